Context: an optimization exercise on an open-source flow, tuned for small area. The choices shown serve that exercise and are no tape-out recipe.
At most, simulation tests tie the RTL to the original design; equivalence was not proved.
Order is by start time. A run may have started before the one above it ended, and the first run may already hold edits.
Some runs may be left out. An edit can pass the tests and still lose a function that they never use.
No functional check of the RTL was part of runs 6, 7, 9 and 20.
The clock cells of runs 4 to 20 come from the design's own scripts or RTL, not from TritonCTS.
The clock input has no modelled driver; a real chip could not lean on it and would need a root buffer or a full tree.
Power is estimated from default activity; no workload was simulated.

==> design/flow/design.v <==
module umfm_codec (
    input  wire        clk,
    input  wire        rst,
    input  wire        cmd_valid,
    input  wire [3:0]  cmd_op,
    input  wire [31:0] cmd_arg,
    output reg         rsp_valid,
    output reg  [31:0] rsp_data,
    output reg         rsp_illegal
);
    localparam [3:0] OP_SETMODE = 4'h1;
    localparam [3:0] OP_RESET   = 4'h2;
    localparam [3:0] OP_ENCBIT  = 4'h3;
    localparam [3:0] OP_ENCBYTE = 4'h4;
    localparam [3:0] OP_ENCWORD = 4'h5;
    localparam [3:0] OP_DECBIT  = 4'h6;
    localparam [3:0] OP_DECW16  = 4'h7;
    localparam [3:0] OP_DECW32  = 4'h8;
    localparam [3:0] OP_SYNCBIT = 4'h9;
    localparam MODE_FM  = 1'b0;
    localparam MODE_MFM = 1'b1;
    localparam MODE_POR = MODE_FM;   
    localparam PH_CLOCK = 1'b0;
    localparam PH_DATA  = 1'b1;
    localparam [14:0] SYNC_P = 15'b100100010010001;
    reg       mode;
    reg       last_bit;
    reg       last_phase;
    reg [3:0] sync_progress;
    wire       bit_in = cmd_arg[0];
    wire [1:0] enc_bit = (mode == MODE_FM) ? {1'b1, bit_in}
                                           : {~bit_in & ~last_bit, bit_in};
    reg [15:0] enc_byte_fm;
    reg [15:0] enc_byte_mfm;
    reg [31:0] enc_word_fm;
    reg [31:0] enc_word_mfm;
    reg        prev_byte;
    reg        prev_word;
    integer    k;
    always @(*) begin
        for (k = 0; k < 8; k = k + 1) begin
            enc_byte_fm[2*k+1] = 1'b1;
            enc_byte_fm[2*k]   = cmd_arg[k];
        end
        for (k = 0; k < 16; k = k + 1) begin
            enc_word_fm[2*k+1] = 1'b1;
            enc_word_fm[2*k]   = cmd_arg[k];
        end
        prev_byte = last_bit;
        for (k = 7; k >= 0; k = k - 1) begin
            enc_byte_mfm[2*k+1] = ~cmd_arg[k] & ~prev_byte;
            enc_byte_mfm[2*k]   = cmd_arg[k];
            prev_byte           = cmd_arg[k];
        end
        prev_word = last_bit;
        for (k = 15; k >= 0; k = k - 1) begin
            enc_word_mfm[2*k+1] = ~cmd_arg[k] & ~prev_word;
            enc_word_mfm[2*k]   = cmd_arg[k];
            prev_word           = cmd_arg[k];
        end
    end
    wire [15:0] enc_byte = (mode == MODE_FM) ? enc_byte_fm : enc_byte_mfm;
    wire [31:0] enc_word = (mode == MODE_FM) ? enc_word_fm : enc_word_mfm;
    reg [7:0]  dec_w16;
    reg [15:0] dec_w32;
    always @(*) begin
        for (k = 0; k < 8; k = k + 1)
            dec_w16[k] = cmd_arg[2*k];
        for (k = 0; k < 16; k = k + 1)
            dec_w32[k] = cmd_arg[2*k];
    end
    reg [3:0] sync_next;
    reg       sync_detected;
    always @(*) begin
        sync_detected = 1'b0;
        if (sync_progress == 4'd15) begin
            sync_next = 4'd15;
        end else if (bit_in == SYNC_P[sync_progress]) begin
            sync_next = sync_progress + 4'd1;
            if (sync_progress == 4'd14)
                sync_detected = 1'b1;
        end else begin
            case (sync_progress)
                4'd0, 4'd4, 4'd11: sync_next = 4'd0;
                4'd7, 4'd14:       sync_next = 4'd4;
                default:           sync_next = 4'd1;
            endcase
        end
    end
    always @(posedge clk) begin
        if (rst) begin
            mode          <= MODE_POR;
            last_bit      <= 1'b1;
            last_phase    <= PH_DATA;
            sync_progress <= 4'd0;
            rsp_valid     <= 1'b0;
            rsp_data      <= 32'd0;
            rsp_illegal   <= 1'b0;
        end else begin
            rsp_valid   <= cmd_valid;
            rsp_data    <= 32'd0;
            rsp_illegal <= 1'b0;
            if (cmd_valid) begin
                case (cmd_op)
                    OP_SETMODE: begin
                        mode          <= cmd_arg[0];
                        last_bit      <= 1'b1;
                        last_phase    <= PH_DATA;
                        sync_progress <= 4'd0;
                    end
                    OP_RESET: begin
                        last_bit      <= 1'b1;
                        last_phase    <= PH_DATA;
                        sync_progress <= 4'd0;
                    end
                    OP_ENCBIT: begin
                        rsp_data <= {30'd0, enc_bit};
                        last_bit <= bit_in;
                    end
                    OP_ENCBYTE: begin
                        rsp_data <= {16'd0, enc_byte};
                        last_bit <= cmd_arg[0];
                    end
                    OP_ENCWORD: begin
                        rsp_data <= enc_word;
                        last_bit <= cmd_arg[0];
                    end
                    OP_DECBIT: begin
                        if (last_phase == PH_DATA) begin
                            last_phase <= PH_CLOCK;
                        end else begin
                            last_phase <= PH_DATA;
                            rsp_data   <= {30'd0, 1'b1, bit_in};
                        end
                    end
                    OP_DECW16: begin
                        rsp_data <= {24'd0, dec_w16};
                    end
                    OP_DECW32: begin
                        rsp_data <= {16'd0, dec_w32};
                    end
                    OP_SYNCBIT: begin
                        rsp_data      <= {31'd0, sync_detected};
                        sync_progress <= sync_next;
                    end
                    default: begin
                        rsp_illegal <= 1'b1;
                    end
                endcase
            end
        end
    end
endmodule
==> design/flow/run.sh <==
#!/bin/bash
# synth_recipe.tcl (not shown) runs the flow's synth.tcl, then flattens the netlist and writes it again
# the make line also repeats each setting of config.mk as NAME=value (left out here)
make -C /OpenROAD-flow-scripts/flow DESIGN_CONFIG=/design/flow/config.mk WORK_HOME=/design/flow/orfs CLKGATE_MAP_FILE= SYNTH_SCRIPT=/design/flow/synth_recipe.tcl finish
==> design/flow/config.mk <==
export PLATFORM = sky130hd
export DESIGN_NAME = umfm_codec
export DESIGN_NICKNAME = umfm_codec
export VERILOG_FILES = /design/flow/design.v
export SDC_FILE = /design/flow/constraint.sdc
export NUM_CORES = 4
export LEC_CHECK = 0
export ABC_AREA = 1
export CAP_MARGIN = 20
export CORE_MARGIN = 2
export CORE_UTILIZATION = 30
export SLEW_MARGIN = 20
==> design/flow/constraint.sdc <==
create_clock -name core_clock -period 5.0 [get_ports {clk}]
set_input_delay 1.0000 -clock core_clock [delete_from_list [all_inputs] [get_ports {clk}]]
set_output_delay 1.0000 -clock core_clock [all_outputs]
set_load 0.01 [all_outputs]
==> out/results.ini, run 1 <==
[outcome]
status = finished clean

[routing]
drt-total-wl_mm = 4.55
drt_pass1_iterations = 5
drt_first_iter_violations = 75
num_vias = 1754
drcViolationCount = 0
ant_nets = 0
via_per_inst = 4.47
wl_per_cell_um = 11.6

[yosys]
synth-seq-cells = 41
netlist_top_cells_area = dfxtp_1 45%, nand2_1 12%, a21oi_1 7.5%
synth_cell_types = 27
yosys-top-cells-count = 60 x nand2_1, 41 x dfxtp_1, 35 x inv_1
synth_top_area_share_pct = 45.4
synth_most_common_cell = nand2_1
synth-seq-area-share_pct = 45.4
yosysTopAreaCell = dfxtp_1
netlist_instances = 250
ys.flop_type = dfxtp_1
yosysWarnings = 1
syn-cell-area_mm2 = 0.00181
synth_edf_count = 0
synth_nets = 292
syn_avg_cell_area_um2 = 7.23
async_reset_ff_share_pct = 0

[power_and_ir_drop]
design_power_total_uw = 687
vdd_drop_max_mv = 0.153
p_leak_nw = 1.16
pwr_density_cell_mw_per_mm2 = 261

[timing]
hold_ws_ps = 472
tns_ps = 0
finalClockSkew_ps = 4.21
finalHoldViolCount = 0
rsz0062_at_grt = false
fin_crit_sh_pct = 44.8
period_needed_ps = 2240
relSlewSlack_pct = 70.3
slew_violations = 0
tightest_slew_ps = 445
timing.final.ws_setup_ps = 2760
max_freq_mhz = 446
setup_viol = 0

[worst_setup_path]
critPathRequiredTime_ps = 5220
cp_slowest_cell = clkdlybuf4s50_1
rr_endpoint = sync_progress[0]$_SDFFE_PP0P_
path_max_fanout = 4
crit_top_cell = nand2_1
crit_path_cell_trace = clkdlybuf4s50_1, inv_2, nand2_1, inv_1, nand2_1, inv_1, o21ai_1, nand2_1, a21oi_2
crit_type = in -> reg
crit_arrival_ps = 2460
cp-end-kind = flip-flop
ff2ff_path_depth = 12
slowest_delay_ps = 540
start_kind = input pin
r2r_setup_slack_ps = 3310
reg2reg_from = sync_progress[0]$_SDFFE_PP0P_

[placement]
dpl.cell_count = 384
hpwlAfterDp_mm = 3.45
place_ws_ps = 2480
placed_cell_area_mm2 = 0.00251
gp_congestion = 0.840
io_buffers = 64

[clock_tree]
root_buffer = clkbuf_8
htree_levels = 2
post_cts_buffers = 0
clk_pin_slew_ps = 80
cts_sinks = 41
ctsResizeCount = 0
cts_made_buffers = 5
clk-insertion-delay-late_ps = 290
clockBufferDepth = 2
cts_hold_buf = 0
cts_tree = done

[grt]
gr-usage-met2_pct = 21.8
grt_pass1_wl_mm = 6.92
grt_busiest_layer = met2
grt_max_degree = 17
grt_usage_pct = 13.6
met1_usage_pct = 16.4
grt_pass1_vias = 1530
gr-total-overflow = 0
grt_util_met3_pct = 6.15
antenna_found_initial = 0

[flow_run]
drv_cap = 0

[layout]
instances_no_fill = 392
diodes = 0
nets = 358
fillers = 625
finalCoreUtilization_pct = 44.7
area_growth_pct = 45.5
fin_area_mm2 = 0.00263
drive_above_1_share_pct = 8.83

[min_path]
min_from = last_bit$_SDFFE_PP1P_
hold_class = reg -> reg
hold_end = last_bit$_SDFFE_PP1P_
whs_path_depth = 2

[die]
ios = 73
die_x_um = 81.6
core_mm2 = 0.00589
die_y_um = 81.6
initial_core_util_pct = 30.7
dieArea_mm2 = 0.00666
floorplan.rows = 28

cells in the final DEF (no fill, tap or decap), drive strengths merged, types with 2 or more instances in the layout:
| cell | instances |
|---|---|
| clkdlybuf4s50 | 64 |
| o21ai | 12 |
| a211oi | 2 |
| o22ai | 7 |
| nor2 | 28 |
| nand3 | 8 |
| clkbuf | 6 |
| ha | 3 |
| a21oi | 29 |
| dfxtp | 41 |
| nand2 | 69 |
| inv | 41 |
worst max-delay path by stage:
| stage | startpoint | end | slack, ps | cells after the start |
|---|---|---|---|---|
| 2_1_floorplan | cmd_op[3] | last_bit$_SDFFE_PP1P_ | 3180 | 9 |
| 3_3_place_gp | cmd_op[3] | last_bit$_SDFFE_PP1P_ | 2520 | 10 |
| 3_5_place_dp | cmd_op[1] | sync_progress[0]$_SDFFE_PP0P_ | 2480 | 9 |
| 4_1_cts | cmd_op[1] | sync_progress[0]$_SDFFE_PP0P_ | 2780 | 9 |
| 5_1_grt | cmd_op[1] | sync_progress[2]$_SDFFE_PP0P_ | 2670 | 9 |
| 6_report | cmd_op[1] | sync_progress[0]$_SDFFE_PP0P_ | 2760 | 9 |
critical path, delay by kind of cell:
family	cells	cell delay, ps
buffers and inverters	4	730
AO/OA/AOI/OAI	2	440
AND/OR/NAND/NOR	3	290
sequential cells by signal, summed over array words and instances (netlist names):
| signal | cells |
|---|---|
| rsp_valid | 1 |
| sync_progress | 4 |
| rsp_data | 32 |
| rsp_illegal | 1 |
| last_bit | 1 |
| mode | 1 |
| last_phase | 1 |
metal layers:
metal / vias up / share of wire, % / wire length [um]
met1: 769 / 47 / 2130
met5: - / 0 / 0
met4: 0 / 0.92 / 42
li1: 918 / - / -
met2: 63 / 42 / 1910
met3: 4 / 10 / 463
cells by family after synthesis:
family | after synthesis | share of synthesized area [%]
AND/OR/NAND/NOR | 106 | 25.1
AO/OA/AOI/OAI | 53 | 16.6
buffers and inverters | 46 | 10.3
flip-flops | 41 | 45.4
adder cells (fa/ha/maj) | 3 | 2.08
XOR/XNOR | 1 | 0.485
where the power goes:
part	switching [mW]	total [mW]	internal [mW]
combinational	0.0387	0.0780	0.0392
clock	0.113	0.275	0.162
sequential	0.00198	0.334	0.332
final cells by class:
| type | count | area [um^2] | share of cell area, % |
|---|---|---|---|
| Sequential cell | 41 | 821 | 31.2 |
| Multi-Input combinational cell | 163 | 800 | 30.4 |
| Timing Repair Buffer | 64 | 641 | 24.4 |
| Inverter | 41 | 154 | 5.85 |
| Tap cell | 75 | 93.8 | 3.57 |
| Clock buffer | 6 | 82.6 | 3.14 |
| Clock inverter | 2 | 37.5 | 1.43 |
==> inputs of run 2 (changes only) <==
==> design/flow/flow/run.sh (new file) <==
#!/bin/bash
# Standard layout, but with the smallest buffer on each port.
set -euo pipefail
export BUFFER_PORTS_ARGS="-buffer_cell sky130_fd_sc_hd__buf_1"
bash standard.sh finish > standard_flow.log 2>&1
==> design/flow/standard.sh (new file) <==
#!/bin/bash
# synth_recipe.tcl (not shown) runs the flow's synth.tcl, then flattens the netlist and writes it again
# the make line also repeats each setting of config.mk as NAME=value (left out here)
make -C /OpenROAD-flow-scripts/flow DESIGN_CONFIG=/design/flow/config.mk WORK_HOME=/design/flow/orfs CLKGATE_MAP_FILE= SYNTH_SCRIPT=/design/flow/synth_recipe.tcl "${@:-finish}"
removed: design/flow/run.sh
==> run 2 against run 1 <==
Against the previous run: register-to-register slack improved by 50 ps; cell count did not move; synthesized cell count did not move; critical endpoint is now sync_progress[2]$_SDFFE_PP0P_; largest cell class unchanged; largest power group unchanged; highest routed layer unchanged.
==> out/results.ini, run 2 <==
[die]
core_mm2 = 0.00589  ; unchanged
die_x_um = 81.6  ; unchanged
die_y_um = 81.6  ; unchanged
initial_core_util_pct = 30.7  ; unchanged
dieArea_mm2 = 0.00666  ; unchanged
floorplan.rows = 28  ; unchanged
ios = 73  ; unchanged

[worst_setup_path]
cp-end-kind = flip-flop  ; unchanged
path_max_fanout = 4  ; unchanged
start_kind = input pin  ; unchanged
crit_type = in -> reg  ; unchanged
critPathRequiredTime_ps = 5160  ; was 5220 ps
crit_arrival_ps = 1990  ; was 2460 ps

[clock_tree]
cts_hold_buf = 0  ; unchanged
clk_pin_slew_ps = 70  ; was 80 ps
post_cts_buffers = 0  ; unchanged
cts_made_buffers = 5  ; unchanged
clk-insertion-delay-late_ps = 280  ; was 290 ps
cts_tree = done  ; unchanged
ctsResizeCount = 0  ; unchanged
clockBufferDepth = 2  ; unchanged
cts_sinks = 41  ; unchanged
htree_levels = 2  ; unchanged
root_buffer = clkbuf_8  ; unchanged

[yosys]
netlist_top_cells_area = dfxtp_1 45%, nand2_1 12%, a21oi_1 7.5%  ; unchanged
synth_edf_count = 0  ; unchanged
synth_nets = 292  ; unchanged
synth_cell_types = 27  ; unchanged
netlist_instances = 250  ; unchanged
synth-seq-cells = 41  ; unchanged
synth_top_area_share_pct = 45.4  ; unchanged
yosysTopAreaCell = dfxtp_1  ; unchanged
yosysWarnings = 1  ; unchanged
ys.flop_type = dfxtp_1  ; unchanged
synth_most_common_cell = nand2_1  ; unchanged
syn_avg_cell_area_um2 = 7.23  ; unchanged
async_reset_ff_share_pct = 0  ; unchanged
synth-seq-area-share_pct = 45.4  ; unchanged
syn-cell-area_mm2 = 0.00181  ; unchanged
yosys-top-cells-count = 60 x nand2_1, 41 x dfxtp_1, 35 x inv_1  ; unchanged

[outcome]
status = finished clean  ; unchanged

[layout]
area_growth_pct = 23.1  ; was 45.5%
top_regs = rsp_data: 32 flops, sync_progress: 4 flops  ; unchanged
largest_reg_flops = 32  ; unchanged
top_register = rsp_data  ; unchanged
final_common_cell = buf_1  ; was clkdlybuf4s50_1
fin_area_mm2 = 0.00222  ; was 0.00263 mm^2
fillers = 662  ; was 625
finalCoreUtilization_pct = 37.8  ; was 44.7%
final_cell_mix = 64 x buf_1, 60 x nand2_1, 41 x dfxtp_1, 35 x inv_1  ; was 64 x clkdlybuf4s50_1, 60 x nand2_1, 41 x dfxtp_1, 35 x inv_1
drive_above_1_share_pct = 8.52  ; was 8.83%
diodes = 0  ; unchanged
nets = 358  ; unchanged

[placement]
place_ws_ps = 2880  ; was 2480 ps
io_buffers = 64  ; unchanged
gp_congestion = 0.843  ; was 0.840
hpwlAfterDp_mm = 3.36  ; was 3.45 mm
placed_cell_area_mm2 = 0.00211  ; was 0.00251 mm^2

[timing]
rsz0062_at_grt = false  ; unchanged
finalClockSkew_ps = 3.73  ; was 4.21 ps
max_freq_mhz = 545  ; was 446 MHz
timing.final.ws_setup_ps = 3170  ; was 2760 ps
fin_crit_sh_pct = 36.7  ; was 44.8%
relSlewSlack_pct = 70.3  ; about the same
setup_viol = 0  ; unchanged
period_needed_ps = 1830  ; was 2240 ps
finalHoldViolCount = 0  ; unchanged
tightest_slew_ps = 446  ; was 445 ps
slew_violations = 0  ; unchanged
tns_ps = 0  ; unchanged

[grt]
gr-total-overflow = 0  ; unchanged
antenna_found_initial = 0  ; unchanged
grt_usage_pct = 13.0  ; was 13.6%
grt_pass1_vias = 1494  ; was 1530
grt_pass1_wl_mm = 6.64  ; was 6.92 mm
grt_max_degree = 17  ; unchanged

[min_path]
hold_class = reg -> reg  ; unchanged

[routing]
drt_first_iter_violations = 81  ; was 75
drcViolationCount = 0  ; unchanged
wl_per_cell_um = 11.0  ; was 11.6 um
drt-total-wl_mm = 4.30  ; was 4.55 mm
drt_pass1_iterations = 4  ; was 5
via_per_inst = 4.43  ; was 4.47
ant_nets = 0  ; unchanged
num_vias = 1735  ; was 1754

[power_and_ir_drop]
design_power_total_uw = 659  ; was 687 uW
pwr_density_cell_mw_per_mm2 = 296  ; was 261 mW/mm^2
vdd_drop_max_mv = 0.148  ; was 0.153 mV
p_leak_nw = 1.00  ; was 1.16 nW

[flow_run]
drv_cap = 0  ; unchanged

## run 2: cell type report
cell class | instances | area [um^2] | share of cell area, %
clock buffers | 7 | 86.3 | 3.88
clock inverters | 1 | 30.0 | 1.35
inverters | 41 | 154 | 6.92
multi-input cells | 163 | 800 | 35.9
flip-flops and latches | 41 | 821 | 36.9
well taps | 75 | 93.8 | 4.22
repair buffers | 64 | 240 | 10.8
## run 2: path summary, 6_finish.rpt
check	startpoint	to	slack, ps	cells after the start
worst min-delay path	last_bit$_SDFFE_PP1P_	last_bit$_SDFFE_PP1P_	460	2
worst min register to register	last_bit$_SDFFE_PP1P_	last_bit$_SDFFE_PP1P_	460	2
worst max-delay path	cmd_op[2]	sync_progress[2]$_SDFFE_PP0P_	3170	7
worst max register to register	sync_progress[0]$_SDFFE_PP0P_	sync_progress[0]$_SDFFE_PP0P_	3360	12
## run 2: stage by stage
stage,hold slack [ps],cells
6_report,462,392
5_1_grt,505,392
4_1_cts,468,392
2_1_floorplan,428,250
3_3_place_gp,443,384
3_5_place_dp,450,384
## run 2: report_power, final
part           switching (mW)  internal (mW)
clock network           0.105          0.163
registers             0.00190          0.332
logic                  0.0385         0.0184
## run 2: kinds of logic after synthesis
family / after synthesis / share of synthesized area (%)
AO/OA/AOI/OAI: 53 / 16.6
flip-flops: 41 / 45.4
buffers and inverters: 46 / 10.3
AND/OR/NAND/NOR: 106 / 25.1
adder cells (fa/ha/maj): 3 / 2.08
XOR/XNOR: 1 / 0.485
## run 2: per-layer routing
layer,global-route usage [%],up-vias,share of wire [%]
met2,20.8,60,43
li1,-,920,-
met4,5.00,0,0.72
met3,4.18,2,8.4
met5,0,-,0
met1,16.4,753,47
## run 2: worst max-delay path, cell delays in order
cell and delay [ps]:
buf_1 110, nor2_1 200, nand2_1 100, nor2_1 240
o21ai_1 190, nand2_1 110, a21oi_2 50
==> inputs of run 3 (changes only) <==
==> design/flow/flow/run.sh (replaced) <==
#!/bin/bash
# Standard layout, but with the smallest buffer on each port and a lean clock tree.
set -euo pipefail
export BUFFER_PORTS_ARGS="-buffer_cell sky130_fd_sc_hd__buf_1"
export CTS_ARGS="-sink_clustering_enable -repair_clock_nets -dont_use_dummy_load -sink_clustering_size 50 -sink_clustering_max_diameter 200 -buf_list {sky130_fd_sc_hd__clkbuf_4 sky130_fd_sc_hd__clkbuf_8}"
bash standard.sh finish > standard_flow.log 2>&1
==> run 3 against run 2 <==
Against the previous run: combinational power about the same; via count about the same; non-clock buffer count stayed put.
==> out/results.ini, run 3 <==
[min_path]
hold_class = reg -> reg  ; unchanged

[clock_tree]
clk-insertion-delay-late_ps = 280  ; about the same
post_cts_buffers = 0  ; unchanged
cts_tree = done  ; unchanged
root_buffer = clkbuf_8  ; unchanged
cts_made_buffers = 5  ; unchanged
clockBufferDepth = 2  ; unchanged
cts_hold_buf = 0  ; unchanged
clk_pin_slew_ps = 70  ; about the same
ctsResizeCount = 0  ; unchanged
htree_levels = 2  ; unchanged
cts_sinks = 41  ; unchanged

[grt]
grt_max_degree = 17  ; unchanged
antenna_found_initial = 0  ; unchanged
grt_pass1_wl_mm = 6.64  ; unchanged
gr-total-overflow = 0  ; unchanged
grt_usage_pct = 13.0  ; about the same
grt_pass1_vias = 1498  ; was 1494

[worst_setup_path]
start_kind = input pin  ; unchanged
path_buf_inv = 1  ; unchanged
crit_type = in -> reg  ; unchanged
crit_path_cell_trace = buf_1, nor2_1, nand2_1, nor2_1, o21ai_1, nand2_1, a21oi_2  ; unchanged
crit_family = simple AND/OR/NAND/NOR gates  ; unchanged
crit_arrival_ps = 1990  ; about the same
slowest_delay_ps = 240  ; about the same
cp-end-kind = flip-flop  ; unchanged
cp_slowest_cell = nor2_1  ; unchanged
path_max_fanout = 4  ; unchanged
critPathRequiredTime_ps = 5160  ; about the same

[placement]
hpwlAfterDp_mm = 3.36  ; unchanged
dpl.cell_count = 384  ; unchanged
placed_cell_area_mm2 = 0.00211  ; unchanged
io_buffers = 64  ; unchanged
gp_congestion = 0.843  ; unchanged

[power_and_ir_drop]
seqPwrFrac_pct = 58.0  ; was 50.7%
pwr_density_cell_mw_per_mm2 = 264  ; was 296 mW/mm^2
p_comb_share_pct = 9.9  ; was 8.6%
p_leak_nw = 0.981  ; was 1.00 nW
power_switching_uw = 135  ; was 146 uW
p_sw_share_pct = 23.5  ; was 22.1%
clkPwrFrac_pct = 32.1  ; was 40.7%
intPower_uw = 440  ; was 513 uW
vdd_drop_max_mv = 0.107  ; was 0.148 mV

[die]
dieArea_mm2 = 0.00666  ; unchanged
initial_core_util_pct = 30.7  ; unchanged
ios = 73  ; unchanged
core_mm2 = 0.00589  ; unchanged
die_x_um = 81.6  ; unchanged
die_y_um = 81.6  ; unchanged
floorplan.rows = 28  ; unchanged

[yosys]
yosysWarnings = 1  ; unchanged
synth_cell_types = 27  ; unchanged
synth-seq-area-share_pct = 45.4  ; unchanged
synth-seq-cells = 41  ; unchanged
synth_most_common_cell = nand2_1  ; unchanged
syn-cell-area_mm2 = 0.00181  ; unchanged
yosysTopAreaCell = dfxtp_1  ; unchanged
synth_edf_count = 0  ; unchanged
netlist_instances = 250  ; unchanged
netlist_top_cells_area = dfxtp_1 45%, nand2_1 12%, a21oi_1 7.5%  ; unchanged
yosys-top-cells-count = 60 x nand2_1, 41 x dfxtp_1, 35 x inv_1  ; unchanged
synth_nets = 292  ; unchanged
async_reset_ff_share_pct = 0  ; unchanged
syn_avg_cell_area_um2 = 7.23  ; unchanged
ys.flop_type = dfxtp_1  ; unchanged
synth_top_area_share_pct = 45.4  ; unchanged

[routing]
wl_per_cell_um = 11.0  ; about the same
drt-total-wl_mm = 4.27  ; was 4.30 mm
drcViolationCount = 0  ; unchanged
drt_pass1_iterations = 4  ; unchanged
ant_nets = 0  ; unchanged
drt_first_iter_violations = 82  ; was 81
via_per_inst = 4.46  ; was 4.43
num_vias = 1734  ; was 1735

[layout]
final_common_cell = buf_1  ; unchanged
final_cell_mix = 64 x buf_1, 60 x nand2_1, 41 x dfxtp_1, 35 x inv_1  ; unchanged
nets = 358  ; unchanged
fillers = 667  ; was 662
area_growth_pct = 20.5  ; was 23.1%
top_register = rsp_data  ; unchanged
instances_no_fill = 389  ; was 392
largest_reg_flops = 32  ; unchanged
top_regs = rsp_data: 32 flops, sync_progress: 4 flops  ; unchanged
fin_area_mm2 = 0.00218  ; was 0.00222 mm^2
diodes = 0  ; unchanged
drive_above_1_share_pct = 7.96  ; was 8.52%

[outcome]
status = finished clean  ; unchanged

[timing]
max_freq_mhz = 546  ; was 545 MHz
period_needed_ps = 1830  ; about the same
tns_ps = 0  ; unchanged
rsz0062_at_grt = false  ; unchanged
finalClockSkew_ps = 13.0  ; was 3.73 ps
setup_viol = 0  ; unchanged
finalHoldViolCount = 0  ; unchanged
tightest_slew_ps = 452  ; was 446 ps
fin_crit_sh_pct = 36.6  ; was 36.7%
relSlewSlack_pct = 69.9  ; was 70.3%
slew_violations = 0  ; unchanged

[flow_run]
drv_cap = 0  ; unchanged

## run 3: cell counts after synthesis
Identical to the previous run, type by type.
## run 3: cell type report
type                       count  area [um^2]  share of cell area (%)
clock buffer                   5         68.8                    3.16
inverter                      41          154                    7.07
multi-input combinational    163          800                    36.7
sequential                    41          821                    37.7
tap                           75         93.8                    4.31
timing repair buffer          64          240                    11.0
## run 3: worst paths after layout
kind	from	cells after the start	endpoint	slack [ps]
setup / recovery	cmd_op[2]	7	sync_progress[2]$_SDFFE_PP0P_	3170
hold / removal	last_bit$_SDFFE_PP1P_	2	last_bit$_SDFFE_PP1P_	470
setup reg to reg	sync_progress[0]$_SDFFE_PP0P_	12	sync_progress[0]$_SDFFE_PP0P_	3350
hold reg to reg	last_bit$_SDFFE_PP1P_	2	last_bit$_SDFFE_PP1P_	470
## run 3: power by group through the flow
stage	sequential [mW]	clock, mW	combinational [mW]
after global routing	0.335	0.209	0.0645
after detailed placement	0.342	0	0.0570
after floorplan	0.344	0	0.0328
after CTS	0.334	0.196	0.0572
final	0.334	0.185	0.0569
after global placement	0.342	0	0.0562
## run 3: routing by layer
layer  up-vias  track usage (%)  share of wire (%)
met2        56             20.9                 44
met3         2             4.18                8.5
met1       757             16.4                 47
li1        919                -                  -
met5         -                0                  0
met4         0             4.50               0.73
## run 3: per-stage QoR
stage	hold WS (ps)	utilization (%)	worst slack (ps)	power, mW
after floorplan	428	-	3180	0.377
final	465	37.0	3170	0.576
after CTS	468	37.0	3180	0.587
after detailed placement	450	35.8	2880	0.399
after global routing	505	37.0	3010	0.608
after global placement	443	35.8	2860	0.398
## run 3: kinds of logic after synthesis
kind of cell / after synthesis / synth area share, %
AND/OR/NAND/NOR: 106 / 25.1
AO/OA/AOI/OAI: 53 / 16.6
buffers and inverters: 46 / 10.3
flip-flops: 41 / 45.4
adder cells (fa/ha/maj): 3 / 2.08
XOR/XNOR: 1 / 0.485
## run 3: worst register-to-register path, cell delays in order (launching register included)
cell	delay [ps]
dfxtp_1	400
inv_1	90
ha_1	310
nand2_1	90
o21ai_2	60
nand2_2	90
nand3_2	120
nand2_4	110
nand2_1	50
nand2_1	50
nand2_1	50
nand2_1	70
a21oi_2	50
==> inputs of run 4 (changes only) <==
==> design/flow/flow/run.sh (replaced) <==
#!/bin/bash
# Standard ORFS layout with three changes:
#  - each port gets the smallest buffer (buf_1);
#  - the clock tree is a few clock buffers fed from the clock port, one per
#    cluster of registers (flow/manual_cts.tcl);
#  - power recovery after global routing downsizes non-critical gates.
set -euo pipefail
here=$(pwd)
export BUFFER_PORTS_ARGS="-buffer_cell sky130_fd_sc_hd__buf_1"
export PRE_CTS_TCL=$here/flow/manual_cts.tcl
export MANUAL_CTS_BUF=${MANUAL_CTS_BUF:-sky130_fd_sc_hd__clkbuf_8}
export MANUAL_CTS_N=${MANUAL_CTS_N:-2}
export RECOVER_POWER=100
bash standard.sh finish > standard_flow.log 2>&1
==> design/flow/flow/manual_cts.tcl (new file) <==
rename clock_tree_synthesis orig_clock_tree_synthesis
proc clock_tree_synthesis {args} {
  set cell $::env(MANUAL_CTS_BUF)
  set k $::env(MANUAL_CTS_N)
  set block [ord::get_db_block]
  set dbu [$block getDbUnitsPerMicron]
  set net [$block findNet clk]
  set pins {}
  set px {}
  set py {}
  foreach it [$net getITerms] {
    set bb [[$it getInst] getBBox]
    lappend pins "[[$it getInst] getName]/[[$it getMTerm] getName]"
    lappend px [expr {([$bb xMin] + [$bb xMax]) / 2.0 / $dbu}]
    lappend py [expr {([$bb yMin] + [$bb yMax]) / 2.0 / $dbu}]
  }
  set n [llength $pins]
  # k-means, seeded along x
  set order [lsort -real -indices $px]
  set cx {}; set cy {}
  for {set c 0} {$c < $k} {incr c} {
    set i [lindex $order [expr {int(($c + 0.5) * $n / $k)}]]
    lappend cx [lindex $px $i]; lappend cy [lindex $py $i]
  }
  for {set iter 0} {$iter < 50} {incr iter} {
    set asg {}
    for {set i 0} {$i < $n} {incr i} {
      set best 0; set bd 1e30
      for {set c 0} {$c < $k} {incr c} {
        set d [expr {abs([lindex $px $i] - [lindex $cx $c]) + abs([lindex $py $i] - [lindex $cy $c])}]
        if {$d < $bd} {set bd $d; set best $c}
      }
      lappend asg $best
    }
    for {set c 0} {$c < $k} {incr c} {
      set sx 0; set sy 0; set m 0
      for {set i 0} {$i < $n} {incr i} {
        if {[lindex $asg $i] == $c} {set sx [expr {$sx + [lindex $px $i]}]; set sy [expr {$sy + [lindex $py $i]}]; incr m}
      }
      if {$m > 0} {lset cx $c [expr {$sx / $m}]; lset cy $c [expr {$sy / $m}]}
    }
  }
  for {set c 0} {$c < $k} {incr c} {
    set lp {}
    for {set i 0} {$i < $n} {incr i} {
      if {[lindex $asg $i] == $c} {lappend lp [get_pins [lindex $pins $i]]}
    }
    if {[llength $lp] == 0} continue
    puts "manual CTS: $cell for [llength $lp] sinks at ([lindex $cx $c], [lindex $cy $c])"
    insert_buffer -buffer_cell $cell -net clk -load_pins $lp -location [list [lindex $cx $c] [lindex $cy $c]] -buffer_name clkbuf_leaf_$c -net_name clknet_leaf_$c
  }
  set_propagated_clock [all_clocks]
}
--- a/design/flow/config.mk
+++ b/design/flow/config.mk
@@ -10,3 +10,3 @@
 export CORE_MARGIN = 2
-export CORE_UTILIZATION = 30
+export CORE_UTILIZATION = 45
 export SLEW_MARGIN = 20
==> run 4 against run 3 <==
Against the previous run: still clean; critical path type unchanged; synthesized area is the same; sequential power is essentially flat; wire length shrank 9.2%; fmax shrank 17%; largest cell class unchanged; register-to-register slack is essentially flat; via count shrank 2.7%; first-iteration DRC count shrank 28%; clock power shrank 37%; die area shrank 32%; combinational power shrank 3.7%.
==> out/results.ini, run 4 <==
[outcome]
status = finished clean  ; unchanged

[yosys]
synth-seq-cells = 41  ; unchanged
netlist_instances = 250  ; unchanged
syn-cell-area_mm2 = 0.00181  ; unchanged
yosys.area_share.simple_pct = 25.1  ; unchanged
synth-adder-area-share_pct = 2.08  ; unchanged
syn_avg_cell_area_um2 = 7.23  ; unchanged
synth_most_common_cell = nand2_1  ; unchanged
netlist_top_cells_area = dfxtp_1 45%, nand2_1 12%, a21oi_1 7.5%  ; unchanged
synth_top_area_share_pct = 45.4  ; unchanged
synth-seq-area-share_pct = 45.4  ; unchanged
yosysTopAreaCell = dfxtp_1  ; unchanged
ys.flop_type = dfxtp_1  ; unchanged
async_reset_ff_share_pct = 0  ; unchanged
synth-xor-area-share_pct = 0.485  ; unchanged
synth_cell_types = 27  ; unchanged
synth_edf_count = 0  ; unchanged
synth_comb_area_leader = simple AND/OR/NAND/NOR gates  ; unchanged
synth_nets = 292  ; unchanged
synth_compound_area_share_pct = 16.6  ; unchanged
muxShareOfSynthArea_pct = 0  ; unchanged
yosysWarnings = 1  ; unchanged
yosys-top-cells-count = 60 x nand2_1, 41 x dfxtp_1, 35 x inv_1  ; unchanged

[power_and_ir_drop]
p_leak_nw = 0.959  ; was 0.981 nW
clkPwrFrac_pct = 23.2  ; was 32.1%
intPower_uw = 388  ; was 440 uW
design_power_total_uw = 506  ; was 576 uW
vdd_drop_max_mv = 0.212  ; was 0.107 mV
p_sw_share_pct = 23.3  ; was 23.5%
seqPwrFrac_pct = 66.0  ; was 58.0%
power_switching_uw = 118  ; was 135 uW
p_comb_share_pct = 10.8  ; was 9.9%
pwr_density_cell_mw_per_mm2 = 242  ; was 264 mW/mm^2

[layout]
fin_area_mm2 = 0.00209  ; was 0.00218 mm^2
area_growth_pct = 15.7  ; was 20.5%
largest_reg_flops = 32  ; unchanged
top_regs = rsp_data: 32 flops, sync_progress: 4 flops  ; unchanged
fillers = 437  ; was 667
top_register = rsp_data  ; unchanged
final_cell_mix = 63 x buf_1, 61 x nand2_1, 41 x dfxtp_1, 37 x inv_1  ; was 64 x buf_1, 60 x nand2_1, 41 x dfxtp_1, 35 x inv_1
final_common_cell = buf_1  ; unchanged
drive_above_1_share_pct = 5.47  ; was 7.96%
instances_no_fill = 361  ; was 389
diodes = 0  ; unchanged
nets = 355  ; was 358

[timing]
tightest_slew_ps = 532  ; was 452 ps
max_freq_mhz = 453  ; was 546 MHz
slew_violations = 0  ; unchanged
timing.final.ws_setup_ps = 2790  ; was 3170 ps
setup_viol = 0  ; unchanged
period_needed_ps = 2210  ; was 1830 ps
fin_crit_sh_pct = 44.2  ; was 36.6%
rsz0062_at_grt = false  ; unchanged
relSlewSlack_pct = 64.5  ; was 69.9%
finalHoldViolCount = 0  ; unchanged
finalClockSkew_ps = 3.55  ; was 13.0 ps
tns_ps = 0  ; unchanged

[worst_setup_path]
crit_type = in -> reg  ; unchanged
start_kind = input pin  ; unchanged
critPathRequiredTime_ps = 5100  ; was 5160 ps
crit_arrival_ps = 2310  ; was 1990 ps
path_max_fanout = 16  ; was 4
cp-end-kind = flip-flop  ; unchanged

[routing]
num_vias = 1688  ; was 1734
wl_per_cell_um = 10.7  ; was 11.0 um
drt_pass1_iterations = 5  ; was 4
drt-total-wl_mm = 3.88  ; was 4.27 mm
via_per_inst = 4.68  ; was 4.46
ant_nets = 0  ; unchanged
drcViolationCount = 0  ; unchanged
drt_first_iter_violations = 59  ; was 82

[grt]
grt_pass1_vias = 1499  ; was 1498
grt_usage_pct = 17.0  ; was 13.0%
antenna_found_initial = 0  ; unchanged
grt_max_degree = 22  ; was 17
grt_pass1_wl_mm = 6.29  ; was 6.64 mm
gr-total-overflow = 0  ; unchanged

[die]
core_mm2 = 0.00394  ; was 0.00589 mm^2
die_x_um = 67.4  ; was 81.6 um
die_y_um = 67.4  ; was 81.6 um
initial_core_util_pct = 45.8  ; was 30.7%
floorplan.rows = 23  ; was 28
ios = 73  ; unchanged
dieArea_mm2 = 0.00454  ; was 0.00666 mm^2

[placement]
gp_congestion = 0.831  ; was 0.843
io_buffers = 64  ; unchanged
hpwlAfterDp_mm = 3.05  ; was 3.36 mm
dpl.cell_count = 359  ; was 384
placed_cell_area_mm2 = 0.00208  ; was 0.00211 mm^2
place_ws_ps = 2850  ; was 2880 ps

[clock_tree]
cts_hold_buf = 0  ; unchanged
clk-insertion-delay-late_ps = 170  ; was 280 ps
ctsResizeCount = 0  ; unchanged
post_cts_buffers = 0  ; unchanged
clk_pin_slew_ps = 110  ; was 70 ps

[min_path]
hold_class = reg -> reg  ; unchanged

[flow_run]
drv_cap = 0  ; unchanged

run 4: cell counts after synthesis:
Identical to the previous run, type by type.
run 4: layout make-up, clock buffers not listed:
| type | instances | area (um^2) | share of cell area [%] |
|---|---|---|---|
| multi-input combinational | 163 | 786 | 37.6 |
| timing repair buffer | 64 | 240 | 11.5 |
| inverter | 41 | 154 | 7.36 |
| sequential | 41 | 821 | 39.3 |
| tap | 50 | 62.6 | 2.99 |
run 4: critical path: stages:
cell and delay, ps:
buf_1 160, inv_1 90, nor2_1 400, nand2_1 450
nor2_1 210
run 4: cells by family (layout without fill, tap and decap cells):
family | count (synthesis) | after routing
buffers and inverters | 46 | 107
AO/OA/AOI/OAI | 53 | 53
XOR/XNOR | 1 | 1
adder cells (fa/ha/maj) | 3 | 3
AND/OR/NAND/NOR | 106 | 106
flip-flops | 41 | 41
run 4: final timing paths:
check	slack (ps)	depth (start not counted)	from	endpoint
max	2790	5	cmd_valid	rsp_data[21]$_SDFF_PP0_
max reg2reg	3340	12	sync_progress[0]$_SDFFE_PP0P_	sync_progress[0]$_SDFFE_PP0P_
min	480	2	last_bit$_SDFFE_PP1P_	last_bit$_SDFFE_PP1P_
min reg2reg	480	2	last_bit$_SDFFE_PP1P_	last_bit$_SDFFE_PP1P_
run 4: power groups by stage:
stage	Sequential, mW	Combinational [mW]	Clock, mW
3_3_place_gp	0.341	0.0562	0
2_1_floorplan	0.344	0.0328	0
6_report	0.334	0.0548	0.117
5_1_grt	0.335	0.0629	0.134
3_5_place_dp	0.341	0.0564	0
4_1_cts	0.334	0.0567	0.126
run 4: stage by stage:
stage	utilization, %	hold WS, ps
6_report	53.0	482
2_1_floorplan	-	428
3_3_place_gp	52.7	445
5_1_grt	53.0	507
3_5_place_dp	52.7	453
4_1_cts	53.4	482
run 4: metal layers:
metal | global-route usage (%) | share of wire, %
met5 | 0 | 0
met3 | 3.17 | 8.0
met4 | 1.02 | 0.49
met1 | 21.7 | 47
met2 | 31.1 | 45
==> inputs of run 5 (changes only) <==
--- a/design/flow/config.mk
+++ b/design/flow/config.mk
@@ -10,3 +10,3 @@
 export CORE_MARGIN = 2
-export CORE_UTILIZATION = 45
+export CORE_UTILIZATION = 52
 export SLEW_MARGIN = 20
==> run 5 against run 4 <==
Against the previous run: combinational power barely moved; sequential cell count did not move; fmax down 1.5%; via count is 0.47% lower; core utilization up 9.5 points; power down 0.40%; synthesized area unchanged; worst hold slack worse by 15 ps; synthesized cell count stayed put; setup slack lost 33 ps; critical endpoint is now rsp_data[26]$_SDFF_PP0_; largest cell class unchanged; largest power group unchanged; highest routed layer unchanged.
==> out/results.ini, run 5 <==
[min_path]
whs_path_depth = 2  ; unchanged
hold_end = last_bit$_SDFFE_PP1P_  ; unchanged
hold_class = reg -> reg  ; unchanged
min_from = last_bit$_SDFFE_PP1P_  ; unchanged

[placement]
hpwlAfterDp_mm = 2.90  ; was 3.05 mm
place_ws_ps = 2890  ; was 2850 ps
io_buffers = 64  ; unchanged
gp_congestion = 0.828  ; was 0.831

[timing]
tns_ps = 0  ; unchanged
slew_violations = 0  ; unchanged
finalHoldViolCount = 0  ; unchanged
timing.final.ws_setup_ps = 2760  ; was 2790 ps
max_freq_mhz = 446  ; was 453 MHz
fin_crit_sh_pct = 44.8  ; was 44.2%
relSlewSlack_pct = 63.3  ; was 64.5%
rsz0062_at_grt = false  ; unchanged
tightest_slew_ps = 548  ; was 532 ps
period_needed_ps = 2240  ; was 2210 ps
finalClockSkew_ps = 7.30  ; was 3.55 ps
setup_viol = 0  ; unchanged

[worst_setup_path]
ff2ff_path_depth = 12  ; unchanged
path_max_fanout = 16  ; unchanged
critPathRequiredTime_ps = 5100  ; about the same
critPathLaunch = cmd_valid  ; unchanged
r2r_setup_slack_ps = 3340  ; about the same
crit_type = in -> reg  ; unchanged
start_kind = input pin  ; unchanged
cp-end-kind = flip-flop  ; unchanged
rr_endpoint = sync_progress[2]$_SDFFE_PP0P_  ; was sync_progress[0]$_SDFFE_PP0P_
reg2reg_from = sync_progress[0]$_SDFFE_PP0P_  ; unchanged
crit_arrival_ps = 2340  ; was 2310 ps

[yosys]
synth_edf_count = 0  ; unchanged
synth-seq-cells = 41  ; unchanged
async_reset_ff_share_pct = 0  ; unchanged
synth_top_area_share_pct = 45.4  ; unchanged
yosysWarnings = 1  ; unchanged
yosysTopAreaCell = dfxtp_1  ; unchanged
synth_most_common_cell = nand2_1  ; unchanged
syn_avg_cell_area_um2 = 7.23  ; unchanged
syn-cell-area_mm2 = 0.00181  ; unchanged
netlist_top_cells_area = dfxtp_1 45%, nand2_1 12%, a21oi_1 7.5%  ; unchanged
netlist_instances = 250  ; unchanged
synth-seq-area-share_pct = 45.4  ; unchanged
synth_cell_types = 27  ; unchanged
synth_nets = 292  ; unchanged
ys.flop_type = dfxtp_1  ; unchanged
yosys-top-cells-count = 60 x nand2_1, 41 x dfxtp_1, 35 x inv_1  ; unchanged

[layout]
nets = 355  ; unchanged
drive_above_1_share_pct = 5.47  ; unchanged
final_cell_mix = 64 x buf_1, 62 x nand2_1, 41 x dfxtp_1, 37 x inv_1, 28 x nor2_1  ; was 63 x buf_1, 61 x nand2_1, 41 x dfxtp_1, 37 x inv_1
final_common_cell = buf_1  ; unchanged
top_register = rsp_data  ; unchanged
diodes = 0  ; unchanged
area_growth_pct = 15.5  ; was 15.7%
largest_reg_flops = 32  ; unchanged
top_regs = rsp_data: 32 flops, sync_progress: 4 flops  ; unchanged

[grt]
antenna_found_initial = 0  ; unchanged
gr-total-overflow = 0  ; unchanged
grt_max_degree = 22  ; unchanged
grt_pass1_wl_mm = 6.27  ; was 6.29 mm
grt_pass1_vias = 1445  ; was 1499
grt_usage_pct = 18.6  ; was 17.0%

[routing]
drt_pass1_iterations = 4  ; was 5
drcViolationCount = 0  ; unchanged
drt_first_iter_violations = 83  ; was 59
ant_nets = 0  ; unchanged
wl_per_cell_um = 10.3  ; was 10.7 um
via_per_inst = 4.71  ; was 4.68
drt-total-wl_mm = 3.69  ; was 3.88 mm
num_vias = 1680  ; was 1688

[power_and_ir_drop]
pwr_density_cell_mw_per_mm2 = 241  ; was 242 mW/mm^2
vdd_drop_max_mv = 0.217  ; was 0.212 mV
power_switching_uw = 116  ; was 118 uW
p_sw_share_pct = 23.1  ; was 23.3%
p_comb_share_pct = 10.8  ; about the same
design_power_total_uw = 504  ; was 506 uW
seqPwrFrac_pct = 66.3  ; was 66.0%
p_leak_nw = 0.958  ; was 0.959 nW
clkPwrFrac_pct = 22.9  ; was 23.2%
intPower_uw = 388  ; about the same

[outcome]
status = finished clean  ; unchanged

[die]
die_y_um = 62.9  ; was 67.4 um
dieArea_mm2 = 0.00396  ; was 0.00454 mm^2
ios = 73  ; unchanged
die_x_um = 62.9  ; was 67.4 um
core_mm2 = 0.00334  ; was 0.00394 mm^2
initial_core_util_pct = 54.1  ; was 45.8%
floorplan.rows = 21  ; was 23

[clock_tree]
cts_hold_buf = 0  ; unchanged
post_cts_buffers = 0  ; unchanged
clk-insertion-delay-late_ps = 170  ; about the same
ctsResizeCount = 0  ; unchanged
clk_pin_slew_ps = 110  ; about the same

[flow_run]
drv_cap = 0  ; unchanged

[run 5: cell types whose count changed in the layout (fill, tap and decap cells not counted)]
cell      previous run  this run
o21ai_1              1         2
clkbuf_1             1         0
o21ai_0             10         9
buf_1               63        64
a21oi_2              1         2
a21oi_1             28        27
nand2_2              6         5
nand2_1             61        62
[run 5: layout make-up, clock buffers not listed]
class | instances | area [um^2]
fill | 352 | 1250
sequential | 41 | 821
multi-input combinational | 163 | 787
timing repair buffer | 64 | 240
inverter | 41 | 154
tap | 46 | 57.6
[run 5: stage by stage]
step           cell area [um^2]  hold WS, ps  utilization, %  instances
4_1_cts                    2100          469            62.9        357
3_5_place_dp               2070          442            62.1        355
6_report                   2090          467            62.5        357
5_1_grt                    2090          524            62.5        357
3_3_place_gp               2070          440            62.1        355
2_1_floorplan              1810          428               -        250
[run 5: cells by family after synthesis]
logic type,after synthesis,synth area share [%]
AO/OA/AOI/OAI,53,16.6
flip-flops,41,45.4
adder cells (fa/ha/maj),3,2.08
buffers and inverters,46,10.3
XOR/XNOR,1,0.485
AND/OR/NAND/NOR,106,25.1
[run 5: power groups by stage]
stage	sequential (mW)	combinational, mW	clock (mW)
2_1_floorplan	0.344	0.0328	0
3_3_place_gp	0.341	0.0558	0
3_5_place_dp	0.341	0.0559	0
4_1_cts	0.334	0.0562	0.119
5_1_grt	0.335	0.0627	0.131
6_report	0.334	0.0547	0.115
[run 5: worst max-delay path by stage]
stage / endpoint / slack [ps] / cells after the start
4_1_cts: rsp_data[0]$_SDFF_PP0_ / 3090 / 8
6_report: rsp_data[26]$_SDFF_PP0_ / 2760 / 5
2_1_floorplan: last_bit$_SDFFE_PP1P_ / 3180 / 9
5_1_grt: rsp_data[29]$_SDFF_PP0_ / 2490 / 5
3_3_place_gp: rsp_data[0]$_SDFF_PP0_ / 2880 / 8
3_5_place_dp: rsp_data[0]$_SDFF_PP0_ / 2890 / 8
[run 5: worst max-delay path, cell delays in order]
cell     delay [ps]
buf_1           170
inv_1            80
nor2_1          430
nand2_1         460
nor2_1          200
[run 5: layer usage]
metal	track usage, %	share of wire (%)	vias up
met2	33.6	46	36
li1	-	-	905
met5	0	0	-
met3	1.44	4.5	4
met1	25.3	48	735
met4	1.11	0.57	0
==> inputs of run 6 (changes only) <==
--- a/design/flow/design.v
+++ b/design/flow/design.v
@@ -7,3 +7,3 @@
     output reg         rsp_valid,
-    output reg  [31:0] rsp_data,
+    output wire [31:0] rsp_data,
     output reg         rsp_illegal
@@ -29,2 +29,6 @@
     reg [3:0] sync_progress;
+    reg [15:0] rsp_lo;
+    reg [15:8] hi_bits;      
+    reg        hi_prev;      
+    reg        hi_word;      
     wire       bit_in = cmd_arg[0];
@@ -90,2 +94,15 @@
     always @(posedge clk) begin
+        hi_bits <= cmd_arg[15:8];
+        hi_prev <= last_bit;
+    end
+    reg [15:0] rsp_hi;
+    always @(*) begin
+        for (k = 8; k < 16; k = k + 1) begin
+            rsp_hi[2*k-16]   = hi_word & hi_bits[k];
+            rsp_hi[2*k-15]   = hi_word & ((mode == MODE_FM) |
+                               (~hi_bits[k] & ~((k == 15) ? hi_prev : hi_bits[(k == 15) ? 8 : k+1])));
+        end
+    end
+    assign rsp_data = {rsp_hi, rsp_lo};
+    always @(posedge clk) begin
         if (rst) begin
@@ -96,7 +113,9 @@
             rsp_valid     <= 1'b0;
-            rsp_data      <= 32'd0;
+            rsp_lo        <= 16'd0;
             rsp_illegal   <= 1'b0;
+            hi_word       <= 1'b0;
         end else begin
+            hi_word     <= cmd_valid && (cmd_op == OP_ENCWORD);
             rsp_valid   <= cmd_valid;
-            rsp_data    <= 32'd0;
+            rsp_lo      <= 16'd0;
             rsp_illegal <= 1'b0;
@@ -116,3 +135,3 @@
                     OP_ENCBIT: begin
-                        rsp_data <= {30'd0, enc_bit};
+                        rsp_lo <= {14'd0, enc_bit};
                         last_bit <= bit_in;
@@ -120,3 +139,3 @@
                     OP_ENCBYTE: begin
-                        rsp_data <= {16'd0, enc_byte};
+                        rsp_lo <= enc_byte;
                         last_bit <= cmd_arg[0];
@@ -124,3 +143,3 @@
                     OP_ENCWORD: begin
-                        rsp_data <= enc_word;
+                        rsp_lo <= enc_word[15:0];
                         last_bit <= cmd_arg[0];
@@ -132,3 +151,3 @@
                             last_phase <= PH_DATA;
-                            rsp_data   <= {30'd0, 1'b1, bit_in};
+                            rsp_lo     <= {14'd0, 1'b1, bit_in};
                         end
@@ -136,9 +155,9 @@
                     OP_DECW16: begin
-                        rsp_data <= {24'd0, dec_w16};
+                        rsp_lo <= {8'd0, dec_w16};
                     end
                     OP_DECW32: begin
-                        rsp_data <= {16'd0, dec_w32};
+                        rsp_lo <= dec_w32;
                     end
                     OP_SYNCBIT: begin
-                        rsp_data      <= {31'd0, sync_detected};
+                        rsp_lo        <= {15'd0, sync_detected};
                         sync_progress <= sync_next;
--- a/design/flow/flow/run.sh
+++ b/design/flow/flow/run.sh
@@ -1,3 +1,6 @@
 #!/bin/bash
-# Standard ORFS layout with three changes:
+# Own layout flow: the standard ORFS flow (standard.sh) with these changes:
+#  - after the standard synthesis, the gates between the registers are
+#    re-mapped with a stronger ABC script (flow/resyn.sh); the registers are
+#    untouched, and the new netlist is proven equivalent before it is used;
 #  - each port gets the smallest buffer (buf_1);
@@ -6,4 +9,7 @@
 #  - power recovery after global routing downsizes non-critical gates.
+# Each tool writes its full output to a log file in this folder (and ORFS's
+# own logs under orfs/logs/).
 set -euo pipefail
 here=$(pwd)
+R=$here/orfs/results/sky130hd/umfm_codec/base
 export BUFFER_PORTS_ARGS="-buffer_cell sky130_fd_sc_hd__buf_1"
@@ -13,2 +19,11 @@
 export RECOVER_POWER=100
+
+bash standard.sh synth > standard_synth.log 2>&1
+cp $R/1_2_yosys.v $here/standard_1_2_yosys.v
+if bash flow/resyn.sh $here/standard_1_2_yosys.v $here/resyn/out.v $here/resyn > resyn.log 2>&1; then
+  cp $here/resyn/out.v $R/1_2_yosys.v
+  echo "resyn: using the re-mapped netlist" >> resyn.log
+else
+  echo "resyn: failed, keeping the standard netlist" >> resyn.log
+fi
 bash standard.sh finish > standard_flow.log 2>&1
==> design/flow/flow/resyn.abc (new file) <==
strash; &get -n; &deepsyn -T 20; &dch -f; &nf -R 1000; &put
==> design/flow/flow/resyn.sh (new file) <==
#!/bin/bash
# resyn.sh IN.v OUT.v WORKDIR: re-map the combinational logic of a mapped
# sky130hd netlist with a stronger ABC script. Sequential cells are kept as
# they are (same instances, names and cell types); only the gates between
# them are rebuilt.
set -euo pipefail
IN=$1; OUT=$2; W=$3
here=$(cd "$(dirname "$0")" && pwd)
LIB=${FLOW_HOME:-/OpenROAD-flow-scripts/flow}/platforms/sky130hd/lib/sky130_fd_sc_hd__tt_025C_1v80.lib
DONT="-dont_use *probe* -dont_use *lpflow* -dont_use sky130_fd_sc_hd__clkdly* -dont_use sky130_fd_sc_hd__dlygate* -dont_use sky130_fd_sc_hd__dlymetal* -dont_use sky130_fd_sc_hd__fa_* -dont_use sky130_fd_sc_hd__ha_* -dont_use sky130_fd_sc_hd__fah*"
SEQ="sky130_fd_sc_hd__df* sky130_fd_sc_hd__edf* sky130_fd_sc_hd__sdf* sky130_fd_sc_hd__sedf* sky130_fd_sc_hd__dl* sky130_fd_sc_hd__conb_1"
mkdir -p $W
# 1. cells -> generic gates, registers kept as library cells
cat > $W/resyn_flat.ys <<EOT
read_liberty -ignore_miss_func $LIB
blackbox $SEQ
read_verilog $IN
hierarchy -top umfm_codec
flatten
opt_clean -purge
select umfm_codec
write_verilog -selected -noattr $W/flat.v
EOT
yosys -s $W/resyn_flat.ys > $W/resyn_flat.log 2>&1
# 2. re-map the gates
cat > $W/resyn_map.ys <<EOT
read_liberty -lib $LIB
read_verilog $W/flat.v
hierarchy -top umfm_codec
techmap
opt -fast
tee -o $W/stat_before.txt stat -liberty $LIB
abc -liberty $LIB $DONT -script $here/resyn.abc
opt_clean -purge
hilomap -singleton -hicell sky130_fd_sc_hd__conb_1 HI -locell sky130_fd_sc_hd__conb_1 LO
splitnets
opt_clean -purge
tee -o $W/stat_after.txt stat -liberty $LIB
check -assert
write_verilog -noattr -nohex -nodec $OUT
EOT
yosys -s $W/resyn_map.ys > $W/resyn_map.log 2>&1
# 3. prove the new netlist equals the old one (registers paired by name)
cat > $W/resyn_equiv.ys <<EOT
read_liberty -ignore_miss_func $LIB
read_verilog $IN
rename umfm_codec gold
read_verilog $OUT
rename umfm_codec gate
hierarchy -check
flatten gold gate
opt_clean -purge
equiv_make gold gate equiv
hierarchy -top equiv
equiv_simple -seq 2
equiv_induct -seq 2
equiv_status -assert
EOT
yosys -s $W/resyn_equiv.ys > $W/resyn_equiv.log 2>&1
grep "Chip area" $W/stat_before.txt $W/stat_after.txt
grep "Found" $W/resyn_equiv.log | tail -1
--- a/design/flow/config.mk
+++ b/design/flow/config.mk
@@ -10,3 +10,3 @@
 export CORE_MARGIN = 2
-export CORE_UTILIZATION = 52
+export CORE_UTILIZATION = 45
 export SLEW_MARGIN = 20
==> run 6 against run 5 <==
Against the previous run: setup slack lost 340 ps; clock power fell by 6%; global-route usage fell by 1.5 points; cell count increased by 1.7%; sequential cell count decreased by 6; sequential share of layout area is 3.6 points lower; critical path type unchanged; largest cell class is now multi-input gates.
==> out/results.ini, run 6 <==
[outcome]
status = finished clean  ; unchanged

[yosys]
synth_compound_area_share_pct = 14.3  ; was 16.6%
synth-seq-cells = 35  ; was 41
netlist_instances = 254  ; was 250
synth_cell_types = 28  ; was 27
ys.flop_type = dfxtp_1  ; unchanged
muxShareOfSynthArea_pct = 0  ; unchanged
syn_avg_cell_area_um2 = 6.76  ; was 7.23 um^2
syn-cell-area_mm2 = 0.00172  ; was 0.00181 mm^2
synth_edf_count = 0  ; unchanged
synth-xor-area-share_pct = 0.510  ; was 0.485%
yosysWarnings = 1  ; unchanged
synth_comb_area_leader = simple AND/OR/NAND/NOR gates  ; unchanged
synth_top_area_share_pct = 40.8  ; was 45.4%
synth_nets = 296  ; was 292
synth-seq-area-share_pct = 40.8  ; was 45.4%
yosysTopAreaCell = dfxtp_1  ; unchanged
yosys-top-cells-count = 72 x nand2_1, 38 x inv_1, 35 x dfxtp_1, 35 x nor2_1, 19 x a21oi_1  ; was 60 x nand2_1, 41 x dfxtp_1, 35 x inv_1
yosys.area_share.simple_pct = 31.6  ; was 25.1%
synth-adder-area-share_pct = 2.19  ; was 2.08%
async_reset_ff_share_pct = 0  ; unchanged
synth_most_common_cell = nand2_1  ; unchanged
netlist_top_cells_area = dfxtp_1 41%, nand2_1 16%, inv_1 8.3%  ; was dfxtp_1 45%, nand2_1 12%, a21oi_1 7.5%

[placement]
gp_congestion = 0.804  ; was 0.828
place_ws_ps = 2860  ; was 2890 ps
dpl.cell_count = 361  ; was 355
io_buffers = 64  ; unchanged
hpwlAfterDp_mm = 2.93  ; was 2.90 mm

[clock_tree]
post_cts_buffers = 0  ; unchanged
clk-insertion-delay-late_ps = 170  ; about the same
ctsResizeCount = 0  ; unchanged
clk_pin_slew_ps = 110  ; about the same
cts_hold_buf = 0  ; unchanged

[die]
die_x_um = 65.8  ; was 62.9 um
dieArea_mm2 = 0.00433  ; was 0.00396 mm^2
initial_core_util_pct = 46.9  ; was 54.1%
floorplan.rows = 22  ; was 21
die_y_um = 65.8  ; was 62.9 um
ios = 73  ; unchanged
core_mm2 = 0.00366  ; was 0.00334 mm^2

[routing]
drt_pass1_iterations = 4  ; unchanged
wl_per_cell_um = 10.4  ; was 10.3 um
num_vias = 1666  ; was 1680
via_per_inst = 4.59  ; was 4.71
drcViolationCount = 0  ; unchanged
drt-total-wl_mm = 3.77  ; was 3.69 mm
ant_nets = 0  ; unchanged
drt_first_iter_violations = 53  ; was 83

[timing]
slew_violations = 0  ; unchanged
relSlewSlack_pct = 33.7  ; was 63.3%
period_needed_ps = 2580  ; was 2240 ps
max_freq_mhz = 388  ; was 446 MHz
rsz0062_at_grt = false  ; unchanged
tightest_slew_ps = 984  ; was 548 ps
fin_crit_sh_pct = 51.5  ; was 44.8%
setup_viol = 0  ; unchanged
finalHoldViolCount = 0  ; unchanged
finalClockSkew_ps = 13.2  ; was 7.30 ps
timing.final.ws_setup_ps = 2420  ; was 2760 ps
tns_ps = 0  ; unchanged

[worst_setup_path]
ff2ff_path_depth = 12  ; unchanged
crit_top_cell = inv_1  ; was nor2_1
critPathLaunch = cmd_op[2]  ; was cmd_valid
cp-end-kind = flip-flop  ; unchanged
start_kind = input pin  ; unchanged
slowest_delay_ps = 790  ; was 460 ps
path_max_fanout = 8  ; was 16
r2r_setup_slack_ps = 3290  ; was 3340 ps
crit_arrival_ps = 2700  ; was 2340 ps
rr_endpoint = sync_progress[2]$_SDFFE_PP0P_  ; unchanged
cp_slowest_cell = o21ai_0  ; was nand2_1
crit_type = in -> reg  ; unchanged
crit_path_cell_trace = buf_1, inv_1, nor2_1, inv_1, o21ai_0, nand2_1, o21ai_0, nand2_1, inv_1  ; was buf_1, inv_1, nor2_1, nand2_1, nor2_1
reg2reg_from = sync_progress[0]$_SDFFE_PP0P_  ; unchanged
critPathRequiredTime_ps = 5120  ; was 5100 ps

[grt]
grt_pass1_vias = 1405  ; was 1445
antenna_found_initial = 0  ; unchanged
gr-total-overflow = 0  ; unchanged
grt_max_degree = 20  ; was 22
grt_usage_pct = 17.1  ; was 18.6%
grt_pass1_wl_mm = 6.12  ; was 6.27 mm

[min_path]
min_from = last_bit$_SDFFE_PP1P_  ; unchanged
whs_path_depth = 0  ; was 2
hold_class = reg -> reg  ; unchanged
hold_end = hi_prev$_DFF_P_  ; was last_bit$_SDFFE_PP1P_

[layout]
area_growth_pct = 14.3  ; was 15.5%
largest_reg_flops = 16  ; was 32
top_regs = rsp_lo: 16 flops, hi_bits: 8 flops, sync_progress: 4 flops  ; was rsp_data: 32 flops, sync_progress: 4 flops
final_common_cell = nand2_1  ; was buf_1
multi_input_area_um2 = 787  ; unchanged
drive_above_1_share_pct = 1.59  ; was 5.47%
fillers = 414  ; was 352
nets = 359  ; was 355
final_cell_mix = 74 x nand2_1, 62 x buf_1, 38 x inv_1, 38 x nor2_1, 35 x dfxtp_1  ; was 64 x buf_1, 62 x nand2_1, 41 x dfxtp_1, 37 x inv_1, 28 x nor2_1
instances_no_fill = 363  ; was 357
seq_area_um2 = 701  ; was 821 um^2
diodes = 0  ; unchanged
finalCoreUtilization_pct = 53.6  ; was 62.5%
top_register = rsp_lo  ; was rsp_data

[power_and_ir_drop]
pwr_density_cell_mw_per_mm2 = 230  ; was 241 mW/mm^2
p_leak_nw = 0.895  ; was 0.958 nW
vdd_drop_max_mv = 0.110  ; was 0.217 mV

[flow_run]
drv_cap = 0  ; unchanged

## run 6: cell types whose count changed after synthesis, moves of 4 or more
| cell | change |
|---|---|
| o21ai_0 | +4 |
| nand2_1 | +12 |
| o22ai_1 | -5 |
| dfxtp_1 | -6 |
| inv_2 | -5 |
| nor2_1 | +8 |
| a21oi_1 | -8 |
## run 6: report_power, final
part	internal (mW)	leakage (nW)	switching (mW)
combinational	0.0174	0.594	0.0335
clock	0.0373	0.0144	0.0709
sequential	0.287	0.287	0.00470
total	0.342	0.895	0.109
## run 6: stage by stage
step	power (mW)	cell area, um^2	hold slack (ps)
after CTS	0.459	2010	412
after floorplan	0.332	1720	365
after detailed placement	0.354	1980	397
after global placement	0.353	1980	397
after global routing	0.475	1960	433
final	0.451	1960	411
## run 6: worst max-delay path by stage
stage	to	cells past startpoint	slack (ps)
after floorplan	rsp_data[17]	4	3050
after global placement	rsp_lo[0]$_SDFF_PP0_	8	2860
after detailed placement	sync_progress[3]$_SDFFE_PP0P_	7	2860
after CTS	rsp_data[31]	3	2750
after global routing	rsp_lo[7]$_SDFF_PP0_	9	2230
final	rsp_lo[7]$_SDFF_PP0_	9	2420
## run 6: area by class of cell, clock buffers not listed
type                       instances  area share [%]
sequential                        35            35.7
multi-input combinational        175            40.1
timing repair buffer              64            12.2
tap                               48            3.06
inverter                          39            7.46
## run 6: metal layers
metal  GRT usage (%)  vias up  share of wire, %
met4            1.30        0              0.85
met5               0        -                 0
met1            25.5      708                52
li1                -      915                 -
met3            1.03        3               4.9
met2            28.2       40                42
## run 6: critical path: cells and delay by family
kind	cells	cell delay (ps)
simple gates	3	430
buf+inv	4	350
compound gates	2	910
## run 6: cell families after synthesis
kind of cell,Yosys count
AO/OA/AOI/OAI,43
XOR/XNOR,1
adder cells (fa/ha/maj),3
buffers and inverters,44
flip-flops,35
AND/OR/NAND/NOR,128
==> inputs of run 7 (changes only) <==
==> design/flow/flow/cutregs.py (new file) <==
#!/usr/bin/env python3
"""cutregs.py IN.v OUT.v: turn a flat mapped sky130hd netlist (as Yosys writes it)
into a purely combinational module: each flip-flop instance is removed, its Q
net driven from a new input q__<n> and its D net sent to a new output d__<n>,
where <n> is derived from the instance name. Registers of two netlists with the
same instance names then line up port for port."""
import re, sys

src = open(sys.argv[1]).read()
inst_re = re.compile(r'^\s*(sky130_fd_sc_hd__(?:df|edf|sdf|sedf)\w*)\s+(\\\S+|\w+)\s*\((.*?)\);\s*$', re.S | re.M)
regs = []
def repl(m):
    cell, name, body = m.group(1), m.group(2), m.group(3)
    pins = dict(re.findall(r'\.(\w+)\(([^()]*)\)', body))
    key = re.sub(r'[^A-Za-z0-9_]', '_', name.lstrip('\\'))
    regs.append((key, pins))
    return ''
body = inst_re.sub(repl, src)
ports_in = []
ports_out = []
assigns = []
for key, pins in regs:
    for p, net in pins.items():
        net = net.strip()
        if net.startswith('\\'):
            net += ' '
        if p in ('Q', 'Q_N'):
            ports_in.append(f'q__{key}_{p}')
            assigns.append(f'  assign {net} = q__{key}_{p};')
        elif p == 'CLK':
            continue
        else:
            ports_out.append(f'd__{key}_{p}')
            assigns.append(f'  assign d__{key}_{p} = {net};')
m = re.search(r'module\s+(\w+)\s*\((.*?)\);', body, re.S)
hdr = m.group(2).strip()
newports = ', '.join(ports_in + ports_out)
decl = ''.join(f'  input {p};\n' for p in ports_in) + ''.join(f'  output {p};\n' for p in ports_out)
body = body[:m.start()] + f'module {m.group(1)}({hdr}, {newports});\n' + decl + body[m.end():]
body = body.replace('endmodule', '\n'.join(assigns) + '\nendmodule', 1)
open(sys.argv[2], 'w').write(body)
print(len(regs), 'registers cut')
--- a/design/flow/flow/resyn.sh
+++ b/design/flow/flow/resyn.sh
@@ -42,8 +42,11 @@
 yosys -s $W/resyn_map.ys > $W/resyn_map.log 2>&1
-# 3. prove the new netlist equals the old one (registers paired by name)
+# 3. prove the new netlist equals the old one: cut both at the registers
+#    (paired by instance name) and prove the logic between them equal by SAT
+python3 $here/cutregs.py $IN $W/gold_cut.v > $W/cutregs.log
+python3 $here/cutregs.py $OUT $W/gate_cut.v >> $W/cutregs.log
 cat > $W/resyn_equiv.ys <<EOT
 read_liberty -ignore_miss_func $LIB
-read_verilog $IN
+read_verilog $W/gold_cut.v
 rename umfm_codec gold
-read_verilog $OUT
+read_verilog $W/gate_cut.v
 rename umfm_codec gate
@@ -52,10 +55,9 @@
 opt_clean -purge
-equiv_make gold gate equiv
-hierarchy -top equiv
-equiv_simple -seq 2
-equiv_induct -seq 2
-equiv_status -assert
+miter -equiv -flatten -make_assert gold gate miter
+hierarchy -top miter
+sat -verify -prove-asserts miter
 EOT
 yosys -s $W/resyn_equiv.ys > $W/resyn_equiv.log 2>&1
+grep -q "SUCCESS" $W/resyn_equiv.log
 grep "Chip area" $W/stat_before.txt $W/stat_after.txt
-grep "Found" $W/resyn_equiv.log | tail -1
+grep "SAT proof" $W/resyn_equiv.log
==> run 7 against run 6 <==
Against the previous run: still clean; die area fell by 20%; synthesized cell count decreased by 42%; register-to-register slack improved by 40 ps; fmax shrank 2.5%; clock skew fell by 0.97 ps; largest cell class is now registers; largest power group unchanged.
==> out/results.ini, run 7 <==
[placement]
hpwlAfterDp_mm = 2.38  ; was 2.93 mm
io_buffers = 64  ; unchanged
dpl.cell_count = 244  ; was 361
gp_congestion = 0.828  ; was 0.804

[power_and_ir_drop]
p_comb_share_pct = 10.6  ; was 11.3%
seqPwrFrac_pct = 65.9  ; was 64.7%
design_power_total_uw = 446  ; was 451 uW
p_leak_nw = 0.594  ; was 0.895 nW
clkPwrFrac_pct = 23.5  ; was 24.0%
p_sw_share_pct = 22.7  ; was 24.2%
pwr_density_cell_mw_per_mm2 = 268  ; was 230 mW/mm^2
vdd_drop_max_mv = 0.152  ; was 0.110 mV
power_switching_uw = 101  ; was 109 uW
intPower_uw = 345  ; was 342 uW

[yosys]
syn_avg_cell_area_um2 = 9.15  ; was 6.76 um^2
synth_nets = 187  ; was 296
syn-cell-area_mm2 = 0.00135  ; was 0.00172 mm^2
netlist_instances = 148  ; was 254
yosysWarnings = 1  ; unchanged

[worst_setup_path]
start_kind = input pin  ; unchanged
reg2reg_from = sync_progress[1]$_SDFFE_PP0P_  ; was sync_progress[0]$_SDFFE_PP0P_
rr_endpoint = sync_progress[3]$_SDFFE_PP0P_  ; was sync_progress[2]$_SDFFE_PP0P_
critPathRequiredTime_ps = 5050  ; was 5120 ps
crit_arrival_ps = 2690  ; was 2700 ps
r2r_setup_slack_ps = 3330  ; was 3290 ps
ff2ff_path_depth = 8  ; was 12
crit_type = in -> reg  ; unchanged
path_max_fanout = 9  ; was 8
cp-end-kind = flip-flop  ; unchanged

[layout]
nets = 256  ; was 359
fillers = 275  ; was 414
multi_input_area_um2 = 638  ; was 787 um^2
diodes = 0  ; unchanged
area_growth_pct = 22.9  ; was 14.3%
drive_above_1_share_pct = 0.930  ; was 1.59%
final_cell_mix = 62 x buf_1, 35 x dfxtp_1, 19 x o21ai_0, 16 x nand2_1  ; was 74 x nand2_1, 62 x buf_1, 38 x inv_1, 38 x nor2_1, 35 x dfxtp_1
largest_reg_flops = 16  ; unchanged
instances_no_fill = 246  ; was 363
top_register = rsp_lo  ; unchanged
seq_area_um2 = 701  ; unchanged
final_common_cell = buf_1  ; was nand2_1
top_regs = rsp_lo: 16 flops, hi_bits: 8 flops, sync_progress: 4 flops  ; unchanged

[grt]
antenna_found_initial = 0  ; unchanged
grt_pass1_wl_mm = 4.76  ; was 6.12 mm
grt_usage_pct = 17.0  ; was 17.1%
grt_pass1_vias = 1122  ; was 1405
grt_max_degree = 21  ; was 20
gr-total-overflow = 0  ; unchanged

[timing]
slew_violations = 0  ; unchanged
rsz0062_at_grt = false  ; unchanged
finalClockSkew_ps = 12.2  ; was 13.2 ps
finalHoldViolCount = 0  ; unchanged
tns_ps = 0  ; unchanged
max_freq_mhz = 379  ; was 388 MHz
period_needed_ps = 2640  ; was 2580 ps
fin_crit_sh_pct = 52.8  ; was 51.5%
relSlewSlack_pct = 58.8  ; was 33.7%
tightest_slew_ps = 616  ; was 984 ps
setup_viol = 0  ; unchanged

[routing]
via_per_inst = 5.37  ; was 4.59
ant_nets = 0  ; unchanged
num_vias = 1320  ; was 1666
drt-total-wl_mm = 3.05  ; was 3.77 mm
drcViolationCount = 0  ; unchanged
wl_per_cell_um = 12.4  ; was 10.4 um
drt_first_iter_violations = 48  ; was 53
drt_pass1_iterations = 15  ; was 4

[outcome]
status = finished clean  ; unchanged

[die]
core_mm2 = 0.00281  ; was 0.00366 mm^2
die_y_um = 58.9  ; was 65.8 um
die_x_um = 58.9  ; was 65.8 um
initial_core_util_pct = 48.3  ; was 46.9%
dieArea_mm2 = 0.00346  ; was 0.00433 mm^2
ios = 73  ; unchanged
floorplan.rows = 19  ; was 22

[clock_tree]
clk_pin_slew_ps = 110  ; about the same
ctsResizeCount = 0  ; unchanged
cts_hold_buf = 0  ; unchanged
clk-insertion-delay-late_ps = 160  ; was 170 ps
post_cts_buffers = 0  ; unchanged

[min_path]
hold_class = reg -> reg  ; unchanged
hold_end = hi_prev$_DFF_P_  ; unchanged
whs_path_depth = 0  ; unchanged
min_from = last_bit$_SDFFE_PP1P_  ; unchanged

[flow_run]
drv_cap = 0  ; unchanged

==> run 7: worst max-delay path: stages <==
cell	delay, ps
clkbuf_1	270
nor2_1	170
nor2_1	190
nand2_1	140
nor3_1	160
clkbuf_1	370
nand2b_1	220
o311ai_0	160
==> run 7: power groups by stage <==
stage               clock [mW]  combinational (mW)  sequential, mW
finish                   0.105              0.0473           0.294
global route             0.116              0.0532           0.296
CTS                      0.108              0.0478           0.294
detailed placement           0              0.0474           0.301
global placement             0              0.0463           0.301
floorplan                    0              0.0211           0.302
==> run 7: stage by stage <==
step | utilization, % | instance area, um^2 | hold slack, ps | setup slack, ps
after floorplan | - | 1350 | 355 | 2750
after global placement | 58.5 | 1640 | 370 | 2340
after detailed placement | 58.5 | 1640 | 369 | 2240
after CTS | 59.5 | 1670 | 385 | 2400
after global routing | 59.3 | 1660 | 390 | 2160
final | 59.3 | 1660 | 383 | 2360
==> run 7: final cells by class, clock buffers not listed <==
class	count	share of cell area (%)
Multi-Input combinational cell	109	38.3
Sequential cell	35	42.1
Timing Repair Buffer	65	14.7
Tap cell	31	2.33
Inverter	4	0.902
==> run 7: per-layer routing <==
layer  wire, um  vias to the layer above  global-route usage, %
met5          0                        -                      0
li1           -                      675                      -
met3        187                        3                   1.76
met2       1430                       46                   30.8
met4         19                        0                   2.27
met1       1420                      596                   22.3
==> run 7: how the worst max path moves through the flow <==
stage | startpoint | end
2_1_floorplan | cmd_op[1] | rsp_lo[11]$_SDFF_PP0_
3_3_place_gp | cmd_op[1] | rsp_lo[7]$_SDFF_PP0_
3_5_place_dp | cmd_op[1] | rsp_lo[7]$_SDFF_PP0_
4_1_cts | cmd_op[1] | rsp_lo[7]$_SDFF_PP0_
5_1_grt | cmd_op[1] | rsp_lo[13]$_SDFF_PP0_
6_report | cmd_op[1] | rsp_lo[7]$_SDFF_PP0_
==> inputs of run 8 (changes only) <==
==> design/flow/design.v (replaced) <==
module umfm_codec (
    input  wire        clk,
    input  wire        rst,
    input  wire        cmd_valid,
    input  wire [3:0]  cmd_op,
    input  wire [31:0] cmd_arg,
    output reg         rsp_valid,
    output wire [31:0] rsp_data,
    output reg         rsp_illegal
);
    localparam [3:0] OP_SETMODE = 4'h1;
    localparam [3:0] OP_RESET   = 4'h2;
    localparam [3:0] OP_ENCBIT  = 4'h3;
    localparam [3:0] OP_ENCBYTE = 4'h4;
    localparam [3:0] OP_ENCWORD = 4'h5;
    localparam [3:0] OP_DECBIT  = 4'h6;
    localparam [3:0] OP_DECW16  = 4'h7;
    localparam [3:0] OP_DECW32  = 4'h8;
    localparam [3:0] OP_SYNCBIT = 4'h9;
    localparam MODE_FM  = 1'b0;
    localparam MODE_POR = MODE_FM;   
    localparam PH_CLOCK = 1'b0;
    localparam PH_DATA  = 1'b1;
    localparam [14:0] SYNC_P = 15'b100100010010001;
    reg       mode;
    reg       last_bit;
    reg       last_phase;
    reg [3:0] sync_progress;
    reg [15:0] rsp_lo;       
    reg [15:8] hi_bits;      
    reg        hi_prev;      
    reg        hi_word;      
    wire go      = cmd_valid & ~rst;
    wire c_set   = go & (cmd_op == OP_SETMODE);
    wire c_rst   = go & (cmd_op == OP_RESET);
    wire c_ebit  = go & (cmd_op == OP_ENCBIT);
    wire c_byte  = go & (cmd_op == OP_ENCBYTE);
    wire c_word  = go & (cmd_op == OP_ENCWORD);
    wire c_dbit  = go & (cmd_op == OP_DECBIT);
    wire c_d16   = go & (cmd_op == OP_DECW16);
    wire c_d32   = go & (cmd_op == OP_DECW32);
    wire c_sync  = go & (cmd_op == OP_SYNCBIT);
    wire c_ill   = go & ((cmd_op == 4'h0) | (cmd_op > OP_SYNCBIT));
    wire c_enc   = c_byte | c_word;           
    wire c_dec   = c_d16 | c_d32;             
    wire fm      = (mode == MODE_FM);
    wire bit_in  = cmd_arg[0];
    reg [3:0] sync_next;
    reg       sync_detected;
    always @(*) begin
        sync_detected = 1'b0;
        if (sync_progress == 4'd15) begin
            sync_next = 4'd15;
        end else if (bit_in == SYNC_P[sync_progress]) begin
            sync_next = sync_progress + 4'd1;
            if (sync_progress == 4'd14)
                sync_detected = 1'b1;
        end else begin
            case (sync_progress)
                4'd0, 4'd4, 4'd11: sync_next = 4'd0;
                4'd7, 4'd14:       sync_next = 4'd4;
                default:           sync_next = 4'd1;
            endcase
        end
    end
    reg [15:0] lo_next;
    integer k;
    always @(*) begin
        lo_next[0] = ((c_ebit | c_enc | c_dec) & cmd_arg[0])
                   | (c_dbit & ~last_phase & cmd_arg[0])
                   | (c_sync & sync_detected);
        lo_next[1] = ((c_ebit | c_enc) & fm)
                   | (c_ebit & ~cmd_arg[0] & ~last_bit)
                   | (c_enc  & ~cmd_arg[0] & ~cmd_arg[1])
                   | (c_dbit & ~last_phase)
                   | (c_dec  & cmd_arg[2]);
        for (k = 1; k < 8; k = k + 1) begin
            lo_next[2*k] = (c_enc & cmd_arg[k])
                         | (((2*k < 8) ? c_dec : c_d32) & cmd_arg[4*k]);
            lo_next[2*k+1] = (c_enc & fm)
                           | (c_enc & ~cmd_arg[k] &
                              ~((k == 7) ? (c_word ? cmd_arg[8] : last_bit) : cmd_arg[k+1]))
                           | (((2*k+1 < 8) ? c_dec : c_d32) & cmd_arg[4*k+2]);
        end
    end
    always @(posedge clk) begin
        hi_bits     <= cmd_arg[15:8];
        hi_prev     <= last_bit;
        hi_word     <= c_word;
        rsp_valid   <= go;
        rsp_illegal <= c_ill;
        rsp_lo      <= lo_next;
        if (rst) begin
            mode          <= MODE_POR;
            last_bit      <= 1'b1;
            last_phase    <= PH_DATA;
            sync_progress <= 4'd0;
        end else begin
            if (c_set)
                mode <= cmd_arg[0];
            if (c_set | c_rst) begin
                last_bit      <= 1'b1;
                last_phase    <= PH_DATA;
                sync_progress <= 4'd0;
            end
            if (c_ebit | c_enc)
                last_bit <= cmd_arg[0];
            if (c_dbit)
                last_phase <= ~last_phase;
            if (c_sync)
                sync_progress <= sync_next;
        end
    end
    reg [15:0] rsp_hi;
    always @(*) begin
        for (k = 8; k < 16; k = k + 1) begin
            rsp_hi[2*k-16] = hi_word & hi_bits[k];
            rsp_hi[2*k-15] = hi_word & (fm | (~hi_bits[k] & ~((k == 15) ? hi_prev : hi_bits[(k == 15) ? 8 : k+1])));
        end
    end
    assign rsp_data = {rsp_hi, rsp_lo};
endmodule
--- a/design/flow/config.mk
+++ b/design/flow/config.mk
@@ -9,4 +9,4 @@
 export CAP_MARGIN = 20
-export CORE_MARGIN = 2
-export CORE_UTILIZATION = 45
+export CORE_AREA = 2.3 2.72 62.56 62.56
+export DIE_AREA = 0 0 65 65
 export SLEW_MARGIN = 20
==> run 8 against run 7 <==
Against the previous run: still clean on timing, DRC and antenna; fmax is 2.5% lower; worst hold slack better by 5.2 ps; clock power hardly changed; critical path depth stayed put; first-iteration DRC count is 2.1% lower; wire length is 1.3% lower; combinational power is 25% lower; sequential power hardly changed; cell count is 2.0% higher; critical path type unchanged; largest cell class unchanged; highest routed layer unchanged.
==> out/results.ini, run 8 <==
[outcome]
status = finished clean  ; unchanged

[timing]
setup_viol = 0  ; unchanged
tightest_slew_ps = 611  ; was 616 ps
fin_crit_sh_pct = 54.2  ; was 52.8%
period_needed_ps = 2710  ; was 2640 ps
rsz0062_at_grt = false  ; unchanged
hold_ws_ps = 389  ; was 383 ps
tns_ps = 0  ; unchanged
relSlewSlack_pct = 59.1  ; was 58.8%
max_freq_mhz = 369  ; was 379 MHz
finalHoldViolCount = 0  ; unchanged
timing.final.ws_setup_ps = 2290  ; was 2360 ps
finalClockSkew_ps = 10.6  ; was 12.2 ps
slew_violations = 0  ; unchanged

[placement]
place_ws_ps = 2260  ; was 2240 ps
placed_cell_area_mm2 = 0.00161  ; was 0.00164 mm^2
gp_congestion = 0.785  ; was 0.828
io_buffers = 64  ; unchanged
dpl.cell_count = 249  ; was 244
hpwlAfterDp_mm = 2.36  ; was 2.38 mm

[power_and_ir_drop]
p_sw_share_pct = 21.9  ; was 22.7%
seqPwrFrac_pct = 67.1  ; was 65.9%
intPower_uw = 339  ; was 345 uW
pwr_density_cell_mw_per_mm2 = 266  ; was 268 mW/mm^2
p_leak_nw = 0.544  ; was 0.594 nW
design_power_total_uw = 435  ; was 446 uW
p_comb_share_pct = 8.1  ; was 10.6%
clkPwrFrac_pct = 24.7  ; was 23.5%
vdd_drop_max_mv = 0.154  ; was 0.152 mV
power_switching_uw = 95.4  ; was 101 uW

[routing]
drt-total-wl_mm = 3.01  ; was 3.05 mm
wl_per_cell_um = 12.0  ; was 12.4 um
drt_pass1_iterations = 4  ; was 15
drt_first_iter_violations = 47  ; was 48
drcViolationCount = 0  ; unchanged
num_vias = 1226  ; was 1320
via_per_inst = 4.88  ; was 5.37
ant_nets = 0  ; unchanged

[layout]
drive_above_1_share_pct = 0.985  ; was 0.930%
top_regs = rsp_lo: 16 flops, hi_bits: 8 flops, sync_progress: 4 flops  ; unchanged
fin_area_mm2 = 0.00164  ; was 0.00166 mm^2
finalCoreUtilization_pct = 45.4  ; was 59.3%
diodes = 0  ; unchanged
final_cell_mix = 62 x buf_1, 35 x dfxtp_1, 17 x nand2_1, 14 x o21ai_0  ; was 62 x buf_1, 35 x dfxtp_1, 19 x o21ai_0, 16 x nand2_1
largest_reg_flops = 16  ; unchanged
instances_no_fill = 251  ; was 246
area_growth_pct = 25.4  ; was 22.9%
nets = 244  ; was 256
final_common_cell = buf_1  ; unchanged
top_register = rsp_lo  ; unchanged

[yosys]
yosysWarnings = 1  ; unchanged
synth_nets = 175  ; was 187
syn_avg_cell_area_um2 = 9.59  ; was 9.15 um^2
netlist_instances = 136  ; was 148
syn-cell-area_mm2 = 0.00130  ; was 0.00135 mm^2

[min_path]
hold_class = reg -> reg  ; unchanged
hold_end = hi_prev$_DFF_P_  ; unchanged
whs_path_depth = 0  ; unchanged
min_from = last_bit$_SDFFE_PP1P_  ; unchanged

[die]
die_x_um = 65  ; was 58.9 um
ios = 73  ; unchanged
core_mm2 = 0.00361  ; was 0.00281 mm^2
floorplan.rows = 22  ; was 19
initial_core_util_pct = 36.2  ; was 48.3%
die_y_um = 65  ; was 58.9 um
dieArea_mm2 = 0.00423  ; was 0.00346 mm^2

[worst_setup_path]
start_kind = input pin  ; unchanged
r2r_setup_slack_ps = 3180  ; was 3330 ps
cp-end-kind = flip-flop  ; unchanged
crit_type = in -> reg  ; unchanged
critPathRequiredTime_ps = 5110  ; was 5050 ps
ff2ff_path_depth = 7  ; was 8
path_max_fanout = 9  ; unchanged
reg2reg_from = sync_progress[1]$_SDFFE_PP0P_  ; unchanged
rr_endpoint = sync_progress[3]$_SDFFE_PP0P_  ; unchanged
crit_arrival_ps = 2820  ; was 2690 ps

[grt]
antenna_found_initial = 0  ; unchanged
grt_max_degree = 20  ; was 21
gr-total-overflow = 0  ; unchanged
grt_pass1_wl_mm = 4.95  ; was 4.76 mm
grt_usage_pct = 14.0  ; was 17.0%
grt_pass1_vias = 1124  ; was 1122

[clock_tree]
post_cts_buffers = 0  ; unchanged
cts_hold_buf = 0  ; unchanged
ctsResizeCount = 0  ; unchanged
clk_pin_slew_ps = 100  ; was 110 ps
clk-insertion-delay-late_ps = 160  ; about the same

[flow_run]
drv_cap = 0  ; unchanged

## run 8: final cells by class, clock buffers not listed
| type | count | area [um^2] |
|---|---|---|
| repair buffers | 65 | 244 |
| well taps | 48 | 60.1 |
| multi-input cells | 100 | 599 |
| fillers | 376 | 1970 |
| flip-flops and latches | 35 | 701 |
| inverters | 1 | 3.75 |
## run 8: worst max-delay path, stage by stage
cell	delay (ps)
buf_1	110
nor2b_1	350
nand2_1	120
nor4_1	170
clkbuf_1	360
o21bai_1	340
or2_0	220
o31a_1	140
## run 8: worst max path at each step
stage               startpoint            endpoint  slack, ps  cells after the start
floorplan            cmd_valid   rsp_lo[0]$_DFF_P_       2280                      6
global placement     cmd_valid  rsp_lo[11]$_DFF_P_       2250                      6
detailed placement   cmd_valid   rsp_lo[9]$_DFF_P_       2260                      6
CTS                  cmd_valid   rsp_lo[9]$_DFF_P_       2430                      6
global route         cmd_valid   rsp_lo[0]$_DFF_P_       2100                      8
finish               cmd_valid   rsp_lo[0]$_DFF_P_       2290                      8
## run 8: routing by layer
| layer | global-route usage [%] | up-vias | wire length, um |
|---|---|---|---|
| li1 | - | 638 | - |
| met1 | 19.0 | 546 | 1420 |
| met2 | 25.0 | 39 | 1350 |
| met3 | 1.74 | 3 | 225 |
| met4 | 0.798 | 0 | 25 |
| met5 | 0 | - | 0 |
## run 8: power groups by stage
stage               Clock [mW]  Combinational (mW)  Sequential (mW)
finish                   0.108              0.0354            0.292
global route             0.122              0.0405            0.293
CTS                      0.110              0.0361            0.292
detailed placement           0              0.0359            0.298
global placement             0              0.0359            0.298
floorplan                    0              0.0131            0.300
==> inputs of run 9 (changes only) <==
--- a/design/flow/design.v
+++ b/design/flow/design.v
@@ -28,6 +28,6 @@
     reg [3:0] sync_progress;
-    reg [15:0] rsp_lo;       
-    reg [15:8] hi_bits;      
-    reg        hi_prev;      
-    reg        hi_word;      
+    reg [15:0] r;            
+    reg        prev;         
+    reg        f_blk;        
+    reg        f_word;       
     wire go      = cmd_valid & ~rst;
@@ -65,20 +65,17 @@
     end
-    reg [15:0] lo_next;
+    reg [15:0] r_next;
     integer k;
     always @(*) begin
-        lo_next[0] = ((c_ebit | c_enc | c_dec) & cmd_arg[0])
-                   | (c_dbit & ~last_phase & cmd_arg[0])
-                   | (c_sync & sync_detected);
-        lo_next[1] = ((c_ebit | c_enc) & fm)
-                   | (c_ebit & ~cmd_arg[0] & ~last_bit)
-                   | (c_enc  & ~cmd_arg[0] & ~cmd_arg[1])
-                   | (c_dbit & ~last_phase)
-                   | (c_dec  & cmd_arg[2]);
+        r_next[0] = ((c_ebit | c_enc | c_dec) & cmd_arg[0])
+                  | (c_dbit & ~last_phase & cmd_arg[0])
+                  | (c_sync & sync_detected);
+        r_next[1] = (c_ebit & (fm | (~cmd_arg[0] & ~last_bit)))
+                  | (c_dbit & ~last_phase)
+                  | (c_dec  & cmd_arg[2])
+                  | (c_enc  & cmd_arg[8]);
         for (k = 1; k < 8; k = k + 1) begin
-            lo_next[2*k] = (c_enc & cmd_arg[k])
-                         | (((2*k < 8) ? c_dec : c_d32) & cmd_arg[4*k]);
-            lo_next[2*k+1] = (c_enc & fm)
-                           | (c_enc & ~cmd_arg[k] &
-                              ~((k == 7) ? (c_word ? cmd_arg[8] : last_bit) : cmd_arg[k+1]))
-                           | (((2*k+1 < 8) ? c_dec : c_d32) & cmd_arg[4*k+2]);
+            r_next[2*k]   = (c_enc & cmd_arg[k])
+                          | (((2*k < 8) ? c_dec : c_d32) & cmd_arg[4*k]);
+            r_next[2*k+1] = (c_enc & cmd_arg[8+k])
+                          | (((2*k+1 < 8) ? c_dec : c_d32) & cmd_arg[4*k+2]);
         end
@@ -86,8 +83,8 @@
     always @(posedge clk) begin
-        hi_bits     <= cmd_arg[15:8];
-        hi_prev     <= last_bit;
-        hi_word     <= c_word;
+        r           <= r_next;
+        prev        <= last_bit;
+        f_blk       <= c_enc;
+        f_word      <= c_word;
         rsp_valid   <= go;
         rsp_illegal <= c_ill;
-        rsp_lo      <= lo_next;
         if (rst) begin
@@ -113,10 +110,17 @@
     end
-    reg [15:0] rsp_hi;
+    wire [16:0] v = {prev, r[15], r[13], r[11], r[9], r[7], r[5], r[3],
+                     (f_word ? r[1] : prev), r[14], r[12], r[10], r[8],
+                     r[6], r[4], r[2], r[0]};
+    reg [31:0] rd;
     always @(*) begin
+        for (k = 0; k < 8; k = k + 1) begin
+            rd[2*k]   = r[2*k];
+            rd[2*k+1] = f_blk ? (fm | (~v[k] & ~v[k+1])) : r[2*k+1];
+        end
         for (k = 8; k < 16; k = k + 1) begin
-            rsp_hi[2*k-16] = hi_word & hi_bits[k];
-            rsp_hi[2*k-15] = hi_word & (fm | (~hi_bits[k] & ~((k == 15) ? hi_prev : hi_bits[(k == 15) ? 8 : k+1])));
+            rd[2*k]   = f_word & v[k];
+            rd[2*k+1] = f_word & (fm | (~v[k] & ~v[k+1]));
         end
     end
-    assign rsp_data = {rsp_hi, rsp_lo};
+    assign rsp_data = rd;
 endmodule
==> run 9 against run 8 <==
Against the previous run: power fell by 17%; first-iteration DRC count grew 26%; wire length increased by 2.0%; cell count grew 3.2%; sequential cell count decreased by 7; synthesized area down 3.7%; clock skew increased by 5.1 ps; sequential share of layout area decreased by 7.5 points; die area did not move; setup slack better by 190 ps; sequential power shrank 21%; critical endpoint is now last_bit$_SDFFE_PP1P_; largest power group unchanged.
==> out/results.ini, run 9 <==
[layout]
seq_area_um2 = 561  ; was 701 um^2
nets = 252  ; was 244
top_register = r  ; was rsp_lo
drive_above_1_share_pct = 0.948  ; was 0.985%
diodes = 0  ; unchanged
multi_input_area_um2 = 694  ; was 599 um^2
final_common_cell = buf_1  ; unchanged
largest_reg_flops = 16  ; unchanged
instances_no_fill = 259  ; was 251
area_growth_pct = 26.4  ; was 25.4%
top_regs = r: 16 flops, sync_progress: 4 flops  ; was rsp_lo: 16 flops, hi_bits: 8 flops, sync_progress: 4 flops
final_cell_mix = 64 x buf_1, 28 x dfxtp_1, 21 x o21ai_0, 13 x nor2_1, 13 x a22o_1  ; was 62 x buf_1, 35 x dfxtp_1, 17 x nand2_1, 14 x o21ai_0
fillers = 377  ; was 376

[power_and_ir_drop]
pwr_density_cell_mw_per_mm2 = 227  ; was 266 mW/mm^2
p_leak_nw = 0.549  ; was 0.544 nW
vdd_drop_max_mv = 0.0721  ; was 0.154 mV

[die]
ios = 73  ; unchanged
core_mm2 = 0.00361  ; unchanged
initial_core_util_pct = 34.8  ; was 36.2%
die_y_um = 65  ; unchanged
die_x_um = 65  ; unchanged
floorplan.rows = 22  ; unchanged
dieArea_mm2 = 0.00423  ; unchanged

[grt]
gr-total-overflow = 0  ; unchanged
antenna_found_initial = 0  ; unchanged
grt_max_degree = 21  ; was 20
grt_pass1_vias = 1058  ; was 1124
grt_usage_pct = 13.6  ; was 14.0%
grt_pass1_wl_mm = 4.73  ; was 4.95 mm

[timing]
timing.final.ws_setup_ps = 2480  ; was 2290 ps
finalHoldViolCount = 0  ; unchanged
relSlewSlack_pct = 43.9  ; was 59.1%
period_needed_ps = 2520  ; was 2710 ps
setup_viol = 0  ; unchanged
tightest_slew_ps = 841  ; was 611 ps
finalClockSkew_ps = 15.7  ; was 10.6 ps
fin_crit_sh_pct = 50.3  ; was 54.2%
slew_violations = 0  ; unchanged
hold_ws_ps = 395  ; was 389 ps
rsz0062_at_grt = false  ; unchanged
max_freq_mhz = 397  ; was 369 MHz
tns_ps = 0  ; unchanged

[placement]
hpwlAfterDp_mm = 2.38  ; was 2.36 mm
place_ws_ps = 2460  ; was 2260 ps
io_buffers = 64  ; unchanged
dpl.cell_count = 257  ; was 249
gp_congestion = 0.788  ; was 0.785

[clock_tree]
clk-insertion-delay-late_ps = 150  ; was 160 ps
ctsResizeCount = 0  ; unchanged
clk_pin_slew_ps = 100  ; about the same
cts_hold_buf = 0  ; unchanged
post_cts_buffers = 0  ; unchanged

[worst_setup_path]
start_kind = input pin  ; unchanged
path_max_fanout = 20  ; was 9
crit_arrival_ps = 2540  ; was 2820 ps
critPathRequiredTime_ps = 5030  ; was 5110 ps
crit_type = in -> reg  ; unchanged
cp-end-kind = flip-flop  ; unchanged

[yosys]
synth_nets = 183  ; was 175
netlist_instances = 144  ; was 136
yosysWarnings = 1  ; unchanged
syn_avg_cell_area_um2 = 8.71  ; was 9.59 um^2
syn-cell-area_mm2 = 0.00125  ; was 0.00130 mm^2

[routing]
drt_first_iter_violations = 59  ; was 47
via_per_inst = 5.12  ; was 4.88
ant_nets = 0  ; unchanged
drt_pass1_iterations = 4  ; unchanged
drcViolationCount = 0  ; unchanged
drt-total-wl_mm = 3.07  ; was 3.01 mm
wl_per_cell_um = 11.9  ; was 12.0 um
num_vias = 1326  ; was 1226

[min_path]
hold_class = reg -> reg  ; unchanged

[outcome]
status = finished clean  ; unchanged

[flow_run]
drv_cap = 0  ; unchanged

## run 9: layout make-up, clock buffers not listed
cell class | instances | area share, %
Sequential cell | 28 | 35.3
Timing Repair Buffer | 65 | 15.4
Multi-Input combinational cell | 116 | 43.8
Tap cell | 48 | 3.79
## run 9: report_power, final
| group | internal (mW) | switching (mW) | total (mW) |
|---|---|---|---|
| logic | 0.0156 | 0.0211 | 0.0368 |
| clock network | 0.0369 | 0.0556 | 0.0924 |
| registers | 0.227 | 0.00320 | 0.231 |
## run 9: final timing paths
kind	startpoint	endpoint	slack (ps)	depth (start not counted)
setup reg to reg	sync_progress[1]$_SDFFE_PP0P_	sync_progress[1]$_SDFFE_PP0P_	3640	5
setup / recovery	cmd_valid	last_bit$_SDFFE_PP1P_	2480	8
hold reg to reg	last_bit$_SDFFE_PP1P_	prev$_DFF_P_	400	0
hold / removal	last_bit$_SDFFE_PP1P_	prev$_DFF_P_	400	0
## run 9: layer usage
layer / vias to the layer above / wire [um] / share of wire (%) / track usage [%]
li1: 671 / - / - / -
met1: 607 / 1360 / 44 / 17.3
met2: 44 / 1460 / 47 / 25.3
met3: 4 / 233 / 7.6 / 1.91
met4: 0 / 20 / 0.65 / 0.798
met5: - / 0 / 0 / 0
## run 9: per-stage QoR
step,instance area (um^2),util [%],power [mW]
finish,1590,44.0,0.360
detailed placement,1560,43.3,0.273
global placement,1560,43.3,0.273
global route,1590,44.0,0.374
floorplan,1250,-,0.253
CTS,1590,44.1,0.363
## run 9: critical path, stage by stage
cell and delay [ps]:
buf_1 80, nor2b_1 310, nand3b_1 150, nor2_1 100
clkbuf_1 640, nor2_1 110, nor2_1 110, a21oi_1 50
==> inputs of run 10 (changes only) <==
--- a/design/flow/design.v
+++ b/design/flow/design.v
@@ -29,3 +29,2 @@
     reg [15:0] r;            
-    reg        prev;         
     reg        f_blk;        
@@ -68,3 +67,4 @@
     always @(*) begin
-        r_next[0] = ((c_ebit | c_enc | c_dec) & cmd_arg[0])
+        r_next[0] = ((c_ebit | c_dec) & cmd_arg[0])
+                  | (c_enc  & last_bit)
                   | (c_dbit & ~last_phase & cmd_arg[0])
@@ -74,3 +74,4 @@
                   | (c_dec  & cmd_arg[2])
-                  | (c_enc  & cmd_arg[8]);
+                  | (c_word & cmd_arg[8])
+                  | (c_byte & last_bit);
         for (k = 1; k < 8; k = k + 1) begin
@@ -84,3 +85,2 @@
         r           <= r_next;
-        prev        <= last_bit;
         f_blk       <= c_enc;
@@ -110,5 +110,5 @@
     end
-    wire [16:0] v = {prev, r[15], r[13], r[11], r[9], r[7], r[5], r[3],
-                     (f_word ? r[1] : prev), r[14], r[12], r[10], r[8],
-                     r[6], r[4], r[2], r[0]};
+    wire [16:0] v = {r[0], r[15], r[13], r[11], r[9], r[7], r[5], r[3],
+                     r[1], r[14], r[12], r[10], r[8],
+                     r[6], r[4], r[2], last_bit};
     reg [31:0] rd;
@@ -116,3 +116,3 @@
         for (k = 0; k < 8; k = k + 1) begin
-            rd[2*k]   = r[2*k];
+            rd[2*k]   = (k == 0 && f_blk) ? last_bit : r[2*k];
             rd[2*k+1] = f_blk ? (fm | (~v[k] & ~v[k+1])) : r[2*k+1];
--- a/design/flow/flow/run.sh
+++ b/design/flow/flow/run.sh
@@ -3,4 +3,5 @@
 #  - after the standard synthesis, the gates between the registers are
-#    re-mapped with a stronger ABC script (flow/resyn.sh); the registers are
-#    untouched, and the new netlist is proven equivalent before it is used;
+#    re-mapped with a stronger ABC script, several seeds, keeping the
+#    smallest (flow/resyn_best.sh, flow/resyn.sh); the registers are
+#    untouched, and each new netlist is proven equivalent before it is used;
 #  - each port gets the smallest buffer (buf_1);
@@ -22,3 +23,3 @@
 cp $R/1_2_yosys.v $here/standard_1_2_yosys.v
-if bash flow/resyn.sh $here/standard_1_2_yosys.v $here/resyn/out.v $here/resyn > resyn.log 2>&1; then
+if bash flow/resyn_best.sh $here/standard_1_2_yosys.v $here/resyn/out.v $here/resyn > resyn.log 2>&1; then
   cp $here/resyn/out.v $R/1_2_yosys.v
==> design/flow/flow/resyn.abc (replaced) <==
strash; &get -n; &deepsyn -S @SEED@ -T 20; &dch -f; &nf -R 1000; &put; mfs3 -a; topo
--- a/design/flow/flow/resyn.sh
+++ b/design/flow/flow/resyn.sh
@@ -1,8 +1,8 @@
 #!/bin/bash
-# resyn.sh IN.v OUT.v WORKDIR: re-map the combinational logic of a mapped
-# sky130hd netlist with a stronger ABC script. Sequential cells are kept as
-# they are (same instances, names and cell types); only the gates between
-# them are rebuilt.
+# resyn.sh IN.v OUT.v WORKDIR SCRIPT: re-map the combinational logic of a
+# mapped sky130hd netlist with the ABC script SCRIPT. Sequential cells are
+# kept as they are (same instances, names and cell types); only the gates
+# between them are rebuilt, and the result is proven equal to IN.
 set -euo pipefail
-IN=$1; OUT=$2; W=$3
+IN=$1; OUT=$2; W=$3; SCRIPT=$4
 here=$(cd "$(dirname "$0")" && pwd)
@@ -32,3 +32,3 @@
 tee -o $W/stat_before.txt stat -liberty $LIB
-abc -liberty $LIB $DONT -script $here/resyn.abc
+abc -liberty $LIB $DONT -script $SCRIPT
 opt_clean -purge
@@ -38,3 +38,3 @@
 tee -o $W/stat_after.txt stat -liberty $LIB
-check -assert
+check -assert -mapped
 write_verilog -noattr -nohex -nodec $OUT
==> design/flow/flow/resyn_best.sh (new file) <==
#!/bin/bash
# resyn_best.sh IN.v OUT.v WORKDIR: run resyn.sh with several ABC seeds in
# parallel, keep the smallest proven netlist, then try once more from it.
# Exits non-zero if no candidate was proven equal to IN.
set -uo pipefail
IN=$1; OUT=$2; W=$3
here=$(cd "$(dirname "$0")" && pwd)
mkdir -p $W
best=""; best_area=""
round() {
  local src=$1 tag=$2
  for s in 1 2 3 4; do
    mkdir -p $W/$tag$s
    sed "s/@SEED@/$s/" $here/resyn.abc > $W/$tag$s/script.abc
    bash $here/resyn.sh $src $W/$tag$s/out.v $W/$tag$s $W/$tag$s/script.abc > $W/$tag$s/resyn.log 2>&1 &
  done
  wait
  for s in 1 2 3 4; do
    d=$W/$tag$s
    if grep -q "SUCCESS" $d/resyn_equiv.log 2>/dev/null && [[ -s $d/out.v ]]; then
      a=$(awk '/Chip area/ {print $NF}' $d/stat_after.txt)
      echo "$tag$s: $a" >> $W/summary.txt
      if [[ -z "$best_area" ]] || awk "BEGIN{exit !($a < $best_area)}"; then best=$d/out.v; best_area=$a; fi
    else
      echo "$tag$s: failed" >> $W/summary.txt
    fi
  done
}
round $IN a
[[ -n "$best" ]] || exit 1
round $best b
echo "best: $best ($best_area)" >> $W/summary.txt
cp $best $OUT
==> run 10 against run 9 <==
Against the previous run: still clean on timing, DRC and antenna; critical path depth grew 1; die area unchanged; combinational power grew 2%; largest power group unchanged.
==> out/results.ini, run 10 <==
[grt]
grt_usage_pct = 13.7  ; was 13.6%
antenna_found_initial = 0  ; unchanged
grt_pass1_wl_mm = 4.81  ; was 4.73 mm
gr-total-overflow = 0  ; unchanged
grt_max_degree = 20  ; was 21
grt_pass1_vias = 1050  ; was 1058

[flow_run]
drv_cap = 0  ; unchanged

[routing]
drt_first_iter_violations = 27  ; was 59
drt-total-wl_mm = 3.03  ; was 3.07 mm
wl_per_cell_um = 11.8  ; was 11.9 um
ant_nets = 0  ; unchanged
num_vias = 1276  ; was 1326
drt_pass1_iterations = 4  ; unchanged
via_per_inst = 4.96  ; was 5.12
drcViolationCount = 0  ; unchanged

[min_path]
hold_class = reg -> reg  ; unchanged
whs_path_depth = 2  ; was 0

[yosys]
syn_avg_cell_area_um2 = 8.63  ; was 8.71 um^2
netlist_instances = 142  ; was 144
syn-cell-area_mm2 = 0.00122  ; was 0.00125 mm^2
synth_nets = 181  ; was 183
yosysWarnings = 1  ; unchanged

[timing]
max_freq_mhz = 360  ; was 397 MHz
period_needed_ps = 2780  ; was 2520 ps
finalClockSkew_ps = 8.35  ; was 15.7 ps
setup_viol = 0  ; unchanged
tns_ps = 0  ; unchanged
relSlewSlack_pct = 25.0  ; was 43.9%
hold_ws_ps = 504  ; was 395 ps
fin_crit_sh_pct = 55.6  ; was 50.3%
rsz0062_at_grt = false  ; unchanged
timing.final.ws_setup_ps = 2220  ; was 2480 ps
finalHoldViolCount = 0  ; unchanged
slew_violations = 0  ; unchanged
tightest_slew_ps = 1120  ; was 841 ps

[die]
core_mm2 = 0.00361  ; unchanged
dieArea_mm2 = 0.00423  ; unchanged
die_y_um = 65  ; unchanged
die_x_um = 65  ; unchanged
initial_core_util_pct = 34.0  ; was 34.8%
floorplan.rows = 22  ; unchanged
ios = 73  ; unchanged

[layout]
fin_area_mm2 = 0.00156  ; was 0.00159 mm^2
final_cell_mix = 64 x buf_1, 27 x dfxtp_1, 21 x nor2_1, 14 x o21ai_0  ; was 64 x buf_1, 28 x dfxtp_1, 21 x o21ai_0, 13 x nor2_1, 13 x a22o_1
area_growth_pct = 27.4  ; was 26.4%
top_register = r  ; unchanged
diodes = 0  ; unchanged
fillers = 376  ; was 377
multi_input_area_um2 = 684  ; was 694 um^2
drive_above_1_share_pct = 1.44  ; was 0.948%
seq_area_um2 = 541  ; was 561 um^2
top_regs = r: 16 flops, sync_progress: 4 flops  ; unchanged
final_common_cell = buf_1  ; unchanged
largest_reg_flops = 16  ; unchanged
nets = 250  ; was 252

[worst_setup_path]
crit_type = in -> reg  ; unchanged
ff2ff_path_depth = 7  ; was 5
critPathRequiredTime_ps = 5100  ; was 5030 ps
cp-end-kind = flip-flop  ; unchanged
start_kind = input pin  ; unchanged
path_max_fanout = 19  ; was 20
crit_arrival_ps = 2880  ; was 2540 ps

[power_and_ir_drop]
pwr_density_cell_mw_per_mm2 = 225  ; was 227 mW/mm^2
p_leak_nw = 0.528  ; was 0.549 nW
design_power_total_uw = 352  ; was 360 uW
vdd_drop_max_mv = 0.0796  ; was 0.0721 mV

[placement]
place_ws_ps = 2030  ; was 2460 ps
placed_cell_area_mm2 = 0.00153  ; was 0.00156 mm^2
gp_congestion = 0.808  ; was 0.788
io_buffers = 64  ; unchanged

[clock_tree]
ctsResizeCount = 0  ; unchanged
clk_pin_slew_ps = 90  ; was 100 ps
cts_hold_buf = 0  ; unchanged
post_cts_buffers = 0  ; unchanged
clk-insertion-delay-late_ps = 150  ; about the same

[outcome]
status = finished clean  ; unchanged

==> run 10: where the power goes <==
part           switching [mW]  leakage, nW  internal [mW]
Combinational          0.0208        0.294         0.0168
Clock                  0.0537       0.0144         0.0368
Sequential            0.00403        0.219          0.220
Total                  0.0785        0.528          0.273
==> run 10: layer usage <==
metal | part of all wire [%] | GRT usage, %
met4 | 1.0 | 1.86
met1 | 46 | 18.9
met3 | 7.7 | 1.56
met2 | 45 | 23.6
met5 | 0 | 0
==> run 10: worst max-delay path, stage by stage <==
cell and delay (ps):
buf_1 70, nor2b_1 170, nor2b_1 230, nand2_1 80, nor2_1 850, nand2_1 180
nor2_1 130, a221oi_1 60, nand3_1 110
==> run 10: worst paths after layout <==
| check | from | end | slack [ps] |
|---|---|---|---|
| max | cmd_valid | r[1]$_DFF_P_ | 2220 |
| min | last_phase$_SDFFE_PP1P_ | last_phase$_SDFFE_PP1P_ | 500 |
| max reg2reg | sync_progress[3]$_SDFFE_PP0P_ | sync_progress[0]$_SDFFE_PP0P_ | 3480 |
| min reg2reg | last_phase$_SDFFE_PP1P_ | last_phase$_SDFFE_PP1P_ | 500 |
==> run 10: per-stage QoR <==
stage          instances  util [%]
2_1_floorplan        142         -
3_3_place_gp         255      42.5
3_5_place_dp         255      42.5
4_1_cts              257      43.3
5_1_grt              257      43.3
6_report             257      43.3
==> run 10: area by class of cell, clock buffers not listed <==
type / count / share of cell area [%]
flip-flops and latches: 27 / 34.6
well taps: 48 / 3.85
multi-input cells: 115 / 43.9
repair buffers: 65 / 15.9
==> inputs of run 11 (changes only) <==
--- a/design/flow/flow/run.sh
+++ b/design/flow/flow/run.sh
@@ -17,4 +17,4 @@
 export PRE_CTS_TCL=$here/flow/manual_cts.tcl
-export MANUAL_CTS_BUF=${MANUAL_CTS_BUF:-sky130_fd_sc_hd__clkbuf_8}
-export MANUAL_CTS_N=${MANUAL_CTS_N:-2}
+export MANUAL_CTS_BUF=${MANUAL_CTS_BUF:-sky130_fd_sc_hd__clkbuf_4}
+export MANUAL_CTS_N=${MANUAL_CTS_N:-3}
 export RECOVER_POWER=100
==> run 11 against run 10 <==
Against the previous run: combinational power is 19% higher; worst hold slack worse by 9.9 ps; core utilization is 0.17 points lower; register-to-register slack worse by 500 ps; via count is 0.16% lower; final area is 0.40% lower; clock power is 11% lower; global-route usage is 0.32 points higher; cell count is 0.39% lower; setup slack worse by 380 ps; die area stayed put; sequential power hardly changed.
==> out/results.ini, run 11 <==
[routing]
drt_first_iter_violations = 53  ; was 27
num_vias = 1274  ; was 1276
drcViolationCount = 0  ; unchanged
drt_pass1_iterations = 4  ; unchanged
ant_nets = 0  ; unchanged
drt-total-wl_mm = 3.10  ; was 3.03 mm
via_per_inst = 4.98  ; was 4.96
wl_per_cell_um = 12.1  ; was 11.8 um

[clock_tree]
clk_pin_slew_ps = 90  ; about the same
ctsResizeCount = 0  ; unchanged
post_cts_buffers = 0  ; unchanged
cts_hold_buf = 0  ; unchanged
clk-insertion-delay-late_ps = 170  ; was 150 ps

[timing]
finalClockSkew_ps = 30.6  ; was 8.35 ps
relSlewSlack_pct = 49.2  ; was 25.0%
max_freq_mhz = 317  ; was 360 MHz
hold_ws_ps = 494  ; was 504 ps
finalHoldViolCount = 0  ; unchanged
period_needed_ps = 3160  ; was 2780 ps
fin_crit_sh_pct = 63.2  ; was 55.6%
tightest_slew_ps = 762  ; was 1120 ps
rsz0062_at_grt = false  ; unchanged
tns_ps = 0  ; unchanged
setup_viol = 0  ; unchanged
slew_violations = 0  ; unchanged

[worst_setup_path]
crit_top_cell = nor2_1
path_buf_inv = 1  ; unchanged
ff2ff_path_depth = 9  ; was 7
critPathRequiredTime_ps = 5040  ; was 5100 ps
path_max_fanout = 9  ; was 19
cp-end-kind = flip-flop  ; unchanged
slowest_delay_ps = 490  ; was 850 ps
r2r_setup_slack_ps = 2980  ; was 3480 ps
crit_arrival_ps = 3190  ; was 2880 ps
cp_slowest_cell = nor2_1  ; unchanged
rr_endpoint = sync_progress[2]$_SDFFE_PP0P_  ; was sync_progress[0]$_SDFFE_PP0P_
crit_type = in -> reg  ; unchanged
start_kind = input pin  ; unchanged
reg2reg_from = sync_progress[1]$_SDFFE_PP0P_  ; was sync_progress[3]$_SDFFE_PP0P_
crit_path_cell_trace = buf_1, nor2_1, nand3_1, nor2_1, a31oi_1, nor3b_1, nor2_1, a221oi_1, o21ai_0  ; was buf_1, nor2b_1, nor2b_1, nand2_1, nor2_1, nand2_1, nor2_1, a221oi_1, nand3_1
crit_family = simple AND/OR/NAND/NOR gates  ; unchanged

[grt]
grt_pass1_vias = 1103  ; was 1050
grt_pass1_wl_mm = 4.95  ; was 4.81 mm
grt_usage_pct = 14.1  ; was 13.7%
antenna_found_initial = 0  ; unchanged
gr-total-overflow = 0  ; unchanged
grt_max_degree = 20  ; unchanged

[layout]
fillers = 404  ; was 376
drive_above_1_share_pct = 1.44  ; about the same
final_common_cell = buf_1  ; unchanged
top_regs = r: 16 flops, sync_progress: 4 flops  ; unchanged
nets = 249  ; was 250
multi_input_area_um2 = 683  ; was 684 um^2
area_growth_pct = 26.6  ; was 27.4%
diodes = 0  ; unchanged
seq_area_um2 = 541  ; unchanged
top_register = r  ; unchanged
final_cell_mix = 64 x buf_1, 27 x dfxtp_1, 20 x nor2_1, 14 x o21ai_0, 14 x a22o_1  ; was 64 x buf_1, 27 x dfxtp_1, 21 x nor2_1, 14 x o21ai_0
largest_reg_flops = 16  ; unchanged

[power_and_ir_drop]
vdd_drop_max_mv = 0.113  ; was 0.0796 mV
pwr_density_cell_mw_per_mm2 = 226  ; was 225 mW/mm^2
p_leak_nw = 0.528  ; about the same

[yosys]
synth_nets = 179  ; was 181
yosysWarnings = 1  ; unchanged
syn_avg_cell_area_um2 = 8.77  ; was 8.63 um^2
netlist_instances = 140  ; was 142
syn-cell-area_mm2 = 0.00123  ; was 0.00122 mm^2

[die]
die_y_um = 65  ; unchanged
floorplan.rows = 22  ; unchanged
initial_core_util_pct = 34.0  ; about the same
die_x_um = 65  ; unchanged
core_mm2 = 0.00361  ; unchanged
ios = 73  ; unchanged
dieArea_mm2 = 0.00423  ; unchanged

[outcome]
status = finished clean  ; unchanged

[min_path]
hold_end = last_phase$_SDFFE_PP1P_  ; unchanged
min_from = last_phase$_SDFFE_PP1P_  ; unchanged
hold_class = reg -> reg  ; unchanged
whs_path_depth = 1  ; was 2

[placement]
gp_congestion = 0.797  ; was 0.808
io_buffers = 64  ; unchanged
hpwlAfterDp_mm = 2.39

[flow_run]
drv_cap = 0  ; unchanged

-- run 11: worst register-to-register path, delay by kind of cell (launching register included) --
family | cells | cell delay (ps)
flops | 1 | 460
compound gates | 7 | 1090
simple gates | 2 | 340
-- run 11: where the power goes --
group | internal [mW] | total [mW] | switching [mW] | leakage (nW)
Clock | 0.0287 | 0.0803 | 0.0516 | 0.0138
Combinational | 0.0199 | 0.0449 | 0.0250 | 0.295
Sequential | 0.221 | 0.227 | 0.00538 | 0.219
Total | 0.270 | 0.352 | 0.0820 | 0.528
-- run 11: stage by stage --
stage | cells | util, % | instance area, um^2 | worst slack, ps | total power, mW
global route | 256 | 43.1 | 1550 | 1580 | 0.372
floorplan | 140 | - | 1230 | 1980 | 0.255
finish | 256 | 43.1 | 1550 | 1840 | 0.352
detailed placement | 253 | 42.7 | 1540 | 1620 | 0.277
CTS | 256 | 43.4 | 1560 | 1790 | 0.357
global placement | 253 | 42.7 | 1540 | 1600 | 0.277
-- run 11: final cells by class, clock buffers not listed --
type	count	area share, %
Sequential cell	27	34.8
Multi-Input combinational cell	112	44.0
Tap cell	48	3.86
Inverter	1	0.242
Timing Repair Buffer	65	15.7
-- run 11: worst max path at each step --
stage	slack (ps)	to	cells past startpoint	start
finish	1840	r[1]$_DFF_P_	9	cmd_op[1]
global route	1580	r[1]$_DFF_P_	9	cmd_op[1]
CTS	1790	r[1]$_DFF_P_	9	cmd_op[1]
detailed placement	1620	r[1]$_DFF_P_	9	cmd_op[1]
global placement	1600	r[1]$_DFF_P_	9	cmd_op[1]
floorplan	1980	r[1]$_DFF_P_	4	rst
-- run 11: per-layer routing --
metal | wire length, um | track usage [%]
met2 | 1460 | 25.5
met5 | 0 | 0
met1 | 1370 | 18.0
met4 | 0 | 1.06
met3 | 260 | 2.43
==> inputs of run 12 (changes only) <==
--- a/design/flow/config.mk
+++ b/design/flow/config.mk
@@ -11,2 +11,3 @@
 export DIE_AREA = 0 0 65 65
+export GPL_TIMING_DRIVEN = 0
 export SLEW_MARGIN = 20
==> run 12 against run 11 <==
Against the previous run: core utilization increased by 0.10 points; critical endpoint unchanged; cell count increased by 0.39%; via count increased by 3.3%; still clean on timing, DRC and antenna; global-route usage decreased by 0.12 points; worst hold slack improved by 7.3 ps; setup slack improved by 44 ps; register-to-register slack improved by 20 ps; sequential power about the same; die area unchanged; synthesized area unchanged; largest power group unchanged; synthesized cell count unchanged; largest cell class unchanged.
==> out/results.ini, run 12 <==
[worst_setup_path]
r2r_setup_slack_ps = 3000  ; was 2980 ps
ff2ff_path_depth = 9  ; unchanged
rr_endpoint = sync_progress[2]$_SDFFE_PP0P_  ; unchanged
slowest_delay_ps = 500  ; was 490 ps
crit_family = simple AND/OR/NAND/NOR gates  ; unchanged
cp-end-kind = flip-flop  ; unchanged
path_buf_inv = 1  ; unchanged
crit_path_cell_trace = buf_1, nor2_1, nand3_1, nor2_1, a31oi_1, nor3b_1, nor2_1, a221oi_1, o21ai_0  ; unchanged
crit_top_cell = nor2_1  ; unchanged
path_max_fanout = 9  ; unchanged
crit_type = in -> reg  ; unchanged
critPathRequiredTime_ps = 5040  ; about the same
start_kind = input pin  ; unchanged
reg2reg_from = sync_progress[1]$_SDFFE_PP0P_  ; unchanged
crit_arrival_ps = 3160  ; was 3190 ps
cp_slowest_cell = nor2_1  ; unchanged

[grt]
grt_usage_pct = 13.9  ; was 14.1%
grt_pass1_wl_mm = 4.88  ; was 4.95 mm
antenna_found_initial = 0  ; unchanged
grt_pass1_vias = 1063  ; was 1103
gr-total-overflow = 0  ; unchanged
grt_max_degree = 14  ; was 20

[layout]
final_cell_mix = 63 x buf_1, 27 x dfxtp_1, 20 x nor2_1, 14 x o21ai_0, 14 x a22o_1  ; was 64 x buf_1, 27 x dfxtp_1, 20 x nor2_1, 14 x o21ai_0, 14 x a22o_1
top_regs = r: 16 flops, sync_progress: 4 flops  ; unchanged
area_growth_pct = 26.9  ; was 26.6%
finalCoreUtilization_pct = 43.2  ; was 43.1%
top_register = r  ; unchanged
largest_reg_flops = 16  ; unchanged
diodes = 0  ; unchanged
final_common_cell = buf_1  ; unchanged
nets = 250  ; was 249
drive_above_1_share_pct = 1.44  ; about the same
fillers = 389  ; was 404

[routing]
drt-total-wl_mm = 3.11  ; was 3.10 mm
drcViolationCount = 0  ; unchanged
ant_nets = 0  ; unchanged
via_per_inst = 5.12  ; was 4.98
drt_pass1_iterations = 7  ; was 4
drt_first_iter_violations = 55  ; was 53
num_vias = 1316  ; was 1274
wl_per_cell_um = 12.1  ; about the same

[power_and_ir_drop]
pwr_density_cell_mw_per_mm2 = 228  ; was 226 mW/mm^2
seqPwrFrac_pct = 63.9  ; was 64.4%
power_switching_uw = 84.9  ; was 82.0 uW
p_comb_share_pct = 12.6  ; was 12.8%
intPower_uw = 270  ; about the same
p_leak_nw = 0.529  ; was 0.528 nW
p_sw_share_pct = 23.9  ; was 23.3%
vdd_drop_max_mv = 0.0956  ; was 0.113 mV
clkPwrFrac_pct = 23.4  ; was 22.8%

[yosys]
synth_nets = 179  ; unchanged
syn-cell-area_mm2 = 0.00123  ; unchanged
syn_avg_cell_area_um2 = 8.77  ; unchanged
yosysWarnings = 1  ; unchanged
netlist_instances = 140  ; unchanged

[outcome]
status = finished clean  ; unchanged

[timing]
rsz0062_at_grt = false  ; unchanged
finalClockSkew_ps = 5.81  ; was 30.6 ps
tns_ps = 0  ; unchanged
tightest_slew_ps = 693  ; was 762 ps
period_needed_ps = 3120  ; was 3160 ps
relSlewSlack_pct = 53.4  ; was 49.2%
timing.final.ws_setup_ps = 1880  ; was 1840 ps
fin_crit_sh_pct = 62.3  ; was 63.2%
slew_violations = 0  ; unchanged
max_freq_mhz = 321  ; was 317 MHz
finalHoldViolCount = 0  ; unchanged
setup_viol = 0  ; unchanged

[clock_tree]
clk_pin_slew_ps = 90  ; about the same
clk-insertion-delay-late_ps = 160  ; was 170 ps
ctsResizeCount = 0  ; unchanged
post_cts_buffers = 0  ; unchanged
cts_hold_buf = 0  ; unchanged

[min_path]
whs_path_depth = 1  ; unchanged
hold_class = reg -> reg  ; unchanged
min_from = last_phase$_SDFFE_PP1P_  ; unchanged
hold_end = last_phase$_SDFFE_PP1P_  ; unchanged

[die]
initial_core_util_pct = 34.0  ; unchanged
dieArea_mm2 = 0.00423  ; unchanged
die_y_um = 65  ; unchanged
core_mm2 = 0.00361  ; unchanged
floorplan.rows = 22  ; unchanged
die_x_um = 65  ; unchanged
ios = 73  ; unchanged

[flow_run]
drv_cap = 0  ; unchanged

[placement]
gp_congestion = 0.769  ; was 0.797
io_buffers = 64  ; unchanged
hpwlAfterDp_mm = 2.41  ; was 2.39 mm
place_ws_ps = 1630  ; was 1620 ps

[run 12: cell count changes in the layout (fill, tap and decap cells not counted)]
cell / delta
clkbuf_1: +2
buf_1: -1
[run 12: power by group through the flow]
stage / logic, mW / clock network (mW) / registers (mW)
after global placement: 0.0446 / 0 / 0.232
after CTS: 0.0455 / 0.0861 / 0.227
after detailed placement: 0.0453 / 0 / 0.232
after floorplan: 0.0235 / 0 / 0.231
after global routing: 0.0502 / 0.0964 / 0.228
final: 0.0449 / 0.0832 / 0.227
[run 12: area by class of cell, clock buffers not listed]
| type | instances | area [um^2] | share of cell area [%] |
|---|---|---|---|
| multi-input cells | 112 | 683 | 43.9 |
| flip-flops and latches | 27 | 541 | 34.7 |
| well taps | 48 | 60.1 | 3.86 |
| repair buffers | 66 | 248 | 15.9 |
| inverters | 1 | 3.75 | 0.241 |
[run 12: worst register-to-register path, stage by stage, from the launching register on]
cell,delay [ps]
dfxtp_1,450
nand3_1,180
a21oi_1,170
o22ai_1,120
nor2_1,180
a31oi_1,80
a31oi_1,220
a211oi_1,80
a211o_1,290
a41oi_1,160
[run 12: worst max path at each step]
stage          startpoint           end  slack [ps]  depth (start not counted)
5_1_grt         cmd_op[1]  r[1]$_DFF_P_        1570                          9
2_1_floorplan         rst  r[1]$_DFF_P_        1980                          4
3_3_place_gp          rst  r[1]$_DFF_P_        1100                          5
6_report        cmd_op[1]  r[1]$_DFF_P_        1880                          9
3_5_place_dp    cmd_op[1]  r[1]$_DFF_P_        1630                          9
4_1_cts         cmd_op[1]  r[1]$_DFF_P_        1790                          9
[run 12: layer usage]
metal  vias to the layer above  GRT usage, %  share of wire (%)
met1                       597          17.5                 44
met3                         6          2.78                8.7
li1                        666             -                  -
met4                         0          1.60                1.4
met5                         -             0                  0
met2                        47          25.3                 46
[run 12: stage by stage]
| stage | std cells | cell area [um^2] | power (mW) | hold WS, ps |
|---|---|---|---|---|
| floorplan | 140 | 1230 | 0.255 | 461 |
| global placement | 252 | 1530 | 0.276 | 473 |
| detailed placement | 254 | 1540 | 0.277 | 476 |
| CTS | 257 | 1570 | 0.358 | 506 |
| global route | 257 | 1560 | 0.375 | 541 |
| finish | 257 | 1560 | 0.355 | 502 |
==> inputs of run 13 (changes only) <==
==> design/flow/flow/resyn.abc (replaced) <==
strash; &get -n; &deepsyn -S @SEED@ -T 30; &dch -f; &nf -R 1000; &put; mfs3 -a; topo
--- a/design/flow/flow/resyn_best.sh
+++ b/design/flow/flow/resyn_best.sh
@@ -1,4 +1,4 @@
 #!/bin/bash
-# resyn_best.sh IN.v OUT.v WORKDIR: run resyn.sh with several ABC seeds in
-# parallel, keep the smallest proven netlist, then try once more from it.
+# resyn_best.sh IN.v OUT.v WORKDIR: run resyn.sh with eight ABC seeds, four
+# at a time, and keep the smallest netlist proven equal to IN.
 # Exits non-zero if no candidate was proven equal to IN.
@@ -10,4 +10,4 @@
 round() {
-  local src=$1 tag=$2
-  for s in 1 2 3 4; do
+  local src=$1 tag=$2 seeds=$3
+  for s in $seeds; do
     mkdir -p $W/$tag$s
@@ -17,3 +17,3 @@
   wait
-  for s in 1 2 3 4; do
+  for s in $seeds; do
     d=$W/$tag$s
@@ -28,5 +28,5 @@
 }
-round $IN a
+round $IN a "1 2 3 4"
+round $IN b "5 6 7 8"
 [[ -n "$best" ]] || exit 1
-round $best b
 echo "best: $best ($best_area)" >> $W/summary.txt
--- a/design/flow/config.mk
+++ b/design/flow/config.mk
@@ -11,3 +11,2 @@
 export DIE_AREA = 0 0 65 65
-export GPL_TIMING_DRIVEN = 0
 export SLEW_MARGIN = 20
==> run 13 against run 12 <==
Against the previous run: global-route usage is 0.84 points higher; sequential power fell by 2%; synthesized cell count grew 2.9%; combinational power shrank 11%; sequential share of layout area increased by 0.25 points; power fell by 2.7%; fmax rose by 8.0%; sequential cell count stayed put; first-iteration DRC count is 22% higher; via count is 2.0% lower; final area down 0.72%; register-to-register slack improved by 560 ps.
==> out/results.ini, run 13 <==
[worst_setup_path]
crit_arrival_ps = 2970  ; was 3160 ps
start_kind = input pin  ; unchanged
cp-end-kind = flip-flop  ; unchanged
crit_type = in -> reg  ; unchanged
path_max_fanout = 18  ; was 9
critPathRequiredTime_ps = 5080  ; was 5040 ps

[routing]
drcViolationCount = 0  ; unchanged
ant_nets = 0  ; unchanged
drt-total-wl_mm = 3.18  ; was 3.11 mm
drt_first_iter_violations = 67  ; was 55
num_vias = 1290  ; was 1316
drt_pass1_iterations = 4  ; was 7
via_per_inst = 4.96  ; was 5.12
wl_per_cell_um = 12.2  ; was 12.1 um

[yosys]
netlist_instances = 144  ; was 140
synth_nets = 183  ; was 179
syn-cell-area_mm2 = 0.00122  ; was 0.00123 mm^2
syn_avg_cell_area_um2 = 8.45  ; was 8.77 um^2
yosysWarnings = 1  ; unchanged

[power_and_ir_drop]
clkPwrFrac_pct = 23.7  ; was 23.4%
vdd_drop_max_mv = 0.0970  ; was 0.0956 mV
intPower_uw = 266  ; was 270 uW
pwr_density_cell_mw_per_mm2 = 223  ; was 228 mW/mm^2
seqPwrFrac_pct = 64.7  ; was 63.9%
power_switching_uw = 79.8  ; was 84.9 uW
p_comb_share_pct = 11.6  ; was 12.6%
p_leak_nw = 0.530  ; was 0.529 nW
p_sw_share_pct = 23.1  ; was 23.9%

[clock_tree]
clk-insertion-delay-late_ps = 170  ; was 160 ps
ctsResizeCount = 0  ; unchanged
clk_pin_slew_ps = 90  ; about the same
post_cts_buffers = 0  ; unchanged
cts_hold_buf = 0  ; unchanged

[die]
die_y_um = 65  ; unchanged
die_x_um = 65  ; unchanged
floorplan.rows = 22  ; unchanged
ios = 73  ; unchanged
initial_core_util_pct = 33.7  ; was 34.0%
dieArea_mm2 = 0.00423  ; unchanged
core_mm2 = 0.00361  ; unchanged

[grt]
grt_pass1_vias = 1097  ; was 1063
grt_max_degree = 19  ; was 14
grt_usage_pct = 14.8  ; was 13.9%
grt_pass1_wl_mm = 5.14  ; was 4.88 mm
gr-total-overflow = 0  ; unchanged
antenna_found_initial = 0  ; unchanged

[timing]
finalClockSkew_ps = 16.7  ; was 5.81 ps
rsz0062_at_grt = false  ; unchanged
tns_ps = 0  ; unchanged
slew_violations = 0  ; unchanged
setup_viol = 0  ; unchanged
tightest_slew_ps = 1100  ; was 693 ps
finalHoldViolCount = 0  ; unchanged
fin_crit_sh_pct = 57.7  ; was 62.3%
period_needed_ps = 2880  ; was 3120 ps
relSlewSlack_pct = 26.4  ; was 53.4%
max_freq_mhz = 347  ; was 321 MHz

[placement]
gp_congestion = 0.818  ; was 0.769
io_buffers = 64  ; unchanged
hpwlAfterDp_mm = 2.52  ; was 2.41 mm
placed_cell_area_mm2 = 0.00152  ; was 0.00154 mm^2

[layout]
top_register = r  ; unchanged
area_growth_pct = 27.2  ; was 26.9%
final_common_cell = buf_1  ; unchanged
fillers = 388  ; was 389
largest_reg_flops = 16  ; unchanged
top_regs = r: 16 flops, sync_progress: 4 flops  ; unchanged
drive_above_1_share_pct = 1.89  ; was 1.44%
fin_area_mm2 = 0.00155  ; was 0.00156 mm^2
finalCoreUtilization_pct = 42.9  ; was 43.2%
diodes = 0  ; unchanged
final_cell_mix = 63 x buf_1, 27 x dfxtp_1, 25 x nor2_1, 14 x a22o_1  ; was 63 x buf_1, 27 x dfxtp_1, 20 x nor2_1, 14 x o21ai_0, 14 x a22o_1
nets = 253  ; was 250

[outcome]
status = finished clean  ; unchanged

[min_path]
hold_class = reg -> reg  ; unchanged

[flow_run]
drv_cap = 0  ; unchanged

run 13: final timing paths:
kind	from	end	slack (ps)	cells past startpoint
hold / removal	last_phase$_SDFFE_PP1P_	last_phase$_SDFFE_PP1P_	500	2
hold reg to reg	last_phase$_SDFFE_PP1P_	last_phase$_SDFFE_PP1P_	500	2
setup / recovery	cmd_valid	r[1]$_DFF_P_	2120	8
setup reg to reg	sync_progress[1]$_SDFFE_PP0P_	sync_progress[2]$_SDFFE_PP0P_	3560	8
run 13: area by class of cell, clock buffers not listed:
class	count	area (um^2)	area share (%)
multi-input cells	116	672	43.4
repair buffers	65	248	16.0
inverters	1	3.75	0.243
well taps	48	60.1	3.88
flip-flops and latches	27	541	35.0
run 13: critical path, cell delays in order:
cell and delay [ps]:
buf_1 110, nor2b_1 240, nor2b_1 310, nand2_1 90
nor2_1 830, and2_0 250, nand2_1 60, o211ai_1 80
run 13: power groups by stage:
stage,Combinational (mW),Sequential (mW),Clock [mW]
finish,0.0400,0.223,0.0819
global route,0.0449,0.225,0.0979
CTS,0.0403,0.223,0.0844
detailed placement,0.0401,0.228,0
global placement,0.0399,0.228,0
floorplan,0.0191,0.228,0
run 13: stage by stage:
stage                     hold WS [ps]  setup slack, ps  power, mW  std cells
after floorplan                    459             1990      0.247        144
after global placement             477             1920      0.268        257
after global routing               540             1830      0.367        260
after CTS                          503             2050      0.348        260
after detailed placement           483             1880      0.269        257
final                              497             2120      0.345        260
run 13: routing by layer:
metal  global-route usage, %  vias to the layer above  wire, um
met5                       0                        -         0
met4                    1.06                        0        38
met3                    2.26                        5       325
met2                    25.1                       61      1380
met1                    20.6                      561      1430
li1                        -                      663         -
==> inputs of run 14 (changes only) <==
--- a/design/flow/design.v
+++ b/design/flow/design.v
@@ -8,3 +8,3 @@
     output wire [31:0] rsp_data,
-    output reg         rsp_illegal
+    output wire        rsp_illegal
 );
@@ -30,3 +30,3 @@
     reg        f_blk;        
-    reg        f_word;       
+    reg        f_wi;         
     wire go      = cmd_valid & ~rst;
@@ -86,5 +86,4 @@
         f_blk       <= c_enc;
-        f_word      <= c_word;
+        f_wi        <= c_word | c_ill;
         rsp_valid   <= go;
-        rsp_illegal <= c_ill;
         if (rst) begin
@@ -110,2 +109,4 @@
     end
+    wire f_word = f_blk & f_wi;              
+    assign rsp_illegal = ~f_blk & f_wi;      
     wire [16:0] v = {r[0], r[15], r[13], r[11], r[9], r[7], r[5], r[3],
==> run 14 against run 13 <==
Against the previous run: critical path depth shrank 1; cell count shrank 4.2%; synthesized area decreased by 0.21%; setup slack got worse by 30 ps; via count about the same; wire length up 2.0%; final area decreased by 0.65%; die area unchanged.
==> out/results.ini, run 14 <==
[placement]
hpwlAfterDp_mm = 2.50  ; was 2.52 mm
io_buffers = 64  ; unchanged
gp_congestion = 0.806  ; was 0.818
placed_cell_area_mm2 = 0.00151  ; was 0.00152 mm^2

[clock_tree]
clk_pin_slew_ps = 70  ; was 90 ps
ctsResizeCount = 0  ; unchanged
clk-insertion-delay-late_ps = 170  ; about the same
post_cts_buffers = 0  ; unchanged
cts_hold_buf = 0  ; unchanged

[power_and_ir_drop]
pwr_density_cell_mw_per_mm2 = 220  ; was 223 mW/mm^2
p_comb_share_pct = 11.4  ; was 11.6%
seqPwrFrac_pct = 64.5  ; was 64.7%
clkPwrFrac_pct = 24.1  ; was 23.7%
p_leak_nw = 0.559  ; was 0.530 nW
vdd_drop_max_mv = 0.0897  ; was 0.0970 mV
intPower_uw = 258  ; was 266 uW
p_sw_share_pct = 23.6  ; was 23.1%
power_switching_uw = 79.7  ; was 79.8 uW

[layout]
final_common_cell = buf_1  ; unchanged
diodes = 0  ; unchanged
final_cell_mix = 63 x buf_1, 26 x dfxtp_1, 17 x nor2_1, 13 x a22o_1  ; was 63 x buf_1, 27 x dfxtp_1, 25 x nor2_1, 14 x a22o_1
nets = 242  ; was 253
fin_area_mm2 = 0.00154  ; was 0.00155 mm^2
area_growth_pct = 26.6  ; was 27.2%
largest_reg_flops = 16  ; unchanged
top_register = r  ; unchanged
top_regs = r: 16 flops, sync_progress: 4 flops  ; unchanged
drive_above_1_share_pct = 1.49  ; was 1.89%

[worst_setup_path]
cp_slowest_cell = nor2b_1  ; was nor2_1
start_kind = input pin  ; unchanged
path_max_fanout = 9  ; was 18
cp-end-kind = flip-flop  ; unchanged
slowest_delay_ps = 580  ; was 830 ps
crit_family = simple AND/OR/NAND/NOR gates  ; unchanged
crit_arrival_ps = 3000  ; was 2970 ps
path_buf_inv = 1  ; unchanged
crit_top_cell = nor2_1
crit_path_cell_trace = clkbuf_1, nor2_1, and3_1, nor2b_1, a31oi_1, nor2_1, a221o_1  ; was buf_1, nor2b_1, nor2b_1, nand2_1, nor2_1, and2_0, nand2_1, o211ai_1
crit_type = in -> reg  ; unchanged
critPathRequiredTime_ps = 5090  ; was 5080 ps

[timing]
tightest_slew_ps = 1130  ; was 1100 ps
setup_viol = 0  ; unchanged
slew_violations = 0  ; unchanged
rsz0062_at_grt = false  ; unchanged
hold_ws_ps = 502  ; was 497 ps
max_freq_mhz = 343  ; was 347 MHz
relSlewSlack_pct = 24.1  ; was 26.4%
tns_ps = 0  ; unchanged
finalHoldViolCount = 0  ; unchanged
period_needed_ps = 2910  ; was 2880 ps
finalClockSkew_ps = 28.7  ; was 16.7 ps
fin_crit_sh_pct = 58.3  ; was 57.7%

[min_path]
hold_class = reg -> reg  ; unchanged

[routing]
drcViolationCount = 0  ; unchanged
drt-total-wl_mm = 3.25  ; was 3.18 mm
drt_first_iter_violations = 50  ; was 67
ant_nets = 0  ; unchanged
wl_per_cell_um = 13.0  ; was 12.2 um
via_per_inst = 5.18  ; was 4.96
num_vias = 1289  ; was 1290
drt_pass1_iterations = 5  ; was 4

[yosys]
yosysWarnings = 1  ; unchanged
syn_avg_cell_area_um2 = 9.06  ; was 8.45 um^2
syn-cell-area_mm2 = 0.00121  ; was 0.00122 mm^2
synth_nets = 173  ; was 183
netlist_instances = 134  ; was 144

[die]
die_x_um = 65  ; unchanged
initial_core_util_pct = 33.7  ; about the same
dieArea_mm2 = 0.00423  ; unchanged
core_mm2 = 0.00361  ; unchanged
die_y_um = 65  ; unchanged
ios = 73  ; unchanged
floorplan.rows = 22  ; unchanged

[grt]
gr-total-overflow = 0  ; unchanged
grt_max_degree = 21  ; was 19
antenna_found_initial = 0  ; unchanged
grt_usage_pct = 14.6  ; was 14.8%
grt_pass1_vias = 1076  ; was 1097
grt_pass1_wl_mm = 5.10  ; was 5.14 mm

[outcome]
status = finished clean  ; unchanged

[flow_run]
drv_cap = 0  ; unchanged

-- run 14: worst paths after layout --
check | depth (start not counted) | slack, ps | startpoint | to
max reg2reg | 6 | 3620 | sync_progress[1]$_SDFFE_PP0P_ | sync_progress[0]$_SDFFE_PP0P_
min reg2reg | 2 | 500 | last_phase$_SDFFE_PP1P_ | last_phase$_SDFFE_PP1P_
max | 7 | 2090 | cmd_op[1] | r[1]$_DFF_P_
min | 2 | 500 | last_phase$_SDFFE_PP1P_ | last_phase$_SDFFE_PP1P_
-- run 14: layout make-up, clock buffers not listed --
type | instances | area, um^2
repair buffers | 64 | 240
inverters | 2 | 7.51
flip-flops and latches | 26 | 520
well taps | 48 | 60.1
multi-input cells | 106 | 686
fillers | 405 | 2070
-- run 14: layer usage --
metal	share of wire (%)	vias to the layer above	wire [um]	global-route usage (%)
li1	-	660	-	-
met4	0.49	0	16	1.33
met1	48	568	1560	21.2
met2	43	59	1380	23.8
met3	8.6	2	280	1.91
met5	0	-	0	0
-- run 14: power by group through the flow --
stage / clock network (mW) / registers (mW) / logic, mW
final: 0.0813 / 0.217 / 0.0386
after global routing: 0.0926 / 0.218 / 0.0432
after CTS: 0.0852 / 0.218 / 0.0388
after detailed placement: 0 / 0.222 / 0.0386
after global placement: 0 / 0.222 / 0.0384
after floorplan: 0 / 0.221 / 0.0190
-- run 14: per-stage QoR --
step / power (mW) / utilization, % / instances / setup slack, ps
after floorplan: 0.240 / - / 134 / 2570
after global placement: 0.261 / 42.0 / 246 / 1910
after detailed placement: 0.261 / 42.0 / 246 / 1900
after CTS: 0.342 / 42.6 / 249 / 2060
after global routing: 0.354 / 42.6 / 249 / 1790
final: 0.337 / 42.6 / 249 / 2090
-- run 14: worst reg2reg max path, stage by stage, from the launching register on --
cell	delay [ps]
dfxtp_1	490
nand2_1	90
nand2_1	80
a21oi_1	50
nor3b_1	240
o21ai_0	170
o311a_1	150
==> inputs of run 15 (changes only) <==
--- a/design/flow/design.v
+++ b/design/flow/design.v
@@ -23,3 +23,2 @@
     localparam PH_DATA  = 1'b1;
-    localparam [14:0] SYNC_P = 15'b100100010010001;
     reg       mode;
@@ -49,16 +48,39 @@
     always @(*) begin
+        sync_next     = sync_progress;
         sync_detected = 1'b0;
-        if (sync_progress == 4'd15) begin
-            sync_next = 4'd15;
-        end else if (bit_in == SYNC_P[sync_progress]) begin
-            sync_next = sync_progress + 4'd1;
-            if (sync_progress == 4'd14)
-                sync_detected = 1'b1;
-        end else begin
-            case (sync_progress)
-                4'd0, 4'd4, 4'd11: sync_next = 4'd0;
-                4'd7, 4'd14:       sync_next = 4'd4;
-                default:           sync_next = 4'd1;
-            endcase
-        end
+        case ({sync_progress, bit_in})
+            {4'd0 , 1'b0}: begin sync_next = 4'd0 ; sync_detected = 1'b0; end   
+            {4'd0 , 1'b1}: begin sync_next = 4'd9 ; sync_detected = 1'b0; end   
+            {4'd9 , 1'b0}: begin sync_next = 4'd2 ; sync_detected = 1'b0; end   
+            {4'd9 , 1'b1}: begin sync_next = 4'd9 ; sync_detected = 1'b0; end   
+            {4'd2 , 1'b0}: begin sync_next = 4'd4 ; sync_detected = 1'b0; end   
+            {4'd2 , 1'b1}: begin sync_next = 4'd9 ; sync_detected = 1'b0; end   
+            {4'd4 , 1'b0}: begin sync_next = 4'd8 ; sync_detected = 1'b0; end   
+            {4'd4 , 1'b1}: begin sync_next = 4'd9 ; sync_detected = 1'b0; end   
+            {4'd8 , 1'b0}: begin sync_next = 4'd0 ; sync_detected = 1'b0; end   
+            {4'd8 , 1'b1}: begin sync_next = 4'd1 ; sync_detected = 1'b0; end   
+            {4'd1 , 1'b0}: begin sync_next = 4'd3 ; sync_detected = 1'b0; end   
+            {4'd1 , 1'b1}: begin sync_next = 4'd9 ; sync_detected = 1'b0; end   
+            {4'd3 , 1'b0}: begin sync_next = 4'd7 ; sync_detected = 1'b0; end   
+            {4'd3 , 1'b1}: begin sync_next = 4'd9 ; sync_detected = 1'b0; end   
+            {4'd7 , 1'b0}: begin sync_next = 4'd8 ; sync_detected = 1'b0; end   
+            {4'd7 , 1'b1}: begin sync_next = 4'd15; sync_detected = 1'b0; end   
+            {4'd15, 1'b0}: begin sync_next = 4'd14; sync_detected = 1'b0; end   
+            {4'd15, 1'b1}: begin sync_next = 4'd9 ; sync_detected = 1'b0; end   
+            {4'd14, 1'b0}: begin sync_next = 4'd13; sync_detected = 1'b0; end   
+            {4'd14, 1'b1}: begin sync_next = 4'd9 ; sync_detected = 1'b0; end   
+            {4'd13, 1'b0}: begin sync_next = 4'd10; sync_detected = 1'b0; end   
+            {4'd13, 1'b1}: begin sync_next = 4'd9 ; sync_detected = 1'b0; end   
+            {4'd10, 1'b0}: begin sync_next = 4'd0 ; sync_detected = 1'b0; end   
+            {4'd10, 1'b1}: begin sync_next = 4'd5 ; sync_detected = 1'b0; end   
+            {4'd5 , 1'b0}: begin sync_next = 4'd11; sync_detected = 1'b0; end   
+            {4'd5 , 1'b1}: begin sync_next = 4'd9 ; sync_detected = 1'b0; end   
+            {4'd11, 1'b0}: begin sync_next = 4'd6 ; sync_detected = 1'b0; end   
+            {4'd11, 1'b1}: begin sync_next = 4'd9 ; sync_detected = 1'b0; end   
+            {4'd6 , 1'b0}: begin sync_next = 4'd8 ; sync_detected = 1'b0; end   
+            {4'd6 , 1'b1}: begin sync_next = 4'd12; sync_detected = 1'b1; end   
+            {4'd12, 1'b0}: begin sync_next = 4'd12; sync_detected = 1'b0; end   
+            {4'd12, 1'b1}: begin sync_next = 4'd12; sync_detected = 1'b0; end   
+            default: ;
+        endcase
     end
==> run 15 against run 14 <==
Against the previous run: sequential power hardly changed; first-iteration DRC count fell by 14%; register-to-register slack better by 90 ps; die area unchanged.
==> out/results.ini, run 15 <==
[worst_setup_path]
ff2ff_path_depth = 5  ; was 6
crit_arrival_ps = 1900  ; was 3000 ps
path_max_fanout = 20  ; was 9
critPathRequiredTime_ps = 4000  ; was 5090 ps
start_kind = flip-flop  ; was input pin
cp-end-kind = output pin  ; was flip-flop
reg2reg_from = sync_progress[0]$_SDFFE_PP0P_  ; was sync_progress[1]$_SDFFE_PP0P_
r2r_setup_slack_ps = 3710  ; was 3620 ps
rr_endpoint = sync_progress[1]$_SDFFE_PP0P_  ; was sync_progress[0]$_SDFFE_PP0P_
crit_type = reg -> out  ; was in -> reg

[timing]
max_freq_mhz = 345  ; was 343 MHz
finalHoldViolCount = 0  ; unchanged
tightest_slew_ps = 842  ; was 1130 ps
setup_viol = 0  ; unchanged
tns_ps = 0  ; unchanged
period_needed_ps = 2900  ; was 2910 ps
slew_violations = 0  ; unchanged
fin_crit_sh_pct = 57.9  ; was 58.3%
finalClockSkew_ps = 10.3  ; was 28.7 ps
relSlewSlack_pct = 43.8  ; was 24.1%
rsz0062_at_grt = false  ; unchanged

[layout]
instances_no_fill = 248  ; was 249
nets = 241  ; was 242
final_common_cell = buf_1  ; unchanged
area_growth_pct = 27.5  ; was 26.6%
top_register = r  ; unchanged
diodes = 0  ; unchanged
final_cell_mix = 63 x buf_1, 26 x dfxtp_1, 17 x nor2_1, 15 x a22o_1, 10 x nand2_1  ; was 63 x buf_1, 26 x dfxtp_1, 17 x nor2_1, 13 x a22o_1
top_regs = r: 16 flops, sync_progress: 4 flops  ; unchanged
largest_reg_flops = 16  ; unchanged
drive_above_1_share_pct = 1.50  ; was 1.49%
fillers = 387  ; was 405

[placement]
hpwlAfterDp_mm = 2.49  ; was 2.50 mm
dpl.cell_count = 245  ; was 246
io_buffers = 64  ; unchanged
gp_congestion = 0.842  ; was 0.806

[die]
core_mm2 = 0.00361  ; unchanged
dieArea_mm2 = 0.00423  ; unchanged
floorplan.rows = 22  ; unchanged
initial_core_util_pct = 33.0  ; was 33.7%
die_x_um = 65  ; unchanged
ios = 73  ; unchanged
die_y_um = 65  ; unchanged

[min_path]
min_from = last_phase$_SDFFE_PP1P_  ; unchanged
hold_end = last_phase$_SDFFE_PP1P_  ; unchanged
hold_class = reg -> reg  ; unchanged
whs_path_depth = 2  ; unchanged

[routing]
ant_nets = 0  ; unchanged
num_vias = 1271  ; was 1289
drt_first_iter_violations = 43  ; was 50
wl_per_cell_um = 13.1  ; was 13.0 um
drt-total-wl_mm = 3.25  ; about the same
drcViolationCount = 0  ; unchanged
via_per_inst = 5.13  ; was 5.18
drt_pass1_iterations = 4  ; was 5

[yosys]
netlist_instances = 132  ; was 134
synth_nets = 171  ; was 173
syn-cell-area_mm2 = 0.00119  ; was 0.00121 mm^2
yosysWarnings = 1  ; unchanged
syn_avg_cell_area_um2 = 9.00  ; was 9.06 um^2

[grt]
antenna_found_initial = 0  ; unchanged
grt_max_degree = 21  ; unchanged
grt_pass1_wl_mm = 5.23  ; was 5.10 mm
grt_usage_pct = 14.9  ; was 14.6%
gr-total-overflow = 0  ; unchanged
grt_pass1_vias = 1085  ; was 1076

[power_and_ir_drop]
p_leak_nw = 0.563  ; was 0.559 nW
vdd_drop_max_mv = 0.0809  ; was 0.0897 mV
design_power_total_uw = 331  ; was 337 uW
pwr_density_cell_mw_per_mm2 = 218  ; was 220 mW/mm^2

[clock_tree]
post_cts_buffers = 0  ; unchanged
clk-insertion-delay-late_ps = 140  ; was 170 ps
ctsResizeCount = 0  ; unchanged
cts_hold_buf = 0  ; unchanged
clk_pin_slew_ps = 80  ; was 70 ps

[outcome]
status = finished clean  ; unchanged

[flow_run]
drv_cap = 0  ; unchanged

[run 15: metal layers]
metal	part of all wire (%)	vias to the layer above	GRT usage (%)
met4	1.0	0	1.33
met3	7.6	3	2.26
met2	44	42	24.1
met1	47	573	21.7
met5	0	-	0
li1	-	653	-
[run 15: worst max-delay path by stage]
stage	startpoint	end	slack [ps]
CTS	f_blk$_DFF_P_	rsp_data[27]	2140
finish	f_blk$_DFF_P_	rsp_data[21]	2100
floorplan	rst	r[0]$_DFF_P_	2570
detailed placement	f_blk$_DFF_P_	rsp_data[27]	2310
global placement	f_blk$_DFF_P_	rsp_data[27]	2300
global route	f_blk$_DFF_P_	rsp_data[21]	1860
[run 15: area by class of cell, clock buffers not listed]
type,instances,area (um^2),area share (%)
inverters,1,3.75,0.248
well taps,48,60.1,3.96
repair buffers,65,244,16.1
multi-input cells,105,664,43.8
flip-flops and latches,26,520,34.4
[run 15: worst max-delay path, stage by stage, from the launching register on]
cell	delay, ps
dfxtp_1	680
nand2_1	320
or2_0	430
o31ai_1	140
buf_1	180
[run 15: report_power, final]
part           switching [mW]  total (mW)  internal (mW)
Clock                  0.0487      0.0774         0.0287
Combinational          0.0207      0.0365         0.0157
Sequential            0.00522       0.217          0.212
[run 15: metrics by stage]
step                utilization, %  area (um^2)  hold slack (ps)  setup slack, ps
finish                        42.0         1520              508             2100
global route                  42.0         1520              582             1860
CTS                           42.1         1520              511             2140
detailed placement            41.5         1500              489             2310
global placement              41.5         1500              487             2300
floorplan                        -         1190              465             2570
==> inputs of run 16 (changes only) <==
--- a/design/flow/flow/run.sh
+++ b/design/flow/flow/run.sh
@@ -17,4 +17,5 @@
 export PRE_CTS_TCL=$here/flow/manual_cts.tcl
-export MANUAL_CTS_BUF=${MANUAL_CTS_BUF:-sky130_fd_sc_hd__clkbuf_4}
-export MANUAL_CTS_N=${MANUAL_CTS_N:-3}
+export MANUAL_CTS_SIZES="sky130_fd_sc_hd__clkbuf_2 sky130_fd_sc_hd__clkbuf_4 sky130_fd_sc_hd__clkbuf_8 sky130_fd_sc_hd__clkbuf_16"
+export MANUAL_CTS_N=3
+export MANUAL_CTS_SLEW_NS=0.115
 export RECOVER_POWER=100
--- a/design/flow/flow/manual_cts.tcl
+++ b/design/flow/flow/manual_cts.tcl
@@ -2,4 +2,5 @@
 proc clock_tree_synthesis {args} {
-  set cell $::env(MANUAL_CTS_BUF)
+  set sizes $::env(MANUAL_CTS_SIZES)
   set k $::env(MANUAL_CTS_N)
+  set target $::env(MANUAL_CTS_SLEW_NS)
   set block [ord::get_db_block]
@@ -17,3 +18,4 @@
   set n [llength $pins]
-  # k-means, seeded along x
+  set cap [expr {($n + $k - 1) / $k + 1}]
+  # k-means, seeded along x, with at most cap registers per cluster
   set order [lsort -real -indices $px]
@@ -25,10 +27,24 @@
   for {set iter 0} {$iter < 50} {incr iter} {
-    set asg {}
+    # assign registers in order of how strongly they prefer their best cluster
+    set pref {}
     for {set i 0} {$i < $n} {incr i} {
-      set best 0; set bd 1e30
+      set ds {}
       for {set c 0} {$c < $k} {incr c} {
-        set d [expr {abs([lindex $px $i] - [lindex $cx $c]) + abs([lindex $py $i] - [lindex $cy $c])}]
-        if {$d < $bd} {set bd $d; set best $c}
+        lappend ds [expr {abs([lindex $px $i] - [lindex $cx $c]) + abs([lindex $py $i] - [lindex $cy $c])}]
       }
-      lappend asg $best
+      set sorted [lsort -real $ds]
+      set gap [expr {$k > 1 ? [lindex $sorted 1] - [lindex $sorted 0] : 0}]
+      lappend pref [list $i $gap $ds]
+    }
+    set asg [lrepeat $n 0]
+    set fill [lrepeat $k 0]
+    foreach item [lsort -real -decreasing -index 1 $pref] {
+      lassign $item i gap ds
+      set best -1; set bd 1e30
+      for {set c 0} {$c < $k} {incr c} {
+        if {[lindex $fill $c] >= $cap} continue
+        if {[lindex $ds $c] < $bd} {set bd [lindex $ds $c]; set best $c}
+      }
+      lset asg $i $best
+      lset fill $best [expr {[lindex $fill $best] + 1}]
     }
@@ -42,2 +58,3 @@
   }
+  set bufs {}
   for {set c 0} {$c < $k} {incr c} {
@@ -48,6 +65,30 @@
     if {[llength $lp] == 0} continue
-    puts "manual CTS: $cell for [llength $lp] sinks at ([lindex $cx $c], [lindex $cy $c])"
-    insert_buffer -buffer_cell $cell -net clk -load_pins $lp -location [list [lindex $cx $c] [lindex $cy $c]] -buffer_name clkbuf_leaf_$c -net_name clknet_leaf_$c
+    set name clkbuf_leaf_$c
+    puts "manual CTS: [llength $lp] sinks at ([lindex $cx $c], [lindex $cy $c])"
+    insert_buffer -buffer_cell [lindex $sizes 0] -net clk -load_pins $lp \
+      -location [list [lindex $cx $c] [lindex $cy $c]] -buffer_name $name -net_name clknet_leaf_$c
+    lappend bufs $name
   }
   set_propagated_clock [all_clocks]
+  # upsize each buffer until its registers' clock slew meets the target
+  foreach b [$block getInsts] {
+    set bn [$b getName]
+    if {![string match clkbuf_leaf_* $bn]} continue
+    set out [$b findITerm X]
+    set si 0
+    while {1} {
+      estimate_parasitics -placement
+      set mx 0
+      foreach it [[$out getNet] getITerms] {
+        if {[$it isOutputSignal]} continue
+        set p [get_pins "[[$it getInst] getName]/[[$it getMTerm] getName]"]
+        set s [get_property $p slew_max]
+        if {$s > $mx} {set mx $s}
+      }
+      puts "manual CTS: $bn [[$b getMaster] getName] max sink slew $mx"
+      if {$mx <= $target || $si >= [llength $sizes] - 1} break
+      incr si
+      replace_cell [get_cells $bn] [lindex $sizes $si]
+    }
+  }
 }
==> run 16 against run 15 <==
Against the previous run: critical endpoint unchanged; synthesized area did not move; critical path depth did not move; largest power group unchanged; core utilization did not move.
==> out/results.ini, run 16 <==
[layout]
fillers = 388  ; was 387
drive_above_1_share_pct = 1.50  ; unchanged
nets = 241  ; unchanged
fin_area_mm2 = 0.00152  ; unchanged
diodes = 0  ; unchanged
top_regs = r: 16 flops, sync_progress: 4 flops  ; unchanged
top_register = r  ; unchanged
largest_reg_flops = 16  ; unchanged
area_growth_pct = 27.5  ; unchanged
final_cell_mix = 63 x buf_1, 26 x dfxtp_1, 17 x nor2_1, 15 x a22o_1, 10 x nand2_1  ; unchanged
finalCoreUtilization_pct = 42.0  ; unchanged
final_common_cell = buf_1  ; unchanged

[routing]
wl_per_cell_um = 13.0  ; was 13.1 um
drcViolationCount = 0  ; unchanged
num_vias = 1271  ; unchanged
drt_pass1_iterations = 4  ; unchanged
drt-total-wl_mm = 3.23  ; was 3.25 mm
ant_nets = 0  ; unchanged
via_per_inst = 5.13  ; unchanged
drt_first_iter_violations = 38  ; was 43

[clock_tree]
clk_pin_slew_ps = 80  ; about the same
clk-insertion-delay-late_ps = 150  ; was 140 ps
cts_hold_buf = 0  ; unchanged
ctsResizeCount = 0  ; unchanged
post_cts_buffers = 0  ; unchanged

[flow_run]
drv_cap = 0  ; unchanged

[worst_setup_path]
reg2reg_from = sync_progress[0]$_SDFFE_PP0P_  ; unchanged
crit_path_cell_trace = nand2_1, or2_0, o31ai_1, buf_1  ; unchanged
crit_family = simple AND/OR/NAND/NOR gates  ; unchanged
ff2ff_path_depth = 5  ; unchanged
crit_type = reg -> out  ; unchanged
cp-end-kind = output pin  ; unchanged
slowest_delay_ps = 680  ; about the same
r2r_setup_slack_ps = 3710  ; about the same
start_kind = flip-flop  ; unchanged
critPathRequiredTime_ps = 4000  ; about the same
crit_arrival_ps = 1900  ; about the same
rr_endpoint = sync_progress[1]$_SDFFE_PP0P_  ; unchanged
path_buf_inv = 1  ; unchanged
path_max_fanout = 20  ; unchanged
cp_slowest_cell = dfxtp_1  ; unchanged

[power_and_ir_drop]
seqPwrFrac_pct = 65.8  ; was 65.6%
power_switching_uw = 73.4  ; was 74.6 uW
p_sw_share_pct = 22.3  ; was 22.6%
p_comb_share_pct = 11.1  ; was 11.0%
clkPwrFrac_pct = 23.1  ; was 23.4%
pwr_density_cell_mw_per_mm2 = 217  ; was 218 mW/mm^2
p_leak_nw = 0.563  ; unchanged
design_power_total_uw = 329  ; was 331 uW
intPower_uw = 256  ; about the same
vdd_drop_max_mv = 0.0744  ; was 0.0809 mV

[min_path]
whs_path_depth = 2  ; unchanged
hold_class = reg -> reg  ; unchanged
min_from = last_phase$_SDFFE_PP1P_  ; unchanged
hold_end = last_phase$_SDFFE_PP1P_  ; unchanged

[die]
ios = 73  ; unchanged
initial_core_util_pct = 33.0  ; unchanged
floorplan.rows = 22  ; unchanged
core_mm2 = 0.00361  ; unchanged
die_y_um = 65  ; unchanged
die_x_um = 65  ; unchanged
dieArea_mm2 = 0.00423  ; unchanged

[grt]
grt_pass1_vias = 1090  ; was 1085
grt_max_degree = 21  ; unchanged
grt_pass1_wl_mm = 5.24  ; was 5.23 mm
gr-total-overflow = 0  ; unchanged
grt_usage_pct = 14.9  ; about the same
antenna_found_initial = 0  ; unchanged

[timing]
slew_violations = 0  ; unchanged
fin_crit_sh_pct = 57.9  ; about the same
relSlewSlack_pct = 44.2  ; was 43.8%
finalHoldViolCount = 0  ; unchanged
max_freq_mhz = 345  ; about the same
tightest_slew_ps = 838  ; was 842 ps
period_needed_ps = 2900  ; about the same
finalClockSkew_ps = 5.77  ; was 10.3 ps
setup_viol = 0  ; unchanged
tns_ps = 0  ; unchanged
rsz0062_at_grt = false  ; unchanged

[yosys]
syn_avg_cell_area_um2 = 9.00  ; unchanged
syn-cell-area_mm2 = 0.00119  ; unchanged
yosysWarnings = 1  ; unchanged
synth_nets = 171  ; unchanged
netlist_instances = 132  ; unchanged

[placement]
gp_congestion = 0.842  ; unchanged
io_buffers = 64  ; unchanged
hpwlAfterDp_mm = 2.49  ; unchanged
placed_cell_area_mm2 = 0.00150  ; unchanged

[outcome]
status = finished clean  ; unchanged

run 16: power groups by stage:
| stage | Clock, mW | Sequential [mW] | Combinational (mW) |
|---|---|---|---|
| final | 0.0762 | 0.217 | 0.0364 |
| after CTS | 0.0803 | 0.217 | 0.0365 |
| after floorplan | 0 | 0.221 | 0.0172 |
| after global routing | 0.0904 | 0.218 | 0.0407 |
| after detailed placement | 0 | 0.222 | 0.0363 |
| after global placement | 0 | 0.221 | 0.0363 |
run 16: metrics by stage:
stage / hold slack [ps] / cells / worst slack [ps]
after floorplan: 465 / 132 / 2570
after global placement: 487 / 245 / 2300
after detailed placement: 489 / 245 / 2310
after CTS: 516 / 248 / 2140
after global routing: 586 / 248 / 1860
final: 513 / 248 / 2100
run 16: final cells by class, clock buffers not listed:
| type | count | area (um^2) | share of cell area, % |
|---|---|---|---|
| multi-input cells | 105 | 664 | 43.8 |
| flip-flops and latches | 26 | 520 | 34.4 |
| repair buffers | 65 | 244 | 16.1 |
| well taps | 48 | 60.1 | 3.96 |
| inverters | 1 | 3.75 | 0.248 |
run 16: worst max path at each step:
stage / start / to / depth (start not counted)
finish: f_blk$_DFF_P_ / rsp_data[21] / 4
CTS: f_blk$_DFF_P_ / rsp_data[27] / 4
global route: f_blk$_DFF_P_ / rsp_data[21] / 4
floorplan: rst / r[0]$_DFF_P_ / 6
detailed placement: f_blk$_DFF_P_ / rsp_data[27] / 4
global placement: f_blk$_DFF_P_ / rsp_data[27] / 4
run 16: routing by layer:
metal,routed length (um),track usage [%]
met4,34,1.33
met5,0,0
met3,232,2.26
met1,1510,21.5
met2,1450,24.4
run 16: tightest hold or removal path, delay by kind of cell (launching register included):
family	cells	cell delay (ps)
xor gates and xnor gates	1	80
and+or+nand+nor	1	60
DFF	1	350
==> inputs of run 17 (changes only) <==
--- a/design/flow/flow/run.sh
+++ b/design/flow/flow/run.sh
@@ -8,3 +8,4 @@
 #  - the clock tree is a few clock buffers fed from the clock port, one per
-#    cluster of registers (flow/manual_cts.tcl);
+#    cluster of registers, each the smallest that keeps the estimated clock
+#    slew at its registers under MANUAL_CTS_SLEW_NS (flow/manual_cts.tcl);
 #  - power recovery after global routing downsizes non-critical gates.
==> run 17 against run 16 <==
Against the previous run: synthesized area stayed put; die area did not move; sequential power hardly changed; wire length is the same; critical path depth did not move; clock skew did not move; worst hold slack is the same; register-to-register slack about the same; critical endpoint unchanged; highest routed layer unchanged.
==> out/results.ini, run 17 <==
[worst_setup_path]
r2r_setup_slack_ps = 3710  ; about the same
cp_slowest_cell = dfxtp_1  ; unchanged
path_max_fanout = 20  ; unchanged
cp-end-kind = output pin  ; unchanged
crit_family = simple AND/OR/NAND/NOR gates  ; unchanged
crit_type = reg -> out  ; unchanged
path_buf_inv = 1  ; unchanged
rr_endpoint = sync_progress[1]$_SDFFE_PP0P_  ; unchanged
critPathRequiredTime_ps = 4000  ; about the same
crit_arrival_ps = 1900  ; about the same
reg2reg_from = sync_progress[0]$_SDFFE_PP0P_  ; unchanged
start_kind = flip-flop  ; unchanged
slowest_delay_ps = 680  ; about the same
crit_path_cell_trace = nand2_1, or2_0, o31ai_1, buf_1  ; unchanged
ff2ff_path_depth = 5  ; unchanged

[yosys]
syn_avg_cell_area_um2 = 9.00  ; unchanged
syn-cell-area_mm2 = 0.00119  ; unchanged
synth_nets = 171  ; unchanged
netlist_instances = 132  ; unchanged
yosysWarnings = 1  ; unchanged

[routing]
ant_nets = 0  ; unchanged
drt-total-wl_mm = 3.23  ; unchanged
via_per_inst = 5.13  ; unchanged
wl_per_cell_um = 13.0  ; unchanged
drcViolationCount = 0  ; unchanged
num_vias = 1271  ; unchanged
drt_first_iter_violations = 38  ; unchanged
drt_pass1_iterations = 4  ; unchanged

[grt]
grt_max_degree = 21  ; unchanged
gr-total-overflow = 0  ; unchanged
grt_usage_pct = 14.9  ; unchanged
grt_pass1_wl_mm = 5.24  ; unchanged
grt_pass1_vias = 1090  ; unchanged
antenna_found_initial = 0  ; unchanged

[placement]
hpwlAfterDp_mm = 2.49  ; unchanged
io_buffers = 64  ; unchanged
placed_cell_area_mm2 = 0.00150  ; unchanged
gp_congestion = 0.842  ; unchanged

[layout]
top_regs = r: 16 flops, sync_progress: 4 flops  ; unchanged
fillers = 388  ; unchanged
area_growth_pct = 27.5  ; unchanged
diodes = 0  ; unchanged
nets = 241  ; unchanged
fin_area_mm2 = 0.00152  ; unchanged
top_register = r  ; unchanged
final_cell_mix = 63 x buf_1, 26 x dfxtp_1, 17 x nor2_1, 15 x a22o_1, 10 x nand2_1  ; unchanged
final_common_cell = buf_1  ; unchanged
drive_above_1_share_pct = 1.50  ; unchanged
largest_reg_flops = 16  ; unchanged

[timing]
fin_crit_sh_pct = 57.9  ; unchanged
setup_viol = 0  ; unchanged
finalHoldViolCount = 0  ; unchanged
tightest_slew_ps = 838  ; unchanged
slew_violations = 0  ; unchanged
rsz0062_at_grt = false  ; unchanged
period_needed_ps = 2900  ; unchanged
max_freq_mhz = 345  ; unchanged
relSlewSlack_pct = 44.2  ; unchanged
finalClockSkew_ps = 5.77  ; unchanged
tns_ps = 0  ; unchanged

[min_path]
whs_path_depth = 2  ; unchanged
hold_class = reg -> reg  ; unchanged
min_from = last_phase$_SDFFE_PP1P_  ; unchanged
hold_end = last_phase$_SDFFE_PP1P_  ; unchanged

[outcome]
status = finished clean  ; unchanged

[clock_tree]
cts_hold_buf = 0  ; unchanged
ctsResizeCount = 0  ; unchanged
post_cts_buffers = 0  ; unchanged
clk-insertion-delay-late_ps = 150  ; about the same
clk_pin_slew_ps = 80  ; about the same

[power_and_ir_drop]
p_leak_nw = 0.563  ; unchanged
vdd_drop_max_mv = 0.0744  ; unchanged
pwr_density_cell_mw_per_mm2 = 217  ; unchanged

[flow_run]
drv_cap = 0  ; unchanged

[die]
core_mm2 = 0.00361  ; unchanged
initial_core_util_pct = 33.0  ; unchanged
floorplan.rows = 22  ; unchanged
ios = 73  ; unchanged
dieArea_mm2 = 0.00423  ; unchanged
die_x_um = 65  ; unchanged
die_y_um = 65  ; unchanged

[run 17: stage by stage]
stage | hold WS (ps) | utilization [%] | worst slack, ps | total power, mW | cells
3_5_place_dp | 489 | 41.5 | 2310 | 0.258 | 245
3_3_place_gp | 487 | 41.5 | 2300 | 0.258 | 245
4_1_cts | 516 | 42.1 | 2140 | 0.333 | 248
6_report | 513 | 42.0 | 2100 | 0.329 | 248
5_1_grt | 586 | 42.0 | 1860 | 0.349 | 248
2_1_floorplan | 465 | - | 2570 | 0.238 | 132
[run 17: final cells by class, clock buffers not listed]
cell class	count	area, um^2	area share (%)
Timing Repair Buffer	65	244	16.1
Multi-Input combinational cell	105	664	43.8
Sequential cell	26	520	34.4
Tap cell	48	60.1	3.96
Inverter	1	3.75	0.248
[run 17: tightest hold or removal path: stages, from the launching register on]
cell and delay [ps]:
dfxtp_1 350, xnor2_1 80, nand2_1 60
[run 17: worst max-delay path by stage]
stage | start | to | slack (ps) | cells past startpoint
global route | f_blk$_DFF_P_ | rsp_data[21] | 1860 | 4
CTS | f_blk$_DFF_P_ | rsp_data[27] | 2140 | 4
detailed placement | f_blk$_DFF_P_ | rsp_data[27] | 2310 | 4
finish | f_blk$_DFF_P_ | rsp_data[21] | 2100 | 4
global placement | f_blk$_DFF_P_ | rsp_data[27] | 2300 | 4
floorplan | rst | r[0]$_DFF_P_ | 2570 | 6
[run 17: where the power goes]
part / total, mW / switching (mW) / leakage, nW / internal, mW
sequential: 0.217 / 0.00521 / 0.211 / 0.211
combinational: 0.0364 / 0.0207 / 0.339 / 0.0157
clock: 0.0762 / 0.0475 / 0.0138 / 0.0287
total: 0.329 / 0.0734 / 0.563 / 0.256
[run 17: metal layers]
layer	part of all wire, %	global-route usage (%)	wire, um
met1	47	21.5	1510
met2	45	24.4	1450
met3	7.2	2.26	232
met4	1.1	1.33	34
met5	0	0	0
==> inputs of run 18 (changes only) <==
--- a/design/flow/flow/resyn_best.sh
+++ b/design/flow/flow/resyn_best.sh
@@ -1,3 +1,3 @@
 #!/bin/bash
-# resyn_best.sh IN.v OUT.v WORKDIR: run resyn.sh with eight ABC seeds, four
+# resyn_best.sh IN.v OUT.v WORKDIR: run resyn.sh with sixteen ABC seeds, four
 # at a time, and keep the smallest netlist proven equal to IN.
@@ -30,2 +30,4 @@
 round $IN b "5 6 7 8"
+round $IN c "9 10 11 12"
+round $IN d "13 14 15 16"
 [[ -n "$best" ]] || exit 1
==> run 18 against run 17 <==
Against the previous run: critical path depth is the same; synthesized area is the same; sequential power is essentially flat; highest routed layer unchanged.
==> out/results.ini, run 18 <==
[outcome]
status = finished clean  ; unchanged

[grt]
antenna_found_initial = 0  ; unchanged
grt_max_degree = 21  ; unchanged
grt_pass1_wl_mm = 5.24  ; unchanged
grt_usage_pct = 14.9  ; unchanged
gr-total-overflow = 0  ; unchanged
grt_pass1_vias = 1090  ; unchanged

[yosys]
synth_nets = 171  ; unchanged
yosysWarnings = 1  ; unchanged
netlist_instances = 132  ; unchanged
syn-cell-area_mm2 = 0.00119  ; unchanged
syn_avg_cell_area_um2 = 9.00  ; unchanged

[timing]
tns_ps = 0  ; unchanged
period_needed_ps = 2900  ; unchanged
tightest_slew_ps = 838  ; unchanged
max_freq_mhz = 345  ; unchanged
hold_ws_ps = 513  ; unchanged
finalClockSkew_ps = 5.77  ; unchanged
slew_violations = 0  ; unchanged
timing.final.ws_setup_ps = 2100  ; unchanged
finalHoldViolCount = 0  ; unchanged
setup_viol = 0  ; unchanged
relSlewSlack_pct = 44.2  ; unchanged
fin_crit_sh_pct = 57.9  ; unchanged
rsz0062_at_grt = false  ; unchanged

[die]
core_mm2 = 0.00361  ; unchanged
dieArea_mm2 = 0.00423  ; unchanged
die_x_um = 65  ; unchanged
floorplan.rows = 22  ; unchanged
ios = 73  ; unchanged
initial_core_util_pct = 33.0  ; unchanged
die_y_um = 65  ; unchanged

[worst_setup_path]
crit_arrival_ps = 1900  ; about the same
r2r_setup_slack_ps = 3710  ; about the same
critPathRequiredTime_ps = 4000  ; about the same
path_max_fanout = 20  ; unchanged
crit_type = reg -> out  ; unchanged
start_kind = flip-flop  ; unchanged
reg2reg_from = sync_progress[0]$_SDFFE_PP0P_  ; unchanged
critPathLaunch = f_blk$_DFF_P_  ; unchanged
cp-end-kind = output pin  ; unchanged

[placement]
gp_congestion = 0.842  ; unchanged
hpwlAfterDp_mm = 2.49  ; unchanged
io_buffers = 64  ; unchanged
place_ws_ps = 2310  ; unchanged

[flow_run]
drv_cap = 0  ; unchanged

[layout]
nets = 241  ; unchanged
drive_above_1_share_pct = 1.50  ; unchanged
finalCoreUtilization_pct = 42.0  ; unchanged
area_growth_pct = 27.5  ; unchanged
final_common_cell = buf_1  ; unchanged
top_regs = r: 16 flops, sync_progress: 4 flops  ; unchanged
largest_reg_flops = 16  ; unchanged
top_register = r  ; unchanged
diodes = 0  ; unchanged
final_cell_mix = 63 x buf_1, 26 x dfxtp_1, 17 x nor2_1, 15 x a22o_1, 10 x nand2_1  ; unchanged

[routing]
drt_first_iter_violations = 38  ; unchanged
ant_nets = 0  ; unchanged
num_vias = 1271  ; unchanged
via_per_inst = 5.13  ; unchanged
drt_pass1_iterations = 4  ; unchanged
wl_per_cell_um = 13.0  ; unchanged
drcViolationCount = 0  ; unchanged
drt-total-wl_mm = 3.23  ; unchanged

[power_and_ir_drop]
p_leak_nw = 0.563  ; unchanged
vdd_drop_max_mv = 0.0744  ; unchanged
pwr_density_cell_mw_per_mm2 = 217  ; unchanged
design_power_total_uw = 329  ; unchanged

[clock_tree]
ctsResizeCount = 0  ; unchanged
clk_pin_slew_ps = 80  ; about the same
post_cts_buffers = 0  ; unchanged
clk-insertion-delay-late_ps = 150  ; about the same
cts_hold_buf = 0  ; unchanged

[min_path]
hold_class = reg -> reg  ; unchanged
min_from = last_phase$_SDFFE_PP1P_  ; unchanged

-- run 18: path summary, 6_finish.rpt --
path,endpoint,cells after the start
hold reg to reg,last_phase$_SDFFE_PP1P_,2
hold / removal,last_phase$_SDFFE_PP1P_,2
setup / recovery,rsp_data[21],4
setup reg to reg,sync_progress[1]$_SDFFE_PP0P_,5
-- run 18: final cells by class, clock buffers not listed --
class                           instances  area [um^2]
Multi-Input combinational cell        105          664
Fill cell                             388         2090
Inverter                                1         3.75
Tap cell                               48         60.1
Sequential cell                        26          520
Timing Repair Buffer                   65          244
-- run 18: routing by layer --
layer / track usage (%) / part of all wire [%]
met4: 1.33 / 1.1
met5: 0 / 0
met3: 2.26 / 7.2
met2: 24.4 / 45
met1: 21.5 / 47
-- run 18: report_power, final --
group	switching, mW	leakage (nW)	internal [mW]
Clock	0.0475	0.0138	0.0287
Combinational	0.0207	0.339	0.0157
Sequential	0.00521	0.211	0.211
Total	0.0734	0.563	0.256
-- run 18: through the flow --
| stage | instances | area, um^2 |
|---|---|---|
| after global routing | 248 | 1520 |
| after global placement | 245 | 1500 |
| after floorplan | 132 | 1190 |
| after detailed placement | 245 | 1500 |
| after CTS | 248 | 1520 |
| final | 248 | 1520 |
-- run 18: worst max-delay path: stages (launching register included) --
cell and delay [ps]:
dfxtp_1 680, nand2_1 320, or2_0 430, o31ai_1 140
buf_1 180
==> inputs of run 19 (changes only) <==
--- a/design/flow/flow/resyn_best.sh
+++ b/design/flow/flow/resyn_best.sh
@@ -1,3 +1,3 @@
 #!/bin/bash
-# resyn_best.sh IN.v OUT.v WORKDIR: run resyn.sh with sixteen ABC seeds, four
+# resyn_best.sh IN.v OUT.v WORKDIR: run resyn.sh with eight ABC seeds, four
 # at a time, and keep the smallest netlist proven equal to IN.
@@ -30,4 +30,2 @@
 round $IN b "5 6 7 8"
-round $IN c "9 10 11 12"
-round $IN d "13 14 15 16"
 [[ -n "$best" ]] || exit 1
--- a/design/flow/config.mk
+++ b/design/flow/config.mk
@@ -11,2 +11,3 @@
 export DIE_AREA = 0 0 65 65
+export PLACE_DENSITY = 0.8
 export SLEW_MARGIN = 20
==> run 19 against run 18 <==
Against the previous run: synthesized cell count unchanged; setup slack worse by 53 ps; register-to-register slack worse by 50 ps; power up 0.81%; global-route usage down 0.78 points; clock skew up 17 ps; via count up 0.94%; combinational power about the same; worst hold slack worse by 5.0 ps; critical path depth unchanged; sequential power about the same; critical endpoint is now rsp_data[29].
==> out/results.ini, run 19 <==
[yosys]
syn-cell-area_mm2 = 0.00119  ; unchanged
syn_avg_cell_area_um2 = 9.00  ; unchanged
synth_nets = 171  ; unchanged
netlist_instances = 132  ; unchanged
yosysWarnings = 1  ; unchanged

[grt]
grt_max_degree = 21  ; unchanged
grt_pass1_wl_mm = 4.93  ; was 5.24 mm
grt_pass1_vias = 1110  ; was 1090
gr-total-overflow = 0  ; unchanged
grt_usage_pct = 14.1  ; was 14.9%
antenna_found_initial = 0  ; unchanged

[routing]
drcViolationCount = 0  ; unchanged
via_per_inst = 5.17  ; was 5.13
drt_first_iter_violations = 48  ; was 38
drt-total-wl_mm = 3.23  ; unchanged
ant_nets = 0  ; unchanged
top_layer = met4  ; unchanged
num_vias = 1283  ; was 1271
met1_length_mm = 1.46  ; was 1.51 mm
wl_per_cell_um = 13.0  ; unchanged
wl_met2_mm = 1.57  ; was 1.45 mm
met3WireLength_um = 163  ; was 232 um
drt_pass1_iterations = 4  ; unchanged

[clock_tree]
cts_hold_buf = 0  ; unchanged
post_cts_buffers = 0  ; unchanged
clk_pin_slew_ps = 100  ; was 80 ps
clk-insertion-delay-late_ps = 160  ; was 150 ps
ctsResizeCount = 0  ; unchanged

[layout]
finalCoreUtilization_pct = 42.0  ; unchanged
drive_above_1_share_pct = 1.50  ; unchanged
diodes = 0  ; unchanged
largest_reg_flops = 16  ; unchanged
top_register = r  ; unchanged
top_regs = r: 16 flops, sync_progress: 4 flops  ; unchanged
area_growth_pct = 27.5  ; unchanged
final_cell_mix = 63 x buf_1, 26 x dfxtp_1, 17 x nor2_1, 15 x a22o_1, 10 x nand2_1  ; unchanged
nets = 241  ; unchanged
final_common_cell = buf_1  ; unchanged
fillers = 385  ; was 388

[die]
die_y_um = 65  ; unchanged
core_mm2 = 0.00361  ; unchanged
die_x_um = 65  ; unchanged
ios = 73  ; unchanged
initial_core_util_pct = 33.0  ; unchanged
floorplan.rows = 22  ; unchanged
dieArea_mm2 = 0.00423  ; unchanged

[timing]
fin_crit_sh_pct = 59.0  ; was 57.9%
period_needed_ps = 2950  ; was 2900 ps
setup_viol = 0  ; unchanged
relSlewSlack_pct = 52.6  ; was 44.2%
tns_ps = 0  ; unchanged
finalClockSkew_ps = 23.0  ; was 5.77 ps
rsz0062_at_grt = false  ; unchanged
finalHoldViolCount = 0  ; unchanged
max_freq_mhz = 339  ; was 345 MHz
tightest_slew_ps = 708  ; was 838 ps
timing.final.ws_setup_ps = 2050  ; was 2100 ps
slew_violations = 0  ; unchanged

[worst_setup_path]
crit_family = simple AND/OR/NAND/NOR gates  ; unchanged
crit_type = reg -> out  ; unchanged
critPathRequiredTime_ps = 4000  ; about the same
cp_slowest_cell = dfxtp_1  ; unchanged
cp-end-kind = output pin  ; unchanged
crit_arrival_ps = 1950  ; was 1900 ps
slowest_delay_ps = 700  ; was 680 ps
path_max_fanout = 20  ; unchanged
path_buf_inv = 1  ; unchanged
start_kind = flip-flop  ; unchanged
crit_path_cell_trace = nand2_1, or2_0, o31ai_1, buf_1  ; unchanged

[placement]
place_ws_ps = 2280  ; was 2310 ps
gp_congestion = 0.813  ; was 0.842
hpwlAfterDp_mm = 2.53  ; was 2.49 mm
io_buffers = 64  ; unchanged

[power_and_ir_drop]
pwr_density_cell_mw_per_mm2 = 219  ; was 217 mW/mm^2
vdd_drop_max_mv = 0.0904  ; was 0.0744 mV
p_leak_nw = 0.563  ; unchanged

[min_path]
hold_class = reg -> reg  ; unchanged

[flow_run]
drv_cap = 0  ; unchanged

[outcome]
status = finished clean  ; unchanged

==> run 19: where the power goes <==
part	internal (mW)	total [mW]	switching, mW
Clock	0.0287	0.0789	0.0502
Sequential	0.211	0.216	0.00503
Combinational	0.0157	0.0365	0.0208
==> run 19: final cells by class, clock buffers not listed <==
type / instances / area [um^2] / share of cell area [%]
Timing Repair Buffer: 65 / 244 / 16.1
Inverter: 1 / 3.75 / 0.248
Sequential cell: 26 / 520 / 34.4
Multi-Input combinational cell: 105 / 664 / 43.8
Tap cell: 48 / 60.1 / 3.96
==> run 19: final timing paths <==
path / cells past startpoint / to / startpoint / slack, ps
worst max register to register: 5 / sync_progress[1]$_SDFFE_PP0P_ / sync_progress[0]$_SDFFE_PP0P_ / 3660
worst min register to register: 2 / last_phase$_SDFFE_PP1P_ / last_phase$_SDFFE_PP1P_ / 510
worst min-delay path: 2 / last_phase$_SDFFE_PP1P_ / last_phase$_SDFFE_PP1P_ / 510
worst max-delay path: 4 / rsp_data[29] / f_blk$_DFF_P_ / 2050
==> run 19: worst register-to-register path, cell delays in order (launching register included) <==
cell      delay [ps]
dfxtp_1          400
nand2b_1         190
a22oi_1          100
or2_0            210
a21oi_1          210
a32o_1           150
==> run 19: through the flow <==
step                      hold WS (ps)  area [um^2]  std cells  power, mW
final                              508         1520        248      0.332
after global routing               544         1520        248      0.346
after CTS                          515         1520        248      0.335
after detailed placement           494         1500        245      0.258
after global placement             480         1490        244      0.257
after floorplan                    465         1190        132      0.238
==> run 19: routing by layer <==
| layer | vias up | track usage (%) |
|---|---|---|
| met4 | 0 | 2.39 |
| met3 | 4 | 1.04 |
| met1 | 591 | 19.8 |
| met5 | - | 0 |
| met2 | 38 | 24.1 |
| li1 | 650 | - |
==> inputs of run 20 (changes only) <==
--- a/design/flow/design.v
+++ b/design/flow/design.v
@@ -101,3 +101,3 @@
                           | (((2*k < 8) ? c_dec : c_d32) & cmd_arg[4*k]);
-            r_next[2*k+1] = (c_enc & cmd_arg[8+k])
+            r_next[2*k+1] = (c_enc & cmd_arg[(k == 3) ? 14 : (k == 6) ? 11 : 8+k])
                           | (((2*k+1 < 8) ? c_dec : c_d32) & cmd_arg[4*k+2]);
@@ -133,3 +133,3 @@
     assign rsp_illegal = ~f_blk & f_wi;      
-    wire [16:0] v = {r[0], r[15], r[13], r[11], r[9], r[7], r[5], r[3],
+    wire [16:0] v = {r[0], r[15], r[7], r[11], r[9], r[13], r[5], r[3],
                      r[1], r[14], r[12], r[10], r[8],
--- a/design/flow/config.mk
+++ b/design/flow/config.mk
@@ -11,3 +11,2 @@
 export DIE_AREA = 0 0 65 65
-export PLACE_DENSITY = 0.8
 export SLEW_MARGIN = 20
==> run 20 against run 19 <==
Against the previous run: via count shrank 0.16%; sequential power is essentially flat; core utilization grew 0.31 points; combinational power grew 4%; synthesized cell count grew 1.5%; critical path type is now in -> reg; critical endpoint is now r[1]$_DFF_P_; largest power group unchanged.
==> out/results.ini, run 20 <==
[power_and_ir_drop]
intPower_uw = 257  ; was 256 uW
design_power_total_uw = 331  ; was 332 uW
p_comb_share_pct = 11.4  ; was 11.0%
p_sw_share_pct = 22.5  ; was 22.9%
clkPwrFrac_pct = 23.1  ; was 23.8%
seqPwrFrac_pct = 65.5  ; was 65.2%
power_switching_uw = 74.4  ; was 76.0 uW
pwr_density_cell_mw_per_mm2 = 217  ; was 219 mW/mm^2
p_leak_nw = 0.551  ; was 0.563 nW
vdd_drop_max_mv = 0.145  ; was 0.0904 mV

[min_path]
whs_path_depth = 2  ; unchanged
hold_class = reg -> reg  ; unchanged

[yosys]
syn_avg_cell_area_um2 = 8.95  ; was 9.00 um^2
synth_nets = 173  ; was 171
netlist_instances = 134  ; was 132
yosysWarnings = 1  ; unchanged
syn-cell-area_mm2 = 0.00120  ; was 0.00119 mm^2

[timing]
finalClockSkew_ps = 0.337  ; was 23.0 ps
relSlewSlack_pct = 28.0  ; was 52.6%
finalHoldViolCount = 0  ; unchanged
fin_crit_sh_pct = 59.8  ; was 59.0%
tns_ps = 0  ; unchanged
hold_ws_ps = 503  ; was 508 ps
period_needed_ps = 2990  ; was 2950 ps
max_freq_mhz = 335  ; was 339 MHz
tightest_slew_ps = 1080  ; was 708 ps
slew_violations = 0  ; unchanged
rsz0062_at_grt = false  ; unchanged
setup_viol = 0  ; unchanged

[clock_tree]
ctsResizeCount = 0  ; unchanged
clk_pin_slew_ps = 80  ; was 100 ps
cts_hold_buf = 0  ; unchanged
clk-insertion-delay-late_ps = 140  ; was 160 ps
post_cts_buffers = 0  ; unchanged

[layout]
drive_above_1_share_pct = 1.49  ; was 1.50%
final_cell_mix = 63 x buf_1, 26 x dfxtp_1, 21 x nor2_1, 15 x a22o_1, 10 x nand2_1  ; was 63 x buf_1, 26 x dfxtp_1, 17 x nor2_1, 15 x a22o_1, 10 x nand2_1
instances_no_fill = 250  ; was 248
area_growth_pct = 27.2  ; was 27.5%
diodes = 0  ; unchanged
top_register = r  ; unchanged
fillers = 416  ; was 385
finalCoreUtilization_pct = 42.3  ; was 42.0%
final_common_cell = buf_1  ; unchanged
nets = 243  ; was 241
top_regs = r: 16 flops, sync_progress: 4 flops  ; unchanged
largest_reg_flops = 16  ; unchanged

[routing]
num_vias = 1281  ; was 1283
drcViolationCount = 0  ; unchanged
drt_first_iter_violations = 61  ; was 48
ant_nets = 0  ; unchanged
drt_pass1_iterations = 4  ; unchanged
wl_per_cell_um = 12.7  ; was 13.0 um
via_per_inst = 5.12  ; was 5.17
drt-total-wl_mm = 3.18  ; was 3.23 mm

[die]
die_y_um = 65  ; unchanged
dieArea_mm2 = 0.00423  ; unchanged
die_x_um = 65  ; unchanged
floorplan.rows = 22  ; unchanged
core_mm2 = 0.00361  ; unchanged
ios = 73  ; unchanged
initial_core_util_pct = 33.3  ; was 33.0%

[grt]
grt_usage_pct = 14.6  ; was 14.1%
gr-total-overflow = 0  ; unchanged
grt_pass1_vias = 1107  ; was 1110
grt_max_degree = 21  ; unchanged
grt_pass1_wl_mm = 5.15  ; was 4.93 mm
antenna_found_initial = 0  ; unchanged

[worst_setup_path]
critPathRequiredTime_ps = 5040  ; was 4000 ps
path_max_fanout = 9  ; was 20
crit_type = in -> reg  ; was reg -> out
ff2ff_path_depth = 4  ; was 5
slowest_delay_ps = 410  ; was 700 ps
crit_path_cell_trace = buf_1, nand2b_1, clkinv_1, nand2_1, nor4_1, clkbuf_1, a31oi_1, nor3b_1, nor2_1, a221o_1  ; was nand2_1, or2_0, o31ai_1, buf_1
cp-end-kind = flip-flop  ; was output pin
crit_arrival_ps = 3030  ; was 1950 ps
start_kind = input pin  ; was flip-flop
cp_slowest_cell = clkbuf_1  ; was dfxtp_1

[outcome]
status = finished clean  ; unchanged

[placement]
gp_congestion = 0.821  ; was 0.813
dpl.cell_count = 247  ; was 245
io_buffers = 64  ; unchanged
hpwlAfterDp_mm = 2.45  ; was 2.53 mm

[flow_run]
drv_cap = 0  ; unchanged

run 20: path summary, 6_finish.rpt:
check / from / endpoint / slack [ps]
min: last_phase$_SDFFE_PP1P_ / last_phase$_SDFFE_PP1P_ / 500
max: rst / r[1]$_DFF_P_ / 2010
min reg2reg: last_phase$_SDFFE_PP1P_ / last_phase$_SDFFE_PP1P_ / 500
max reg2reg: sync_progress[0]$_SDFFE_PP0P_ / sync_progress[1]$_SDFFE_PP0P_ / 3720
run 20: layout make-up, clock buffers not listed:
class	count	area, um^2	share of cell area (%)
flip-flops and latches	26	520	34.1
repair buffers	65	244	16.0
well taps	48	60.1	3.93
inverters	2	7.51	0.492
multi-input cells	106	672	44.0
run 20: per-layer routing:
metal	global-route usage, %	vias up	share of wire (%)
li1	-	654	-
met5	0	-	0
met3	2.60	3	7.2
met2	24.9	40	45
met1	20.0	584	46
met4	1.33	0	1.2
run 20: power by group through the flow:
stage | Combinational (mW) | Sequential, mW | Clock (mW)
floorplan | 0.0183 | 0.221 | 0
global placement | 0.0377 | 0.222 | 0
detailed placement | 0.0376 | 0.222 | 0
CTS | 0.0377 | 0.217 | 0.0802
global route | 0.0426 | 0.218 | 0.0853
finish | 0.0378 | 0.217 | 0.0765
run 20: through the flow:
step | setup WS, ps | cell area [um^2]
floorplan | 1910 | 1200
CTS | 2120 | 1530
global route | 1680 | 1530
global placement | 2060 | 1510
finish | 2010 | 1530
detailed placement | 2080 | 1510
run 20: worst max-delay path, delay by kind of cell:
family                 cells  cell delay (ps)
AO/OA/AOI/OAI              2              510
buffers and inverters      3              580
AND/OR/NAND/NOR            5              940

==> separate check: timing with driven ports <==
Ports are ideal in the flow. The routed layouts listed here were re-timed in OpenROAD.
Step 1: set_driving_cell puts a clkbuf_16 on clk and a buf_2 on each other input, an assumption about the parent block.
Step 2 adds t to the input delays and takes it off the output delays; t is the mean of the earliest and latest rising clock arrival at the registers after step 1. Input paths then give back, and output paths get back, about the clock's delay inside the block.
Three values: no drivers, after step 1, after step 2; two values: the first two.
| run | t, ns | slack for setup (ns) | worst setup path at the end | worst register clock-pin slew, ns |
|---|---|---|---|---|
| run 1 | 0.322 | 2.759 / 2.756 / 2.435 | input to register | 0.08 / 0.08 |
| run 2 | 0.309 | 3.166 / 3.169 / 2.860 | input to register | 0.08 / 0.08 |
| run 3 | 0.303 | 3.169 / 3.170 / 2.867 | input to register | 0.07 / 0.07 |
| run 4 | 0.202 | 2.792 / 2.802 / 2.600 | input to register | 0.12 / 0.12 |
| run 5 | 0.202 | 2.759 / 2.767 / 2.565 | input to register | 0.12 / 0.12 |
| run 6 | 0.195 | 2.423 / 2.437 / 2.242 | input to register | 0.11 / 0.11 |
| run 7 | 0.193 | 2.358 / 2.371 / 2.178 | input to register | 0.11 / 0.11 |
| run 8 | 0.195 | 2.292 / 2.306 / 2.112 | input to register | 0.11 / 0.11 |
| run 9 | 0.179 | 2.484 / 2.496 / 2.317 | input to register | 0.10 / 0.10 |
| run 10 | 0.176 | 2.220 / 2.229 / 2.053 | input to register | 0.09 / 0.09 |
| run 11 | 0.190 | 1.840 / 1.855 / 1.666 | input to register | 0.11 / 0.11 |
| run 12 | 0.195 | 1.885 / 1.902 / 1.708 | input to register | 0.10 / 0.10 |
| run 13 | 0.194 | 2.116 / 2.131 / 1.938 | input to register | 0.11 / 0.11 |
| run 14 | 0.185 | 2.086 / 2.062 / 1.912 | input to register | 0.11 / 0.11 |
| run 15 | 0.193 | 2.103 / 2.065 / 2.257 | register to output | 0.12 / 0.12 |
| run 16 | 0.186 | 2.103 / 2.066 / 2.252 | register to output | 0.10 / 0.10 |
| run 17 | 0.186 | 2.103 / 2.066 / 2.252 | register to output | 0.10 / 0.10 |
| run 18 | 0.186 | 2.103 / 2.066 / 2.252 | register to output | 0.10 / 0.10 |
| run 19 | 0.184 | 2.049 / 2.017 / 2.201 | register to output | 0.10 / 0.10 |
| run 20 | 0.190 | 2.011 / 2.030 / 1.840 | input to register | 0.10 / 0.10 |
After both steps every run listed still meets setup and hold. The setup slack of run 1, which loses most, moves by -0.003 ns with the drivers and by -0.324 ns with both steps.
